What follows belongs to an exercise in optimizing a design on an open flow for small area; a production flow would make more cautious choices.
RTL that was checked went through simulation tests only; none was proved equivalent to the original.
The runs stand in the order in which they began. Some may have run side by side, so a run need not build on the results above it, and the first need not be the original design.
The series may have gaps, and a smaller design here may also do less where the tests do not look.
The RTL of run 20 was laid out without a check of its function.
Power figures rest on the tool's default switching activity, not on a simulated workload.

--- design.v ---
module ltc_crc16_byte (
    input  wire [15:0] crc_in,
    input  wire [7:0]  data,
    output reg  [15:0] crc_out
);
    integer i;
    reg [15:0] c;
    always @(*) begin
        c = crc_in ^ {data, 8'h00};
        for (i = 0; i < 8; i = i + 1) begin
            if (c[15])
                c = {c[14:0], 1'b0} ^ 16'h1021;
            else
                c = {c[14:0], 1'b0};
        end
        crc_out = c;
    end
endmodule
module ltc_sat_counter #(
    parameter W = 16
) (
    input  wire         clk,
    input  wire         rst,
    input  wire         inc,
    output reg  [W-1:0] count
);
    always @(posedge clk) begin
        if (rst)
            count <= {W{1'b0}};
        else if (inc && count != {W{1'b1}})
            count <= count + 1'b1;
    end
endmodule
module ltc_rx (
    input  wire        clk,
    input  wire        rst,             
    input  wire        flush,           
    input  wire        in_valid,
    input  wire [7:0]  in_data,
    input  wire        in_last,         
    output reg         ev_valid,
    output reg  [1:0]  ev_cmd,
    output reg  [3:0]  ev_ch,
    output reg  [1:0]  ev_pri,
    output reg  [7:0]  ev_seq,
    output reg  [8:0]  ev_len,
    output reg  [31:0] ev_freq,
    output reg  [7:0]  ev_tx_power,
    output reg  [31:0] ev_tx_count,
    output reg  [31:0] ev_rx_count,
    output reg  [15:0] ev_crc_count,
    output reg  [39:0] ev_ack_frame,
    output wire [15:0] st_frames_rx,
    output wire [15:0] st_crc_errors,
    output wire [15:0] st_framing_errors,
    output wire [15:0] st_acks_sent,
    output wire [15:0] st_rx_out_of_order,
    output wire [15:0] st_nacks_received
);
    localparam [9:0] RESYNC_BUF_MAX = 10'd256;
    localparam [1:0] CMD_DATA   = 2'd0;
    localparam [1:0] CMD_ACK    = 2'd1;
    localparam [1:0] CMD_NACK   = 2'd2;
    localparam [1:0] CMD_STATUS = 2'd3;
    localparam [1:0] ACK_PRIORITY = 2'd1;    
    reg        in_seg;           
    reg [9:0]  seg_len;          
    reg [15:0] crc;              
    reg [7:0]  d_old;            
    reg [7:0]  d_new;            
    reg [7:0]  hdr_packed;       
    reg [7:0]  hdr_seq;          
    reg [7:0]  pl [0:14];        
    wire byte_in = in_valid && !flush;
    wire is_sync = (in_data == 8'h00);
    wire seg_end   = byte_in && is_sync && in_seg;
    wire seg_grow  = byte_in && !is_sync && in_seg;
    wire len_ok    = (seg_len >= 10'd5);
    wire crc_ok    = (crc == {d_old, d_new});
    wire frame_ok  = seg_end && len_ok && crc_ok;
    wire frame_bad = seg_end && !(len_ok && crc_ok);
    wire overflow  = seg_grow && in_last && (seg_len >= RESYNC_BUF_MAX);
    wire [1:0] f_cmd = hdr_packed[1:0];
    wire [15:0] crc_fold;
    ltc_crc16_byte u_fold (.crc_in(crc), .data(d_old), .crc_out(crc_fold));
    integer k;
    always @(posedge clk) begin
        if (rst) begin
            in_seg <= 1'b0;
        end else if (flush) begin
            in_seg <= 1'b0;
        end else if (byte_in) begin
            if (is_sync) begin
                in_seg  <= 1'b1;
                seg_len <= 10'd1;
                crc     <= 16'hFFFF;
                d_new   <= 8'h00;
            end else if (in_seg) begin
                if (overflow)
                    in_seg <= 1'b0;
                if (seg_len != 10'h3FF)
                    seg_len <= seg_len + 10'd1;
                if (seg_len >= 10'd2)
                    crc <= crc_fold;
                d_old <= d_new;
                d_new <= in_data;
                if (seg_len == 10'd1)
                    hdr_packed <= in_data;
                if (seg_len == 10'd2)
                    hdr_seq <= in_data;
                for (k = 0; k < 15; k = k + 1)
                    if (seg_len == k + 3)
                        pl[k] <= in_data;
            end
        end
    end
    wire [8:0] pay_len = seg_len[8:0] - 9'd5;
    wire [7:0]  ack_packed = {hdr_packed[7:4], ACK_PRIORITY, CMD_ACK};
    wire [15:0] ack_c0, ack_c1, ack_c2;
    ltc_crc16_byte u_ack0 (.crc_in(16'hFFFF), .data(8'h00),      .crc_out(ack_c0));
    ltc_crc16_byte u_ack1 (.crc_in(ack_c0),   .data(ack_packed), .crc_out(ack_c1));
    ltc_crc16_byte u_ack2 (.crc_in(ack_c1),   .data(hdr_seq),    .crc_out(ack_c2));
    always @(posedge clk) begin
        if (rst) begin
            ev_valid <= 1'b0;
        end else begin
            ev_valid <= frame_ok;
            if (frame_ok) begin
                ev_cmd <= f_cmd;
                ev_ch  <= hdr_packed[7:4];
                ev_pri <= hdr_packed[3:2];
                ev_seq <= hdr_seq;
                ev_len <= pay_len;
                ev_freq      <= (pay_len >= 9'd4)  ? {pl[0], pl[1], pl[2], pl[3]}  : 32'd0;
                ev_tx_power  <= (pay_len >= 9'd5)  ? pl[4]                         : 8'd0;
                ev_tx_count  <= (pay_len >= 9'd9)  ? {pl[5], pl[6], pl[7], pl[8]}  : 32'd0;
                ev_rx_count  <= (pay_len >= 9'd13) ? {pl[9], pl[10], pl[11], pl[12]} : 32'd0;
                ev_crc_count <= (pay_len >= 9'd15) ? {pl[13], pl[14]}              : 16'd0;
                ev_ack_frame <= {8'h00, ack_packed, hdr_seq, ack_c2};
            end
        end
    end
    ltc_sat_counter #(.W(16)) u_frames_rx (
        .clk(clk), .rst(rst), .inc(frame_ok), .count(st_frames_rx));
    ltc_sat_counter #(.W(16)) u_crc_errors (
        .clk(clk), .rst(rst), .inc(frame_bad), .count(st_crc_errors));
    ltc_sat_counter #(.W(16)) u_framing_errors (
        .clk(clk), .rst(rst), .inc(overflow), .count(st_framing_errors));
    ltc_sat_counter #(.W(16)) u_acks_sent (
        .clk(clk), .rst(rst), .inc(frame_ok && f_cmd == CMD_DATA), .count(st_acks_sent));
    ltc_sat_counter #(.W(16)) u_rx_out_of_order (
        .clk(clk), .rst(rst), .inc(frame_ok && f_cmd == CMD_DATA), .count(st_rx_out_of_order));
    ltc_sat_counter #(.W(16)) u_nacks_received (
        .clk(clk), .rst(rst), .inc(frame_ok && f_cmd == CMD_NACK), .count(st_nacks_received));
endmodule
--- run.sh ---
#!/bin/bash
# synth_recipe.tcl (not shown) runs the flow's synth.tcl, then flattens the netlist and writes it again
# the make line also repeats each setting of config.mk as NAME=value (left out here)
make -C /OpenROAD-flow-scripts/flow DESIGN_CONFIG=/design/flow/config.mk WORK_HOME=/design/flow/orfs CLKGATE_MAP_FILE= SYNTH_SCRIPT=/design/flow/synth_recipe.tcl finish
--- config.mk ---
export PLATFORM = sky130hd
export DESIGN_NAME = ltc_rx
export DESIGN_NICKNAME = ltc_rx
export VERILOG_FILES = /design/flow/design.v
export SDC_FILE = /design/flow/constraint.sdc
export NUM_CORES = 4
export LEC_CHECK = 0
export CAP_MARGIN = 20
export CORE_MARGIN = 2
export CORE_UTILIZATION = 40
export SLEW_MARGIN = 20
--- constraint.sdc ---
create_clock -name core_clock -period 5.0 [get_ports {clk}]
set_input_delay 1.0000 -clock core_clock [delete_from_list [all_inputs] [get_ports {clk}]]
set_output_delay 1.0000 -clock core_clock [all_outputs]
set_load 0.01 [all_outputs]
==> results.yml, run 1 <==
clock_network:
  cts_resized: 0
  numCtsBuffers: 46
  cts_root_buf: "clkbuf_16"
  cts_max_path_buffers: 3
  cts_tree: "built"
  clkSinkCount: 437
  cts_hold_buf: 0
  clkLatencyLatePin_ps: 580
  htree_levels: 2
  post_cts_buffers: 0
  cts.clk_slew.worst_paths_ps: 60
routing:
  drt-initial-drc-count: 674
  vias: 11100
  drtPass1Iterations: 5
  wl_um: 42100
  drcViolationCount: 0
  viasPerCell: 5.02
  wl_per_cell_um: 19.0
  final_antenna_net_count: 0
finish:
  multi_input_area_mm2: 0.00506
  seqCellArea_mm2: 0.0121
  areaGrowthSynthToFinish_pct: 27.7
  fillers: 3744
  final_cell_area_mm2: 0.0224
  drive_gt1_frac: 0.0890
  nets: 1616
sta:
  drv_slew: 0
  relSlewSlack: 0.362
  tightestPinTransition_ps: 957
  fmax_mhz: 268
  finalCritPeriodShare: 0.747
  hold_violations: 0
  skew_ps: 30.1
  finalSetupViolCount: 0
  timing.final.ws_setup_ps: 1270
  period_needed_ps: 3730
  rsz0062_at_grt: "no"
floorplanning:
  rows: 76
  ioPinCount: 295
  die_w_um: 214
  dieArea_mm2: 0.0456
  die_h_um: 214
  core-area_mm2: 0.0432
  start_util: 0.407
global_route:
  grt_pass1_wl_um: 63300
  grt_use_total: 0.183
  overflow: 0
  grt_start_max_net_pins: 162
  grt_pass1_vias: 10900
  antenna_found_initial: 3
synth:
  yosys.area.top_type_share: 0.579
  synth_ff_type: "edfxtp_1"
  yosysWarnings: 4
  yosysSeqAreaShare: 0.691
  ys_seq_elements: 437
  yosysUniqueCellTypes: 74
  synth_top_cell_by_area: "edfxtp_1"
  synth.area.top_cells: "edfxtp_1, dfxtp_1, nor2b_1"
  syn_avg_cell_area_um2: 13.5
  netlist_instances: 1305
  yosysMostFrequentCell: "edfxtp_1"
  async_reset_ff_frac: 0
  synth.top_cells.by_count: "edfxtp_1, dfxtp_1, nor2b_1, nor2_1, nand3_1"
  syn-cell-area_mm2: 0.0176
  synth_edf_count: 339
flow_run:
  max-cap-violations: 0
place:
  dp_hpwl_um: 29400
  post-place-ws_ps: 655
  placed_area_mm2: 0.0210
  gp_congestion: 0.826
  numPortBuffers: 282
worst_setup_path:
  worstPathRequired_ps: 5200
  crit_start: "in_data[4]"
  critPathBufInv: 1
  slowest_delay_ps: 930
  reg2reg_from: "seg_len[0]"
  cp-start-kind: "primary input"
  arrival_ps: 3930
  path_max_fanout: 11
  crit_family: "simple AND/OR/NAND/NOR gates"
  crit_top_cell: "nor2_1"
  crit_path_end_kind: "flip-flop"
  cp_slowest_cell: "clkdlybuf4s50_1"
  crit_chain: "clkdlybuf4s50_1 -> or4_1 -> nor2_1 -> nor4_1 -> nand2_1 -> nor2_1"
  critPathKind: "primary input to flip-flop"
outcome:
  status: "finished clean"
min_path:
  min_path_type: "flip-flop to flip-flop"
  hold_start: "hdr_packed[2]"
-- kinds of logic after synthesis --
logic type,Yosys count,share of synthesized area
simple gates,517,0.167
flops,437,0.691
compound gates,141,0.0505
xor+xnor,99,0.0511
buf+inv,89,0.0267
fa+ha+maj,11,0.00783
mux,9,0.00570
other cells,2,0.000427
-- flip-flops by register name, summed over array words and instances (netlist names), 17 cells and up --
register	count
pl	120
ev_freq	32
ev_rx_count	32
ev_tx_count	32
ev_ack_frame	17
-- per-stage QoR --
step	TNS (ps)	util	cells	hold slack, ps
floorplan	-327870	-	1315	400
global placement	0	0.486	2128	409
detailed placement	0	0.486	2128	412
CTS	0	0.519	2213	426
global route	0	0.520	2214	439
finish	0	0.520	2216	424
-- worst register-to-register path: stages, from the launching register on --
cell,delay (ps)
edfxtp_1,620
inv_2,150
ha_4,230
nand2b_4,80
a2111oi_4,80
nor3_4,470
buf_4,330
nand4_2,340
or4_1,590
a21oi_1,140
-- layout by cell type, fill, tap and decap left out, types with 3 or more instances in the layout --
master,synthesis,routed
nand4_2,4,4
ha_1,11,9
mux2_2,3,3
edfxtp_1,339,339
nand4_1,40,40
and4_1,5,5
clkbuf_1,28,9
nor2_1,87,87
nor2b_1,94,94
a31o_2,3,3
or2_2,14,14
dfxtp_1,98,98
mux2i_1,4,4
xnor2_1,53,53
o31ai_1,11,11
xnor2_2,4,4
o21ai_0,39,39
a21oi_1,54,53
clkbuf_16,0,46
inv_1,17,15
xor2_1,42,42
buf_4,25,18
clkinvlp_2,0,3
or4_1,14,14
or3_1,35,35
and2_1,42,42
nand2_1,56,56
conb_1,2,12
nor4_4,3,4
nor3_1,19,19
and3_1,16,16
clkdlybuf4s50_1,0,281
nor2_2,4,4
nand3_1,57,56
nor4_1,10,9
bufinv_16,0,3
clkinv_1,0,10
clkinv_2,0,8
-- per-layer routing --
layer / global-route usage / vias to the layer above / part of all wire
met5: 0 / - / 0.00031
met4: 0.0675 / 2 / 0.026
met3: 0.0505 / 65 / 0.073
met2: 0.289 / 336 / 0.46
met1: 0.242 / 5419 / 0.44
li1: - / 5312 / -
-- area by class of cell --
class                      count  area share
sequential                   437       0.541
clock inverter                30      0.0120
inverter                      17     0.00284
clock buffer                  55      0.0528
timing repair buffer         301       0.133
multi-input combinational    789       0.225
antenna                        2    0.000223
tap                          585      0.0326
-- path summary, 6_finish.rpt --
check	endpoint	slack (ps)	cells past startpoint
min	ev_pri[0]	420	0
max	pl[0][2]	1270	6
min reg2reg	ev_pri[0]	420	0
max reg2reg	u_frames_rx.count[5]	1900	9
Power of run 1 is not shown: the default activity estimate is doubtful for this run.
==> inputs of run 2 (changes only) <==
==> design.v (replaced) <==
module ltc_crc16_byte (
    input  wire [15:0] crc_in,
    input  wire [7:0]  data,
    output reg  [15:0] crc_out
);
    integer i;
    reg [15:0] c;
    always @(*) begin
        c = crc_in ^ {data, 8'h00};
        for (i = 0; i < 8; i = i + 1) begin
            if (c[15])
                c = {c[14:0], 1'b0} ^ 16'h1021;
            else
                c = {c[14:0], 1'b0};
        end
        crc_out = c;
    end
endmodule
module ltc_sat_counter #(
    parameter W = 16
) (
    input  wire         clk,
    input  wire         rst,
    input  wire         inc,
    output reg  [W-1:0] count
);
    always @(posedge clk) begin
        if (rst)
            count <= {W{1'b0}};
        else if (inc && count != {W{1'b1}})
            count <= count + 1'b1;
    end
endmodule
module ltc_rx (
    input  wire        clk,
    input  wire        rst,             
    input  wire        flush,           
    input  wire        in_valid,
    input  wire [7:0]  in_data,
    input  wire        in_last,         
    output reg         ev_valid,
    output wire [1:0]  ev_cmd,
    output wire [3:0]  ev_ch,
    output wire [1:0]  ev_pri,
    output wire [7:0]  ev_seq,
    output wire [8:0]  ev_len,
    output wire [31:0] ev_freq,
    output wire [7:0]  ev_tx_power,
    output wire [31:0] ev_tx_count,
    output wire [31:0] ev_rx_count,
    output wire [15:0] ev_crc_count,
    output wire [39:0] ev_ack_frame,
    output wire [15:0] st_frames_rx,
    output wire [15:0] st_crc_errors,
    output wire [15:0] st_framing_errors,
    output wire [15:0] st_acks_sent,
    output wire [15:0] st_rx_out_of_order,
    output wire [15:0] st_nacks_received
);
    localparam [1:0] CMD_DATA   = 2'd0;
    localparam [1:0] CMD_ACK    = 2'd1;
    localparam [1:0] CMD_NACK   = 2'd2;
    localparam [1:0] ACK_PRIORITY = 2'd1;    
    reg        in_seg;           
    reg        fresh;            
    reg [9:0]  cnt;              
    reg [15:0] crc;              
    reg [7:0]  hdr_packed;       
    reg [7:0]  hdr_seq;          
    reg [7:0]  pl [0:14];        
    wire byte_in = in_valid && !flush;
    wire is_sync = (in_data == 8'h00);
    wire seg_end   = byte_in && is_sync && in_seg;
    wire seg_grow  = byte_in && !is_sync && in_seg;
    wire len_ok    = !fresh && !cnt[9];
    wire crc_ok    = (crc == 16'h0000);
    wire frame_ok  = seg_end && len_ok && crc_ok;
    wire frame_bad = seg_end && !(len_ok && crc_ok);
    wire long_seg  = !fresh && !cnt[9] && (cnt[8] || cnt[7:0] >= 8'd251);
    wire overflow  = seg_grow && in_last && long_seg;
    wire [1:0] f_cmd = hdr_packed[1:0];
    wire [15:0] crc_next;
    ltc_crc16_byte u_crc (.crc_in(crc), .data(in_data), .crc_out(crc_next));
    wire [15:0] crc_sync;
    ltc_crc16_byte u_crc0 (.crc_in(16'hFFFF), .data(8'h00), .crc_out(crc_sync));
    wire cap = byte_in && !is_sync;
    wire clr = byte_in && is_sync;
    wire [8:0] plen = cnt[8:0];
    wire inc_freq = (plen < 9'd4);
    wire inc_txp  = (plen < 9'd5);
    wire inc_txc  = (plen < 9'd9);
    wire inc_rxc  = (plen < 9'd13);
    wire inc_crcc = (plen < 9'd15);
    reg  [14:0] pl_inc;
    always @(*) begin
        pl_inc[3:0]   = {4{inc_freq}};
        pl_inc[4]     = inc_txp;
        pl_inc[8:5]   = {4{inc_txc}};
        pl_inc[12:9]  = {4{inc_rxc}};
        pl_inc[14:13] = {2{inc_crcc}};
    end
    integer k;
    always @(posedge clk) begin
        if (rst || flush)
            in_seg <= 1'b0;
        else if (byte_in) begin
            if (is_sync)
                in_seg <= 1'b1;
            else if (overflow)
                in_seg <= 1'b0;
        end
        if (byte_in) begin
            fresh <= is_sync;
            crc   <= is_sync ? crc_sync : crc_next;
        end
        if (cap)
            cnt <= fresh ? -10'sd3 : cnt + 10'd1;
        if (cap && fresh)
            hdr_packed <= in_data;
        if (cap && !fresh && cnt == -10'sd3)
            hdr_seq <= in_data;
        for (k = 0; k < 15; k = k + 1)
            if ((cap && !fresh && cnt == k[9:0] - 10'd2) || (clr && pl_inc[k]))
                pl[k] <= in_data;
    end
    always @(posedge clk) begin
        if (rst)
            ev_valid <= 1'b0;
        else
            ev_valid <= frame_ok;
    end
    assign ev_cmd = f_cmd;
    assign ev_ch  = hdr_packed[7:4];
    assign ev_pri = hdr_packed[3:2];
    assign ev_seq = hdr_seq;
    assign ev_len = cnt[8:0];
    assign ev_freq      = {pl[0], pl[1], pl[2], pl[3]};
    assign ev_tx_power  = pl[4];
    assign ev_tx_count  = {pl[5], pl[6], pl[7], pl[8]};
    assign ev_rx_count  = {pl[9], pl[10], pl[11], pl[12]};
    assign ev_crc_count = {pl[13], pl[14]};
    wire [7:0]  ack_packed = {hdr_packed[7:4], ACK_PRIORITY, CMD_ACK};
    wire [15:0] ack_c1, ack_c2;
    ltc_crc16_byte u_ack1 (.crc_in(crc_sync), .data(ack_packed), .crc_out(ack_c1));
    ltc_crc16_byte u_ack2 (.crc_in(ack_c1),   .data(hdr_seq),    .crc_out(ack_c2));
    assign ev_ack_frame = {8'h00, ack_packed, hdr_seq, ack_c2};
    wire [15:0] st_data_frames;
    ltc_sat_counter #(.W(16)) u_frames_rx (
        .clk(clk), .rst(rst), .inc(frame_ok), .count(st_frames_rx));
    ltc_sat_counter #(.W(16)) u_crc_errors (
        .clk(clk), .rst(rst), .inc(frame_bad), .count(st_crc_errors));
    ltc_sat_counter #(.W(16)) u_framing_errors (
        .clk(clk), .rst(rst), .inc(overflow), .count(st_framing_errors));
    ltc_sat_counter #(.W(16)) u_data_frames (
        .clk(clk), .rst(rst), .inc(frame_ok && f_cmd == CMD_DATA), .count(st_data_frames));
    ltc_sat_counter #(.W(16)) u_nacks_received (
        .clk(clk), .rst(rst), .inc(frame_ok && f_cmd == CMD_NACK), .count(st_nacks_received));
    assign st_acks_sent       = st_data_frames;
    assign st_rx_out_of_order = st_data_frames;
endmodule
==> results.yml, run 2 <==
sta:
  hold_ws_ps: 496
  finalCritPeriodShare: 0.679
  drv_slew: 0
  hold_violations: 0
  rsz0062_at_grt: "no"
  tightestPinTransition_ps: 959
  skew_ps: 15.0
  relSlewSlack: 0.361
  finalSetupViolCount: 0
  period_needed_ps: 3390
  fmax_mhz: 295
  tns_ps: 0
floorplanning:
  die_h_um: 165
  ioPinCount: 295
  rows: 58
  dieArea_mm2: 0.0272
  core-area_mm2: 0.0253
  die_w_um: 165
  start_util: 0.409
global_route:
  overflow: 0
  grt_pass1_wl_um: 41300
  grt_use_total: 0.197
  grt_pass1_vias: 6989
  antenna_found_initial: 1
  grt_start_max_net_pins: 53
worst_setup_path:
  r2r-end: "u_data_frames.count[14]"
  cp-start-kind: "primary input"
  crit_start: "in_data[5]"
  crit_chain: "clkdlybuf4s50_1 -> nor4_4 -> nand2_2 -> buf_4 -> or4_1 -> nor3_1 -> nor2_1 -> a311oi_1"
  critPathKind: "primary input to flip-flop"
  crit_family: "simple AND/OR/NAND/NOR gates"
  reg2reg_slack_ps: 1990
  cp_slowest_cell: "or4_1"
  crit_path_end_kind: "flip-flop"
  slowest_delay_ps: 920
  reg2regPathDepth: 6
  arrival_ps: 3840
  path_max_fanout: 17
  reg2reg_from: "fresh"
  critPathBufInv: 2
  worstPathRequired_ps: 5450
clock_network:
  cts_root_buf: "clkbuf_16"
  clkLatencyLatePin_ps: 540
  numCtsBuffers: 27
  cts_hold_buf: 0
  post_cts_buffers: 0
  cts_tree: "built"
  clkSinkCount: 245
  cts_resized: 0
  cts.clk_slew.worst_paths_ps: 60
  cts_max_path_buffers: 3
  htree_levels: 1
synth:
  yosysMostFrequentCell: "edfxtp_1"
  async_reset_ff_frac: 0
  synth_edf_count: 163
  yosysSeqAreaShare: 0.631
  syn_avg_cell_area_um2: 12.2
  synth.area.top_cells: "edfxtp_1, dfxtp_1, xnor2_1"
  syn-cell-area_mm2: 0.0104
  yosysWarnings: 4
  netlist_instances: 848
  synth.top_cells.by_count: "edfxtp_1, nor2_1, dfxtp_1, xnor2_1, nand2_1"
  yosysUniqueCellTypes: 56
  yosys.area.top_type_share: 0.472
  ys_seq_elements: 245
  synth_top_cell_by_area: "edfxtp_1"
  synth_ff_type: "edfxtp_1"
min_path:
  hold_path_end: "u_crc_errors.count[1]"
  hold_depth: 2
  hold_start: "u_crc_errors.count[1]"
  min_path_type: "flip-flop to flip-flop"
place:
  dp_hpwl_um: 19300
  gp_congestion: 0.798
  numPortBuffers: 282
finish:
  mostFrequentLayoutCells: "clkdlybuf4s50_1, edfxtp_1, nor2_1, dfxtp_1, xnor2_1"
  largest-register: "pl"
  antenna_cells: 0
  areaGrowthSynthToFinish_pct: 38.0
  drive_gt1_frac: 0.0841
  nets: 1143
  largest_register_ffs: 120
  layout_commonest_cell: "clkdlybuf4s50_1"
routing:
  final_antenna_net_count: 0
  wl_per_cell_um: 18.6
  drcViolationCount: 0
  drtPass1Iterations: 4
  wl_um: 27400
  drt-initial-drc-count: 429
  viasPerCell: 5.00
  vias: 7354
pwr:
  ir_worst_vdd_mv: 0.256
  p_per_area_mw_per_mm2: 322
  cellLeakagePower_nw: 4.72
flow_run:
  max-cap-violations: 0
outcome:
  status: "finished clean"
==> run 2: per-layer routing <==
| layer | wire length, um | vias to the layer above | GRT usage |
|---|---|---|---|
| met5 | 13 | - | 0 |
| met4 | 463 | 2 | 0.0482 |
| met3 | 2250 | 39 | 0.0460 |
| met2 | 13000 | 300 | 0.332 |
| met1 | 11700 | 3480 | 0.258 |
| li1 | - | 3533 | - |
==> run 2: report_power, final <==
group / switching, mW / total, mW / internal [mW]
Clock: 0.794 / 2.14 / 1.34
Combinational: 0.130 / 0.233 / 0.103
Sequential: 0.0295 / 2.23 / 2.20
==> run 2: layout make-up <==
class                           instances  area (um^2)
Fill cell                            2135        11000
Inverter                               11         41.3
Sequential cell                       245         6540
Clock inverter                         21          283
Timing Repair Buffer                  306         3000
Tap cell                              330          413
Multi-Input combinational cell        530         3350
Clock buffer                           28          679
==> run 2: tightest hold or removal path, delay by kind of cell, from the launching register on <==
| kind | cells | cell delay [ps] |
|---|---|---|
| simple gates | 1 | 60 |
| flops | 1 | 330 |
| compound gates | 1 | 50 |
==> run 2: kinds of logic after synthesis <==
logic type / after synthesis / share of synthesized area
compound gates: 49 / 0.0276
xor+xnor: 112 / 0.0946
fa+ha+maj: 9 / 0.0109
buf+inv: 83 / 0.0497
flops: 245 / 0.631
mux: 4 / 0.00398
other cells: 2 / 0.000724
simple gates: 344 / 0.182
==> run 2: per-stage QoR <==
stage	power, mW	instance area [um^2]	setup slack, ps	std cells	util
4_1_cts	4.65	14300	1580	1471	0.565
6_report	4.60	14300	1610	1471	0.565
3_3_place_gp	2.50	13300	1060	1422	0.527
2_1_floorplan	2.41	10400	1250	858	-
5_1_grt	4.76	14300	1400	1471	0.565
3_5_place_dp	2.51	13300	1030	1422	0.527
==> run 2: worst max path at each step <==
stage | to | slack [ps] | cells past startpoint
finish | u_data_frames.count[14] | 1610 | 8
global route | u_data_frames.count[14] | 1400 | 8
CTS | ev_ack_frame[6] | 1580 | 4
detailed placement | u_data_frames.count[14] | 1030 | 8
global placement | u_data_frames.count[14] | 1060 | 8
floorplan | pl[10][0] | 1250 | 5
==> inputs of run 3 (changes only) <==
==> flow/run.sh (new file) <==
#!/bin/bash
# Standard layout, with every port buffered by the smallest buffer.
export BUFFER_PORTS_ARGS="-buffer_cell sky130_fd_sc_hd__buf_1"
bash standard.sh > standard.log 2>&1
==> standard.sh (new file) <==
#!/bin/bash
# synth_recipe.tcl (not shown) runs the flow's synth.tcl, then flattens the netlist and writes it again
# the make line also repeats each setting of config.mk as NAME=value (left out here)
make -C /OpenROAD-flow-scripts/flow DESIGN_CONFIG=/design/flow/config.mk WORK_HOME=/design/flow/orfs CLKGATE_MAP_FILE= SYNTH_SCRIPT=/design/flow/synth_recipe.tcl "${@:-finish}"
removed: run.sh
==> results.yml, run 3 <==
global_route:
  grt_pass1_vias: 6514
  grt_use_total: 0.180
  overflow: 0
  grt_pass1_wl_um: 37600
  grt_start_max_net_pins: 45
  antenna_found_initial: 1
clock_network:
  cts_root_buf: "clkbuf_16"
  post_cts_buffers: 0
  cts_tree: "built"
  clkSinkCount: 245
  htree_levels: 1
  cts_max_path_buffers: 3
  cts.clk_slew.worst_paths_ps: 60
  cts_hold_buf: 0
  clkLatencyLatePin_ps: 530
  cts_resized: 0
  numCtsBuffers: 26
sta:
  finalSetupViolCount: 0
  finalCritPeriodShare: 0.648
  hold_violations: 0
  period_needed_ps: 3240
  relSlewSlack: 0.378
  fmax_mhz: 309
  tightestPinTransition_ps: 925
  rsz0062_at_grt: "no"
  skew_ps: 10.7
  timing.final.ws_setup_ps: 1760
  drv_slew: 0
  tns_ps: 0
place:
  numPortBuffers: 282
  post-place-ws_ps: 1240
  gp_congestion: 0.813
  dp_hpwl_um: 18100
routing:
  final_antenna_net_count: 0
  drcViolationCount: 0
  drt-initial-drc-count: 627
  drtPass1Iterations: 5
  wl_per_cell_um: 17.5
  wl_um: 25600
  viasPerCell: 4.97
  vias: 7303
finish:
  largest-register: "pl"
  largest_register_ffs: 120
  drive_gt1_frac: 0.0808
  mostFrequentLayoutCells: "buf_1, edfxtp_1, nor2_1, dfxtp_1, xnor2_1"
  antenna_cells: 0
  layout_commonest_cell: "buf_1"
  areaGrowthSynthToFinish_pct: 19.6
  nets: 1141
pwr:
  cellLeakagePower_nw: 3.93
  swShare: 0.219
  p_sw_mw: 0.935
  ir_worst_vdd_mv: 0.242
  p_clk_frac: 0.428
  p_seq_frac: 0.523
  p_int_mw: 3.32
  combPwrFrac: 0.049
  p_per_area_mw_per_mm2: 344
worst_setup_path:
  critPathKind: "primary input to flip-flop"
  arrival_ps: 3390
  cp_slowest_cell: "a21oi_1"
  path_max_fanout: 18
  cp-start-kind: "primary input"
  crit_chain: "buf_1 -> nor4_4 -> nand2_2 -> clkinv_1 -> nor4_1 -> nand2_1 -> a21oi_1"
  slowest_delay_ps: 680
  worstPathRequired_ps: 5150
  crit_path_end_kind: "flip-flop"
floorplanning:
  core-area_mm2: 0.0253
  start_util: 0.409
  die_h_um: 165
  rows: 58
  dieArea_mm2: 0.0272
  die_w_um: 165
  ioPinCount: 295
synth:
  synth_edf_count: 163
  syn-cell-area_mm2: 0.0104
  ys_seq_elements: 245
  netlist_instances: 848
  yosysMostFrequentCell: "edfxtp_1"
  synth_top_cell_by_area: "edfxtp_1"
  synth_ff_type: "edfxtp_1"
  yosys.area.top_type_share: 0.472
  syn_avg_cell_area_um2: 12.2
  yosysUniqueCellTypes: 56
  yosysWarnings: 4
  async_reset_ff_frac: 0
  yosysSeqAreaShare: 0.631
  synth.top_cells.by_count: "edfxtp_1, nor2_1, dfxtp_1, xnor2_1, nand2_1"
  synth.area.top_cells: "edfxtp_1, dfxtp_1, xnor2_1"
outcome:
  status: "finished clean"
min_path:
  min_path_type: "flip-flop to flip-flop"
flow_run:
  max-cap-violations: 0
-- run 3: cell types whose count changed in the layout (fill, tap and decap cells not counted), sizes merged --
cell and change:
bufinv -6, buf +279, clkinvlp -1, clkdlybuf4s50 -281, clkbuf +7
-- run 3: through the flow --
| stage | hold slack [ps] | instances | power [mW] | cell area [um^2] | util |
|---|---|---|---|---|---|
| after floorplan | 504 | 858 | 2.41 | 10400 | - |
| after global placement | 478 | 1421 | 2.48 | 11600 | 0.457 |
| after detailed placement | 488 | 1421 | 2.48 | 11600 | 0.457 |
| after CTS | 500 | 1469 | 4.30 | 12400 | 0.489 |
| after global routing | 537 | 1469 | 4.42 | 12400 | 0.489 |
| final | 492 | 1469 | 4.26 | 12400 | 0.489 |
-- run 3: layout make-up --
class / count / area [um^2]
multi-input cells: 530 / 3360
clock buffers: 34 / 701
well taps: 330 / 413
clock inverters: 14 / 114
inverters: 11 / 41.3
flip-flops and latches: 245 / 6540
repair buffers: 305 / 1230
fillers: 2361 / 12900
-- run 3: path summary, 6_finish.rpt --
path                                            start  slack [ps]  cells past startpoint                       to
worst max-delay path                       in_data[5]        1760                      7                 pl[2][6]
worst min-delay path            u_crc_errors.count[1]         490                      2    u_crc_errors.count[1]
worst max register to register                  fresh        1960                      6  u_data_frames.count[14]
worst min register to register  u_crc_errors.count[1]         490                      2    u_crc_errors.count[1]
-- run 3: critical path, delay by kind of cell --
family                 cells  cell delay [ps]
AOI/OAI and AO/OA          1              680
buffers and inverters      2              500
and+or+nand+nor            4             1180
-- run 3: logic make-up after synthesis --
group           synth area share
simple gates               0.182
flops                      0.631
xor+xnor                  0.0946
buf+inv                   0.0497
compound gates            0.0276
fa+ha+maj                 0.0109
mux                      0.00398
other cells             0.000724
-- run 3: power groups by stage --
stage                     registers, mW  logic (mW)  clock network, mW
after floorplan                    2.26       0.150                  0
after global placement             2.27       0.208                  0
after detailed placement           2.27       0.209                  0
after CTS                          2.23       0.211               1.86
after global routing               2.23       0.232               1.95
final                              2.23       0.208               1.82
-- run 3: metal layers --
| metal | vias to the layer above | GRT usage | wire length, um |
|---|---|---|---|
| met5 | - | 0 | 13 |
| met4 | 2 | 0.0593 | 661 |
| met3 | 52 | 0.0367 | 1860 |
| met2 | 295 | 0.305 | 12300 |
| met1 | 3429 | 0.229 | 10800 |
| li1 | 3525 | - | - |
==> inputs of run 4 (changes only) <==
==> run.sh (new file) <==
#!/bin/bash
# synth_recipe.tcl (not shown) runs the flow's synth.tcl, then flattens the netlist and writes it again
# the make line also repeats each setting of config.mk as NAME=value (left out here)
make -C /OpenROAD-flow-scripts/flow DESIGN_CONFIG=/design/flow/config.mk WORK_HOME=/design/flow/orfs CLKGATE_MAP_FILE= SYNTH_SCRIPT=/design/flow/synth_recipe.tcl finish
--- a/config.mk
+++ b/config.mk
@@ -8,4 +8,5 @@
 export CAP_MARGIN = 20
 export CORE_MARGIN = 2
 export CORE_UTILIZATION = 40
+export CTS_BUF_LIST = sky130_fd_sc_hd__clkbuf_4
 export SLEW_MARGIN = 20
removed: flow/run.sh
removed: standard.sh
==> results.yml, run 4 <==
outcome:
  status: "finished clean"
pwr:
  cellLeakagePower_nw: 4.74
  ir_worst_vdd_mv: 0.144
  swShare: 0.239
  p_int_mw: 3.17
  total_power_mw: 4.16
  p_per_area_mw_per_mm2: 294
  p_sw_mw: 0.993
  combPwrFrac: 0.056
  p_clk_frac: 0.409
  p_seq_frac: 0.535
sta:
  timing.final.ws_setup_ps: 1520
  drv_slew: 0
  tns_ps: 0
  period_needed_ps: 3480
  hold_violations: 0
  finalCritPeriodShare: 0.696
  fmax_mhz: 287
  finalSetupViolCount: 0
  rsz0062_at_grt: "no"
  tightestPinTransition_ps: 959
  skew_ps: 59.9
  relSlewSlack: 0.361
worst_setup_path:
  path_max_fanout: 5
  critPathKind: "flip-flop to primary output"
  arrival_ps: 2480
  cp-start-kind: "flip-flop"
  worstPathRequired_ps: 4000
  crit_path_end_kind: "primary output"
synth:
  yosysWarnings: 4
  netlist_instances: 848
  syn-cell-area_mm2: 0.0104
  yosys.area.top_type_share: 0.472
  synth.area.top_cells: "edfxtp_1, dfxtp_1, xnor2_1"
  synth.top_cells.by_count: "edfxtp_1, nor2_1, dfxtp_1, xnor2_1, nand2_1"
  yosysUniqueCellTypes: 56
  async_reset_ff_frac: 0
  synth_fa_ha_area_frac: 0.0109
  synth_xor_area_frac: 0.0946
  yosysMostFrequentCell: "edfxtp_1"
  yosysSeqAreaShare: 0.631
  syn_avg_cell_area_um2: 12.2
  synth_edf_count: 163
  synth_ff_type: "edfxtp_1"
  synth_comb_area_leader: "simple AND/OR/NAND/NOR gates"
  synth_top_cell_by_area: "edfxtp_1"
  yosys-mux-area-fraction: 0.00398
  synth_compound_area_frac: 0.0276
  synthSimpleGateAreaFrac: 0.182
  ys_seq_elements: 245
clock_network:
  cts_root_buf: "clkbuf_4"
  htree_levels: 3
  cts_max_path_buffers: 3
  cts.clk_slew.worst_paths_ps: 70
  cts_resized: 0
  clkSinkCount: 245
  post_cts_buffers: 0
  clkLatencyLatePin_ps: 670
  cts_tree: "built"
  numCtsBuffers: 66
  cts_hold_buf: 0
global_route:
  grt_pass1_wl_um: 42200
  overflow: 0
  antenna_found_initial: 2
  grt_pass1_vias: 7345
  grt_use_total: 0.203
  grt_start_max_net_pins: 53
finish:
  nets: 1182
  largest_register_ffs: 120
  multi_input_area_mm2: 0.00335
  seqCellArea_mm2: 0.00654
  fillers: 2176
  areaGrowthSynthToFinish_pct: 36.6
  layout_commonest_cell: "clkdlybuf4s50_1"
  drive_gt1_frac: 0.127
  largest-register: "pl"
  layout.cells.non_filler: 1540
  mostFrequentLayoutCells: "clkdlybuf4s50_1, edfxtp_1, clkbuf_4, nor2_1, dfxtp_1"
  final_cell_area_mm2: 0.0142
routing:
  viasPerCell: 4.91
  drcViolationCount: 0
  drt-initial-drc-count: 372
  drtPass1Iterations: 4
  vias: 7560
  final_antenna_net_count: 0
  wl_per_cell_um: 18.0
  wl_um: 27700
floorplanning:
  die_h_um: 165
  core-area_mm2: 0.0253
  rows: 58
  dieArea_mm2: 0.0272
  die_w_um: 165
  ioPinCount: 295
  start_util: 0.409
place:
  gp_congestion: 0.798
  placed_cells: 1422
  placed_area_mm2: 0.0133
  numPortBuffers: 282
  dp_hpwl_um: 19300
  post-place-ws_ps: 1030
min_path:
  min_path_type: "flip-flop to flip-flop"
flow_run:
  max-cap-violations: 0
## run 4: cell types whose count changed in the layout (fill, tap and decap cells not counted), moves of 2 or more
cell and change:
clkinvlp_4 -2, clkbuf_4 +92, clkinv_2 -3, clkinv_1 +13, clkinv_4 +3, inv_6 +2, clkdlybuf4s50_1 +281, buf_1 -281
clkbuf_16 -26, clkbuf_1 -6, clkbuf_8 -2
## run 4: layout make-up
class | count | area share
clock inverters | 25 | 0.00919
clock buffers | 92 | 0.0488
well taps | 330 | 0.0292
inverters | 11 | 0.00292
multi-input cells | 530 | 0.237
diodes | 1 | 0.000177
flip-flops and latches | 245 | 0.461
repair buffers | 306 | 0.212
## run 4: stage by stage
stage          hold WS [ps]   util
2_1_floorplan           504      -
5_1_grt                 547  0.559
6_report                493  0.559
4_1_cts                 492  0.559
3_5_place_dp            481  0.527
3_3_place_gp            485  0.527
## run 4: cell families after synthesis
| logic type | count (synthesis) |
|---|---|
| and+or+nand+nor | 344 |
| DFF | 245 |
| muxes | 4 |
| adders and majority gates | 9 |
| buffers and inverters | 83 |
| other | 2 |
| AOI/OAI and AO/OA | 49 |
| xor gates and xnor gates | 112 |
## run 4: power groups by stage
stage,logic (mW),clock network (mW),registers [mW]
floorplan,0.150,0,2.26
global placement,0.233,0,2.27
detailed placement,0.235,0,2.27
CTS,0.236,1.77,2.23
global route,0.259,1.89,2.23
finish,0.233,1.70,2.23
## run 4: critical path, stage by stage, from the launching register on
cell	delay [ps]
edfxtp_1	500
xnor2_1	410
xnor2_1	210
xor2_1	160
clkdlybuf4s50_1	560
## run 4: worst paths after layout
check             cells after the start                   from                      end  slack (ps)
setup / recovery                      4          hdr_packed[5]          ev_ack_frame[6]        1520
hold / removal                        2  u_crc_errors.count[1]    u_crc_errors.count[1]         490
setup reg to reg                      6                  fresh  u_data_frames.count[14]        2010
hold reg to reg                       2  u_crc_errors.count[1]    u_crc_errors.count[1]         490
## run 4: routing by layer
layer / part of all wire / global-route usage
met1: 0.42 / 0.254
met2: 0.47 / 0.331
met3: 0.086 / 0.0625
met4: 0.018 / 0.0711
met5: 0.00047 / 0
==> inputs of run 5 (changes only) <==
--- a/design.v
+++ b/design.v
@@ -24,12 +24,16 @@
     input  wire         inc,
     output reg  [W-1:0] count
 );
-    always @(posedge clk) begin
-        if (rst)
-            count <= {W{1'b0}};
-        else if (inc && count != {W{1'b1}})
-            count <= count + 1'b1;
-    end
+    wire [W:0] carry;
+    assign carry[0] = inc && !(&count);
+    genvar i;
+    generate
+        for (i = 0; i < W; i = i + 1) begin : g_carry
+            assign carry[i+1] = carry[i] & count[i];
+        end
+    endgenerate
+    always @(posedge clk)
+        count <= {W{!rst}} & (count ^ carry[W-1:0]);
 endmodule
 module ltc_rx (
     input  wire        clk,
@@ -144,17 +148,22 @@
     ltc_crc16_byte u_ack1 (.crc_in(crc_sync), .data(ack_packed), .crc_out(ack_c1));
     ltc_crc16_byte u_ack2 (.crc_in(ack_c1),   .data(hdr_seq),    .crc_out(ack_c2));
     assign ev_ack_frame = {8'h00, ack_packed, hdr_seq, ack_c2};
+    reg bad_q, ovf_q;
+    always @(posedge clk) begin
+        bad_q <= frame_bad;
+        ovf_q <= overflow;
+    end
     wire [15:0] st_data_frames;
     ltc_sat_counter #(.W(16)) u_frames_rx (
-        .clk(clk), .rst(rst), .inc(frame_ok), .count(st_frames_rx));
+        .clk(clk), .rst(rst), .inc(ev_valid), .count(st_frames_rx));
     ltc_sat_counter #(.W(16)) u_crc_errors (
-        .clk(clk), .rst(rst), .inc(frame_bad), .count(st_crc_errors));
+        .clk(clk), .rst(rst), .inc(bad_q), .count(st_crc_errors));
     ltc_sat_counter #(.W(16)) u_framing_errors (
-        .clk(clk), .rst(rst), .inc(overflow), .count(st_framing_errors));
+        .clk(clk), .rst(rst), .inc(ovf_q), .count(st_framing_errors));
     ltc_sat_counter #(.W(16)) u_data_frames (
-        .clk(clk), .rst(rst), .inc(frame_ok && f_cmd == CMD_DATA), .count(st_data_frames));
+        .clk(clk), .rst(rst), .inc(ev_valid && f_cmd == CMD_DATA), .count(st_data_frames));
     ltc_sat_counter #(.W(16)) u_nacks_received (
-        .clk(clk), .rst(rst), .inc(frame_ok && f_cmd == CMD_NACK), .count(st_nacks_received));
+        .clk(clk), .rst(rst), .inc(ev_valid && f_cmd == CMD_NACK), .count(st_nacks_received));
     assign st_acks_sent       = st_data_frames;
     assign st_rx_out_of_order = st_data_frames;
 endmodule
==> flow/run.sh (new file) <==
#!/bin/bash
# Standard layout, with every port buffered by the smallest buffer.
export BUFFER_PORTS_ARGS="-buffer_cell sky130_fd_sc_hd__buf_1"
bash standard.sh > standard.log 2>&1
==> standard.sh (new file) <==
#!/bin/bash
# synth_recipe.tcl (not shown) runs the flow's synth.tcl, then flattens the netlist and writes it again
# the make line also repeats each setting of config.mk as NAME=value (left out here)
make -C /OpenROAD-flow-scripts/flow DESIGN_CONFIG=/design/flow/config.mk WORK_HOME=/design/flow/orfs CLKGATE_MAP_FILE= SYNTH_SCRIPT=/design/flow/synth_recipe.tcl "${@:-finish}"
--- a/config.mk
+++ b/config.mk
@@ -8,5 +8,4 @@
 export CAP_MARGIN = 20
 export CORE_MARGIN = 2
 export CORE_UTILIZATION = 40
-export CTS_BUF_LIST = sky130_fd_sc_hd__clkbuf_4
 export SLEW_MARGIN = 20
removed: run.sh
==> results.yml, run 5 <==
global_route:
  grt_pass1_vias: 5889
  grt_start_max_net_pins: 61
  overflow: 0
  antenna_found_initial: 0
  grt_pass1_wl_um: 34500
  grt_use_total: 0.170
worst_setup_path:
  crit_top_cell: "ha_1"
  crit_chain: "nand4_1 -> o41a_1 -> ha_1 -> ha_1 -> ha_1 -> ha_1 -> ha_1 -> ha_1 -> ha_1 -> ha_1 -> ha_1 -> ha_1 -> ha_1 -> ha_1 -> ha_1 -> ha_1 -> ha_1 -> xnor2_1 -> nor2_1"
  slowest_delay_ps: 430
  worstPathRequired_ps: 5370
  critPathBufInv: 0
  critPathKind: "flip-flop to flip-flop"
  path_max_fanout: 3
  cp-start-kind: "flip-flop"
  crit_family: "adder cells"
  cp_slowest_cell: "o41a_1"
  crit_path_end_kind: "flip-flop"
  arrival_ps: 4380
floorplanning:
  start_util: 0.408
  die_h_um: 161
  dieArea_mm2: 0.0261
  core-area_mm2: 0.0243
  rows: 57
  die_w_um: 161
  ioPinCount: 295
clock_network:
  cts_hold_buf: 0
  cts.clk_slew.worst_paths_ps: 50
  htree_levels: 1
  post_cts_buffers: 0
  clkLatencyLatePin_ps: 510
  cts_root_buf: "clkbuf_16"
  cts_max_path_buffers: 3
  cts_resized: 0
  clkSinkCount: 247
  cts_tree: "built"
  numCtsBuffers: 27
sta:
  timing.final.ws_setup_ps: 991
  skew_ps: 21.1
  tightestPinTransition_ps: 965
  relSlewSlack: 0.352
  finalSetupViolCount: 0
  tns_ps: 0
  period_needed_ps: 4010
  finalCritPeriodShare: 0.802
  hold_ws_ps: 523
  drv_slew: 0
  fmax_mhz: 249
  hold_violations: 0
  rsz0062_at_grt: "no"
synth:
  synth_ff_type: "edfxtp_1"
  async_reset_ff_frac: 0
  yosysMostFrequentCell: "edfxtp_1"
  syn-cell-area_mm2: 0.00992
  synth_comb_area_leader: "simple AND/OR/NAND/NOR gates"
  yosys-mux-area-fraction: 0
  syn_avg_cell_area_um2: 14.4
  netlist_instances: 687
  yosysSeqAreaShare: 0.663
  synth.area.top_cells: "edfxtp_1, dfxtp_1, ha_1"
  ys_seq_elements: 247
  synth_compound_area_frac: 0.0294
  yosys.area.top_type_share: 0.493
  yosysUniqueCellTypes: 47
  synth_fa_ha_area_frac: 0.0996
  yosysWarnings: 4
  synth_edf_count: 163
  synth_top_cell_by_area: "edfxtp_1"
  synth.top_cells.by_count: "edfxtp_1, dfxtp_1, ha_1, nor2b_1, buf_4"
  synth_xor_area_frac: 0.0503
  synthSimpleGateAreaFrac: 0.109
finish:
  drive_gt1_frac: 0.0667
  fillers: 2185
  largest-register: "pl"
  final_cell_area_mm2: 0.0120
  mostFrequentLayoutCells: "buf_1, edfxtp_1, dfxtp_1, ha_1, nor2b_1"
  antenna_cells: 0
  areaGrowthSynthToFinish_pct: 20.6
  finish.utilization: 0.492
  nets: 1048
  layout_commonest_cell: "buf_1"
  largest_register_ffs: 120
routing:
  drcViolationCount: 0
  wl_met1_um: 9660
  viasPerCell: 4.72
  wl_met3_um: 1250
  wl_per_cell_um: 17.7
  vias: 6135
  drt-initial-drc-count: 396
  dr.max_layer_used: "met4"
  wl_met2_um: 11700
  wl_um: 23000
  final_antenna_net_count: 0
  drtPass1Iterations: 5
flow_run:
  max-cap-violations: 0
pwr:
  p_per_area_mw_per_mm2: 360
  ir_worst_vdd_mv: 0.197
  cellLeakagePower_nw: 4.47
place:
  placed_area_mm2: 0.0111
  gp_congestion: 0.804
  dp_hpwl_um: 16500
  post-place-ws_ps: 973
  numPortBuffers: 282
outcome:
  status: "finished clean"
min_path:
  min_path_type: "flip-flop to flip-flop"
-- run 5: cell types whose count changed after synthesis, sizes merged, moves of 6 or more --
cell,change
and3,-11
and4,-6
ha,+70
nand2,-32
nand3,-23
nand4,-9
nor2,-71
nor2b,+72
nor3,-33
nor4,-16
o21ai,-15
or2,-8
xnor2,-28
xor2,-27
-- run 5: power by group --
part	switching, mW	internal (mW)
sequential	0.0247	2.22
clock	0.766	1.09
combinational	0.130	0.0835
total	0.921	3.39
-- run 5: metal layers --
metal | GRT usage | vias to the layer above
li1 | - | 2966
met1 | 0.219 | 2932
met2 | 0.299 | 203
met3 | 0.0275 | 34
met4 | 0.0475 | 0
met5 | 0 | -
-- run 5: final cells by class --
| cell class | count | area, um^2 | area share |
|---|---|---|---|
| clock buffers | 30 | 687 | 0.0574 |
| flip-flops and latches | 247 | 6580 | 0.550 |
| clock inverters | 18 | 145 | 0.0121 |
| multi-input cells | 373 | 2930 | 0.245 |
| well taps | 324 | 405 | 0.0339 |
| inverters | 7 | 26.3 | 0.00220 |
| repair buffers | 300 | 1190 | 0.0999 |
-- run 5: kinds of logic after synthesis --
logic type,count (synthesis)
flip-flops,247
AND/OR/NAND/NOR,185
adder cells (fa/ha/maj),79
buffers and inverters,77
XOR/XNOR,57
AO/OA/AOI/OAI,40
other,2
-- run 5: worst min-delay path, cell delays in order, from the launching register on --
cell and delay [ps]:
dfxtp_1 330, nand3_1 100, nor2b_1 50
-- run 5: worst paths after layout --
check	start	to	slack [ps]	depth (start not counted)
max reg2reg	u_framing_errors.count[15]	u_framing_errors.count[15]	990	19
min	in_seg	bad_q	520	2
min reg2reg	in_seg	bad_q	520	2
max	u_framing_errors.count[15]	u_framing_errors.count[15]	990	19
-- run 5: metrics by stage --
stage	std cells	power, mW
5_1_grt	1299	4.47
3_3_place_gp	1251	2.50
6_report	1299	4.31
2_1_floorplan	697	2.44
3_5_place_dp	1251	2.50
4_1_cts	1299	4.37
==> inputs of run 6 (changes only) <==
==> flow/run.sh (replaced) <==
#!/bin/bash
# Standard layout, with every port buffered by the smallest buffer and a
# clock tree of small buffers without dummy loads.
export BUFFER_PORTS_ARGS="-buffer_cell sky130_fd_sc_hd__buf_1"
export CTS_ARGS="-sink_clustering_enable -repair_clock_nets -dont_use_dummy_load -buf_list sky130_fd_sc_hd__clkbuf_4 -sink_clustering_size 12 -sink_clustering_max_diameter 50"
bash standard.sh > standard.log 2>&1
==> results.yml, run 6 <==
routing:
  viasPerCell: 4.77
  wl_met3_um: 1250
  wl_met1_um: 9680
  drt-initial-drc-count: 367
  dr.max_layer_used: "met4"
  wl_per_cell_um: 17.9
  vias: 6110
  wl_um: 22900
  drtPass1Iterations: 4
  wl_met2_um: 11400
  drcViolationCount: 0
  final_antenna_net_count: 0
clock_network:
  clkSinkCount: 247
  cts_tree: "built"
  cts_hold_buf: 0
  htree_levels: 1
  cts_resized: 0
  numCtsBuffers: 28
  cts.clk_slew.worst_paths_ps: 120
  cts_root_buf: "clkbuf_4"
  post_cts_buffers: 0
  clkLatencyLatePin_ps: 680
  cts_max_path_buffers: 3
worst_setup_path:
  critPathBufInv: 0
  slowest_delay_ps: 430
  crit_chain: "nand4_1 -> o41a_1 -> ha_1 -> ha_1 -> ha_1 -> ha_1 -> ha_1 -> ha_1 -> ha_1 -> ha_1 -> ha_1 -> ha_1 -> ha_1 -> ha_1 -> ha_1 -> ha_1 -> ha_1 -> xnor2_1 -> nor2_1"
  cp_slowest_cell: "o41a_1"
  worstPathRequired_ps: 5480
  cp-start-kind: "flip-flop"
  crit_path_end_kind: "flip-flop"
  reg2reg_slack_ps: 930
  path_max_fanout: 3
  arrival_ps: 4550
  critPathKind: "flip-flop to flip-flop"
  crit_family: "adder cells"
  crit_top_cell: "ha_1"
sta:
  rsz0062_at_grt: "no"
  relSlewSlack: 0.348
  finalCritPeriodShare: 0.813
  tightestPinTransition_ps: 971
  period_needed_ps: 4070
  fmax_mhz: 246
  hold_ws_ps: 525
  hold_violations: 0
  skew_ps: 82.0
  tns_ps: 0
  drv_slew: 0
  finalSetupViolCount: 0
place:
  dp_hpwl_um: 16500
  numPortBuffers: 282
  gp_congestion: 0.804
synth:
  syn-cell-area_mm2: 0.00992
  yosys.area.top_type_share: 0.493
  syn_avg_cell_area_um2: 14.4
  synth_edf_count: 163
  synthSimpleGateAreaFrac: 0.109
  synth_comb_area_leader: "simple AND/OR/NAND/NOR gates"
  yosysUniqueCellTypes: 47
  yosys-mux-area-fraction: 0
  ys_seq_elements: 247
  yosysWarnings: 4
  yosysMostFrequentCell: "edfxtp_1"
  synth_fa_ha_area_frac: 0.0996
  synth_xor_area_frac: 0.0503
  synth_top_cell_by_area: "edfxtp_1"
  synth.top_cells.by_count: "edfxtp_1, dfxtp_1, ha_1, nor2b_1, buf_4"
  netlist_instances: 687
  async_reset_ff_frac: 0
  synth_compound_area_frac: 0.0294
  synth_ff_type: "edfxtp_1"
  yosysSeqAreaShare: 0.663
  synth.area.top_cells: "edfxtp_1, dfxtp_1, ha_1"
floorplanning:
  start_util: 0.408
  dieArea_mm2: 0.0261
  rows: 57
  die_w_um: 161
  core-area_mm2: 0.0243
  die_h_um: 161
  ioPinCount: 295
global_route:
  grt_pass1_vias: 5835
  grt_use_total: 0.170
  antenna_found_initial: 1
  grt_pass1_wl_um: 34200
  grt_start_max_net_pins: 61
  overflow: 0
finish:
  seqCellArea_mm2: 0.00658
  multi_input_area_mm2: 0.00293
  drive_gt1_frac: 0.0576
  areaGrowthSynthToFinish_pct: 14.3
  nets: 1049
  mostFrequentLayoutCells: "buf_1, edfxtp_1, dfxtp_1, ha_1, nor2b_1"
  fillers: 2246
  largest_register_ffs: 120
  layout_commonest_cell: "buf_1"
  largest-register: "pl"
pwr:
  p_per_area_mw_per_mm2: 292
  cellLeakagePower_nw: 4.21
  ir_worst_vdd_mv: 0.116
  total_power_mw: 3.31
outcome:
  status: "finished clean"
min_path:
  min_path_type: "flip-flop to flip-flop"
flow_run:
  max-cap-violations: 0
## run 6: per-layer routing
| metal | vias up | track usage |
|---|---|---|
| met1 | 2924 | 0.219 |
| met2 | 200 | 0.292 |
| li1 | 2950 | - |
| met5 | - | 0 |
| met3 | 36 | 0.0282 |
| met4 | 0 | 0.0540 |
## run 6: path summary, 6_finish.rpt
path / startpoint / endpoint / cells after the start
setup / recovery: u_framing_errors.count[12] / u_framing_errors.count[15] / 19
hold / removal: in_seg / bad_q / 2
setup reg to reg: u_framing_errors.count[12] / u_framing_errors.count[15] / 19
hold reg to reg: in_seg / bad_q / 2
## run 6: area by class of cell
class,count,area share
multi-input cells,373,0.258
clock buffers,28,0.0185
diodes,1,0.000221
flip-flops and latches,247,0.580
well taps,324,0.0357
inverters,7,0.00232
repair buffers,300,0.105
## run 6: tightest hold or removal path, stage by stage, from the launching register on
cell     delay, ps
dfxtp_1        340
nand3_1        100
nor2b_1         50
## run 6: cell families (layout without fill, tap and decap cells)
kind of cell | count (synthesis) | count (layout)
and+or+nand+nor | 185 | 185
buffers and inverters | 77 | 335
other | 2 | 13
AOI/OAI and AO/OA | 40 | 40
adders and majority gates | 79 | 79
DFF | 247 | 247
xor gates and xnor gates | 57 | 57
## run 6: through the flow
step	util	std cells	worst slack [ps]	cell area, um^2
2_1_floorplan	-	697	990	9960
3_3_place_gp	0.457	1251	982	11100
3_5_place_dp	0.457	1251	973	11100
4_1_cts	0.466	1279	905	11300
5_1_grt	0.466	1280	620	11300
6_report	0.466	1280	934	11300
## run 6: report_power, final
group | total, mW | internal, mW | switching, mW
sequential | 2.24 | 2.22 | 0.0243
clock | 0.855 | 0.257 | 0.598
combinational | 0.212 | 0.0835 | 0.128
==> inputs of run 7 (changes only) <==
==> flow/run.sh (replaced) <==
#!/bin/bash
# Standard layout, with every port buffered by the smallest buffer and a
# clock tree of small buffers without dummy loads.
export BUFFER_PORTS_ARGS="-buffer_cell sky130_fd_sc_hd__buf_1"
export CTS_ARGS="-sink_clustering_enable -repair_clock_nets -dont_use_dummy_load -buf_list sky130_fd_sc_hd__clkbuf_4 -sink_clustering_size 12 -sink_clustering_max_diameter 40"
bash standard.sh > standard.log 2>&1
--- a/config.mk
+++ b/config.mk
@@ -7,5 +7,6 @@
 export LEC_CHECK = 0
 export CAP_MARGIN = 20
 export CORE_MARGIN = 2
-export CORE_UTILIZATION = 40
+export CORE_UTILIZATION = 65
+export PLACE_DENSITY = 0.75
 export SLEW_MARGIN = 20
==> results.yml, run 7 <==
sta:
  skew_ps: 76.7
  relSlewSlack: 0.341
  fmax_mhz: 245
  finalCritPeriodShare: 0.818
  hold_violations: 0
  finalSetupViolCount: 0
  tightestPinTransition_ps: 978
  rsz0062_at_grt: "no"
  tns_ps: 0
  period_needed_ps: 4090
  drv_slew: 0
clock_network:
  htree_levels: 1
  cts_hold_buf: 0
  cts_resized: 0
  clkLatencyLatePin_ps: 670
  cts_root_buf: "clkbuf_4"
  numCtsBuffers: 31
  cts_tree: "built"
  post_cts_buffers: 0
  cts.clk_slew.worst_paths_ps: 100
  clkSinkCount: 247
  cts_max_path_buffers: 3
place:
  gp_congestion: 0.874
  dp_hpwl_um: 16100
  numPortBuffers: 282
pwr:
  p_seq_frac: 0.675
  ir_worst_vdd_mv: 0.238
  cellLeakagePower_nw: 4.23
  p_int_mw: 2.58
  p_sw_mw: 0.738
  p_clk_frac: 0.260
  p_per_area_mw_per_mm2: 297
  combPwrFrac: 0.066
  swShare: 0.222
floorplanning:
  ioPinCount: 295
  die_h_um: 128
  start_util: 0.660
  rows: 45
  core-area_mm2: 0.0150
  die_w_um: 128
  dieArea_mm2: 0.0163
finish:
  nets: 1052
  drive_gt1_frac: 0.0595
  largest_register_ffs: 120
  largest-register: "pl"
  layout_commonest_cell: "buf_1"
  areaGrowthSynthToFinish_pct: 12.9
  mostFrequentLayoutCells: "buf_1, edfxtp_1, dfxtp_1, ha_1, nor2b_1"
  fillers: 1035
  finish.utilization: 0.745
synth:
  yosysUniqueCellTypes: 47
  syn-cell-area_mm2: 0.00992
  yosysWarnings: 4
  netlist_instances: 687
  synth.area.top_cells: "edfxtp_1, dfxtp_1, ha_1"
  yosysMostFrequentCell: "edfxtp_1"
  syn_avg_cell_area_um2: 14.4
  synth.top_cells.by_count: "edfxtp_1, dfxtp_1, ha_1, nor2b_1, buf_4"
  async_reset_ff_frac: 0
  synth_edf_count: 163
  yosys.area.top_type_share: 0.493
  synth_ff_type: "edfxtp_1"
  synth_top_cell_by_area: "edfxtp_1"
  yosysSeqAreaShare: 0.663
  ys_seq_elements: 247
worst_setup_path:
  arrival_ps: 4610
  reg2reg_slack_ps: 910
  worstPathRequired_ps: 5530
  crit_end: "u_nacks_received.count[15]"
  reg2regPathDepth: 20
  reg2reg_from: "u_nacks_received.count[15]"
  path_max_fanout: 3
  crit_path_end_kind: "flip-flop"
  crit_start: "u_nacks_received.count[15]"
  cp-start-kind: "flip-flop"
  r2r-end: "u_nacks_received.count[15]"
  critPathKind: "flip-flop to flip-flop"
routing:
  wl_um: 22200
  viasPerCell: 5.59
  wl_per_cell_um: 19.3
  vias: 6410
  drcViolationCount: 0
  drtPass1Iterations: 5
  final_antenna_net_count: 0
  drt-initial-drc-count: 447
outcome:
  status: "finished clean"
global_route:
  grt_start_max_net_pins: 83
  antenna_found_initial: 1
  grt_pass1_vias: 6176
  grt_use_total: 0.264
  overflow: 0
  grt_pass1_wl_um: 33300
flow_run:
  max-cap-violations: 0
min_path:
  min_path_type: "primary input to flip-flop"
[run 7: cell types whose count changed in the layout (fill, tap and decap cells not counted)]
cell / change
a211oi_1: +1
a211oi_2: -1
clkbuf_4: +3
nor2_1: +1
nor2_2: -1
o41ai_1: -1
o41ai_2: +1
[run 7: power by group through the flow]
stage / clock network [mW] / registers, mW / logic, mW
4_1_cts: 0.885 / 2.24 / 0.220
2_1_floorplan: 0 / 2.28 / 0.158
5_1_grt: 0.959 / 2.24 / 0.242
6_report: 0.862 / 2.24 / 0.218
3_5_place_dp: 0 / 2.29 / 0.219
3_3_place_gp: 0 / 2.29 / 0.211
[run 7: area by class of cell]
class	instances	area, um^2	area share
Timing Repair Buffer	300	1190	0.107
Tap cell	188	235	0.0210
Sequential cell	247	6580	0.587
Antenna cell	1	2.50	0.000223
Clock buffer	31	233	0.0208
Multi-Input combinational cell	373	2930	0.262
Inverter	7	26.3	0.00235
[run 7: worst max-delay path, cell delays in order, from the launching register on]
cell      delay, ps
dfxtp_1         380
nand4_1         170
nor4_1          350
nor4bb_1        110
ha_1            200
ha_1            180
ha_1            180
ha_1            180
ha_1            180
ha_1            180
ha_1            180
ha_1            180
ha_1            190
ha_1            180
ha_1            180
ha_1            180
ha_1            180
ha_1            180
ha_1            190
xnor2_1         160
nor2_1           50
[run 7: cells by family (layout without fill, tap and decap cells)]
kind of cell	count (synthesis)	after routing	synth area share
other	2	13	0.000757
flip-flops	247	247	0.663
AND/OR/NAND/NOR	185	185	0.109
XOR/XNOR	57	57	0.0503
buffers and inverters	77	338	0.0484
adder cells (fa/ha/maj)	79	79	0.0996
AO/OA/AOI/OAI	40	40	0.0294
[run 7: how the worst min path moves through the flow]
stage | from | end | slack (ps) | cells past startpoint
2_1_floorplan | in_seg | ev_valid | 460 | 2
3_3_place_gp | in_seg | bad_q | 500 | 2
3_5_place_dp | in_seg | bad_q | 510 | 2
4_1_cts | flush | in_seg | 470 | 2
5_1_grt | flush | in_seg | 500 | 2
6_report | flush | in_seg | 510 | 2
[run 7: metrics by stage]
| stage | std cells | area, um^2 | power (mW) | hold slack (ps) | setup slack, ps |
|---|---|---|---|---|---|
| floorplan | 697 | 9960 | 2.44 | 461 | 990 |
| global placement | 1115 | 10900 | 2.50 | 499 | 1000 |
| detailed placement | 1115 | 10900 | 2.51 | 506 | 928 |
| CTS | 1146 | 11200 | 3.35 | 472 | 909 |
| global route | 1147 | 11200 | 3.44 | 502 | 642 |
| finish | 1147 | 11200 | 3.32 | 511 | 912 |
[run 7: metal layers]
metal | part of all wire | GRT usage
met5 | 0 | 0
met2 | 0.51 | 0.447
met4 | 0.028 | 0.0937
met1 | 0.39 | 0.339
met3 | 0.078 | 0.0578
==> inputs of run 8 (changes only) <==
--- a/config.mk
+++ b/config.mk
@@ -7,6 +7,6 @@
 export LEC_CHECK = 0
 export CAP_MARGIN = 20
 export CORE_MARGIN = 2
-export CORE_UTILIZATION = 65
-export PLACE_DENSITY = 0.75
+export CORE_UTILIZATION = 75
+export PLACE_DENSITY = 0.85
 export SLEW_MARGIN = 20
==> results.yml, run 8 <==
synth:
  yosysSeqAreaShare: 0.663
  yosysWarnings: 4
  async_reset_ff_frac: 0
  syn-cell-area_mm2: 0.00992
  synth.top_cells.by_count: "edfxtp_1, dfxtp_1, ha_1, nor2b_1, buf_4"
  synth_top_cell_by_area: "edfxtp_1"
  synth_compound_area_frac: 0.0294
  synth_fa_ha_area_frac: 0.0996
  yosysUniqueCellTypes: 47
  synthSimpleGateAreaFrac: 0.109
  syn_avg_cell_area_um2: 14.4
  synth_comb_area_leader: "simple AND/OR/NAND/NOR gates"
  synth_ff_type: "edfxtp_1"
  yosysMostFrequentCell: "edfxtp_1"
  synth_edf_count: 163
  yosys.area.top_type_share: 0.493
  ys_seq_elements: 247
  netlist_instances: 687
  synth.area.top_cells: "edfxtp_1, dfxtp_1, ha_1"
  yosys-mux-area-fraction: 0
  synth_xor_area_frac: 0.0503
finish:
  nets: 1045
  layout_commonest_cell: "buf_1"
  finish.utilization: 0.850
  areaGrowthSynthToFinish_pct: 12.1
  largest_register_ffs: 120
  drive_gt1_frac: 0.0536
  mostFrequentLayoutCells: "buf_1, edfxtp_1, dfxtp_1, ha_1, nor2b_1"
  largest-register: "pl"
sta:
  tns_ps: 0
  timing.final.ws_setup_ps: 858
  relSlewSlack: 0.283
  skew_ps: 55.1
  hold_ws_ps: 499
  finalCritPeriodShare: 0.828
  finalSetupViolCount: 0
  tightestPinTransition_ps: 1070
  drv_slew: 0
  rsz0062_at_grt: "no"
  hold_violations: 0
  period_needed_ps: 4140
  fmax_mhz: 241
routing:
  drtPass1Iterations: 5
  final_antenna_net_count: 0
  wl_um: 21700
  drt-initial-drc-count: 569
  vias: 6435
  drcViolationCount: 0
  viasPerCell: 5.70
  wl_per_cell_um: 19.3
clock_network:
  cts_root_buf: "clkbuf_4"
  cts_resized: 0
  htree_levels: 1
  numCtsBuffers: 28
  clkLatencyLatePin_ps: 660
  cts.clk_slew.worst_paths_ps: 110
  clkSinkCount: 247
  cts_max_path_buffers: 3
  cts_hold_buf: 0
  cts_tree: "built"
  post_cts_buffers: 0
worst_setup_path:
  crit_path_end_kind: "flip-flop"
  path_max_fanout: 3
  reg2reg_from: "u_nacks_received.count[14]"
  critPathKind: "flip-flop to flip-flop"
  reg2reg_slack_ps: 860
  r2r-end: "u_nacks_received.count[15]"
  arrival_ps: 4630
  cp-start-kind: "flip-flop"
  worstPathRequired_ps: 5490
  reg2regPathDepth: 20
  crit_start: "u_nacks_received.count[14]"
  crit_end: "u_nacks_received.count[15]"
global_route:
  use_met1: 0.386
  grt_pass1_wl_um: 33300
  grt_pass1_vias: 6176
  busiest_layer: "met2"
  grt_start_max_net_pins: 83
  antenna_found_initial: 1
  met2_usage: 0.514
  use_met3: 0.0675
  overflow: 0
  grt_use_total: 0.304
flow_run:
  max-cap-violations: 0
floorplanning:
  ioPinCount: 295
  dieArea_mm2: 0.0142
  core-area_mm2: 0.0131
  die_w_um: 119
  start_util: 0.758
  die_h_um: 119
  rows: 42
pwr:
  p_clk_frac: 0.250
  ir_worst_vdd_mv: 0.264
  p_per_area_mw_per_mm2: 295
  combPwrFrac: 0.066
  p_seq_frac: 0.684
  p_int_mw: 2.56
  cellLeakagePower_nw: 4.19
  p_sw_mw: 0.719
  swShare: 0.219
place:
  gp_congestion: 0.850
  post-place-ws_ps: 907
  numPortBuffers: 282
  dp_hpwl_um: 15800
min_path:
  hold_start: "in_seg"
  min_path_type: "flip-flop to flip-flop"
outcome:
  status: "finished clean"
[run 8: how the worst min path moves through the flow]
stage                     slack, ps  endpoint  cells past startpoint
after global placement          470     bad_q                      2
final                           500     bad_q                      2
after floorplan                 460  ev_valid                      2
after detailed placement        480     bad_q                      2
after global routing            540     bad_q                      2
after CTS                       500     bad_q                      2
[run 8: metal layers]
| metal | up-vias | wire length (um) |
|---|---|---|
| met3 | 61 | 1630 |
| met4 | 0 | 741 |
| met2 | 308 | 11000 |
| li1 | 2930 | - |
| met1 | 3136 | 8330 |
| met5 | - | 0 |
[run 8: metrics by stage]
| stage | total power [mW] | cells | area, um^2 |
|---|---|---|---|
| floorplan | 2.44 | 697 | 9960 |
| global placement | 2.49 | 1099 | 10900 |
| detailed placement | 2.50 | 1099 | 10900 |
| CTS | 3.30 | 1127 | 11100 |
| global route | 3.38 | 1128 | 11100 |
| finish | 3.28 | 1128 | 11100 |
[run 8: kinds of logic (layout without fill, tap and decap cells)]
group	count (synthesis)	count (layout)
flops	247	247
simple gates	185	185
fa+ha+maj	79	79
buf+inv	77	331
xor+xnor	57	57
compound gates	40	40
other cells	2	13
[run 8: layout make-up]
cell class	count	area, um^2
tap	176	220
clock buffer	28	210
timing repair buffer	296	1160
fill	705	1960
inverter	7	26.3
sequential	247	6580
antenna	1	2.50
multi-input combinational	373	2920
[run 8: critical path, stage by stage (launching register included)]
cell and delay [ps]:
dfxtp_1 390, nand4_1 130, nor4_1 360, nor4bb_1 120
ha_1 200, ha_1 180, ha_1 180, ha_1 200
ha_1 180, ha_1 180, ha_1 180, ha_1 180
ha_1 180, ha_1 180, ha_1 190, ha_1 190
ha_1 190, ha_1 180, ha_1 190, xnor2_1 160
nor2_1 50
[run 8: power groups by stage]
| stage | clock network, mW | logic, mW | registers (mW) |
|---|---|---|---|
| floorplan | 0 | 0.158 | 2.28 |
| global placement | 0 | 0.204 | 2.29 |
| detailed placement | 0 | 0.213 | 2.29 |
| CTS | 0.840 | 0.214 | 2.24 |
| global route | 0.903 | 0.236 | 2.24 |
| finish | 0.820 | 0.215 | 2.24 |
==> inputs of run 9 (changes only) <==
==> flow/run.sh (replaced) <==
#!/bin/bash
# Standard layout, with every port buffered by the smallest buffer and a
# clock tree of small buffers without dummy loads.
export BUFFER_PORTS_ARGS="-buffer_cell sky130_fd_sc_hd__buf_1"
export CTS_ARGS="-sink_clustering_enable -repair_clock_nets -dont_use_dummy_load -buf_list sky130_fd_sc_hd__clkbuf_8 -sink_clustering_size 20 -sink_clustering_max_diameter 40"
bash standard.sh > standard.log 2>&1
==> config.mk (replaced) <==
export PLATFORM = sky130hd
export DESIGN_NAME = ltc_rx
export DESIGN_NICKNAME = ltc_rx
export VERILOG_FILES = /design/flow/design.v
export SDC_FILE = /design/flow/constraint.sdc
export NUM_CORES = 4
export LEC_CHECK = 0
export CAP_MARGIN = 0
export CORE_MARGIN = 2
export CORE_UTILIZATION = 65
export PLACE_DENSITY = 0.75
export SLEW_MARGIN = 0
==> results.yml, run 9 <==
outcome:
  status: "finished clean"
synth:
  yosysWarnings: 4
  netlist_instances: 687
  async_reset_ff_frac: 0
  yosysSeqAreaShare: 0.663
  synth_top_cell_by_area: "edfxtp_1"
  synth_edf_count: 163
  yosysUniqueCellTypes: 47
  synth_ff_type: "edfxtp_1"
  yosysMostFrequentCell: "edfxtp_1"
  ys_seq_elements: 247
  syn_avg_cell_area_um2: 14.4
  syn-cell-area_mm2: 0.00992
  synth.area.top_cells: "edfxtp_1, dfxtp_1, ha_1"
  synth.top_cells.by_count: "edfxtp_1, dfxtp_1, ha_1, nor2b_1, buf_4"
  yosys.area.top_type_share: 0.493
floorplanning:
  core-area_mm2: 0.0150
  rows: 45
  ioPinCount: 295
  start_util: 0.660
  die_h_um: 128
  dieArea_mm2: 0.0163
  die_w_um: 128
min_path:
  min_path_type: "flip-flop to flip-flop"
global_route:
  grt_pass1_wl_um: 33400
  grt_pass1_vias: 6153
  antenna_found_initial: 0
  grt_use_total: 0.266
  overflow: 0
  grt_start_max_net_pins: 83
finish:
  layout.cells.non_filler: 1146
  nets: 1052
  areaGrowthSynthToFinish_pct: 14.7
  largest-register: "pl"
  drive_gt1_frac: 0.0595
  antenna_cells: 0
  mostFrequentLayoutCells: "buf_1, edfxtp_1, dfxtp_1, ha_1, nor2b_1"
  layout_commonest_cell: "buf_1"
  largest_register_ffs: 120
clock_network:
  cts_tree: "built"
  cts.clk_slew.worst_paths_ps: 60
  numCtsBuffers: 31
  cts_max_path_buffers: 3
  htree_levels: 1
  cts_hold_buf: 0
  clkLatencyLatePin_ps: 560
  cts_root_buf: "clkbuf_8"
  post_cts_buffers: 0
  cts_resized: 0
  clkSinkCount: 247
place:
  gp_congestion: 0.874
  numPortBuffers: 282
  placed_cells: 1115
  dp_hpwl_um: 16100
sta:
  tightestPinTransition_ps: 1150
  relSlewSlack: 0.233
  rsz0062_at_grt: "no"
  finalSetupViolCount: 0
  period_needed_ps: 4060
  fmax_mhz: 246
  finalCritPeriodShare: 0.812
  skew_ps: 34.7
  tns_ps: 0
  drv_slew: 0
  hold_violations: 0
routing:
  drcViolationCount: 0
  drt-initial-drc-count: 443
  vias: 6354
  viasPerCell: 5.54
  final_antenna_net_count: 0
  drtPass1Iterations: 5
  wl_per_cell_um: 19.5
  wl_um: 22300
worst_setup_path:
  cp-start-kind: "flip-flop"
  worstPathRequired_ps: 5410
  arrival_ps: 4470
  crit_path_end_kind: "flip-flop"
  critPathKind: "flip-flop to flip-flop"
  path_max_fanout: 3
pwr:
  ir_worst_vdd_mv: 0.233
  cellLeakagePower_nw: 4.31
  p_per_area_mw_per_mm2: 319
  total_power_mw: 3.62
flow_run:
  max-cap-violations: 0
run 9: cell count changes in the layout (fill, tap and decap cells not counted), sizes merged:
cell | previous run | this run
buf | 295 | 299
clkbuf | 29 | 32
diode | 1 | 0
run 9: path summary, 6_finish.rpt:
path / depth (start not counted) / slack (ps) / end / start
min: 2 / 510 / bad_q / in_seg
max reg2reg: 20 / 940 / u_nacks_received.count[15] / u_nacks_received.count[15]
min reg2reg: 2 / 510 / bad_q / in_seg
max: 20 / 940 / u_nacks_received.count[15] / u_nacks_received.count[15]
run 9: worst max-delay path, cell delays in order, from the launching register on:
cell      delay (ps)
dfxtp_1          370
nand4_1          150
nor4_1           350
nor4bb_1         110
ha_1             200
ha_1             180
ha_1             180
ha_1             180
ha_1             180
ha_1             180
ha_1             180
ha_1             180
ha_1             190
ha_1             180
ha_1             180
ha_1             180
ha_1             180
ha_1             180
ha_1             190
xnor2_1          150
nor2_1            50
run 9: cell families (layout without fill, tap and decap cells):
| family | Yosys count | in the layout | share of synthesized area |
|---|---|---|---|
| compound gates | 40 | 40 | 0.0294 |
| simple gates | 185 | 185 | 0.109 |
| other cells | 2 | 12 | 0.000757 |
| fa+ha+maj | 79 | 79 | 0.0996 |
| buf+inv | 77 | 338 | 0.0484 |
| flops | 247 | 247 | 0.663 |
| xor+xnor | 57 | 57 | 0.0503 |
run 9: layout make-up:
cell class              count  area (um^2)
clock buffers              31          427
fillers                  1009         3660
inverters                   7         26.3
multi-input cells         373         2920
flip-flops and latches    247         6580
well taps                 188          235
repair buffers            300         1190
run 9: where the power goes:
part	internal [mW]	switching (mW)
combinational	0.0834	0.134
clock	0.545	0.617
sequential	2.22	0.0245
run 9: routing by layer:
metal | wire (um) | vias up | global-route usage
met5 | 0 | - | 0
met2 | 11300 | 261 | 0.456
met4 | 521 | 0 | 0.0834
met1 | 8810 | 3120 | 0.337
met3 | 1680 | 41 | 0.0632
li1 | - | 2932 | -
run 9: per-stage QoR:
step / setup WS, ps / hold WS [ps] / cell area (um^2) / utilization
after floorplan: 990 / 461 / 9960 / -
after CTS: 913 / 511 / 11400 / 0.757
final: 942 / 511 / 11400 / 0.757
after detailed placement: 928 / 506 / 10900 / 0.728
after global placement: 1000 / 499 / 10900 / 0.728
after global routing: 646 / 544 / 11400 / 0.757
==> inputs of run 10 (changes only) <==
==> flow/run.sh (replaced) <==
#!/bin/bash
# Standard layout, with every port buffered by the smallest buffer and a
# clock tree of small buffers without dummy loads. Synthesis buffers are
# removed before the ports are buffered.
export BUFFER_PORTS_ARGS="-buffer_cell sky130_fd_sc_hd__buf_1"
export CTS_ARGS="-sink_clustering_enable -repair_clock_nets -dont_use_dummy_load -buf_list sky130_fd_sc_hd__clkbuf_4 -sink_clustering_size 10 -sink_clustering_max_diameter 40"
export PRE_GLOBAL_PLACE_TCL=$PWD/flow/pre_gpl.tcl
bash standard.sh > standard.log 2>&1
==> flow/pre_gpl.tcl (new file) <==
remove_buffers
--- a/config.mk
+++ b/config.mk
@@ -8,5 +8,6 @@
 export CAP_MARGIN = 0
 export CORE_MARGIN = 2
 export CORE_UTILIZATION = 65
+export GPL_TIMING_DRIVEN = 0
 export PLACE_DENSITY = 0.75
 export SLEW_MARGIN = 0
==> results.yml, run 10 <==
synth:
  yosys.area.top_type_share: 0.493
  synth.area.top_cells: "edfxtp_1, dfxtp_1, ha_1"
  async_reset_ff_frac: 0
  yosysUniqueCellTypes: 47
  synth.top_cells.by_count: "edfxtp_1, dfxtp_1, ha_1, nor2b_1, buf_4"
  yosysSeqAreaShare: 0.663
  synth_top_cell_by_area: "edfxtp_1"
  netlist_instances: 687
  synth_ff_type: "edfxtp_1"
  yosysWarnings: 4
  syn-cell-area_mm2: 0.00992
  syn_avg_cell_area_um2: 14.4
  yosysMostFrequentCell: "edfxtp_1"
  ys_seq_elements: 247
  synth_edf_count: 163
floorplanning:
  die_w_um: 128
  core-area_mm2: 0.0150
  die_h_um: 128
  start_util: 0.660
  dieArea_mm2: 0.0163
  ioPinCount: 295
  rows: 45
place:
  placed_cells: 1100
  numPortBuffers: 282
  gp_congestion: 0.847
  dp_hpwl_um: 15500
routing:
  drtPass1Iterations: 4
  wl_um: 21500
  viasPerCell: 5.53
  drcViolationCount: 0
  wl_per_cell_um: 18.9
  vias: 6281
  final_antenna_net_count: 0
  drt-initial-drc-count: 384
clock_network:
  cts_max_path_buffers: 3
  cts.clk_slew.worst_paths_ps: 100
  cts_resized: 0
  cts_tree: "built"
  htree_levels: 2
  numCtsBuffers: 35
  cts_hold_buf: 0
  cts_root_buf: "clkbuf_4"
  post_cts_buffers: 0
  clkSinkCount: 247
  clkLatencyLatePin_ps: 630
global_route:
  grt_pass1_wl_um: 32200
  grt_pass1_vias: 6036
  grt_use_total: 0.258
  antenna_found_initial: 1
  grt_start_max_net_pins: 43
  overflow: 0
min_path:
  hold_start: "in_seg"
  min_path_type: "flip-flop to flip-flop"
sta:
  fmax_mhz: 224
  period_needed_ps: 4460
  tightestPinTransition_ps: 1390
  rsz0062_at_grt: "no"
  drv_slew: 0
  finalSetupViolCount: 0
  hold_violations: 0
  skew_ps: 74.6
  relSlewSlack: 0.0632
  finalCritPeriodShare: 0.891
worst_setup_path:
  arrival_ps: 4620
  crit_path_end_kind: "flip-flop"
  crit_start: "in_data[0]"
  reg2reg_from: "u_data_frames.count[14]"
  cp-start-kind: "primary input"
  critPathKind: "primary input to flip-flop"
  path_max_fanout: 25
  worstPathRequired_ps: 5170
pwr:
  cellLeakagePower_nw: 4.18
  total_power_mw: 3.37
  p_per_area_mw_per_mm2: 303
  ir_worst_vdd_mv: 0.235
finish:
  multi_input_area_mm2: 0.00293
  drive_gt1_frac: 0.0517
  fillers: 1053
  finish.utilization: 0.741
  nets: 1041
  layout.cells.non_filler: 1136
  mostFrequentLayoutCells: "buf_1, edfxtp_1, dfxtp_1, ha_1, nor2b_1"
  largest-register: "pl"
  largest_register_ffs: 120
  layout_commonest_cell: "buf_1"
  areaGrowthSynthToFinish_pct: 12.2
  seqCellArea_mm2: 0.00658
outcome:
  status: "finished clean"
flow_run:
  max-cap-violations: 0
[run 10: final cells by class]
type / instances / area share
antenna: 1 / 0.000225
clock buffer: 35 / 0.0236
inverter: 7 / 0.00236
multi-input combinational: 373 / 0.263
sequential: 247 / 0.591
tap: 188 / 0.0211
timing repair buffer: 285 / 0.0988
[run 10: path summary, 6_finish.rpt]
path                                  end  slack, ps  cells after the start
setup / recovery                 pl[2][6]        540                      7
hold / removal                   ev_valid        510                      2
setup reg to reg  u_data_frames.count[15]        840                     20
hold reg to reg                  ev_valid        510                      2
[run 10: critical path, stage by stage]
cell and delay [ps]:
buf_1 450, nor4_1 410, nand2_1 590, inv_1 670, and3_1 320, a41oi_1 70
nor3_1 1100
[run 10: report_power, final]
group	total, mW	switching (mW)	internal, mW
sequential	2.24	0.0235	2.22
combinational	0.211	0.130	0.0806
clock	0.922	0.598	0.324
[run 10: per-stage QoR]
stage                     worst slack, ps  hold WS (ps)  cell area (um^2)  setup TNS (ps)
after detailed placement             91.5           519             10900               0
after global routing                  375           564             11100               0
after global placement               -470           504             10800           -3760
after CTS                             662           516             11100               0
after floorplan                       990           461              9960               0
final                                 545           514             11100               0
[run 10: routing by layer]
layer	GRT usage	wire, um
met5	0	0
met1	0.319	8320
met3	0.0649	1660
met4	0.0873	491
met2	0.447	11000
[run 10: logic make-up after synthesis]
group,Yosys count,synth area share
adder cells (fa/ha/maj),79,0.0996
buffers and inverters,77,0.0484
flip-flops,247,0.663
XOR/XNOR,57,0.0503
AND/OR/NAND/NOR,185,0.109
AO/OA/AOI/OAI,40,0.0294
other,2,0.000757
==> inputs of run 11 (changes only) <==
==> flow/run.sh (replaced) <==
#!/bin/bash
# Standard layout, with every port buffered by the smallest buffer and a
# clock tree of small buffers without dummy loads. Synthesis buffers are
# removed before the ports are buffered.
export BUFFER_PORTS_ARGS="-buffer_cell sky130_fd_sc_hd__buf_1"
export CTS_ARGS="-sink_clustering_enable -repair_clock_nets -dont_use_dummy_load -buf_list sky130_fd_sc_hd__clkbuf_4 -sink_clustering_size 16 -sink_clustering_max_diameter 25"
export PRE_GLOBAL_PLACE_TCL=$PWD/flow/pre_gpl.tcl
bash standard.sh > standard.log 2>&1
==> results.yml, run 11 <==
outcome:
  status: "finished clean"
finish:
  fillers: 1050
  drive_gt1_frac: 0.0665
  layout_commonest_cell: "buf_1"
  seqCellArea_mm2: 0.00658
  final_cell_area_mm2: 0.0112
  areaGrowthSynthToFinish_pct: 13.4
  mostFrequentLayoutCells: "buf_1, edfxtp_1, dfxtp_1, ha_1, nor2b_1"
  nets: 1056
  largest_register_ffs: 120
  multi_input_area_mm2: 0.00293
  largest-register: "pl"
synth:
  synth.top_cells.by_count: "edfxtp_1, dfxtp_1, ha_1, nor2b_1, buf_4"
  syn_avg_cell_area_um2: 14.4
  synth_compound_area_frac: 0.0294
  ys_seq_elements: 247
  synth_comb_area_leader: "simple AND/OR/NAND/NOR gates"
  yosys.area.top_type_share: 0.493
  synth_edf_count: 163
  yosysMostFrequentCell: "edfxtp_1"
  synth_xor_area_frac: 0.0503
  synthSimpleGateAreaFrac: 0.109
  async_reset_ff_frac: 0
  synth_fa_ha_area_frac: 0.0996
  synth_ff_type: "edfxtp_1"
  netlist_instances: 687
  synth.area.top_cells: "edfxtp_1, dfxtp_1, ha_1"
  yosysWarnings: 4
  synth_top_cell_by_area: "edfxtp_1"
  syn-cell-area_mm2: 0.00992
  yosys-mux-area-fraction: 0
  yosysUniqueCellTypes: 47
  yosysSeqAreaShare: 0.663
worst_setup_path:
  slowest_delay_ps: 1060
  critPathKind: "primary input to flip-flop"
  arrival_ps: 4480
  crit_path_end_kind: "flip-flop"
  path_max_fanout: 25
  crit_family: "simple AND/OR/NAND/NOR gates"
  cp-start-kind: "primary input"
  worstPathRequired_ps: 5200
  reg2reg_slack_ps: 830
  crit_chain: "buf_1 -> nor4_1 -> nand2_1 -> inv_1 -> and3_1 -> a41oi_1 -> nor3_1"
  critPathBufInv: 2
  cp_slowest_cell: "nor3_1"
pwr:
  p_per_area_mw_per_mm2: 313
  combPwrFrac: 0.060
  p_sw_mw: 0.771
  swShare: 0.219
  p_int_mw: 2.75
  cellLeakagePower_nw: 4.25
  p_clk_frac: 0.304
  p_seq_frac: 0.636
  ir_worst_vdd_mv: 0.322
global_route:
  grt_pass1_vias: 6193
  antenna_found_initial: 1
  grt_use_total: 0.258
  grt_pass1_wl_um: 32400
  grt_start_max_net_pins: 43
  overflow: 0
clock_network:
  cts.clk_slew.worst_paths_ps: 60
  numCtsBuffers: 50
  post_cts_buffers: 0
  htree_levels: 2
  clkLatencyLatePin_ps: 640
  cts_root_buf: "clkbuf_4"
  cts_hold_buf: 0
  cts_max_path_buffers: 3
  clkSinkCount: 247
  cts_tree: "built"
  cts_resized: 0
sta:
  hold_violations: 0
  tightestPinTransition_ps: 1340
  period_needed_ps: 4270
  finalCritPeriodShare: 0.855
  relSlewSlack: 0.103
  rsz0062_at_grt: "no"
  hold_ws_ps: 532
  finalSetupViolCount: 0
  skew_ps: 47.3
  fmax_mhz: 234
  drv_slew: 0
routing:
  wl_um: 21400
  dr.max_layer_used: "met4"
  drt-initial-drc-count: 395
  wl_met2_um: 11100
  drtPass1Iterations: 4
  viasPerCell: 5.45
  wl_met1_um: 8140
  wl_per_cell_um: 18.5
  final_antenna_net_count: 0
  wl_met3_um: 1570
  vias: 6277
  drcViolationCount: 0
floorplanning:
  rows: 45
  dieArea_mm2: 0.0163
  core-area_mm2: 0.0150
  die_w_um: 128
  start_util: 0.660
  ioPinCount: 295
  die_h_um: 128
min_path:
  min_path_type: "flip-flop to flip-flop"
flow_run:
  max-cap-violations: 0
place:
  dp_hpwl_um: 15500
  gp_congestion: 0.847
  numPortBuffers: 282
  placed_area_mm2: 0.0109
## run 11: cell families (layout without fill, tap and decap cells)
kind of cell	Yosys count	after routing
adders and majority gates	79	79
buffers and inverters	77	342
xor gates and xnor gates	57	57
DFF	247	247
and+or+nand+nor	185	185
AOI/OAI and AO/OA	40	40
other	2	14
## run 11: final timing paths
kind                                              start                      end  cells past startpoint
worst max-delay path                         in_data[0]                 pl[2][6]                      7
worst min-delay path                             in_seg                    bad_q                      2
worst max register to register  u_data_frames.count[15]  u_data_frames.count[14]                     19
worst min register to register                   in_seg                    bad_q                      2
## run 11: tightest hold or removal path: stages (launching register included)
cell and delay, ps:
dfxtp_1 340, nand3_1 100, nor2b_1 50
## run 11: layout make-up
cell class,count,area share
Antenna cell,2,0.000445
Clock buffer,50,0.0334
Inverter,7,0.00234
Multi-Input combinational cell,373,0.261
Sequential cell,247,0.585
Tap cell,188,0.0209
Timing Repair Buffer,285,0.0978
## run 11: metrics by stage
stage | power [mW] | setup TNS, ps | utilization | setup slack [ps] | cells
after floorplan | 2.44 | 0 | - | 990 | 697
after global placement | 2.49 | -3760 | 0.718 | -470 | 1097
after detailed placement | 2.50 | 0 | 0.722 | 91.5 | 1100
after CTS | 3.56 | 0 | 0.747 | 709 | 1150
after global routing | 3.67 | 0 | 0.748 | 394 | 1152
final | 3.53 | 0 | 0.748 | 726 | 1152
## run 11: power by group through the flow
| stage | combinational (mW) | sequential, mW | clock (mW) |
|---|---|---|---|
| 4_1_cts | 0.213 | 2.24 | 1.10 |
| 3_3_place_gp | 0.201 | 2.29 | 0 |
| 2_1_floorplan | 0.158 | 2.28 | 0 |
| 3_5_place_dp | 0.211 | 2.29 | 0 |
| 5_1_grt | 0.234 | 2.25 | 1.19 |
| 6_report | 0.211 | 2.24 | 1.07 |
## run 11: layer usage
layer	up-vias	GRT usage
met5	-	0
met4	0	0.101
met3	38	0.0607
met2	263	0.453
met1	3000	0.311
li1	2976	-
==> inputs of run 12 (changes only) <==
==> flow/run.sh (replaced) <==
#!/bin/bash
# The standard layout (standard.sh) with these changes:
# - synthesis maps the combinational logic with an area-oriented ABC script;
# - buffers left by synthesis are removed before the ports are buffered;
# - every port is buffered by the smallest buffer;
# - a clock tree of small buffers without dummy loads.
# Each tool's log is in orfs/logs/; make's output is in standard.log.
set -euo pipefail
here=$PWD
export AREA_ABC_SCRIPT=$here/flow/area.abc
export BUFFER_PORTS_ARGS="-buffer_cell sky130_fd_sc_hd__buf_1"
export CTS_ARGS="-sink_clustering_enable -repair_clock_nets -dont_use_dummy_load -buf_list sky130_fd_sc_hd__clkbuf_4 -sink_clustering_size 10 -sink_clustering_max_diameter 40"
export PRE_GLOBAL_PLACE_TCL=$here/flow/pre_gpl.tcl
sed "s#SYNTH_SCRIPT=[^ ]*#SYNTH_SCRIPT=$here/flow/my_synth.tcl#" standard.sh > my_standard.sh
grep -q "SYNTH_SCRIPT=$here/flow/my_synth.tcl" my_standard.sh
bash my_standard.sh > standard.log 2>&1
==> flow/area.abc (new file) <==
strash
&get -n
&fraig -x
&put
scorr
dc2
strash
&get -n
&dch -f
&nf -R 1000 -p -F 8 -A 4 -E 100
&put
topo
stime -c
dnsize -c
==> flow/my_synth.tcl (new file) <==
# The standard flow's synthesis script (synth_recipe.tcl), with ABC's combinational
# mapping run from an area-oriented script (flow/area.abc). Registers are
# mapped before ABC runs, so they are the same as the standard synthesis's.
proc synth {args} { yosys synth -nofsm -noshare {*}$args }
proc abc {args} {
  set i [lsearch -exact $args -script]
  if {$i >= 0} {
    set args [lreplace $args [expr {$i+1}] [expr {$i+1}] $::env(AREA_ABC_SCRIPT)]
  }
  yosys abc {*}$args
}
source $::env(SCRIPTS_DIR)/synth.tcl
# left out here: clear keep_hierarchy, flatten, clean up, hide names made inside functions, write 1_2_yosys.v
==> results.yml, run 12 <==
global_route:
  grt_start_max_net_pins: 50
  grt_pass1_wl_um: 33100
  antenna_found_initial: 0
  grt_pass1_vias: 5974
  overflow: 0
  grt_use_total: 0.271
pwr:
  combPwrFrac: 0.049
  p_per_area_mw_per_mm2: 302
  ir_worst_vdd_mv: 0.213
  p_int_mw: 2.57
  p_sw_mw: 0.722
  cellLeakagePower_nw: 4.09
  p_clk_frac: 0.275
  p_seq_frac: 0.675
  swShare: 0.219
worst_setup_path:
  path_max_fanout: 19
  worstPathRequired_ps: 5220
  reg2reg_slack_ps: 830
  critPathKind: "primary input to flip-flop"
  arrival_ps: 4420
  reg2reg_from: "u_data_frames.count[14]"
  crit_path_end_kind: "flip-flop"
  cp-start-kind: "primary input"
  r2r-end: "u_data_frames.count[15]"
  reg2regPathDepth: 20
floorplanning:
  dieArea_mm2: 0.0158
  ioPinCount: 295
  start_util: 0.665
  core-area_mm2: 0.0145
  die_h_um: 126
  die_w_um: 126
  rows: 44
finish:
  drive_gt1_frac: 0.0407
  areaGrowthSynthToFinish_pct: 13.0
  fillers: 1004
  antenna_cells: 0
  largest_register_ffs: 120
  mostFrequentLayoutCells: "buf_1, edfxtp_1, dfxtp_1, nor2b_1, ha_1"
  layout_commonest_cell: "buf_1"
  final_cell_area_mm2: 0.0109
  nets: 1027
  finish.utilization: 0.752
  largest-register: "pl"
place:
  gp_congestion: 0.889
  numPortBuffers: 282
  dp_hpwl_um: 15800
  placed_area_mm2: 0.0106
routing:
  wl_per_cell_um: 19.5
  vias: 6187
  drtPass1Iterations: 5
  wl_um: 21800
  final_antenna_net_count: 0
  drcViolationCount: 0
  drt-initial-drc-count: 467
  viasPerCell: 5.54
sta:
  fmax_mhz: 238
  rsz0062_at_grt: "no"
  finalSetupViolCount: 0
  relSlewSlack: 0.0696
  hold_violations: 0
  skew_ps: 41.7
  drv_slew: 0
  finalCritPeriodShare: 0.841
  period_needed_ps: 4210
  tightestPinTransition_ps: 1380
clock_network:
  clkSinkCount: 247
  clkLatencyLatePin_ps: 600
  cts_resized: 0
  cts_tree: "built"
  cts.clk_slew.worst_paths_ps: 90
  cts_root_buf: "clkbuf_4"
  cts_max_path_buffers: 3
  cts_hold_buf: 0
  numCtsBuffers: 34
  htree_levels: 2
  post_cts_buffers: 0
synth:
  synth.top_cells.by_count: "edfxtp_1, dfxtp_1, nor2b_1, ha_1, buf_4"
  yosys.area.top_type_share: 0.508
  yosysMostFrequentCell: "edfxtp_1"
  yosysSeqAreaShare: 0.683
  syn-cell-area_mm2: 0.00963
  async_reset_ff_frac: 0
  synth_edf_count: 163
  syn_avg_cell_area_um2: 14.7
  synth.area.top_cells: "edfxtp_1, dfxtp_1, ha_1"
  netlist_instances: 654
  yosysWarnings: 4
  yosysUniqueCellTypes: 30
  synth_top_cell_by_area: "edfxtp_1"
  ys_seq_elements: 247
  synth_ff_type: "edfxtp_1"
min_path:
  min_path_type: "flip-flop to flip-flop"
  hold_path_end: "in_seg"
  hold_depth: 2
  hold_start: "in_seg"
outcome:
  status: "finished clean"
flow_run:
  max-cap-violations: 0
run 12: final cells by class:
type	instances	area [um^2]	share of cell area
Sequential cell	247	6580	0.604
Clock buffer	34	255	0.0234
Inverter	10	37.5	0.00345
Multi-Input combinational cell	358	2690	0.247
Timing Repair Buffer	284	1090	0.101
Tap cell	184	230	0.0211
run 12: cell families (layout without fill, tap and decap cells):
| group | after synthesis | after routing | synth area share |
|---|---|---|---|
| xor+xnor | 45 | 45 | 0.0409 |
| other cells | 2 | 12 | 0.000780 |
| simple gates | 168 | 168 | 0.100 |
| buf+inv | 59 | 328 | 0.0421 |
| fa+ha+maj | 79 | 79 | 0.103 |
| compound gates | 54 | 54 | 0.0307 |
| flops | 247 | 247 | 0.683 |
run 12: power groups by stage:
stage | sequential [mW] | combinational, mW | clock, mW
after global routing | 2.22 | 0.180 | 1.01
after global placement | 2.27 | 0.152 | 0
after CTS | 2.22 | 0.162 | 0.927
after detailed placement | 2.27 | 0.161 | 0
after floorplan | 2.26 | 0.100 | 0
final | 2.22 | 0.163 | 0.906
run 12: worst max path at each step:
| stage | slack (ps) | from | depth (start not counted) | to |
|---|---|---|---|---|
| final | 790 | in_data[2] | 8 | pl[0][0] |
| after floorplan | 1170 | in_valid | 5 | pl[10][0] |
| after CTS | 500 | flush | 6 | pl[10][4] |
| after global routing | 470 | in_data[2] | 8 | pl[0][4] |
| after global placement | 10 | flush | 6 | pl[14][3] |
| after detailed placement | -150 | flush | 6 | pl[10][3] |
run 12: critical path, cell delays in order:
cell	delay (ps)
buf_1	470
nor4_1	410
nand2_1	170
clkinv_1	280
nand2_1	180
nor3b_1	600
clkinv_1	300
o21ai_0	1010
run 12: routing by layer:
| metal | global-route usage | routed length [um] | vias to the layer above |
|---|---|---|---|
| li1 | - | - | 2876 |
| met3 | 0.0565 | 1340 | 43 |
| met2 | 0.484 | 11700 | 272 |
| met5 | 0 | 0 | - |
| met1 | 0.329 | 8220 | 2996 |
| met4 | 0.0963 | 573 | 0 |
run 12: through the flow:
stage               worst slack, ps  instances  setup TNS (ps)  hold WS (ps)  power, mW
global route                    471       1117               0           566       3.42
global placement               14.8       1081               0           500       2.42
CTS                             504       1116               0           516       3.31
detailed placement             -148       1082           -2470           502       2.43
finish                          793       1117               0           518       3.29
floorplan                      1170        664               0           465       2.36
==> inputs of run 13 (changes only) <==
--- a/flow/run.sh
+++ b/flow/run.sh
@@ -9,7 +9,7 @@
 here=$PWD
 export AREA_ABC_SCRIPT=$here/flow/area.abc
 export BUFFER_PORTS_ARGS="-buffer_cell sky130_fd_sc_hd__buf_1"
-export CTS_ARGS="-sink_clustering_enable -repair_clock_nets -dont_use_dummy_load -buf_list sky130_fd_sc_hd__clkbuf_4 -sink_clustering_size 10 -sink_clustering_max_diameter 40"
+export CTS_ARGS="-sink_clustering_enable -repair_clock_nets -dont_use_dummy_load -buf_list sky130_fd_sc_hd__clkbuf_4 -sink_clustering_size 12 -sink_clustering_max_diameter 40 -sink_clustering_levels 2"
 export PRE_GLOBAL_PLACE_TCL=$here/flow/pre_gpl.tcl
 sed "s#SYNTH_SCRIPT=[^ ]*#SYNTH_SCRIPT=$here/flow/my_synth.tcl#" standard.sh > my_standard.sh
 grep -q "SYNTH_SCRIPT=$here/flow/my_synth.tcl" my_standard.sh
==> results.yml, run 13 <==
finish:
  antenna_cells: 0
  areaGrowthSynthToFinish_pct: 12.8
  drive_gt1_frac: 0.0376
  layout.cells.non_filler: 1114
  finish.utilization: 0.750
  layout_commonest_cell: "buf_1"
  mostFrequentLayoutCells: "buf_1, edfxtp_1, dfxtp_1, nor2b_1, ha_1"
  largest_register_ffs: 120
  largest-register: "pl"
  final_cell_area_mm2: 0.0109
  nets: 1024
place:
  numPortBuffers: 282
  placed_area_mm2: 0.0106
  placed_cells: 1082
  gp_congestion: 0.889
  post-place-ws_ps: -148
  dp_hpwl_um: 15800
routing:
  drt-initial-drc-count: 495
  viasPerCell: 5.54
  drcViolationCount: 0
  drtPass1Iterations: 4
  wl_um: 21700
  vias: 6174
  final_antenna_net_count: 0
  wl_per_cell_um: 19.5
sta:
  tightestPinTransition_ps: 1400
  hold_ws_ps: 520
  timing.final.ws_setup_ps: 826
  drv_slew: 0
  relSlewSlack: 0.0537
  skew_ps: 52.7
  tns_ps: 0
  hold_violations: 0
  finalCritPeriodShare: 0.835
  finalSetupViolCount: 0
  rsz0062_at_grt: "no"
  period_needed_ps: 4170
  fmax_mhz: 240
clock_network:
  cts_resized: 0
  post_cts_buffers: 0
  cts_max_path_buffers: 3
  cts.clk_slew.worst_paths_ps: 120
  cts_tree: "built"
  cts_root_buf: "clkbuf_4"
  cts_hold_buf: 0
  clkLatencyLatePin_ps: 650
  numCtsBuffers: 31
  htree_levels: 1
  clkSinkCount: 247
min_path:
  hold_depth: 2
  min_path_type: "flip-flop to flip-flop"
floorplanning:
  start_util: 0.665
  core-area_mm2: 0.0145
  die_h_um: 126
  ioPinCount: 295
  die_w_um: 126
  dieArea_mm2: 0.0158
  rows: 44
pwr:
  total_power_mw: 3.24
  cellLeakagePower_nw: 4.07
  p_per_area_mw_per_mm2: 299
  ir_worst_vdd_mv: 0.221
worst_setup_path:
  cp_slowest_cell: "dfxtp_1"
  crit_chain: "nand4_1 -> nor4_1 -> nor4b_1 -> ha_1 -> ha_1 -> ha_1 -> ha_1 -> ha_1 -> ha_1 -> ha_1 -> ha_1 -> ha_1 -> ha_1 -> ha_1 -> ha_1 -> ha_1 -> ha_1 -> ha_1 -> xnor2_1 -> nor2_1"
  crit_family: "adder cells"
  crit_top_cell: "ha_1"
  reg2regPathDepth: 20
  critPathBufInv: 0
  slowest_delay_ps: 420
  crit_path_end_kind: "flip-flop"
  worstPathRequired_ps: 5470
  cp-start-kind: "flip-flop"
  path_max_fanout: 4
  crit_cells: 20
  arrival_ps: 4650
  critPathKind: "flip-flop to flip-flop"
global_route:
  overflow: 0
  grt_start_max_net_pins: 50
  grt_pass1_wl_um: 32800
  antenna_found_initial: 0
  grt_use_total: 0.266
  grt_pass1_vias: 5914
synth:
  ys_seq_elements: 247
  syn-cell-area_mm2: 0.00963
  yosysWarnings: 4
  async_reset_ff_frac: 0
  synth_top_cell_by_area: "edfxtp_1"
  synth_edf_count: 163
  netlist_instances: 654
  yosysSeqAreaShare: 0.683
  synth.area.top_cells: "edfxtp_1, dfxtp_1, ha_1"
  synth.top_cells.by_count: "edfxtp_1, dfxtp_1, nor2b_1, ha_1, buf_4"
  syn_avg_cell_area_um2: 14.7
  yosys.area.top_type_share: 0.508
  yosysUniqueCellTypes: 30
  yosysMostFrequentCell: "edfxtp_1"
  synth_ff_type: "edfxtp_1"
flow_run:
  max-cap-violations: 0
outcome:
  status: "finished clean"
## run 13: cell count changes in the layout (fill, tap and decap cells not counted)
cell,delta
clkbuf_4,-3
## run 13: cell type report
cell class	count	area, um^2
inverters	10	37.5
clock buffers	31	233
well taps	184	230
fillers	1002	3620
multi-input cells	358	2690
repair buffers	284	1090
flip-flops and latches	247	6580
## run 13: cells by family (layout without fill, tap and decap cells)
group / after synthesis / count (layout) / synth area share
AOI/OAI and AO/OA: 54 / 54 / 0.0307
xor gates and xnor gates: 45 / 45 / 0.0409
adders and majority gates: 79 / 79 / 0.103
buffers and inverters: 59 / 325 / 0.0421
DFF: 247 / 247 / 0.683
other: 2 / 12 / 0.000780
and+or+nand+nor: 168 / 168 / 0.100
## run 13: worst paths after layout
kind                            from                       to  slack (ps)
max          u_data_frames.count[14]  u_data_frames.count[15]         830
min                           in_seg                   in_seg         520
max reg2reg  u_data_frames.count[14]  u_data_frames.count[15]         830
min reg2reg                   in_seg                   in_seg         520
## run 13: layer usage
metal	wire [um]	vias to the layer above	global-route usage
li1	-	2872	-
met1	8070	3006	0.331
met2	11700	269	0.486
met3	1480	27	0.0421
met4	428	0	0.0769
met5	0	-	0
## run 13: worst register-to-register path, cell delays in order (launching register included)
cell     delay (ps)
dfxtp_1         420
nand4_1         140
nor4_1          360
nor4b_1         110
ha_1            200
ha_1            180
ha_1            180
ha_1            180
ha_1            190
ha_1            190
ha_1            190
ha_1            190
ha_1            180
ha_1            180
ha_1            180
ha_1            190
ha_1            190
ha_1            180
ha_1            190
xnor2_1         150
nor2_1           50
## run 13: report_power, final
group	total [mW]	leakage [nW]	internal (mW)	switching (mW)
clock	0.858	0.143	0.284	0.574
sequential	2.22	2.14	2.20	0.0179
combinational	0.163	1.79	0.0483	0.114
total	3.24	4.07	2.54	0.707
==> inputs of run 14 (changes only) <==
--- a/flow/run.sh
+++ b/flow/run.sh
@@ -9,7 +9,7 @@
 here=$PWD
 export AREA_ABC_SCRIPT=$here/flow/area.abc
 export BUFFER_PORTS_ARGS="-buffer_cell sky130_fd_sc_hd__buf_1"
-export CTS_ARGS="-sink_clustering_enable -repair_clock_nets -dont_use_dummy_load -buf_list sky130_fd_sc_hd__clkbuf_4 -sink_clustering_size 12 -sink_clustering_max_diameter 40 -sink_clustering_levels 2"
+export CTS_ARGS="-sink_clustering_enable -repair_clock_nets -dont_use_dummy_load -buf_list sky130_fd_sc_hd__clkbuf_4 -sink_clustering_size 12 -sink_clustering_max_diameter 60"
 export PRE_GLOBAL_PLACE_TCL=$here/flow/pre_gpl.tcl
 sed "s#SYNTH_SCRIPT=[^ ]*#SYNTH_SCRIPT=$here/flow/my_synth.tcl#" standard.sh > my_standard.sh
 grep -q "SYNTH_SCRIPT=$here/flow/my_synth.tcl" my_standard.sh
==> results.yml, run 14 <==
place:
  placed_area_mm2: 0.0106
  numPortBuffers: 282
  dp_hpwl_um: 15800
  placed_cells: 1082
  gp_congestion: 0.889
synth:
  async_reset_ff_frac: 0
  yosys.area.top_type_share: 0.508
  synth_edf_count: 163
  synth_fa_ha_area_frac: 0.103
  syn-cell-area_mm2: 0.00963
  synth_ff_type: "edfxtp_1"
  yosysSeqAreaShare: 0.683
  ys_seq_elements: 247
  yosysWarnings: 4
  synth_comb_area_leader: "adder cells"
  synth_xor_area_frac: 0.0409
  yosysUniqueCellTypes: 30
  yosysMostFrequentCell: "edfxtp_1"
  synth_compound_area_frac: 0.0307
  yosys-mux-area-fraction: 0
  synth.top_cells.by_count: "edfxtp_1, dfxtp_1, nor2b_1, ha_1, buf_4"
  synth.area.top_cells: "edfxtp_1, dfxtp_1, ha_1"
  netlist_instances: 654
  synth_top_cell_by_area: "edfxtp_1"
  synthSimpleGateAreaFrac: 0.100
  syn_avg_cell_area_um2: 14.7
routing:
  drtPass1Iterations: 5
  wl_per_cell_um: 19.5
  final_antenna_net_count: 0
  vias: 6137
  wl_um: 21600
  viasPerCell: 5.54
  drt-initial-drc-count: 412
  drcViolationCount: 0
floorplanning:
  start_util: 0.665
  rows: 44
  dieArea_mm2: 0.0158
  core-area_mm2: 0.0145
  ioPinCount: 295
  die_h_um: 126
  die_w_um: 126
worst_setup_path:
  crit_path_end_kind: "flip-flop"
  path_max_fanout: 4
  critPathKind: "flip-flop to flip-flop"
  arrival_ps: 4680
  cp_slowest_cell: "dfxtp_1"
  worstPathRequired_ps: 5480
  crit_top_cell: "ha_1"
  cp-start-kind: "flip-flop"
  slowest_delay_ps: 450
  crit_chain: "nand4_1 -> nor4_1 -> nor4b_1 -> ha_1 -> ha_1 -> ha_1 -> ha_1 -> ha_1 -> ha_1 -> ha_1 -> ha_1 -> ha_1 -> ha_1 -> ha_1 -> ha_1 -> ha_1 -> ha_1 -> ha_1 -> xnor2_1 -> nor2_1"
finish:
  fillers: 1004
  antenna_cells: 0
  nets: 1017
  largest-register: "pl"
  largest_register_ffs: 120
  finish.utilization: 0.746
  mostFrequentLayoutCells: "buf_1, edfxtp_1, dfxtp_1, nor2b_1, ha_1"
  layout.cells.non_filler: 1107
  areaGrowthSynthToFinish_pct: 12.2
  layout_commonest_cell: "buf_1"
  final_cell_area_mm2: 0.0108
  drive_gt1_frac: 0.0303
clock_network:
  cts_tree: "built"
  post_cts_buffers: 0
  cts_max_path_buffers: 3
  numCtsBuffers: 24
  cts_resized: 0
  cts_hold_buf: 0
  clkLatencyLatePin_ps: 620
  cts.clk_slew.worst_paths_ps: 120
  cts_root_buf: "clkbuf_4"
  htree_levels: 1
  clkSinkCount: 247
pwr:
  cellLeakagePower_nw: 4.04
  ir_worst_vdd_mv: 0.238
  p_per_area_mw_per_mm2: 293
global_route:
  grt_use_total: 0.265
  antenna_found_initial: 0
  overflow: 0
  grt_pass1_wl_um: 32800
  grt_start_max_net_pins: 50
  grt_pass1_vias: 5891
sta:
  relSlewSlack: 0.123
  finalSetupViolCount: 0
  finalCritPeriodShare: 0.839
  drv_slew: 0
  tightestPinTransition_ps: 1300
  fmax_mhz: 238
  skew_ps: 29.3
  rsz0062_at_grt: "no"
  hold_violations: 0
  period_needed_ps: 4200
flow_run:
  max-cap-violations: 0
outcome:
  status: "finished clean"
min_path:
  min_path_type: "flip-flop to flip-flop"
run 14: changes by cell type in the layout (fill, tap and decap cells not counted):
cell	delta
buf_2	+1
clkbuf_4	-8
run 14: stage by stage:
| step | setup TNS (ps) | total power, mW | worst slack, ps | hold slack, ps |
|---|---|---|---|---|
| floorplan | 0 | 2.36 | 1170 | 465 |
| global placement | 0 | 2.42 | 14.8 | 500 |
| detailed placement | -2470 | 2.43 | -148 | 502 |
| CTS | 0 | 3.19 | 533 | 520 |
| global route | 0 | 3.29 | 500 | 568 |
| finish | 0 | 3.17 | 805 | 520 |
run 14: layout make-up:
type	instances	area, um^2	share of cell area
sequential	247	6580	0.608
multi-input combinational	358	2690	0.249
timing repair buffer	284	1090	0.101
tap	184	230	0.0213
clock buffer	24	180	0.0167
inverter	10	37.5	0.00347
run 14: worst paths after layout:
check,start,slack [ps],end,depth (start not counted)
setup reg to reg,u_data_frames.count[0],800,u_data_frames.count[15],20
hold reg to reg,in_seg,520,in_seg,2
hold / removal,in_seg,520,in_seg,2
setup / recovery,u_data_frames.count[0],800,u_data_frames.count[15],20
run 14: report_power, final:
group / switching (mW) / leakage, nW / total, mW / internal (mW)
clock: 0.563 / 0.110 / 0.785 / 0.222
combinational: 0.113 / 1.79 / 0.162 / 0.0483
sequential: 0.0178 / 2.14 / 2.22 / 2.20
total: 0.694 / 4.04 / 3.17 / 2.47
run 14: kinds of logic (layout without fill, tap and decap cells):
group | count (synthesis) | after routing
fa+ha+maj | 79 | 79
compound gates | 54 | 54
buf+inv | 59 | 318
xor+xnor | 45 | 45
flops | 247 | 247
simple gates | 168 | 168
other cells | 2 | 12
run 14: per-layer routing:
| metal | GRT usage | vias up | part of all wire |
|---|---|---|---|
| met2 | 0.479 | 285 | 0.53 |
| met4 | 0.0879 | 0 | 0.031 |
| met1 | 0.328 | 2959 | 0.37 |
| met5 | 0 | - | 0 |
| met3 | 0.0433 | 49 | 0.073 |
| li1 | - | 2844 | - |
run 14: worst max-delay path, delay by kind of cell (launching register included):
family | cells | cell delay, ps
AND/OR/NAND/NOR | 4 | 680
adder cells (fa/ha/maj) | 15 | 2790
XOR/XNOR | 1 | 150
flip-flops | 1 | 450
==> inputs of run 15 (changes only) <==
--- a/flow/run.sh
+++ b/flow/run.sh
@@ -9,7 +9,7 @@
 here=$PWD
 export AREA_ABC_SCRIPT=$here/flow/area.abc
 export BUFFER_PORTS_ARGS="-buffer_cell sky130_fd_sc_hd__buf_1"
-export CTS_ARGS="-sink_clustering_enable -repair_clock_nets -dont_use_dummy_load -buf_list sky130_fd_sc_hd__clkbuf_4 -sink_clustering_size 12 -sink_clustering_max_diameter 60"
+export CTS_ARGS="-sink_clustering_enable -repair_clock_nets -dont_use_dummy_load -buf_list \"sky130_fd_sc_hd__clkbuf_4 sky130_fd_sc_hd__clkbuf_8\" -sink_clustering_size 14 -sink_clustering_max_diameter 60"
 export PRE_GLOBAL_PLACE_TCL=$here/flow/pre_gpl.tcl
 sed "s#SYNTH_SCRIPT=[^ ]*#SYNTH_SCRIPT=$here/flow/my_synth.tcl#" standard.sh > my_standard.sh
 grep -q "SYNTH_SCRIPT=$here/flow/my_synth.tcl" my_standard.sh
==> results.yml, run 15 <==
sta:
  period_needed_ps: 4290
  hold_violations: 0
  finalCritPeriodShare: 0.858
  relSlewSlack: 0.0905
  skew_ps: 18.0
  rsz0062_at_grt: "no"
  fmax_mhz: 233
  tns_ps: 0
  timing.final.ws_setup_ps: 708
  hold_ws_ps: 516
  finalSetupViolCount: 0
  drv_slew: 0
  tightestPinTransition_ps: 1350
routing:
  drt-initial-drc-count: 483
  wl_met3_um: 1450
  final_antenna_net_count: 0
  drcViolationCount: 0
  wl_met1_um: 8070
  wl_per_cell_um: 19.6
  dr.max_layer_used: "met4"
  vias: 6082
  wl_um: 21600
  drtPass1Iterations: 4
  wl_met2_um: 11600
  viasPerCell: 5.51
floorplanning:
  start_util: 0.665
  dieArea_mm2: 0.0158
  ioPinCount: 295
  die_w_um: 126
  core-area_mm2: 0.0145
  rows: 44
  die_h_um: 126
finish:
  nets: 1014
  fillers: 976
  largest_register_ffs: 120
  multi_input_area_mm2: 0.00269
  antenna_cells: 0
  final_cell_area_mm2: 0.0109
  largest-register: "pl"
  seqCellArea_mm2: 0.00658
  mostFrequentLayoutCells: "buf_1, edfxtp_1, dfxtp_1, nor2b_1, ha_1"
  areaGrowthSynthToFinish_pct: 13.3
  layout_commonest_cell: "buf_1"
  layout.cells.non_filler: 1104
  drive_gt1_frac: 0.0272
worst_setup_path:
  arrival_ps: 4400
  critPathKind: "primary input to flip-flop"
  path_max_fanout: 19
  cp-start-kind: "primary input"
  crit_family: "simple AND/OR/NAND/NOR gates"
  slowest_delay_ps: 1010
  cp_slowest_cell: "o21ai_0"
  worstPathRequired_ps: 5110
  crit_chain: "buf_1 -> nor4_1 -> nand2_1 -> clkinv_1 -> nand2_1 -> nor3b_1 -> clkinv_1 -> o21ai_0"
  reg2regPathDepth: 20
  critPathBufInv: 3
  crit_cells: 8
  crit_path_end_kind: "flip-flop"
min_path:
  hold_depth: 2
  min_path_type: "flip-flop to flip-flop"
place:
  post-place-ws_ps: -148
  numPortBuffers: 282
  dp_hpwl_um: 15800
  gp_congestion: 0.889
  placed_area_mm2: 0.0106
  placed_cells: 1082
synth:
  yosysWarnings: 4
  synth_edf_count: 163
  synth.top_cells.by_count: "edfxtp_1, dfxtp_1, nor2b_1, ha_1, buf_4"
  ys_seq_elements: 247
  yosysMostFrequentCell: "edfxtp_1"
  synth_top_cell_by_area: "edfxtp_1"
  yosysSeqAreaShare: 0.683
  syn-cell-area_mm2: 0.00963
  yosysUniqueCellTypes: 30
  netlist_instances: 654
  synth_ff_type: "edfxtp_1"
  async_reset_ff_frac: 0
  syn_avg_cell_area_um2: 14.7
  synth.area.top_cells: "edfxtp_1, dfxtp_1, ha_1"
  yosys.area.top_type_share: 0.508
global_route:
  antenna_found_initial: 0
  grt_start_max_net_pins: 50
  grt_pass1_vias: 5864
  grt_use_total: 0.264
  grt_pass1_wl_um: 32700
  overflow: 0
pwr:
  cellLeakagePower_nw: 4.08
  p_per_area_mw_per_mm2: 306
  ir_worst_vdd_mv: 0.248
clock_network:
  cts_tree: "built"
  cts.clk_slew.worst_paths_ps: 90
  post_cts_buffers: 0
  clkLatencyLatePin_ps: 500
  numCtsBuffers: 21
  cts_hold_buf: 0
  cts_max_path_buffers: 3
  htree_levels: 1
  cts_root_buf: "clkbuf_8"
  cts_resized: 0
  clkSinkCount: 247
flow_run:
  max-cap-violations: 0
outcome:
  status: "finished clean"
## run 15: layer usage
| metal | track usage | vias to the layer above |
|---|---|---|
| met5 | 0 | - |
| met4 | 0.0776 | 0 |
| met3 | 0.0404 | 33 |
| met2 | 0.485 | 247 |
| met1 | 0.326 | 2963 |
| li1 | - | 2839 |
## run 15: path summary, 6_finish.rpt
| kind | start | endpoint | slack (ps) |
|---|---|---|---|
| worst max-delay path | in_data[6] | pl[0][6] | 710 |
| worst min-delay path | in_seg | in_seg | 520 |
| worst max register to register | u_data_frames.count[0] | u_data_frames.count[15] | 820 |
| worst min register to register | in_seg | in_seg | 520 |
## run 15: final cells by class
type / instances / area share
clock buffer: 21 / 0.0265
inverter: 10 / 0.00344
multi-input combinational: 358 / 0.247
sequential: 247 / 0.602
tap: 184 / 0.0211
timing repair buffer: 284 / 0.100
## run 15: cell families after synthesis
family / synth area share
AOI/OAI and AO/OA: 0.0307
xor gates and xnor gates: 0.0409
adders and majority gates: 0.103
buffers and inverters: 0.0421
DFF: 0.683
other: 0.000780
and+or+nand+nor: 0.100
## run 15: report_power, final
part	total (mW)	internal (mW)	switching, mW
logic	0.162	0.0483	0.113
clock network	0.958	0.377	0.581
registers	2.22	2.20	0.0178
total	3.34	2.63	0.713
## run 15: tightest hold or removal path, stage by stage, from the launching register on
cell and delay, ps:
dfxtp_1 340, o21ai_0 70, a211oi_1 60
## run 15: metrics by stage
stage          utilization  power, mW
2_1_floorplan            -       2.36
3_3_place_gp         0.732       2.42
3_5_place_dp         0.733       2.43
4_1_cts              0.753       3.36
5_1_grt              0.754       3.45
6_report             0.754       3.34
==> inputs of run 16 (changes only) <==
--- a/design.v
+++ b/design.v
@@ -150,8 +150,8 @@
     assign ev_ack_frame = {8'h00, ack_packed, hdr_seq, ack_c2};
     reg bad_q, ovf_q;
     always @(posedge clk) begin
-        bad_q <= frame_bad;
-        ovf_q <= overflow;
+        bad_q <= frame_bad && !rst;
+        ovf_q <= overflow && !rst;
     end
     wire [15:0] st_data_frames;
     ltc_sat_counter #(.W(16)) u_frames_rx (
==> flow/run.sh (replaced) <==
#!/bin/bash
# The standard layout (standard.sh) with these changes:
# - synthesis maps the combinational logic with an area-oriented ABC script,
#   and leaves adders to ABC instead of mapping them to adder cells first;
# - buffers left by synthesis are removed before the ports are buffered;
# - every port is buffered by the smallest buffer;
# - a clock tree of small buffers without dummy loads.
# Each tool's log is in orfs/logs/; make's output is in standard.log.
set -euo pipefail
here=$PWD
export AREA_ABC_SCRIPT=$here/flow/area.abc
export ADDER_MAP_FILE=
export BUFFER_PORTS_ARGS="-buffer_cell sky130_fd_sc_hd__buf_1"
export CTS_ARGS="-sink_clustering_enable -repair_clock_nets -dont_use_dummy_load -buf_list sky130_fd_sc_hd__clkbuf_4 -sink_clustering_size 10 -sink_clustering_max_diameter 40"
export PRE_GLOBAL_PLACE_TCL=$here/flow/pre_gpl.tcl
sed "s#SYNTH_SCRIPT=[^ ]*#SYNTH_SCRIPT=$here/flow/my_synth.tcl#" standard.sh > my_standard.sh
grep -q "SYNTH_SCRIPT=$here/flow/my_synth.tcl" my_standard.sh
bash my_standard.sh > standard.log 2>&1
==> results.yml, run 16 <==
synth:
  yosysWarnings: 4
  yosysSeqAreaShare: 0.705
  yosysMostFrequentCell: "edfxtp_1"
  synth_compound_area_frac: 0.0791
  yosysUniqueCellTypes: 42
  synth_fa_ha_area_frac: 0
  synth.area.top_cells: "edfxtp_1, dfxtp_1, buf_4"
  syn-cell-area_mm2: 0.00933
  ys_seq_elements: 247
  synth_comb_area_leader: "simple AND/OR/NAND/NOR gates"
  synth_top_cell_by_area: "edfxtp_1"
  synth_edf_count: 163
  synth.top_cells.by_count: "edfxtp_1, dfxtp_1, a21oi_1, nor3_1"
  synthSimpleGateAreaFrac: 0.134
  netlist_instances: 701
  synth_xor_area_frac: 0.0394
  async_reset_ff_frac: 0
  yosys-mux-area-fraction: 0
  yosys.area.top_type_share: 0.525
  synth_ff_type: "edfxtp_1"
  syn_avg_cell_area_um2: 13.3
clock_network:
  cts_max_path_buffers: 3
  clkSinkCount: 247
  cts.clk_slew.worst_paths_ps: 80
  cts_root_buf: "clkbuf_4"
  htree_levels: 2
  numCtsBuffers: 35
  cts_tree: "built"
  post_cts_buffers: 0
  clkLatencyLatePin_ps: 610
sta:
  skew_ps: 61.3
  period_needed_ps: 4730
  drv_slew: 0
  hold_violations: 0
  rsz0062_at_grt: "no"
  tns_ps: 0
  relSlewSlack: 0.168
  finalSetupViolCount: 0
  fmax_mhz: 212
  finalCritPeriodShare: 0.945
  tightestPinTransition_ps: 1250
global_route:
  grt_pass1_wl_um: 33900
  grt_use_total: 0.296
  overflow: 0
  grt_pass1_vias: 6190
  antenna_found_initial: 1
  grt_start_max_net_pins: 46
flow_run:
  max-cap-violations: 0
routing:
  drt-initial-drc-count: 775
  wl_per_cell_um: 20.0
  wl_um: 23200
  vias: 6858
  drcViolationCount: 0
  drtPass1Iterations: 5
  viasPerCell: 5.90
  final_antenna_net_count: 0
min_path:
  min_path_type: "flip-flop to flip-flop"
floorplanning:
  ioPinCount: 295
  start_util: 0.670
  die_w_um: 124
  die_h_um: 124
  rows: 43
  dieArea_mm2: 0.0153
  core-area_mm2: 0.0139
finish:
  largest-register: "pl"
  fillers: 954
  drive_gt1_frac: 0.0408
  layout_commonest_cell: "buf_1"
  nets: 996
  largest_register_ffs: 120
  areaGrowthSynthToFinish_pct: 13.5
  layout.cells.non_filler: 1162
  mostFrequentLayoutCells: "buf_1, edfxtp_1, dfxtp_1, a21oi_1, nor3_1"
place:
  gp_congestion: 0.959
  dp_hpwl_um: 16100
  placed_cells: 1125
  numPortBuffers: 282
pwr:
  cellLeakagePower_nw: 3.53
  p_per_area_mw_per_mm2: 314
  ir_worst_vdd_mv: 0.241
worst_setup_path:
  critPathKind: "primary input to flip-flop"
  cp-start-kind: "primary input"
  crit_path_end_kind: "flip-flop"
  crit_chain: "buf_1 -> nor4_1 -> nand2_1 -> clkinv_1 -> nor3_1 -> nand4_1 -> o21ai_1"
  arrival_ps: 4910
  worstPathRequired_ps: 5180
  crit_family: "simple AND/OR/NAND/NOR gates"
  slowest_delay_ps: 900
  path_max_fanout: 19
  critPathBufInv: 2
  cp_slowest_cell: "o21ai_1"
outcome:
  status: "finished clean"
[run 16: worst paths after layout]
path	cells past startpoint	from	slack [ps]	end
setup / recovery	7	in_data[0]	270	pl[7][6]
hold / removal	2	ovf_q	480	u_framing_errors.count[0]
setup reg to reg	12	u_data_frames.count[10]	1730	u_data_frames.count[14]
hold reg to reg	2	ovf_q	480	u_framing_errors.count[0]
[run 16: layer usage]
layer,share of wire,GRT usage
met5,0,0
met3,0.078,0.0563
met4,0.030,0.122
met1,0.39,0.386
met2,0.50,0.493
[run 16: kinds of logic (layout without fill, tap and decap cells)]
kind of cell,count (synthesis),count (layout)
other cells,2,13
compound gates,122,122
flops,247,247
xor+xnor,42,42
simple gates,233,233
buf+inv,55,325
[run 16: tightest hold or removal path, stage by stage (launching register included)]
cell     delay (ps)
dfxtp_1         320
nor2_1           80
nor3_1           40
[run 16: where the power goes]
part           switching [mW]  internal, mW  total, mW
clock network           0.606         0.324      0.930
registers              0.0199          2.20       2.22
logic                   0.114        0.0520      0.166
total                   0.739          2.58       3.32
[run 16: timing repair]
action | 4_1_cts | 5_1_grt
gates resized for setup | 0 | 2
endpoints found under the hold margin | 0 | 0
endpoints found under the setup margin | 0 | 16
hold buffers | 0 | 0
[run 16: final cells by class]
class | count | area [um^2] | area share
Clock buffer | 35 | 263 | 0.0248
Tap cell | 180 | 225 | 0.0213
Sequential cell | 247 | 6580 | 0.621
Inverter | 6 | 22.5 | 0.00213
Antenna cell | 1 | 2.50 | 0.000236
Timing Repair Buffer | 284 | 1080 | 0.102
Multi-Input combinational cell | 409 | 2410 | 0.228
[run 16: stage by stage]
step	area, um^2	setup slack (ps)	util	power (mW)	hold slack, ps
5_1_grt	10600	47.4	0.760	3.43	533
6_report	10600	274	0.760	3.32	481
3_5_place_dp	10300	-451	0.740	2.43	466
4_1_cts	10600	135	0.758	3.33	482
2_1_floorplan	9370	1640	-	2.37	453
3_3_place_gp	10300	-420	0.738	2.43	470
==> inputs of run 17 (changes only) <==
--- a/flow/run.sh
+++ b/flow/run.sh
@@ -10,7 +10,7 @@
 here=$PWD
 export AREA_ABC_SCRIPT=$here/flow/area.abc
 export ADDER_MAP_FILE=
-export BUFFER_PORTS_ARGS="-buffer_cell sky130_fd_sc_hd__buf_1"
+export BUFFER_PORTS_ARGS="-outputs -buffer_cell sky130_fd_sc_hd__buf_1"
 export CTS_ARGS="-sink_clustering_enable -repair_clock_nets -dont_use_dummy_load -buf_list sky130_fd_sc_hd__clkbuf_4 -sink_clustering_size 10 -sink_clustering_max_diameter 40"
 export PRE_GLOBAL_PLACE_TCL=$here/flow/pre_gpl.tcl
 sed "s#SYNTH_SCRIPT=[^ ]*#SYNTH_SCRIPT=$here/flow/my_synth.tcl#" standard.sh > my_standard.sh
==> flow/area.abc (replaced) <==
strash
&get -n
&fraig -x
&put
scorr
dc2
strash
dch -f
dc2
&get -n
&dch -f
&nf -R 1000 -p -a -F 8 -A 4
&put
topo
stime -c
dnsize -c
==> flow/pre_gpl.tcl (replaced) <==
remove_buffers
buffer_ports -inputs -buffer_cell sky130_fd_sc_hd__buf_2
==> results.yml, run 17 <==
global_route:
  antenna_found_initial: 1
  grt_start_max_net_pins: 85
  use_met1: 0.351
  grt_pass1_wl_um: 31400
  met2_usage: 0.468
  grt_pass1_vias: 5879
  use_met3: 0.0466
  grt_use_total: 0.273
  busiest_layer: "met2"
  overflow: 0
floorplanning:
  start_util: 0.666
  core-area_mm2: 0.0139
  rows: 43
  die_h_um: 123
  dieArea_mm2: 0.0152
  die_w_um: 123
  ioPinCount: 295
finish:
  mostFrequentLayoutCells: "buf_1, edfxtp_1, dfxtp_1, a21oi_1, nor3_1"
  layout.cells.non_filler: 1148
  largest_register_ffs: 120
  finish.utilization: 0.755
  layout_commonest_cell: "buf_1"
  fillers: 999
  nets: 982
  largest-register: "pl"
  drive_gt1_frac: 0.0486
  areaGrowthSynthToFinish_pct: 13.3
synth:
  synth.area.top_cells: "edfxtp_1, dfxtp_1, buf_4"
  synth_edf_count: 163
  netlist_instances: 693
  ys_seq_elements: 247
  syn_avg_cell_area_um2: 13.3
  synth_ff_type: "edfxtp_1"
  async_reset_ff_frac: 0
  syn-cell-area_mm2: 0.00925
  yosys.area.top_type_share: 0.529
  yosysMostFrequentCell: "edfxtp_1"
  yosysWarnings: 4
  yosysUniqueCellTypes: 35
  synth_top_cell_by_area: "edfxtp_1"
  synth.top_cells.by_count: "edfxtp_1, dfxtp_1, a21oi_1, nor3_1, buf_4"
  yosysSeqAreaShare: 0.711
clock_network:
  cts.clk_slew.worst_paths_ps: 100
  clkSinkCount: 247
  cts_root_buf: "clkbuf_4"
  post_cts_buffers: 0
  cts_hold_buf: 0
  clkLatencyLatePin_ps: 660
  cts_resized: 0
  htree_levels: 1
  cts_max_path_buffers: 3
  numCtsBuffers: 30
  cts_tree: "built"
worst_setup_path:
  crit_chain: "buf_2 -> nor4_1 -> nand2_1 -> clkinv_1 -> nand2_1 -> nor3_1 -> or3b_1 -> o21ai_1"
  arrival_ps: 3790
  crit_top_cell: "nand2_1"
  cp-start-kind: "primary input"
  crit_path_end_kind: "flip-flop"
  slowest_delay_ps: 520
  path_max_fanout: 19
  critPathKind: "primary input to flip-flop"
  cp_slowest_cell: "o21ai_1"
  crit_family: "simple AND/OR/NAND/NOR gates"
  worstPathRequired_ps: 5270
  critPathBufInv: 2
pwr:
  cellLeakagePower_nw: 3.50
  ir_worst_vdd_mv: 0.246
  p_per_area_mw_per_mm2: 308
  total_power_mw: 3.23
sta:
  fmax_mhz: 284
  relSlewSlack: 0.0943
  rsz0062_at_grt: "no"
  tightestPinTransition_ps: 1340
  tns_ps: 0
  period_needed_ps: 3520
  hold_ws_ps: 480
  finalCritPeriodShare: 0.705
  hold_violations: 0
  drv_slew: 0
  finalSetupViolCount: 0
  skew_ps: 34.5
routing:
  drtPass1Iterations: 5
  wl_per_cell_um: 18.7
  drcViolationCount: 0
  final_antenna_net_count: 0
  viasPerCell: 5.70
  drt-initial-drc-count: 598
  wl_um: 21500
  vias: 6540
place:
  numPortBuffers: 282
  gp_congestion: 0.867
  placed_cells: 1117
  dp_hpwl_um: 15100
min_path:
  min_path_type: "flip-flop to flip-flop"
flow_run:
  max-cap-violations: 0
outcome:
  status: "finished clean"
run 17: per-stage QoR:
step           setup WS (ps)  cell area (um^2)
2_1_floorplan           1150              9290
3_3_place_gp             123             10200
3_5_place_dp             782             10200
4_1_cts                 1450             10500
5_1_grt                 1300             10500
6_report                1480             10500
run 17: where the power goes:
| group | internal, mW | switching, mW | total [mW] |
|---|---|---|---|
| sequential | 2.20 | 0.0198 | 2.22 |
| combinational | 0.0502 | 0.106 | 0.157 |
| clock | 0.275 | 0.573 | 0.848 |
run 17: area by class of cell:
cell class / count / area, um^2 / share of cell area
multi-input combinational: 405 / 2360 / 0.225
inverter: 2 / 7.51 / 0.000716
sequential: 247 / 6580 / 0.628
timing repair buffer: 283 / 1080 / 0.103
antenna: 1 / 2.50 / 0.000239
tap: 180 / 225 / 0.0215
clock buffer: 30 / 225 / 0.0215
run 17: layer usage:
metal	vias to the layer above	part of all wire
li1	3086	-
met1	3118	0.38
met2	296	0.52
met3	40	0.076
met4	0	0.025
met5	-	0
run 17: logic make-up after synthesis:
kind of cell / count (synthesis) / synth area share
AOI/OAI and AO/OA: 128 / 0.0797
DFF: 247 / 0.711
xor gates and xnor gates: 42 / 0.0398
and+or+nand+nor: 223 / 0.128
buffers and inverters: 51 / 0.0406
other: 2 / 0.000812
run 17: worst paths after layout:
kind	start	to	slack, ps	cells past startpoint
setup / recovery	in_data[5]	pl[2][7]	1480	8
hold / removal	ovf_q	u_framing_errors.count[0]	480	2
setup reg to reg	u_crc_errors.count[3]	u_crc_errors.count[15]	1610	12
hold reg to reg	ovf_q	u_framing_errors.count[0]	480	2
run 17: worst register-to-register path: cells and delay by family, from the launching register on:
kind | cells | cell delay (ps)
flip-flops | 1 | 440
AND/OR/NAND/NOR | 11 | 2670
AO/OA/AOI/OAI | 1 | 150
==> inputs of run 18 (changes only) <==
==> flow/pre_gpl.tcl (replaced) <==
remove_buffers
buffer_ports -inputs -buffer_cell sky130_fd_sc_hd__buf_4
==> results.yml, run 18 <==
outcome:
  status: "finished clean"
finish:
  final_cell_area_mm2: 0.0105
  drive_gt1_frac: 0.0525
  mostFrequentLayoutCells: "buf_1, edfxtp_1, dfxtp_1, a21oi_1, nor3_1"
  layout_commonest_cell: "buf_1"
  finish.utilization: 0.759
  nets: 987
  fillers: 996
  largest_register_ffs: 120
  largest-register: "pl"
  areaGrowthSynthToFinish_pct: 13.9
  layout.cells.non_filler: 1153
pwr:
  total_power_mw: 3.30
  ir_worst_vdd_mv: 0.229
  cellLeakagePower_nw: 3.54
  p_per_area_mw_per_mm2: 313
routing:
  drt-initial-drc-count: 572
  vias: 6654
  viasPerCell: 5.77
  wl_um: 22100
  drcViolationCount: 0
  wl_per_cell_um: 19.1
  final_antenna_net_count: 0
  drtPass1Iterations: 5
clock_network:
  cts_tree: "built"
  htree_levels: 2
  post_cts_buffers: 0
  cts.clk_slew.worst_paths_ps: 90
  cts_hold_buf: 0
  cts_resized: 0
  numCtsBuffers: 34
  cts_root_buf: "clkbuf_4"
  clkSinkCount: 247
  cts_max_path_buffers: 3
  clkLatencyLatePin_ps: 610
synth:
  yosysUniqueCellTypes: 35
  synth_top_cell_by_area: "edfxtp_1"
  synth.top_cells.by_count: "edfxtp_1, dfxtp_1, a21oi_1, nor3_1, buf_4"
  yosysWarnings: 4
  syn-cell-area_mm2: 0.00925
  synth_ff_type: "edfxtp_1"
  yosysSeqAreaShare: 0.711
  yosysMostFrequentCell: "edfxtp_1"
  syn_avg_cell_area_um2: 13.3
  ys_seq_elements: 247
  yosys.area.top_type_share: 0.529
  netlist_instances: 693
  synth_edf_count: 163
  synth.area.top_cells: "edfxtp_1, dfxtp_1, buf_4"
  async_reset_ff_frac: 0
global_route:
  overflow: 0
  antenna_found_initial: 1
  grt_start_max_net_pins: 85
  grt_pass1_wl_um: 31800
  grt_pass1_vias: 5959
  grt_use_total: 0.280
sta:
  skew_ps: 56.7
  finalCritPeriodShare: 0.707
  rsz0062_at_grt: "no"
  drv_slew: 0
  tightestPinTransition_ps: 1340
  period_needed_ps: 3540
  finalSetupViolCount: 0
  fmax_mhz: 283
  hold_violations: 0
  relSlewSlack: 0.0963
  tns_ps: 0
min_path:
  min_path_type: "flip-flop to flip-flop"
worst_setup_path:
  reg2reg_slack_ps: 1640
  crit_start: "flush"
  cp-start-kind: "primary input"
  r2r-end: "pl[9][3]"
  reg2regPathDepth: 4
  path_max_fanout: 20
  crit_end: "pl[12][3]"
  critPathKind: "primary input to flip-flop"
  arrival_ps: 3740
  crit_path_end_kind: "flip-flop"
  worstPathRequired_ps: 5210
  reg2reg_from: "cnt[6]"
place:
  placed_area_mm2: 0.0103
  gp_congestion: 0.876
  dp_hpwl_um: 15400
  placed_cells: 1117
  numPortBuffers: 282
floorplanning:
  die_w_um: 123
  dieArea_mm2: 0.0152
  die_h_um: 123
  rows: 43
  start_util: 0.666
  ioPinCount: 295
  core-area_mm2: 0.0139
flow_run:
  max-cap-violations: 0
-- run 18: how the worst min path moves through the flow --
| stage | start | to | slack [ps] | depth (start not counted) |
|---|---|---|---|---|
| CTS | bad_q | u_crc_errors.count[0] | 470 | 2 |
| detailed placement | bad_q | u_crc_errors.count[0] | 470 | 2 |
| global route | bad_q | u_crc_errors.count[0] | 500 | 2 |
| finish | bad_q | u_crc_errors.count[0] | 470 | 2 |
| floorplan | bad_q | u_crc_errors.count[0] | 450 | 2 |
| global placement | bad_q | u_crc_errors.count[0] | 460 | 2 |
-- run 18: power breakdown --
part           internal [mW]  total (mW)  switching [mW]
clock                  0.316       0.911           0.595
sequential              2.20        2.22          0.0196
combinational         0.0529       0.164           0.111
total                   2.57        3.30           0.726
-- run 18: through the flow --
step / setup WS, ps / hold WS, ps
after floorplan: 1150 / 449
after global placement: 90.4 / 464
after detailed placement: 686 / 472
after CTS: 1320 / 474
after global routing: 1170 / 500
final: 1460 / 466
-- run 18: critical path, stage by stage --
cell	delay [ps]
buf_4	120
nor2b_2	750
nand2_1	210
nor2_1	350
nand3b_1	220
o21ai_0	1080
-- run 18: cell families (layout without fill, tap and decap cells) --
logic type,count (synthesis),in the layout,synth area share
AOI/OAI and AO/OA,128,128,0.0797
and+or+nand+nor,223,223,0.128
xor gates and xnor gates,42,42,0.0398
DFF,247,247,0.711
other,2,13,0.000812
buffers and inverters,51,320,0.0406
-- run 18: layer usage --
layer  share of wire  global-route usage
met1            0.38               0.347
met5               0                   0
met2            0.51               0.469
met4           0.032               0.129
met3           0.079              0.0664
-- run 18: final cells by class --
cell class	instances	area, um^2	share of cell area
Timing Repair Buffer	284	1120	0.106
Clock buffer	34	255	0.0242
Inverter	2	7.51	0.000713
Antenna cell	1	2.50	0.000238
Sequential cell	247	6580	0.624
Tap cell	180	225	0.0214
Multi-Input combinational cell	405	2350	0.223
==> inputs of run 19 (changes only) <==
--- a/flow/run.sh
+++ b/flow/run.sh
@@ -3,7 +3,8 @@
 # - synthesis maps the combinational logic with an area-oriented ABC script,
 #   and leaves adders to ABC instead of mapping them to adder cells first;
 # - buffers left by synthesis are removed before the ports are buffered;
-# - every port is buffered by the smallest buffer;
+# - every output port is buffered by the smallest buffer, every input port
+#   by a buf_2 (flow/pre_gpl.tcl);
 # - a clock tree of small buffers without dummy loads.
 # Each tool's log is in orfs/logs/; make's output is in standard.log.
 set -euo pipefail
==> flow/pre_gpl.tcl (replaced) <==
remove_buffers
buffer_ports -inputs -buffer_cell sky130_fd_sc_hd__buf_2
==> results.yml, run 19 <==
worst_setup_path:
  critPathBufInv: 2
  crit_path_end_kind: "flip-flop"
  critPathKind: "primary input to flip-flop"
  path_max_fanout: 19
  crit_chain: "buf_2 -> nor4_1 -> nand2_1 -> clkinv_1 -> nand2_1 -> nor3_1 -> or3b_1 -> o21ai_1"
  reg2regPathDepth: 12
  slowest_delay_ps: 520
  crit_top_cell: "nand2_1"
  arrival_ps: 3790
  worstPathRequired_ps: 5270
  cp-start-kind: "primary input"
  crit_cells: 8
  crit_family: "simple AND/OR/NAND/NOR gates"
  cp_slowest_cell: "o21ai_1"
sta:
  timing.final.ws_setup_ps: 1480
  tns_ps: 0
  tightestPinTransition_ps: 1340
  relSlewSlack: 0.0943
  period_needed_ps: 3520
  hold_violations: 0
  finalSetupViolCount: 0
  fmax_mhz: 284
  finalCritPeriodShare: 0.705
  skew_ps: 34.5
  hold_ws_ps: 480
  drv_slew: 0
  rsz0062_at_grt: "no"
finish:
  drive_gt1_frac: 0.0486
  largest_register_ffs: 120
  nets: 982
  mostFrequentLayoutCells: "buf_1, edfxtp_1, dfxtp_1, a21oi_1, nor3_1"
  final_cell_area_mm2: 0.0105
  fillers: 999
  multi_input_area_mm2: 0.00236
  areaGrowthSynthToFinish_pct: 13.3
  seqCellArea_mm2: 0.00658
  largest-register: "pl"
  layout_commonest_cell: "buf_1"
routing:
  wl_um: 21500
  vias: 6540
  drt-initial-drc-count: 598
  drtPass1Iterations: 5
  final_antenna_net_count: 0
  drcViolationCount: 0
  wl_per_cell_um: 18.7
  viasPerCell: 5.70
synth:
  syn-cell-area_mm2: 0.00925
  synth.top_cells.by_count: "edfxtp_1, dfxtp_1, a21oi_1, nor3_1, buf_4"
  yosysWarnings: 4
  synth_ff_type: "edfxtp_1"
  syn_avg_cell_area_um2: 13.3
  yosys-mux-area-fraction: 0
  netlist_instances: 693
  yosysSeqAreaShare: 0.711
  synth_top_cell_by_area: "edfxtp_1"
  synth_comb_area_leader: "simple AND/OR/NAND/NOR gates"
  synth_xor_area_frac: 0.0398
  synthSimpleGateAreaFrac: 0.128
  synth_edf_count: 163
  yosys.area.top_type_share: 0.529
  yosysUniqueCellTypes: 35
  ys_seq_elements: 247
  async_reset_ff_frac: 0
  synth_fa_ha_area_frac: 0
  synth.area.top_cells: "edfxtp_1, dfxtp_1, buf_4"
  synth_compound_area_frac: 0.0797
  yosysMostFrequentCell: "edfxtp_1"
pwr:
  ir_worst_vdd_mv: 0.246
  total_power_mw: 3.23
  cellLeakagePower_nw: 3.50
  p_per_area_mw_per_mm2: 308
min_path:
  hold_depth: 2
  min_path_type: "flip-flop to flip-flop"
place:
  dp_hpwl_um: 15100
  numPortBuffers: 282
  gp_congestion: 0.867
  placed_area_mm2: 0.0102
  post-place-ws_ps: 782
clock_network:
  cts_max_path_buffers: 3
  cts_root_buf: "clkbuf_4"
  cts.clk_slew.worst_paths_ps: 100
  clkSinkCount: 247
  htree_levels: 1
  cts_tree: "built"
  post_cts_buffers: 0
  numCtsBuffers: 30
  clkLatencyLatePin_ps: 660
  cts_resized: 0
  cts_hold_buf: 0
floorplanning:
  die_w_um: 123
  core-area_mm2: 0.0139
  dieArea_mm2: 0.0152
  die_h_um: 123
  ioPinCount: 295
  start_util: 0.666
  rows: 43
global_route:
  grt_use_total: 0.273
  overflow: 0
  antenna_found_initial: 1
  grt_pass1_wl_um: 31400
  grt_start_max_net_pins: 85
  grt_pass1_vias: 5879
outcome:
  status: "finished clean"
flow_run:
  max-cap-violations: 0
-- run 19: power breakdown --
part	internal (mW)	leakage (nW)	switching (mW)	total, mW
clock network	0.275	0.138	0.573	0.848
logic	0.0502	1.23	0.106	0.157
registers	2.20	2.14	0.0198	2.22
-- run 19: layer usage --
metal	vias to the layer above	wire, um	track usage
met1	3118	8190	0.351
met3	40	1620	0.0466
li1	3086	-	-
met2	296	11100	0.468
met5	-	0	0
met4	0	546	0.102
-- run 19: kinds of logic (layout without fill, tap and decap cells) --
group	Yosys count	count (layout)
AO/OA/AOI/OAI	128	128
XOR/XNOR	42	42
buffers and inverters	51	315
flip-flops	247	247
other	2	13
AND/OR/NAND/NOR	223	223
-- run 19: per-stage QoR --
step / utilization / cells
finish: 0.755 / 1148
global route: 0.755 / 1148
CTS: 0.754 / 1147
detailed placement: 0.737 / 1117
global placement: 0.736 / 1116
floorplan: - / 703
-- run 19: final cells by class --
type / count / share of cell area
Sequential cell: 247 / 0.628
Multi-Input combinational cell: 405 / 0.225
Timing Repair Buffer: 283 / 0.103
Clock buffer: 30 / 0.0215
Tap cell: 180 / 0.0215
Inverter: 2 / 0.000716
Antenna cell: 1 / 0.000239
-- run 19: worst paths after layout --
path	startpoint	endpoint	slack (ps)
max	in_data[5]	pl[2][7]	1480
min	ovf_q	u_framing_errors.count[0]	480
max reg2reg	u_crc_errors.count[3]	u_crc_errors.count[15]	1610
min reg2reg	ovf_q	u_framing_errors.count[0]	480
-- run 19: worst min-delay path: stages (launching register included) --
cell and delay (ps):
dfxtp_1 320, nor2_1 80, nor3_1 40
==> inputs of run 20 (changes only) <==
--- a/design.v
+++ b/design.v
@@ -148,18 +148,13 @@
     ltc_crc16_byte u_ack1 (.crc_in(crc_sync), .data(ack_packed), .crc_out(ack_c1));
     ltc_crc16_byte u_ack2 (.crc_in(ack_c1),   .data(hdr_seq),    .crc_out(ack_c2));
     assign ev_ack_frame = {8'h00, ack_packed, hdr_seq, ack_c2};
-    reg bad_q, ovf_q;
-    always @(posedge clk) begin
-        bad_q <= frame_bad && !rst;
-        ovf_q <= overflow && !rst;
-    end
     wire [15:0] st_data_frames;
     ltc_sat_counter #(.W(16)) u_frames_rx (
         .clk(clk), .rst(rst), .inc(ev_valid), .count(st_frames_rx));
     ltc_sat_counter #(.W(16)) u_crc_errors (
-        .clk(clk), .rst(rst), .inc(bad_q), .count(st_crc_errors));
+        .clk(clk), .rst(rst), .inc(frame_bad), .count(st_crc_errors));
     ltc_sat_counter #(.W(16)) u_framing_errors (
-        .clk(clk), .rst(rst), .inc(ovf_q), .count(st_framing_errors));
+        .clk(clk), .rst(rst), .inc(overflow), .count(st_framing_errors));
     ltc_sat_counter #(.W(16)) u_data_frames (
         .clk(clk), .rst(rst), .inc(ev_valid && f_cmd == CMD_DATA), .count(st_data_frames));
     ltc_sat_counter #(.W(16)) u_nacks_received (
==> results.yml, run 20 <==
finish:
  layout_commonest_cell: "buf_1"
  fillers: 959
  largest-register: "pl"
  nets: 988
  mostFrequentLayoutCells: "buf_1, edfxtp_1, dfxtp_1, a21oi_1"
  areaGrowthSynthToFinish_pct: 13.4
  drive_gt1_frac: 0.0483
  final_cell_area_mm2: 0.0105
  largest_register_ffs: 120
global_route:
  overflow: 0
  grt_start_max_net_pins: 83
  grt_pass1_wl_um: 31700
  grt_use_total: 0.276
  grt_pass1_vias: 6133
  antenna_found_initial: 1
floorplanning:
  core-area_mm2: 0.0139
  die_h_um: 123
  ioPinCount: 295
  die_w_um: 123
  rows: 43
  dieArea_mm2: 0.0152
  start_util: 0.667
outcome:
  status: "finished clean"
worst_setup_path:
  crit_end: "u_framing_errors.count[14]"
  critPathKind: "primary input to flip-flop"
  path_max_fanout: 19
  reg2regPathDepth: 14
  reg2reg_from: "u_nacks_received.count[13]"
  worstPathRequired_ps: 5390
  r2r-end: "u_nacks_received.count[15]"
  crit_start: "in_data[0]"
  crit_path_end_kind: "flip-flop"
  arrival_ps: 4890
  reg2reg_slack_ps: 1520
  cp-start-kind: "primary input"
synth:
  syn-cell-area_mm2: 0.00925
  yosysWarnings: 4
  synth_top_cell_by_area: "edfxtp_1"
  synth_edf_count: 163
  yosysSeqAreaShare: 0.706
  yosysUniqueCellTypes: 39
  synth.top_cells.by_count: "edfxtp_1, dfxtp_1, a21oi_1, nor2_1, nor3_1"
  syn_avg_cell_area_um2: 13.3
  async_reset_ff_frac: 0
  yosys.area.top_type_share: 0.529
  netlist_instances: 696
  ys_seq_elements: 245
  synth.area.top_cells: "edfxtp_1, dfxtp_1, buf_4"
  synth_ff_type: "edfxtp_1"
  yosysMostFrequentCell: "edfxtp_1"
routing:
  vias: 6622
  wl_per_cell_um: 18.4
  viasPerCell: 5.74
  drt-initial-drc-count: 498
  drcViolationCount: 0
  final_antenna_net_count: 0
  drtPass1Iterations: 6
  wl_um: 21200
sta:
  relSlewSlack: 0.114
  hold_violations: 0
  fmax_mhz: 222
  finalCritPeriodShare: 0.899
  hold_ws_ps: 507
  drv_slew: 0
  tightestPinTransition_ps: 1320
  rsz0062_at_grt: "no"
  skew_ps: 49.7
  finalSetupViolCount: 0
  period_needed_ps: 4500
min_path:
  min_path_type: "flip-flop to flip-flop"
  hold_start: "u_framing_errors.count[15]"
clock_network:
  cts.clk_slew.worst_paths_ps: 90
  cts_root_buf: "clkbuf_4"
  post_cts_buffers: 0
  clkSinkCount: 245
  cts_tree: "built"
  clkLatencyLatePin_ps: 590
  htree_levels: 2
  numCtsBuffers: 34
  cts_max_path_buffers: 3
place:
  numPortBuffers: 282
  gp_congestion: 0.846
  placed_area_mm2: 0.0102
  dp_hpwl_um: 15000
pwr:
  p_per_area_mw_per_mm2: 309
  total_power_mw: 3.24
  ir_worst_vdd_mv: 0.197
  cellLeakagePower_nw: 3.48
flow_run:
  max-cap-violations: 0
## run 20: changes by cell type after synthesis, moves of 3 or more
cell      delta
or3_1        -3
nand2_1     -11
or2_0        +3
o21bai_1     -4
and2_0       +6
nand2b_1     +3
nor2_1       +3
## run 20: kinds of logic (layout without fill, tap and decap cells)
group	count (synthesis)	after routing	synth area share
DFF	245	245	0.706
and+or+nand+nor	229	229	0.134
AOI/OAI and AO/OA	127	127	0.0792
buffers and inverters	52	319	0.0410
xor gates and xnor gates	41	41	0.0388
other	2	13	0.000812
## run 20: routing by layer
metal  track usage  share of wire  vias up
met1         0.338           0.38     3147
met3        0.0586          0.073       55
met4         0.105          0.031        0
met5             0              0        -
met2         0.481           0.52      311
li1              -              -     3109
## run 20: worst min-delay path by stage
| stage | to | slack [ps] | depth (start not counted) |
|---|---|---|---|
| floorplan | ev_valid | 460 | 2 |
| global placement | u_frames_rx.count[15] | 480 | 2 |
| detailed placement | u_frames_rx.count[15] | 490 | 2 |
| CTS | u_framing_errors.count[15] | 510 | 2 |
| global route | u_frames_rx.count[0] | 540 | 2 |
| finish | u_framing_errors.count[15] | 510 | 2 |
## run 20: final cells by class
type / instances / area (um^2) / area share
inverter: 3 / 11.3 / 0.00107
antenna: 1 / 2.50 / 0.000239
sequential: 245 / 6540 / 0.623
multi-input combinational: 409 / 2380 / 0.227
clock buffer: 34 / 255 / 0.0243
tap: 180 / 225 / 0.0215
timing repair buffer: 282 / 1080 / 0.103
## run 20: critical path: stages
cell and delay, ps:
buf_2 370, nor4_1 110, nand2_1 230, and2_1 480
nor3b_1 440, o2111ai_1 260, nor2_1 210, and2_0 220
and3_1 220, and2_0 250, and3_1 280, and3_1 280
and3b_1 280, and3_1 200, nor3_1 50
## run 20: report_power, final
part	switching, mW	leakage (nW)	internal (mW)	total (mW)
clock	0.578	0.156	0.315	0.894
combinational	0.103	1.20	0.0467	0.150
sequential	0.0176	2.12	2.18	2.20
total	0.699	3.48	2.55	3.24
## run 20: metrics by stage
step	setup WS (ps)	TNS (ps)	cells	utilization
after floorplan	150	0	706	-
after global placement	-776	-14400	1119	0.736
after detailed placement	-474	-2760	1119	0.737
after CTS	142	0	1153	0.755
after global routing	115	0	1154	0.756
final	505	0	1154	0.756
## run 20: timing repair
item                                    CTS  global route
hold buffers                              0             0
resized for setup                         0             2
endpoints found under the setup margin    0             6
==> inputs of run 21 (changes only) <==
--- a/design.v
+++ b/design.v
@@ -67,7 +67,7 @@
     localparam [1:0] ACK_PRIORITY = 2'd1;    
     reg        in_seg;           
     reg        fresh;            
-    reg [9:0]  cnt;              
+    reg [8:0]  cnt;              
     reg [15:0] crc;              
     reg [7:0]  hdr_packed;       
     reg [7:0]  hdr_seq;          
@@ -76,11 +76,12 @@
     wire is_sync = (in_data == 8'h00);
     wire seg_end   = byte_in && is_sync && in_seg;
     wire seg_grow  = byte_in && !is_sync && in_seg;
-    wire len_ok    = !fresh && !cnt[9];
+    wire short_seg = (cnt[8:2] == 7'h7F);    
+    wire len_ok    = !fresh && !short_seg;
     wire crc_ok    = (crc == 16'h0000);
     wire frame_ok  = seg_end && len_ok && crc_ok;
     wire frame_bad = seg_end && !(len_ok && crc_ok);
-    wire long_seg  = !fresh && !cnt[9] && (cnt[8] || cnt[7:0] >= 8'd251);
+    wire long_seg  = !fresh && !short_seg && (cnt[8] || cnt[7:0] >= 8'd251);
     wire overflow  = seg_grow && in_last && long_seg;
     wire [1:0] f_cmd = hdr_packed[1:0];
     wire [15:0] crc_next;
@@ -118,13 +119,13 @@
             crc   <= is_sync ? crc_sync : crc_next;
         end
         if (cap)
-            cnt <= fresh ? -10'sd3 : cnt + 10'd1;
+            cnt <= fresh ? 9'h1FD : cnt + 9'd1;
         if (cap && fresh)
             hdr_packed <= in_data;
-        if (cap && !fresh && cnt == -10'sd3)
+        if (cap && !fresh && cnt == 9'h1FD)
             hdr_seq <= in_data;
         for (k = 0; k < 15; k = k + 1)
-            if ((cap && !fresh && cnt == k[9:0] - 10'd2) || (clr && pl_inc[k]))
+            if ((cap && !fresh && cnt == k[8:0] - 9'd2) || (clr && pl_inc[k]))
                 pl[k] <= in_data;
     end
     always @(posedge clk) begin
@@ -148,13 +149,18 @@
     ltc_crc16_byte u_ack1 (.crc_in(crc_sync), .data(ack_packed), .crc_out(ack_c1));
     ltc_crc16_byte u_ack2 (.crc_in(ack_c1),   .data(hdr_seq),    .crc_out(ack_c2));
     assign ev_ack_frame = {8'h00, ack_packed, hdr_seq, ack_c2};
+    reg bad_q, ovf_q;
+    always @(posedge clk) begin
+        bad_q <= frame_bad && !rst;
+        ovf_q <= overflow && !rst;
+    end
     wire [15:0] st_data_frames;
     ltc_sat_counter #(.W(16)) u_frames_rx (
         .clk(clk), .rst(rst), .inc(ev_valid), .count(st_frames_rx));
     ltc_sat_counter #(.W(16)) u_crc_errors (
-        .clk(clk), .rst(rst), .inc(frame_bad), .count(st_crc_errors));
+        .clk(clk), .rst(rst), .inc(bad_q), .count(st_crc_errors));
     ltc_sat_counter #(.W(16)) u_framing_errors (
-        .clk(clk), .rst(rst), .inc(overflow), .count(st_framing_errors));
+        .clk(clk), .rst(rst), .inc(ovf_q), .count(st_framing_errors));
     ltc_sat_counter #(.W(16)) u_data_frames (
         .clk(clk), .rst(rst), .inc(ev_valid && f_cmd == CMD_DATA), .count(st_data_frames));
     ltc_sat_counter #(.W(16)) u_nacks_received (
==> results.yml, run 21 <==
clock_network:
  cts_resized: 0
  numCtsBuffers: 31
  clkLatencyLatePin_ps: 650
  cts.clk_slew.worst_paths_ps: 80
  htree_levels: 1
  cts_root_buf: "clkbuf_4"
  clkSinkCount: 246
  post_cts_buffers: 0
  cts_tree: "built"
  cts_max_path_buffers: 3
  cts_hold_buf: 0
synth:
  syn-cell-area_mm2: 0.00917
  yosysUniqueCellTypes: 37
  async_reset_ff_frac: 0
  syn_avg_cell_area_um2: 13.3
  synth.area.top_cells: "edfxtp_1, dfxtp_1, buf_4"
  yosysSeqAreaShare: 0.714
  yosysMostFrequentCell: "edfxtp_1"
  yosysWarnings: 4
  yosys.area.top_type_share: 0.530
  synth.top_cells.by_count: "edfxtp_1, dfxtp_1, a21oi_1, nor2_1, nor3_1"
  synth_ff_type: "edfxtp_1"
  synth_top_cell_by_area: "edfxtp_1"
  ys_seq_elements: 246
  synth_edf_count: 162
  netlist_instances: 688
finish:
  nets: 986
  layout_commonest_cell: "buf_1"
  fillers: 951
  drive_gt1_frac: 0.0453
  areaGrowthSynthToFinish_pct: 13.9
  mostFrequentLayoutCells: "buf_1, edfxtp_1, dfxtp_1, a21oi_1, nor2_1"
  finish.utilization: 0.756
  seqCellArea_mm2: 0.00655
  multi_input_area_mm2: 0.00235
  largest_register_ffs: 120
  largest-register: "pl"
place:
  dp_hpwl_um: 15000
  numPortBuffers: 282
  gp_congestion: 0.877
pwr:
  p_per_area_mw_per_mm2: 309
  p_sw_mw: 0.701
  p_seq_frac: 0.685
  p_int_mw: 2.52
  cellLeakagePower_nw: 3.44
  ir_worst_vdd_mv: 0.266
  combPwrFrac: 0.048
  p_clk_frac: 0.266
  swShare: 0.217
routing:
  viasPerCell: 5.74
  drcViolationCount: 0
  drtPass1Iterations: 5
  wl_per_cell_um: 18.7
  wl_met2_um: 10600
  final_antenna_net_count: 0
  drt-initial-drc-count: 605
  vias: 6609
  wl_met3_um: 1900
  wl_um: 21500
  wl_met1_um: 8570
  dr.max_layer_used: "met4"
worst_setup_path:
  crit_path_end_kind: "flip-flop"
  crit_top_cell: "nand2_1"
  slowest_delay_ps: 1100
  cp_slowest_cell: "o31ai_1"
  reg2reg_slack_ps: 1730
  reg2regPathDepth: 12
  critPathKind: "primary input to flip-flop"
  worstPathRequired_ps: 5240
  path_max_fanout: 20
  critPathBufInv: 1
  crit_cells: 6
  cp-start-kind: "primary input"
  crit_chain: "buf_2 -> nor2b_2 -> nand2_1 -> nor2_1 -> nand2_1 -> o31ai_1"
  arrival_ps: 3690
  reg2reg_from: "ev_valid"
  crit_end: "pl[8][6]"
  r2r-end: "u_nacks_received.count[14]"
  crit_start: "flush"
  crit_family: "simple AND/OR/NAND/NOR gates"
sta:
  skew_ps: 47.7
  hold_violations: 0
  tns_ps: 0
  rsz0062_at_grt: "no"
  tightestPinTransition_ps: 1360
  finalSetupViolCount: 0
  fmax_mhz: 290
  finalCritPeriodShare: 0.690
  period_needed_ps: 3450
  drv_slew: 0
  hold_ws_ps: 500
  relSlewSlack: 0.0852
floorplanning:
  ioPinCount: 295
  core-area_mm2: 0.0138
  die_h_um: 123
  dieArea_mm2: 0.0151
  rows: 43
  start_util: 0.663
  die_w_um: 123
global_route:
  grt_pass1_vias: 6020
  grt_pass1_wl_um: 31900
  grt_use_total: 0.276
  overflow: 0
  grt_start_max_net_pins: 84
  antenna_found_initial: 1
flow_run:
  max-cap-violations: 0
min_path:
  min_path_type: "flip-flop to flip-flop"
outcome:
  status: "finished clean"
[run 21: worst min path at each step]
stage                                    start                    endpoint  slack [ps]  cells after the start
finish                  u_crc_errors.count[15]      u_crc_errors.count[15]         500                      2
global route                             flush                      in_seg         520                      2
CTS                     u_crc_errors.count[15]      u_crc_errors.count[15]         500                      2
detailed placement      u_crc_errors.count[15]      u_crc_errors.count[15]         480                      2
global placement    u_nacks_received.count[15]  u_nacks_received.count[15]         470                      2
floorplan                               in_seg                       bad_q         470                      2
[run 21: power by group through the flow]
| stage | Combinational, mW | Sequential (mW) | Clock (mW) |
|---|---|---|---|
| finish | 0.156 | 2.21 | 0.858 |
| global route | 0.172 | 2.21 | 0.953 |
| CTS | 0.155 | 2.21 | 0.873 |
| detailed placement | 0.155 | 2.26 | 0 |
| global placement | 0.148 | 2.25 | 0 |
| floorplan | 0.0939 | 2.25 | 0 |
[run 21: logic make-up (layout without fill, tap and decap cells)]
family	after synthesis	in the layout	share of synthesized area
xor gates and xnor gates	41	41	0.0392
DFF	246	246	0.714
other	2	13	0.000819
buffers and inverters	44	317	0.0344
and+or+nand+nor	235	235	0.135
AOI/OAI and AO/OA	120	120	0.0772
[run 21: layer usage]
metal	up-vias	track usage
li1	3095	-
met1	3155	0.360
met2	317	0.461
met3	42	0.0618
met4	0	0.0941
met5	-	0
[run 21: cell type report]
cell class,count,share of cell area
Inverter,4,0.00144
Tap cell,180,0.0216
Timing Repair Buffer,282,0.103
Sequential cell,246,0.627
Clock buffer,31,0.0223
Multi-Input combinational cell,408,0.225
Antenna cell,1,0.000240
[run 21: tightest hold or removal path, cell delays in order (launching register included)]
cell     delay [ps]
dfxtp_1         350
a21oi_1          50
nor2_1           70
[run 21: metrics by stage]
stage	worst slack [ps]	power (mW)	area (um^2)	std cells
global placement	557	2.40	10200	1120
global route	1410	3.34	10400	1152
CTS	1630	3.24	10400	1151
finish	1550	3.22	10400	1152
floorplan	1410	2.35	9210	698
detailed placement	959	2.41	10200	1120
==> inputs of run 22 (changes only) <==
--- a/flow/run.sh
+++ b/flow/run.sh
@@ -13,6 +13,7 @@
 export ADDER_MAP_FILE=
 export BUFFER_PORTS_ARGS="-outputs -buffer_cell sky130_fd_sc_hd__buf_1"
 export CTS_ARGS="-sink_clustering_enable -repair_clock_nets -dont_use_dummy_load -buf_list sky130_fd_sc_hd__clkbuf_4 -sink_clustering_size 10 -sink_clustering_max_diameter 40"
+export SKIP_REPAIR_TIE_FANOUT=1
 export PRE_GLOBAL_PLACE_TCL=$here/flow/pre_gpl.tcl
 sed "s#SYNTH_SCRIPT=[^ ]*#SYNTH_SCRIPT=$here/flow/my_synth.tcl#" standard.sh > my_standard.sh
 grep -q "SYNTH_SCRIPT=$here/flow/my_synth.tcl" my_standard.sh
==> results.yml, run 22 <==
outcome:
  status: "finished clean"
worst_setup_path:
  crit_path_end_kind: "flip-flop"
  r2r-end: "u_nacks_received.count[15]"
  reg2reg_slack_ps: 1660
  path_max_fanout: 6
  cp-start-kind: "flip-flop"
  worstPathRequired_ps: 5520
  reg2regPathDepth: 13
  reg2reg_from: "u_nacks_received.count[9]"
  critPathKind: "flip-flop to flip-flop"
  arrival_ps: 3860
synth:
  yosys.area.top_type_share: 0.530
  synth.top_cells.by_count: "edfxtp_1, dfxtp_1, a21oi_1, nor2_1, nor3_1"
  yosysUniqueCellTypes: 37
  synth_top_cell_by_area: "edfxtp_1"
  synth_edf_count: 162
  synth_ff_type: "edfxtp_1"
  synth.area.top_cells: "edfxtp_1, dfxtp_1, buf_4"
  netlist_instances: 688
  yosysSeqAreaShare: 0.714
  ys_seq_elements: 246
  syn-cell-area_mm2: 0.00917
  async_reset_ff_frac: 0
  syn_avg_cell_area_um2: 13.3
  yosysMostFrequentCell: "edfxtp_1"
  yosysWarnings: 4
clock_network:
  cts_tree: "built"
  cts.clk_slew.worst_paths_ps: 100
  clkSinkCount: 246
  htree_levels: 1
  cts_hold_buf: 0
  cts_root_buf: "clkbuf_4"
  post_cts_buffers: 0
  cts_resized: 0
  clkLatencyLatePin_ps: 660
  numCtsBuffers: 30
  cts_max_path_buffers: 3
finish:
  drive_gt1_frac: 0.0469
  antenna_cells: 0
  areaGrowthSynthToFinish_pct: 13.5
  fillers: 963
  mostFrequentLayoutCells: "buf_1, edfxtp_1, dfxtp_1, a21oi_1, nor2_1"
  largest_register_ffs: 120
  nets: 975
  largest-register: "pl"
  layout_commonest_cell: "buf_1"
  final_cell_area_mm2: 0.0104
global_route:
  grt_pass1_wl_um: 32100
  grt_pass1_vias: 6016
  antenna_found_initial: 0
  overflow: 0
  grt_start_max_net_pins: 84
  grt_use_total: 0.276
routing:
  drtPass1Iterations: 5
  final_antenna_net_count: 0
  viasPerCell: 5.84
  vias: 6652
  wl_um: 21900
  drcViolationCount: 0
  drt-initial-drc-count: 638
  wl_per_cell_um: 19.3
place:
  placed_area_mm2: 0.0102
  dp_hpwl_um: 15500
  gp_congestion: 0.910
  numPortBuffers: 282
floorplanning:
  start_util: 0.663
  core-area_mm2: 0.0138
  die_h_um: 123
  ioPinCount: 295
  die_w_um: 123
  rows: 43
  dieArea_mm2: 0.0151
sta:
  drv_slew: 0
  fmax_mhz: 299
  hold_violations: 0
  relSlewSlack: 0.160
  tns_ps: 0
  tightestPinTransition_ps: 1250
  rsz0062_at_grt: "no"
  skew_ps: 45.9
  period_needed_ps: 3340
  finalSetupViolCount: 0
  finalCritPeriodShare: 0.668
pwr:
  p_per_area_mw_per_mm2: 309
  cellLeakagePower_nw: 3.41
  ir_worst_vdd_mv: 0.248
min_path:
  hold_depth: 1
  min_path_type: "flip-flop to flip-flop"
  hold_start: "u_framing_errors.count[14]"
  hold_path_end: "u_framing_errors.count[14]"
flow_run:
  max-cap-violations: 0
run 22: cell counts after synthesis:
No cell type changed its count.
run 22: through the flow:
stage / util / worst slack, ps / power, mW / hold WS [ps] / cells
after floorplan: - / 1410 / 2.35 / 474 / 688
after global placement: 0.735 / 563 / 2.40 / 467 / 1110
after detailed placement: 0.736 / 906 / 2.41 / 486 / 1110
after CTS: 0.752 / 1560 / 3.23 / 511 / 1140
after global routing: 0.753 / 1430 / 3.32 / 506 / 1140
final: 0.753 / 1660 / 3.21 / 513 / 1140
run 22: worst max-delay path, stage by stage, from the launching register on:
cell	delay (ps)
dfxtp_1	440
nand4_1	120
nor4_1	360
nor3_1	120
and3_1	230
and2_0	220
and3_1	240
and2_0	220
and3_1	230
and2_0	230
and3_1	260
and3_1	260
a31oi_1	210
nor2_1	60
run 22: worst max path at each step:
| stage | slack, ps | to | from |
|---|---|---|---|
| 4_1_cts | 1560 | pl[2][2] | flush |
| 6_report | 1660 | u_nacks_received.count[15] | u_nacks_received.count[9] |
| 3_3_place_gp | 560 | pl[2][5] | flush |
| 5_1_grt | 1430 | u_nacks_received.count[15] | u_nacks_received.count[13] |
| 3_5_place_dp | 910 | pl[5][0] | flush |
| 2_1_floorplan | 1410 | pl[11][0] | in_valid |
run 22: metal layers:
layer	GRT usage	wire, um	vias to the layer above	share of wire
met3	0.0553	1910	38	0.087
met5	0	0	-	0
met1	0.367	8590	3223	0.39
li1	-	-	3080	-
met4	0.0733	447	0	0.020
met2	0.469	11000	311	0.50
run 22: where the power goes:
group	internal (mW)	total (mW)	leakage (nW)	switching, mW
Combinational	0.0471	0.155	1.14	0.108
Clock	0.275	0.850	0.138	0.575
Sequential	2.19	2.21	2.13	0.0182
run 22: layout make-up:
cell class                      instances  area (um^2)  area share
Sequential cell                       246         6550       0.629
Multi-Input combinational cell        398         2320       0.223
Timing Repair Buffer                  282         1080       0.103
Clock buffer                           30          225      0.0216
Tap cell                              180          225      0.0216
Inverter                                4         15.0     0.00144
run 22: cells by family after synthesis:
logic type,share of synthesized area
AO/OA/AOI/OAI,0.0772
XOR/XNOR,0.0392
buffers and inverters,0.0344
flip-flops,0.714
other,0.000819
AND/OR/NAND/NOR,0.135
==> inputs of run 23 (changes only) <==
--- a/flow/run.sh
+++ b/flow/run.sh
@@ -5,7 +5,8 @@
 # - buffers left by synthesis are removed before the ports are buffered;
 # - every output port is buffered by the smallest buffer, every input port
 #   by a buf_2 (flow/pre_gpl.tcl);
-# - a clock tree of small buffers without dummy loads.
+# - a clock tree of small buffers without dummy loads;
+# - the constant outputs share synthesis's two tie cells (no tie fanout repair).
 # Each tool's log is in orfs/logs/; make's output is in standard.log.
 set -euo pipefail
 here=$PWD
==> results.yml, run 23 <==
global_route:
  grt_pass1_wl_um: 32100
  overflow: 0
  grt_pass1_vias: 6016
  grt_start_max_net_pins: 84
  antenna_found_initial: 0
  grt_use_total: 0.276
finish:
  largest-register: "pl"
  areaGrowthSynthToFinish_pct: 13.5
  antenna_cells: 0
  mostFrequentLayoutCells: "buf_1, edfxtp_1, dfxtp_1, a21oi_1, nor2_1"
  nets: 975
  largest_register_ffs: 120
  layout_commonest_cell: "buf_1"
  drive_gt1_frac: 0.0469
sta:
  period_needed_ps: 3340
  tns_ps: 0
  drv_slew: 0
  finalCritPeriodShare: 0.668
  hold_ws_ps: 513
  skew_ps: 45.9
  fmax_mhz: 299
  finalSetupViolCount: 0
  relSlewSlack: 0.160
  tightestPinTransition_ps: 1250
  rsz0062_at_grt: "no"
  hold_violations: 0
min_path:
  hold_start: "u_framing_errors.count[14]"
  min_path_type: "flip-flop to flip-flop"
  hold_depth: 1
synth:
  synth_top_cell_by_area: "edfxtp_1"
  synth_edf_count: 162
  syn-cell-area_mm2: 0.00917
  async_reset_ff_frac: 0
  ys_seq_elements: 246
  syn_avg_cell_area_um2: 13.3
  synth.area.top_cells: "edfxtp_1, dfxtp_1, buf_4"
  yosysSeqAreaShare: 0.714
  synth_ff_type: "edfxtp_1"
  yosys.area.top_type_share: 0.530
  yosysWarnings: 4
  yosysMostFrequentCell: "edfxtp_1"
  netlist_instances: 688
  yosysUniqueCellTypes: 37
  synth.top_cells.by_count: "edfxtp_1, dfxtp_1, a21oi_1, nor2_1, nor3_1"
worst_setup_path:
  r2r-end: "u_nacks_received.count[15]"
  reg2regPathDepth: 13
  critPathKind: "flip-flop to flip-flop"
  worstPathRequired_ps: 5520
  crit_start: "u_nacks_received.count[9]"
  reg2reg_slack_ps: 1660
  crit_end: "u_nacks_received.count[15]"
  crit_path_end_kind: "flip-flop"
  path_max_fanout: 6
  reg2reg_from: "u_nacks_received.count[9]"
  arrival_ps: 3860
  cp-start-kind: "flip-flop"
routing:
  drt-initial-drc-count: 638
  wl_per_cell_um: 19.3
  wl_um: 21900
  final_antenna_net_count: 0
  drcViolationCount: 0
  viasPerCell: 5.84
  vias: 6652
  drtPass1Iterations: 5
flow_run:
  max-cap-violations: 0
floorplanning:
  die_w_um: 123
  rows: 43
  dieArea_mm2: 0.0151
  core-area_mm2: 0.0138
  start_util: 0.663
  die_h_um: 123
  ioPinCount: 295
pwr:
  p_int_mw: 2.51
  cellLeakagePower_nw: 3.41
  p_seq_frac: 0.687
  combPwrFrac: 0.048
  p_clk_frac: 0.264
  swShare: 0.218
  p_per_area_mw_per_mm2: 309
  total_power_mw: 3.21
  p_sw_mw: 0.701
  ir_worst_vdd_mv: 0.248
clock_network:
  cts_max_path_buffers: 3
  cts_root_buf: "clkbuf_4"
  cts_hold_buf: 0
  cts.clk_slew.worst_paths_ps: 100
  htree_levels: 1
  numCtsBuffers: 30
  cts_tree: "built"
  post_cts_buffers: 0
  clkLatencyLatePin_ps: 660
  clkSinkCount: 246
  cts_resized: 0
place:
  dp_hpwl_um: 15500
  gp_congestion: 0.910
  numPortBuffers: 282
outcome:
  status: "finished clean"
[run 23: cell counts after synthesis]
Identical to the previous run, type by type.
[run 23: power groups by stage]
stage / combinational [mW] / clock (mW) / sequential, mW
after floorplan: 0.0939 / 0 / 2.25
after global placement: 0.147 / 0 / 2.25
after detailed placement: 0.153 / 0 / 2.26
after CTS: 0.154 / 0.866 / 2.21
after global routing: 0.172 / 0.936 / 2.21
final: 0.155 / 0.850 / 2.21
[run 23: through the flow]
step | cell area, um^2 | util | setup slack, ps | instances
after detailed placement | 10200 | 0.736 | 906 | 1110
after global placement | 10200 | 0.735 | 563 | 1110
after CTS | 10400 | 0.752 | 1560 | 1140
after floorplan | 9170 | - | 1410 | 688
final | 10400 | 0.753 | 1660 | 1140
after global routing | 10400 | 0.753 | 1430 | 1140
[run 23: how the worst min path moves through the flow]
stage                                      end  slack (ps)
global placement    u_framing_errors.count[14]         470
CTS                 u_framing_errors.count[14]         510
detailed placement  u_framing_errors.count[14]         490
floorplan                                bad_q         470
finish              u_framing_errors.count[14]         510
global route                            in_seg         510
[run 23: logic make-up (layout without fill, tap and decap cells)]
logic type             Yosys count  after routing  share of synthesized area
XOR/XNOR                        41             41                     0.0392
buffers and inverters           44            316                     0.0344
AO/OA/AOI/OAI                  120            120                     0.0772
AND/OR/NAND/NOR                235            235                      0.135
other                            2              2                   0.000819
flip-flops                     246            246                      0.714
[run 23: final cells by class]
class	count	area, um^2
Sequential cell	246	6550
Fill cell	963	3420
Multi-Input combinational cell	398	2320
Timing Repair Buffer	282	1080
Clock buffer	30	225
Tap cell	180	225
Inverter	4	15.0
[run 23: critical path: stages (launching register included)]
cell and delay (ps):
dfxtp_1 440, nand4_1 120, nor4_1 360, nor3_1 120, and3_1 230, and2_0 220, and3_1 240, and2_0 220
and3_1 230, and2_0 230, and3_1 260, and3_1 260, a31oi_1 210, nor2_1 60
[run 23: per-layer routing]
| layer | share of wire | GRT usage |
|---|---|---|
| met1 | 0.39 | 0.367 |
| met2 | 0.50 | 0.469 |
| met3 | 0.087 | 0.0553 |
| met5 | 0 | 0 |
| met4 | 0.020 | 0.0733 |
==> inputs of run 24 (changes only) <==
--- a/flow/run.sh
+++ b/flow/run.sh
@@ -13,7 +13,7 @@
 export AREA_ABC_SCRIPT=$here/flow/area.abc
 export ADDER_MAP_FILE=
 export BUFFER_PORTS_ARGS="-outputs -buffer_cell sky130_fd_sc_hd__buf_1"
-export CTS_ARGS="-sink_clustering_enable -repair_clock_nets -dont_use_dummy_load -buf_list sky130_fd_sc_hd__clkbuf_4 -sink_clustering_size 10 -sink_clustering_max_diameter 40"
+export CTS_ARGS="-sink_clustering_enable -repair_clock_nets -dont_use_dummy_load -buf_list sky130_fd_sc_hd__clkbuf_2 -root_buf sky130_fd_sc_hd__clkbuf_4 -sink_clustering_size 6 -sink_clustering_max_diameter 30"
 export SKIP_REPAIR_TIE_FANOUT=1
 export PRE_GLOBAL_PLACE_TCL=$here/flow/pre_gpl.tcl
 sed "s#SYNTH_SCRIPT=[^ ]*#SYNTH_SCRIPT=$here/flow/my_synth.tcl#" standard.sh > my_standard.sh
==> results.yml, run 24 <==
outcome:
  status: "finished clean"
global_route:
  overflow: 0
  grt_start_max_net_pins: 84
  grt_pass1_vias: 6186
  grt_use_total: 0.284
  antenna_found_initial: 0
  grt_pass1_wl_um: 32700
routing:
  wl_um: 22400
  final_antenna_net_count: 0
  viasPerCell: 5.81
  vias: 6732
  drt-initial-drc-count: 616
  drcViolationCount: 0
  wl_per_cell_um: 19.3
  drtPass1Iterations: 5
clock_network:
  cts_resized: 0
  numCtsBuffers: 48
  cts.clk_slew.worst_paths_ps: 70
  htree_levels: 2
  clkSinkCount: 246
  cts_max_path_buffers: 3
  cts_tree: "built"
  cts_root_buf: "clkbuf_4"
  post_cts_buffers: 0
  clkLatencyLatePin_ps: 610
  cts_hold_buf: 0
pwr:
  ir_worst_vdd_mv: 0.260
  cellLeakagePower_nw: 3.47
  p_per_area_mw_per_mm2: 313
  total_power_mw: 3.26
place:
  gp_congestion: 0.910
  placed_area_mm2: 0.0102
  post-place-ws_ps: 906
  dp_hpwl_um: 15500
  numPortBuffers: 282
  placed_cells: 1110
sta:
  rsz0062_at_grt: "no"
  fmax_mhz: 295
  finalSetupViolCount: 0
  skew_ps: 38.4
  period_needed_ps: 3390
  tns_ps: 0
  tightestPinTransition_ps: 1300
  finalCritPeriodShare: 0.677
  drv_slew: 0
  timing.final.ws_setup_ps: 1610
  hold_ws_ps: 516
  relSlewSlack: 0.127
  hold_violations: 0
worst_setup_path:
  arrival_ps: 3590
  crit_top_cell: "nand2_1"
  critPathKind: "primary input to flip-flop"
  crit_path_end_kind: "flip-flop"
  critPathBufInv: 1
  path_max_fanout: 20
  cp_slowest_cell: "o31ai_1"
  crit_chain: "buf_2 -> nor2b_2 -> nand2_1 -> nor2_1 -> nand2_1 -> o31ai_1"
  reg2reg_slack_ps: 1670
  crit_family: "simple AND/OR/NAND/NOR gates"
  worstPathRequired_ps: 5210
  cp-start-kind: "primary input"
  slowest_delay_ps: 990
finish:
  drive_gt1_frac: 0.0644
  layout.cells.non_filler: 1158
  seqCellArea_mm2: 0.00655
  largest_register_ffs: 120
  antenna_cells: 0
  largest-register: "pl"
  final_cell_area_mm2: 0.0104
  nets: 993
  finish.utilization: 0.755
  mostFrequentLayoutCells: "buf_1, edfxtp_1, dfxtp_1, a21oi_1, nor2_1"
  areaGrowthSynthToFinish_pct: 13.8
  layout_commonest_cell: "buf_1"
  fillers: 962
  multi_input_area_mm2: 0.00232
floorplanning:
  rows: 43
  die_h_um: 123
  ioPinCount: 295
  die_w_um: 123
  dieArea_mm2: 0.0151
  start_util: 0.663
  core-area_mm2: 0.0138
synth:
  syn-cell-area_mm2: 0.00917
  synth_edf_count: 162
  yosys.area.top_type_share: 0.530
  async_reset_ff_frac: 0
  yosysUniqueCellTypes: 37
  netlist_instances: 688
  synth.top_cells.by_count: "edfxtp_1, dfxtp_1, a21oi_1, nor2_1, nor3_1"
  yosysSeqAreaShare: 0.714
  syn_avg_cell_area_um2: 13.3
  yosysWarnings: 4
  yosysMostFrequentCell: "edfxtp_1"
  synth_top_cell_by_area: "edfxtp_1"
  synth_ff_type: "edfxtp_1"
  ys_seq_elements: 246
  synth.area.top_cells: "edfxtp_1, dfxtp_1, buf_4"
min_path:
  min_path_type: "flip-flop to flip-flop"
flow_run:
  max-cap-violations: 0
[run 24: cells by family after synthesis]
| group | Yosys count | synth area share |
|---|---|---|
| and+or+nand+nor | 235 | 0.135 |
| DFF | 246 | 0.714 |
| AOI/OAI and AO/OA | 120 | 0.0772 |
| other | 2 | 0.000819 |
| xor gates and xnor gates | 41 | 0.0392 |
| buffers and inverters | 44 | 0.0344 |
[run 24: final cells by class]
class	instances	area share
clock buffer	48	0.0242
inverter	4	0.00144
multi-input combinational	398	0.222
sequential	246	0.627
tap	180	0.0216
timing repair buffer	282	0.103
[run 24: power by group]
group | leakage, nW | total (mW) | internal, mW | switching, mW
registers | 2.13 | 2.21 | 2.19 | 0.0183
logic | 1.14 | 0.155 | 0.0471 | 0.108
clock network | 0.202 | 0.898 | 0.273 | 0.625
[run 24: layer usage]
layer  up-vias  routed length [um]  share of wire  track usage
met5         -                   0              0            0
met2       339               11100           0.50        0.469
met3        45                2010          0.090       0.0809
li1       3114                   -              -            -
met4         0                 546          0.024       0.0891
met1      3234                8750           0.39        0.366
[run 24: path summary, 6_finish.rpt]
path,startpoint,cells past startpoint,endpoint
min,u_nacks_received.count[6],1,u_nacks_received.count[6]
min reg2reg,u_nacks_received.count[6],1,u_nacks_received.count[6]
max reg2reg,u_nacks_received.count[13],13,u_nacks_received.count[15]
max,flush,6,pl[11][1]
==> inputs of run 25 (changes only) <==
--- a/flow/run.sh
+++ b/flow/run.sh
@@ -13,7 +13,7 @@
 export AREA_ABC_SCRIPT=$here/flow/area.abc
 export ADDER_MAP_FILE=
 export BUFFER_PORTS_ARGS="-outputs -buffer_cell sky130_fd_sc_hd__buf_1"
-export CTS_ARGS="-sink_clustering_enable -repair_clock_nets -dont_use_dummy_load -buf_list sky130_fd_sc_hd__clkbuf_2 -root_buf sky130_fd_sc_hd__clkbuf_4 -sink_clustering_size 6 -sink_clustering_max_diameter 30"
+export CTS_ARGS="-sink_clustering_enable -repair_clock_nets -dont_use_dummy_load -buf_list sky130_fd_sc_hd__clkbuf_4 -sink_clustering_size 10"
 export SKIP_REPAIR_TIE_FANOUT=1
 export PRE_GLOBAL_PLACE_TCL=$here/flow/pre_gpl.tcl
 sed "s#SYNTH_SCRIPT=[^ ]*#SYNTH_SCRIPT=$here/flow/my_synth.tcl#" standard.sh > my_standard.sh
==> results.yml, run 25 <==
outcome:
  status: "finished clean"
global_route:
  grt_start_max_net_pins: 84
  antenna_found_initial: 1
  grt_use_total: 0.287
  grt_pass1_wl_um: 32900
  grt_pass1_vias: 6337
  overflow: 0
pwr:
  combPwrFrac: 0.044
  p_int_mw: 2.77
  p_clk_frac: 0.330
  p_per_area_mw_per_mm2: 333
  swShare: 0.217
  ir_worst_vdd_mv: 0.260
  cellLeakagePower_nw: 3.53
  p_seq_frac: 0.626
  p_sw_mw: 0.768
synth:
  yosysWarnings: 4
  async_reset_ff_frac: 0
  yosys.area.top_type_share: 0.530
  yosysUniqueCellTypes: 37
  syn_avg_cell_area_um2: 13.3
  synth.area.top_cells: "edfxtp_1, dfxtp_1, buf_4"
  syn-cell-area_mm2: 0.00917
  synth_edf_count: 162
  yosysMostFrequentCell: "edfxtp_1"
  ys_seq_elements: 246
  yosysSeqAreaShare: 0.714
  netlist_instances: 688
  synth_top_cell_by_area: "edfxtp_1"
  synth.top_cells.by_count: "edfxtp_1, dfxtp_1, a21oi_1, nor2_1, nor3_1"
  synth_ff_type: "edfxtp_1"
finish:
  largest-register: "pl"
  layout_commonest_cell: "buf_1"
  fillers: 939
  largest_register_ffs: 120
  nets: 1003
  layout.cells.non_filler: 1169
  mostFrequentLayoutCells: "buf_1, edfxtp_1, dfxtp_1, a21oi_1, clkbuf_4"
  drive_gt1_frac: 0.0739
  areaGrowthSynthToFinish_pct: 15.8
  finish.utilization: 0.768
  final_cell_area_mm2: 0.0106
routing:
  viasPerCell: 5.84
  drcViolationCount: 0
  drt-initial-drc-count: 590
  final_antenna_net_count: 0
  wl_met1_um: 8670
  wl_met2_um: 11200
  dr.max_layer_used: "met4"
  wl_per_cell_um: 19.2
  wl_met3_um: 2050
  vias: 6826
  wl_um: 22500
  drtPass1Iterations: 5
sta:
  hold_ws_ps: 506
  finalSetupViolCount: 0
  rsz0062_at_grt: "no"
  relSlewSlack: 0.170
  drv_slew: 0
  finalCritPeriodShare: 0.675
  tns_ps: 0
  fmax_mhz: 296
  skew_ps: 51.4
  tightestPinTransition_ps: 1230
  hold_violations: 0
  period_needed_ps: 3370
worst_setup_path:
  cp_slowest_cell: "dfxtp_1"
  crit_top_cell: "and3_1"
  crit_chain: "nand4_1 -> nor4_1 -> nor3_1 -> and3_1 -> and2_0 -> and3_1 -> and2_0 -> and3_1 -> and2_0 -> and3_1 -> and3_1 -> a31oi_1 -> nor2_1"
  crit_path_end_kind: "flip-flop"
  arrival_ps: 3830
  slowest_delay_ps: 440
  crit_family: "simple AND/OR/NAND/NOR gates"
  path_max_fanout: 7
  critPathKind: "flip-flop to flip-flop"
  critPathBufInv: 0
  worstPathRequired_ps: 5450
  cp-start-kind: "flip-flop"
clock_network:
  numCtsBuffers: 58
  cts_max_path_buffers: 3
  clkSinkCount: 246
  clkLatencyLatePin_ps: 650
  cts_root_buf: "clkbuf_4"
  cts_tree: "built"
  cts_hold_buf: 0
  post_cts_buffers: 0
  htree_levels: 2
  cts.clk_slew.worst_paths_ps: 60
  cts_resized: 0
min_path:
  min_path_type: "flip-flop to flip-flop"
place:
  placed_cells: 1110
  numPortBuffers: 282
  dp_hpwl_um: 15500
  gp_congestion: 0.910
  placed_area_mm2: 0.0102
floorplanning:
  dieArea_mm2: 0.0151
  die_h_um: 123
  ioPinCount: 295
  die_w_um: 123
  rows: 43
  start_util: 0.663
  core-area_mm2: 0.0138
flow_run:
  max-cap-violations: 0
run 25: cell counts after synthesis:
No cell type changed its count.
run 25: path summary, 6_finish.rpt:
| check | from | endpoint | slack, ps | depth (start not counted) |
|---|---|---|---|---|
| setup / recovery | u_nacks_received.count[13] | u_nacks_received.count[15] | 1630 | 13 |
| hold / removal | u_nacks_received.count[6] | u_nacks_received.count[6] | 510 | 1 |
| setup reg to reg | u_nacks_received.count[13] | u_nacks_received.count[15] | 1630 | 13 |
| hold reg to reg | u_nacks_received.count[6] | u_nacks_received.count[6] | 510 | 1 |
run 25: layout make-up:
cell class | count | area (um^2) | area share
tap | 180 | 225 | 0.0212
antenna | 1 | 2.50 | 0.000236
multi-input combinational | 398 | 2320 | 0.219
clock buffer | 58 | 435 | 0.0410
inverter | 4 | 15.0 | 0.00141
sequential | 246 | 6550 | 0.616
timing repair buffer | 282 | 1080 | 0.101
run 25: worst reg2reg max path, cell delays in order, from the launching register on:
cell	delay [ps]
dfxtp_1	440
nand4_1	130
nor4_1	360
nor3_1	120
and3_1	230
and2_0	220
and3_1	240
and2_0	230
and3_1	240
and2_0	230
and3_1	270
and3_1	260
a31oi_1	200
nor2_1	60
run 25: through the flow:
stage / total power [mW] / worst slack [ps]
final: 3.54 / 1630
after global routing: 3.66 / 1380
after CTS: 3.56 / 1560
after detailed placement: 2.41 / 906
after global placement: 2.40 / 563
after floorplan: 2.35 / 1410
run 25: power by group through the flow:
stage	Combinational [mW]	Clock (mW)	Sequential (mW)
floorplan	0.0939	0	2.25
global placement	0.147	0	2.25
detailed placement	0.153	0	2.26
CTS	0.154	1.19	2.21
global route	0.173	1.28	2.21
finish	0.155	1.17	2.21
run 25: cell families after synthesis:
| family | Yosys count | synth area share |
|---|---|---|
| and+or+nand+nor | 235 | 0.135 |
| AOI/OAI and AO/OA | 120 | 0.0772 |
| other | 2 | 0.000819 |
| DFF | 246 | 0.714 |
| buffers and inverters | 44 | 0.0344 |
| xor gates and xnor gates | 41 | 0.0392 |
run 25: metal layers:
layer	up-vias	GRT usage
met4	0	0.108
met3	41	0.0795
li1	3141	-
met1	3275	0.362
met2	369	0.473
met5	-	0
==> inputs of run 26 (changes only) <==
--- a/flow/run.sh
+++ b/flow/run.sh
@@ -13,7 +13,7 @@
 export AREA_ABC_SCRIPT=$here/flow/area.abc
 export ADDER_MAP_FILE=
 export BUFFER_PORTS_ARGS="-outputs -buffer_cell sky130_fd_sc_hd__buf_1"
-export CTS_ARGS="-sink_clustering_enable -repair_clock_nets -dont_use_dummy_load -buf_list sky130_fd_sc_hd__clkbuf_4 -sink_clustering_size 10"
+export CTS_ARGS="-repair_clock_nets -dont_use_dummy_load -buf_list sky130_fd_sc_hd__clkbuf_4"
 export SKIP_REPAIR_TIE_FANOUT=1
 export PRE_GLOBAL_PLACE_TCL=$here/flow/pre_gpl.tcl
 sed "s#SYNTH_SCRIPT=[^ ]*#SYNTH_SCRIPT=$here/flow/my_synth.tcl#" standard.sh > my_standard.sh
==> results.yml, run 26 <==
routing:
  wl_met3_um: 2050
  dr.max_layer_used: "met4"
  vias: 6767
  drcViolationCount: 0
  drtPass1Iterations: 5
  final_antenna_net_count: 0
  drt-initial-drc-count: 631
  wl_per_cell_um: 19.3
  wl_um: 22400
  viasPerCell: 5.83
  wl_met2_um: 11000
  wl_met1_um: 8750
place:
  dp_hpwl_um: 15500
  gp_congestion: 0.910
  numPortBuffers: 282
synth:
  synth.top_cells.by_count: "edfxtp_1, dfxtp_1, a21oi_1, nor2_1, nor3_1"
  yosysMostFrequentCell: "edfxtp_1"
  synth_top_cell_by_area: "edfxtp_1"
  yosys-mux-area-fraction: 0
  ys_seq_elements: 246
  synth_comb_area_leader: "simple AND/OR/NAND/NOR gates"
  yosysUniqueCellTypes: 37
  synth.area.top_cells: "edfxtp_1, dfxtp_1, buf_4"
  async_reset_ff_frac: 0
  synth_compound_area_frac: 0.0772
  yosysWarnings: 4
  yosys.area.top_type_share: 0.530
  syn_avg_cell_area_um2: 13.3
  synth_fa_ha_area_frac: 0
  synth_ff_type: "edfxtp_1"
  synth_edf_count: 162
  synth_xor_area_frac: 0.0392
  yosysSeqAreaShare: 0.714
  syn-cell-area_mm2: 0.00917
  synthSimpleGateAreaFrac: 0.135
  netlist_instances: 688
pwr:
  total_power_mw: 3.45
  p_per_area_mw_per_mm2: 326
  cellLeakagePower_nw: 3.49
  ir_worst_vdd_mv: 0.251
sta:
  tightestPinTransition_ps: 1230
  tns_ps: 0
  fmax_mhz: 300
  finalSetupViolCount: 0
  relSlewSlack: 0.173
  hold_violations: 0
  skew_ps: 51.2
  rsz0062_at_grt: "no"
  finalCritPeriodShare: 0.666
  drv_slew: 0
  period_needed_ps: 3330
finish:
  fillers: 936
  seqCellArea_mm2: 0.00655
  areaGrowthSynthToFinish_pct: 15.1
  largest-register: "pl"
  nets: 994
  drive_gt1_frac: 0.0654
  multi_input_area_mm2: 0.00232
  mostFrequentLayoutCells: "buf_1, edfxtp_1, dfxtp_1, a21oi_1, nor2_1"
  layout_commonest_cell: "buf_1"
  largest_register_ffs: 120
floorplanning:
  core-area_mm2: 0.0138
  die_h_um: 123
  start_util: 0.663
  dieArea_mm2: 0.0151
  die_w_um: 123
  ioPinCount: 295
  rows: 43
global_route:
  antenna_found_initial: 1
  overflow: 0
  grt_pass1_vias: 6183
  grt_start_max_net_pins: 84
  grt_use_total: 0.290
  grt_pass1_wl_um: 32700
worst_setup_path:
  slowest_delay_ps: 440
  arrival_ps: 3900
  crit_family: "simple AND/OR/NAND/NOR gates"
  crit_top_cell: "and3_1"
  path_max_fanout: 6
  critPathBufInv: 0
  critPathKind: "flip-flop to flip-flop"
  cp_slowest_cell: "dfxtp_1"
  crit_path_end_kind: "flip-flop"
  crit_cells: 13
  reg2regPathDepth: 13
  crit_chain: "nand4_1 -> nor4_1 -> nor3_1 -> and3_1 -> and2_0 -> and3_1 -> and2_0 -> and3_1 -> and2_0 -> and3_1 -> and3_1 -> a31oi_1 -> nor2_1"
  worstPathRequired_ps: 5570
  cp-start-kind: "flip-flop"
clock_network:
  htree_levels: 5
  cts_resized: 0
  cts_tree: "built"
  cts_max_path_buffers: 3
  cts_root_buf: "clkbuf_4"
  post_cts_buffers: 0
  cts_hold_buf: 0
  clkLatencyLatePin_ps: 700
  clkSinkCount: 246
  numCtsBuffers: 49
  cts.clk_slew.worst_paths_ps: 120
flow_run:
  max-cap-violations: 0
outcome:
  status: "finished clean"
min_path:
  min_path_type: "flip-flop to flip-flop"
  hold_depth: 1
[run 26: cell count changes in the layout (fill, tap and decap cells not counted), sizes merged]
| cell | change |
|---|---|
| clkbuf | -9 |
[run 26: logic make-up (layout without fill, tap and decap cells)]
| kind of cell | after synthesis | in the layout |
|---|---|---|
| AND/OR/NAND/NOR | 235 | 235 |
| XOR/XNOR | 41 | 41 |
| buffers and inverters | 44 | 335 |
| AO/OA/AOI/OAI | 120 | 120 |
| other | 2 | 3 |
| flip-flops | 246 | 246 |
[run 26: power breakdown]
group / switching [mW] / internal [mW] / leakage, nW
Clock: 0.630 / 0.450 / 0.225
Sequential: 0.0184 / 2.19 / 2.13
Combinational: 0.108 / 0.0471 / 1.14
Total: 0.757 / 2.69 / 3.49
[run 26: cell type report]
cell class              count  area share
diodes                      1    0.000237
clock buffers              49      0.0349
inverters                   4     0.00142
multi-input cells         398       0.220
flip-flops and latches    246       0.620
well taps                 180      0.0213
repair buffers            282       0.102
[run 26: per-layer routing]
metal,vias to the layer above,track usage
li1,3119,-
met1,3233,0.372
met2,364,0.464
met3,51,0.0841
met4,0,0.123
met5,-,0
[run 26: stage by stage]
step | utilization | std cells | instance area, um^2 | hold slack [ps] | setup slack [ps]
2_1_floorplan | - | 688 | 9170 | 474 | 1410
3_3_place_gp | 0.735 | 1110 | 10200 | 467 | 563
3_5_place_dp | 0.736 | 1110 | 10200 | 486 | 906
4_1_cts | 0.762 | 1159 | 10500 | 479 | 1590
5_1_grt | 0.763 | 1160 | 10600 | 482 | 1450
6_report | 0.763 | 1160 | 10600 | 513 | 1670
[run 26: path summary, 6_finish.rpt]
path                                            startpoint  slack (ps)                         end
worst max-delay path            u_nacks_received.count[14]        1670  u_nacks_received.count[15]
worst min-delay path             u_nacks_received.count[6]         510   u_nacks_received.count[6]
worst max register to register  u_nacks_received.count[14]        1670  u_nacks_received.count[15]
worst min register to register   u_nacks_received.count[6]         510   u_nacks_received.count[6]
==> inputs of run 27 (changes only) <==
--- a/flow/run.sh
+++ b/flow/run.sh
@@ -13,7 +13,7 @@
 export AREA_ABC_SCRIPT=$here/flow/area.abc
 export ADDER_MAP_FILE=
 export BUFFER_PORTS_ARGS="-outputs -buffer_cell sky130_fd_sc_hd__buf_1"
-export CTS_ARGS="-repair_clock_nets -dont_use_dummy_load -buf_list sky130_fd_sc_hd__clkbuf_4"
+export CTS_ARGS="-sink_clustering_enable -repair_clock_nets -dont_use_dummy_load -buf_list sky130_fd_sc_hd__clkbuf_4 -sink_clustering_size 10 -sink_clustering_max_diameter 40"
 export SKIP_REPAIR_TIE_FANOUT=1
 export PRE_GLOBAL_PLACE_TCL=$here/flow/pre_gpl.tcl
 sed "s#SYNTH_SCRIPT=[^ ]*#SYNTH_SCRIPT=$here/flow/my_synth.tcl#" standard.sh > my_standard.sh
--- a/config.mk
+++ b/config.mk
@@ -7,7 +7,7 @@
 export LEC_CHECK = 0
 export CAP_MARGIN = 0
 export CORE_MARGIN = 2
-export CORE_UTILIZATION = 65
+export CORE_UTILIZATION = 55
 export GPL_TIMING_DRIVEN = 0
-export PLACE_DENSITY = 0.75
+export PLACE_DENSITY = 0.65
 export SLEW_MARGIN = 0
==> results.yml, run 27 <==
clock_network:
  cts_max_path_buffers: 3
  cts_hold_buf: 0
  numCtsBuffers: 34
  cts_root_buf: "clkbuf_4"
  clkSinkCount: 246
  htree_levels: 2
  clkLatencyLatePin_ps: 620
  cts_tree: "built"
  post_cts_buffers: 0
  cts.clk_slew.worst_paths_ps: 80
  cts_resized: 0
routing:
  wl_um: 22300
  viasPerCell: 5.56
  wl_per_cell_um: 18.8
  drtPass1Iterations: 5
  final_antenna_net_count: 0
  vias: 6590
  drt-initial-drc-count: 382
  drcViolationCount: 0
worst_setup_path:
  worstPathRequired_ps: 5180
  arrival_ps: 3660
  critPathKind: "primary input to flip-flop"
  path_max_fanout: 20
  crit_start: "flush"
  crit_path_end_kind: "flip-flop"
  cp-start-kind: "primary input"
  reg2reg_from: "u_nacks_received.count[13]"
floorplanning:
  start_util: 0.557
  dieArea_mm2: 0.0177
  rows: 47
  die_w_um: 133
  ioPinCount: 295
  die_h_um: 133
  core-area_mm2: 0.0165
synth:
  synth.top_cells.by_count: "edfxtp_1, dfxtp_1, a21oi_1, nor2_1, nor3_1"
  yosysMostFrequentCell: "edfxtp_1"
  synth_edf_count: 162
  yosysWarnings: 4
  ys_seq_elements: 246
  yosysSeqAreaShare: 0.714
  yosys.area.top_type_share: 0.530
  yosysUniqueCellTypes: 37
  syn-cell-area_mm2: 0.00917
  async_reset_ff_frac: 0
  synth_ff_type: "edfxtp_1"
  syn_avg_cell_area_um2: 13.3
  synth.area.top_cells: "edfxtp_1, dfxtp_1, buf_4"
  synth_top_cell_by_area: "edfxtp_1"
  netlist_instances: 688
sta:
  skew_ps: 47.9
  tightestPinTransition_ps: 1300
  drv_slew: 0
  hold_ws_ps: 509
  period_needed_ps: 3480
  rsz0062_at_grt: "no"
  finalSetupViolCount: 0
  tns_ps: 0
  fmax_mhz: 287
  finalCritPeriodShare: 0.696
  hold_violations: 0
  relSlewSlack: 0.124
finish:
  layout_commonest_cell: "buf_1"
  areaGrowthSynthToFinish_pct: 14.3
  largest-register: "pl"
  mostFrequentLayoutCells: "buf_1, edfxtp_1, dfxtp_1, a21oi_1, nor2_1"
  largest_register_ffs: 120
  nets: 979
  drive_gt1_frac: 0.0488
  fillers: 1353
flow_run:
  max-cap-violations: 0
min_path:
  min_path_type: "flip-flop to flip-flop"
  hold_start: "u_crc_errors.count[13]"
global_route:
  grt_pass1_wl_um: 33300
  grt_start_max_net_pins: 84
  grt_use_total: 0.240
  grt_pass1_vias: 6148
  overflow: 0
  antenna_found_initial: 1
outcome:
  status: "finished clean"
pwr:
  ir_worst_vdd_mv: 0.185
  p_per_area_mw_per_mm2: 313
  cellLeakagePower_nw: 3.42
place:
  gp_congestion: 0.861
  numPortBuffers: 282
  dp_hpwl_um: 15400
## run 27: cell counts after synthesis
No cell type changed its count.
## run 27: path summary, 6_finish.rpt
kind                                                    to  slack (ps)  cells past startpoint
worst min-delay path                u_crc_errors.count[13]         510                      2
worst min register to register      u_crc_errors.count[13]         510                      2
worst max register to register  u_nacks_received.count[15]        1650                     13
worst max-delay path                             pl[11][7]        1520                      6
## run 27: final cells by class
cell class,count,area [um^2],share of cell area
Tap cell,220,275,0.0263
Clock buffer,34,255,0.0243
Inverter,4,15.0,0.00143
Antenna cell,1,2.50,0.000239
Multi-Input combinational cell,398,2310,0.221
Sequential cell,246,6550,0.624
Timing Repair Buffer,282,1080,0.103
## run 27: critical path: stages
cell and delay [ps]:
buf_2 110, nor2b_2 750, nand2_1 210, nor2_1 320, nand2_1 220, o31ai_1 1040
## run 27: power breakdown
part | leakage [nW] | total (mW) | internal [mW] | switching [mW]
Combinational | 1.13 | 0.156 | 0.0471 | 0.108
Sequential | 2.13 | 2.21 | 2.19 | 0.0173
Clock | 0.156 | 0.915 | 0.315 | 0.600
## run 27: logic make-up (layout without fill, tap and decap cells)
kind of cell | after synthesis | count (layout) | share of synthesized area
simple gates | 235 | 235 | 0.135
flops | 246 | 246 | 0.714
buf+inv | 44 | 320 | 0.0344
other cells | 2 | 3 | 0.000819
xor+xnor | 41 | 41 | 0.0392
compound gates | 120 | 120 | 0.0772
## run 27: per-layer routing
metal | global-route usage | share of wire | wire length [um]
met4 | 0.0887 | 0.022 | 483
met2 | 0.403 | 0.49 | 11000
met5 | 0 | 0 | 0
met1 | 0.312 | 0.41 | 9090
met3 | 0.0510 | 0.080 | 1790
## run 27: metrics by stage
step | setup slack (ps) | total power, mW | utilization | instance area (um^2) | std cells
floorplan | 1410 | 2.35 | - | 9170 | 688
global placement | 498 | 2.40 | 0.621 | 10200 | 1150
detailed placement | 942 | 2.41 | 0.621 | 10200 | 1150
CTS | 1590 | 3.31 | 0.636 | 10500 | 1184
global route | 1290 | 3.40 | 0.637 | 10500 | 1185
finish | 1520 | 3.28 | 0.637 | 10500 | 1185
==> inputs of run 28 (changes only) <==
--- a/config.mk
+++ b/config.mk
@@ -7,7 +7,7 @@
 export LEC_CHECK = 0
 export CAP_MARGIN = 0
 export CORE_MARGIN = 2
-export CORE_UTILIZATION = 55
+export CORE_UTILIZATION = 75
 export GPL_TIMING_DRIVEN = 0
-export PLACE_DENSITY = 0.65
+export PLACE_DENSITY = 0.85
 export SLEW_MARGIN = 0
==> results.yml, run 28 <==
routing:
  wl_um: 22900
  drcViolationCount: 0
  wl_per_cell_um: 20.7
  viasPerCell: 6.23
  drtPass1Iterations: 6
  drt-initial-drc-count: 928
  final_antenna_net_count: 0
  vias: 6894
sta:
  tns_ps: 0
  fmax_mhz: 289
  finalSetupViolCount: 0
  drv_slew: 0
  skew_ps: 37.3
  hold_ws_ps: 505
  rsz0062_at_grt: "no"
  relSlewSlack: 0.144
  hold_violations: 0
  tightestPinTransition_ps: 1270
  finalCritPeriodShare: 0.693
  timing.final.ws_setup_ps: 1540
  period_needed_ps: 3460
clock_network:
  clkLatencyLatePin_ps: 650
  post_cts_buffers: 0
  cts_tree: "built"
  numCtsBuffers: 30
  cts_hold_buf: 0
  cts.clk_slew.worst_paths_ps: 110
  cts_resized: 0
  cts_max_path_buffers: 3
  clkSinkCount: 246
  htree_levels: 1
  cts_root_buf: "clkbuf_4"
finish:
  areaGrowthSynthToFinish_pct: 13.0
  antenna_cells: 0
  layout_commonest_cell: "buf_1"
  mostFrequentLayoutCells: "buf_1, edfxtp_1, dfxtp_1, a21oi_1, nor2_1"
  finish.utilization: 0.866
  largest-register: "pl"
  final_cell_area_mm2: 0.0104
  largest_register_ffs: 120
  nets: 975
  drive_gt1_frac: 0.0458
place:
  numPortBuffers: 282
  dp_hpwl_um: 16000
  gp_congestion: 0.864
  post-place-ws_ps: 830
  placed_area_mm2: 0.0101
synth:
  synth_edf_count: 162
  async_reset_ff_frac: 0
  yosysUniqueCellTypes: 37
  yosysWarnings: 4
  synth_top_cell_by_area: "edfxtp_1"
  synth.area.top_cells: "edfxtp_1, dfxtp_1, buf_4"
  yosysSeqAreaShare: 0.714
  ys_seq_elements: 246
  netlist_instances: 688
  syn_avg_cell_area_um2: 13.3
  yosysMostFrequentCell: "edfxtp_1"
  yosys.area.top_type_share: 0.530
  synth.top_cells.by_count: "edfxtp_1, dfxtp_1, a21oi_1, nor2_1, nor3_1"
  synth_ff_type: "edfxtp_1"
  syn-cell-area_mm2: 0.00917
min_path:
  min_path_type: "flip-flop to flip-flop"
floorplanning:
  rows: 40
  ioPinCount: 295
  die_h_um: 115
  die_w_um: 115
  dieArea_mm2: 0.0131
  core-area_mm2: 0.0120
  start_util: 0.767
pwr:
  ir_worst_vdd_mv: 0.241
  cellLeakagePower_nw: 3.40
  p_per_area_mw_per_mm2: 311
worst_setup_path:
  crit_top_cell: "and3_1"
  crit_family: "simple AND/OR/NAND/NOR gates"
  crit_chain: "nand4_1 -> nor4_1 -> nor3_1 -> and3_1 -> and2_0 -> and3_1 -> and2_0 -> and3_1 -> and2_0 -> and3_1 -> and3_1 -> a21oi_1 -> a311oi_1"
  crit_path_end_kind: "flip-flop"
  critPathBufInv: 0
  path_max_fanout: 6
  slowest_delay_ps: 370
  arrival_ps: 4020
  critPathKind: "flip-flop to flip-flop"
  cp_slowest_cell: "dfxtp_1"
  cp-start-kind: "flip-flop"
  worstPathRequired_ps: 5550
global_route:
  grt_pass1_vias: 6437
  grt_pass1_wl_um: 34100
  grt_start_max_net_pins: 84
  grt_use_total: 0.338
  antenna_found_initial: 0
  overflow: 0
outcome:
  status: "finished clean"
flow_run:
  max-cap-violations: 0
## run 28: changes by cell type in the layout (fill, tap and decap cells not counted), sizes merged
cell	delta
diode	-1
clkbuf	-4
## run 28: stage by stage
step,instances,power (mW)
finish,1107,3.22
global route,1107,3.32
CTS,1107,3.23
detailed placement,1077,2.41
global placement,1077,2.40
floorplan,688,2.35
## run 28: kinds of logic (layout without fill, tap and decap cells)
logic type,Yosys count,after routing,share of synthesized area
flip-flops,246,246,0.714
AO/OA/AOI/OAI,120,120,0.0772
buffers and inverters,44,316,0.0344
AND/OR/NAND/NOR,235,235,0.135
other,2,2,0.000819
XOR/XNOR,41,41,0.0392
## run 28: worst paths after layout
path                               from                          to  slack [ps]  cells after the start
min          u_framing_errors.count[15]  u_framing_errors.count[15]         510                      2
max reg2reg   u_nacks_received.count[6]  u_nacks_received.count[14]        1540                     13
max           u_nacks_received.count[6]  u_nacks_received.count[14]        1540                     13
min reg2reg  u_framing_errors.count[15]  u_framing_errors.count[15]         510                      2
## run 28: power breakdown
part | switching (mW) | internal [mW] | total, mW | leakage [nW]
Sequential | 0.0181 | 2.19 | 2.21 | 2.13
Clock | 0.579 | 0.275 | 0.854 | 0.138
Combinational | 0.111 | 0.0471 | 0.158 | 1.14
## run 28: cell type report
type                       count  area [um^2]
sequential                   246         6550
multi-input combinational    398         2320
fill                         615         1600
timing repair buffer         282         1080
clock buffer                  30          225
tap                          147          184
inverter                       4         15.0
## run 28: per-layer routing
metal  up-vias  wire (um)  track usage
li1       3085          -            -
met1      3283       8190        0.432
met2       446      11900        0.585
met3        80       1920       0.0418
met4         0        878        0.154
met5         -          0            0
## run 28: worst reg2reg max path: stages (launching register included)
cell	delay, ps
dfxtp_1	370
nand4_1	130
nor4_1	70
nor3_1	250
and3_1	240
and2_0	250
and3_1	230
and2_0	250
and3_1	260
and2_0	310
and3_1	310
and3_1	300
a21oi_1	110
a311oi_1	280

[afterwards: timing with drivers on the ports]
How much do the figures lean on ideal ports? The routed layouts below were timed once more, with nothing changed but the port constraints.
Step 1 (the two cells are an assumption about what drives the block):
set clk [get_ports {clk}]
set_driving_cell -lib_cell sky130_fd_sc_hd__clkbuf_16 $clk
set_driving_cell -lib_cell sky130_fd_sc_hd__buf_2 [delete_from_list [all_inputs] $clk]
Step 2 adds t to the input delays and takes it off the output delays; t is the mean of the earliest and latest rising clock arrival at the registers after step 1. Input paths then give back, and output paths get back, about the clock's delay inside the block.
Three values: no drivers, after step 1, after step 2; two values: the first two.
run	shift t [ns]	slack for setup (ns)	clock arrival spread, ns	worst data-port slew with drivers (ns)
run 1	0.623	1.265 / 1.297 / 0.674	0.031 / 0.030	0.10
run 2	0.579	1.606 / 1.582 / 1.051	0.015 / 0.015	0.07
run 3	0.571	1.761 / 1.786 / 1.215	0.012 / 0.012	0.07
run 4	0.688	1.520 / 1.474 / 1.038	0.061 / 0.062	0.07
run 5	0.548	0.991 / 0.991 / 0.991	0.021 / 0.021	0.05
run 6	0.689	0.934 / 0.934 / 0.934	0.091 / 0.091	0.05
run 7	0.675	0.912 / 0.912 / 0.912	0.076 / 0.077	0.05
run 8	0.664	0.858 / 0.858 / 0.858	0.057 / 0.057	0.04
run 9	0.581	0.942 / 0.942 / 0.942	0.034 / 0.035	0.05
run 10	0.633	0.545 / 0.556 / -0.077	0.077 / 0.077	0.04
run 11	0.653	0.726 / 0.739 / 0.085	0.047 / 0.047	0.04
run 12	0.615	0.793 / 0.809 / 0.194	0.042 / 0.042	0.03
run 13	0.655	0.826 / 0.826 / 0.199	0.055 / 0.055	0.04
run 14	0.640	0.805 / 0.805 / 0.225	0.032 / 0.032	0.03
run 15	0.528	0.708 / 0.726 / 0.198	0.019 / 0.019	0.03
run 16	0.629	0.274 / 0.289 / -0.340	0.077 / 0.077	0.03
run 17	0.685	1.477 / 1.493 / 0.807	0.044 / 0.045	0.04
run 18	0.623	1.464 / 1.482 / 0.858	0.057 / 0.057	0.05
run 19	0.685	1.477 / 1.493 / 0.807	0.044 / 0.045	0.04
run 20	0.613	0.505 / 0.515 / -0.097	0.059 / 0.059	0.04
run 21	0.668	1.552 / 1.569 / 0.901	0.048 / 0.048	0.03
run 22	0.659	1.661 / 1.661 / 1.036	0.057 / 0.056	0.03
run 23	0.659	1.661 / 1.661 / 1.036	0.057 / 0.056	0.03
run 24	0.627	1.614 / 1.625 / 0.997	0.053 / 0.053	0.03
run 25	0.654	1.626 / 1.626 / 1.018	0.067 / 0.066	0.04
run 26	0.717	1.668 / 1.668 / 1.005	0.053 / 0.054	0.03
run 27	0.635	1.518 / 1.533 / 0.898	0.054 / 0.053	0.03
run 28	0.666	1.537 / 1.537 / 0.938	0.038 / 0.038	0.04
Met with ideal ports but missed after step 2: setup timing in run 10, run 16 and run 20.
